Background: an optimization exercise with open tools, aiming at small area and few clock cycles. Do not read the settings as production practice. Where RTL was checked, it was by simulation tests only, not by an equivalence proof against the original. The runs stand in the order in which they began. Some may have run side by side, so a run need not build on the results above it, and the first need not be the original design. Some runs may be left out. An edit can pass the tests and still lose a function that they never use. For runs 4 to 6 and 11 to 13, only the layout was checked, not whether the RTL still works. Power and IR drop assume default switching activity.

`run.sh`:
```
#!/bin/bash
# synth_recipe.tcl (not shown) runs the flow's synth.tcl, then flattens the netlist and writes it again
# the make line also repeats each setting of config.mk as NAME=value (left out here)
make -C /OpenROAD-flow-scripts/flow DESIGN_CONFIG=/design/flow/config.mk WORK_HOME=/design/flow/orfs CLKGATE_MAP_FILE= SYNTH_SCRIPT=/design/flow/synth_recipe.tcl finish
```
`config.mk`:
```
export PLATFORM = sky130hd
export DESIGN_NAME = djtag_core
export DESIGN_NICKNAME = djtag_core
export VERILOG_FILES = /design/flow/design.v
export SDC_FILE = /design/flow/constraint.sdc
export NUM_CORES = 4
export LEC_CHECK = 0
export CAP_MARGIN = 20
export CORE_MARGIN = 2
export CORE_UTILIZATION = 20
export SLEW_MARGIN = 20
```
`constraint.sdc`:
```
create_clock -name core_clock -period 10.0 [get_ports {clk}]
set_input_delay 2.0000 -clock core_clock [delete_from_list [all_inputs] [get_ports {clk}]]
set_output_delay 2.0000 -clock core_clock [all_outputs]
set_load 0.01 [all_outputs]
```
`design.v`:
```
module djtag_core (
    input  wire         clk,
    input  wire         rst,
    input  wire         rx_valid,
    input  wire [6:0]   rx_len,
    input  wire [511:0] rx_data,
    output wire         rx_take,
    output wire         tx_valid,
    output wire [6:0]   tx_len,
    output wire [511:0] tx_data,
    input  wire         tx_ready,
    output reg          tck_o,
    output reg          tdi_o,
    output reg          tms_o,
    input  wire         tdo_i,
    output reg          trst_oe,
    output reg          srst_oe
);
    localparam [2:0] S_B0   = 3'd0,    
                     S_B1   = 3'd1,    
                     S_B2   = 3'd2,    
                     S_XF   = 3'd3,    
                     S_JT   = 3'd4,    
                     S_DIV  = 3'd5,    
                     S_INFO = 3'd6,    
                     S_END  = 3'd7;    
    localparam [2:0] C_FREQ = 3'd2, C_XFER = 3'd3, C_SETSIG = 3'd4,
                     C_CLK = 3'd6, C_VOLT = 3'd7;
    reg [2:0]   st;
    reg [6:0]   rp;            
    reg [6:0]   oc;            
    reg         txv;
    reg [511:0] resp;
    reg [15:0]  div;
    reg         last_tdo;
    reg         scr;           
    reg [2:0]   cmd;           
    reg         fa;            
    reg         fb;            
    reg [16:0]  t;             
    reg [8:0]   r;             
    reg [2:0]   bp;            
    reg [7:1]   cap;           
    wire [7:0] pb = rx_data[{rp[5:0], 3'b000} +: 8];
    wire       at_end = (rp >= rx_len);
    wire [8:0] len_req = {fb, pb};
    wire [8:0] len_eff = (len_req > 9'd496) ? 9'd496 : len_req;
    wire [6:0] bl      = {1'b0, len_eff[8:3]} + {6'd0, |len_eff[2:0]};
    wire [7:0] last_db = {1'b0, rp} + {1'b0, bl};       
    wire [7:0] oc_bl   = {1'b0, oc} + {1'b0, bl};
    wire       xfer_ok = (last_db < {1'b0, rx_len}) && (fa || oc_bl <= 8'd64);
    wire       t_hit = (t == {div, 1'b0});
    wire       last  = (cmd == C_SETSIG) || (r == 9'd1);
    wire [2:0] bp1   = bp + 3'd1;
    wire [15:0] den   = {r[7:0], pb};
    wire [17:0] trial = {1'b0, t[15:0], div[14]} - {2'b0, den};
    wire        fits  = ~trial[17];
    wire [14:0] quo   = {div[13:0], fits};
    wire        pulse = r[0] & pb[0];
    reg [7:0] info_b;
    always @(*) begin
        case (r[3:0])
            4'd0: info_b = 8'h44;
            4'd1: info_b = 8'h4A;
            4'd2: info_b = 8'h54;
            4'd3: info_b = 8'h41;
            4'd4: info_b = 8'h47;
            4'd5: info_b = 8'h32;
            4'd6: info_b = 8'h0A;
            default: info_b = 8'h00;
        endcase
    end
    wire [7:0] xb;
    wire [7:0] capx = {cap, 1'b0};
    genvar g;
    generate
        for (g = 0; g < 8; g = g + 1) begin : g_xb
            assign xb[g] = (bp == 3'd7 - g) ? tdo_i :
                           (bp >  3'd7 - g) ? capx[g] : 1'b0;
        end
    endgenerate
    reg       we;
    reg [7:0] wd;
    wire      fall = (st == S_JT) && tck_o && t_hit;
    always @(*) begin
        we = 1'b0;
        wd = xb;
        case (st)
            S_B0: begin
                wd = {5'd0, last_tdo, 2'd0};
                we = rx_valid && !txv && !at_end && pb[3:0] == 4'h5 && oc != 7'd64;
            end
            S_B2: begin
                wd = {8{last_tdo}};
                we = !at_end && cmd == C_CLK && pb == 8'd0 && fa;
            end
            S_INFO: begin
                wd = info_b;
                we = 1'b1;
            end
            S_JT: begin
                if (cmd == C_CLK) begin
                    wd = {8{tdo_i}};
                    we = fall && last && fa;
                end else begin
                    we = fall && cmd == C_XFER && !fa && (bp == 3'd7 || last);
                end
            end
            default: ;
        endcase
    end
    generate
        for (g = 0; g < 64; g = g + 1) begin : g_resp
            always @(posedge clk) begin
                if (we && oc[5:0] == g)
                    resp[8*g +: 8] <= wd;
            end
        end
    endgenerate
    task apply_setsig;
        begin
            if (r[1]) scr     <= pb[1];
            if (r[3]) tms_o   <= pb[3];
            if (r[4]) trst_oe <= ~pb[4];
            if (r[5]) srst_oe <= ~pb[5];
        end
    endtask
    always @(posedge clk) begin
        if (rst) begin
            st       <= S_B0;
            rp       <= 7'd0;
            oc       <= 7'd0;
            txv      <= 1'b0;
            div      <= 16'd31;
            last_tdo <= 1'b0;
            scr      <= 1'b0;
            tck_o    <= 1'b0;
            tdi_o    <= 1'b0;
            tms_o    <= 1'b0;
            trst_oe  <= 1'b0;
            srst_oe  <= 1'b0;
        end else begin
            if (we) oc <= oc + 7'd1;
            case (st)
                S_B0: begin
                    if (txv) begin
                        if (tx_ready) begin
                            txv <= 1'b0;
                            oc  <= 7'd0;
                        end
                    end else if (rx_valid) begin
                        cmd <= pb[2:0];
                        fa  <= pb[7];
                        fb  <= pb[6];
                        r   <= 9'd0;
                        if (at_end) begin
                            st <= S_END;
                        end else begin
                            case (pb[3:0])
                                4'h1: st <= (oc > 7'd54) ? S_END : S_INFO;
                                4'h2, 4'h3, 4'h4, 4'h7: begin
                                    rp <= rp + 7'd1;
                                    st <= S_B1;
                                end
                                4'h5: begin
                                    if (oc == 7'd64) st <= S_END;
                                    else rp <= rp + 7'd1;
                                end
                                4'h6: begin
                                    if (pb[7] && oc == 7'd64) st <= S_END;
                                    else begin
                                        rp <= rp + 7'd1;
                                        st <= S_B1;
                                    end
                                end
                                4'h8: rp <= rp + 7'd1;
                                default: st <= S_END;
                            endcase
                        end
                    end
                end
                S_B1: begin
                    r <= {1'b0, pb};
                    if (at_end) begin
                        st <= S_END;
                    end else begin
                        case (cmd)
                            C_VOLT: begin
                                rp <= rp + 7'd1;
                                st <= S_B0;
                            end
                            C_XFER: begin
                                if (!xfer_ok) begin
                                    st <= S_END;
                                end else begin
                                    tms_o <= 1'b0;
                                    rp    <= rp + 7'd1;
                                    r     <= len_eff;
                                    bp    <= 3'd0;
                                    st    <= (len_eff == 9'd0) ? S_B0 : S_XF;
                                end
                            end
                            default: begin
                                rp <= rp + 7'd1;
                                st <= S_B2;
                            end
                        endcase
                    end
                end
                S_B2: begin
                    if (at_end) begin
                        st <= S_END;
                    end else begin
                        case (cmd)
                            C_FREQ: begin
                                if (den == 16'd0) begin
                                    div <= 16'hFFFF;
                                    rp  <= rp + 7'd1;
                                    st  <= S_B0;
                                end else begin
                                    div      <= 16'd31250;
                                    t[15:0]  <= 16'd0;
                                    {fb, bp} <= 4'd0;
                                    st       <= S_DIV;
                                end
                            end
                            C_SETSIG: begin
                                if (pulse) begin
                                    tdi_o <= scr;
                                    t     <= 17'd1;
                                    st    <= S_JT;
                                end else begin
                                    apply_setsig;
                                    rp <= rp + 7'd1;
                                    st <= S_B0;
                                end
                            end
                            default: begin    
                                if (pb != 8'd0) begin
                                    tms_o <= r[3];
                                    tdi_o <= r[1];
                                    r     <= {1'b0, pb};
                                    t     <= 17'd1;
                                    st    <= S_JT;
                                end else begin
                                    rp <= rp + 7'd1;
                                    st <= S_B0;
                                end
                            end
                        endcase
                    end
                end
                S_XF: begin
                    tdi_o <= pb[7];
                    t     <= 17'd1;
                    st    <= S_JT;
                end
                S_JT: begin
                    if (!t_hit) begin
                        t <= t + 17'd1;
                    end else if (!tck_o) begin
                        tck_o <= 1'b1;
                        t     <= 17'd1;
                    end else begin
                        tck_o <= 1'b0;
                        t     <= 17'd1;
                        r     <= r - 9'd1;
                        case (cmd)
                            C_XFER: begin
                                if (bp != 3'd7) cap[3'd7 - bp] <= tdo_i;
                                bp <= bp1;
                                if (last) begin
                                    if (bp != 3'd7) rp <= rp + 7'd1;
                                    st <= S_B0;
                                end else begin
                                    tdi_o <= pb[3'd7 - bp1];
                                    if (bp1 == 3'd7) rp <= rp + 7'd1;
                                end
                            end
                            C_SETSIG: begin
                                last_tdo <= tdo_i;
                                apply_setsig;
                                rp <= rp + 7'd1;
                                st <= S_B0;
                            end
                            default: begin    
                                last_tdo <= tdo_i;
                                if (last) begin
                                    rp <= rp + 7'd1;
                                    st <= S_B0;
                                end
                            end
                        endcase
                    end
                end
                S_DIV: begin
                    t[15:0]  <= fits ? trial[15:0] : {t[14:0], div[14]};
                    {fb, bp} <= {fb, bp} + 4'd1;
                    if ({fb, bp} == 4'd14) begin
                        div <= (quo == 15'd0) ? 16'd1 : {1'b0, quo};
                        rp  <= rp + 7'd1;
                        st  <= S_B0;
                    end else begin
                        div <= {1'b0, quo};
                    end
                end
                S_INFO: begin
                    r <= r + 9'd1;
                    if (r[3:0] == 4'd9) begin
                        rp <= rp + 7'd1;
                        st <= S_B0;
                    end
                end
                default: begin    
                    txv <= (oc != 7'd0);
                    rp  <= 7'd0;
                    st  <= S_B0;
                end
            endcase
        end
    end
    assign rx_take  = (st == S_END);
    assign tx_valid = txv;
    assign tx_len   = oc;
    assign tx_data  = resp;
endmodule
```
==> flow_summary_export.csv, run 1 <==
group,metric,value,unit
global_route,grt_pass1_wl,169500,um
timing,fin_crit,8.383,ns
clock_tree,ctsHoldBuffers,0,
detailed_routing,top_layer,"met5",
floorplanning,core.rowCount,136,
synthesis,yosysSeqAreaShare,0.6301,
synthesis,yosysMostFrequentCell,"edfxtp_1",
flow_run,cap_violations,0,
global_route,grt_max_degree,65,
detailed_routing,drcViolationCount,0,
layout,nets,3580,
power,peakVddDrop,0.0001241,V
global_route,first_global_vias,22290,
placed_design,portBuffers,1049,
placed_design,placed_cells,4709,
min_path,hold_class,"reg -> reg",
timing,whs,0.4622,ns
layout,design_area,42640,um^2
setup_path,worst_setup_path_end_kind,"flip-flop",
detailed_routing,antenna_left,0,
global_route,grt.overflow.total,0,
detailed_routing,totalWireLength,124000,um
power,power_density,192.4,nW/um^2
synthesis,async_flop_share,0,
detailed_routing,post_drt_wl_per_cell,25.61,um
placed_design,pre_cts_ws,0.9966,ns
clock_tree,cts_sinks,594,
setup_path,required,10.60,ns
timing,fin_ws,1.617,ns
floorplanning,die_h,375.9,um
synthesis,avgSynthCellArea,14.47,um^2
synthesis,postSynthCellCount,1911,
synthesis,synth-main-ff-cell,"edfxtp_1",
clock_tree,clk_pin_slew,0.05,ns
global_route,grt_use_total,0.1688,
setup_path,cp.arrival,8.98,ns
detailed_routing,vias,21980,
timing,fin_skew,0.06336,ns
layout,layout-drive-gt1-share,0.1054,
placed_design,gp_congestion,0.9280,
timing,drv_slew,0,
outcome,run_status,"complete, no violations",
clock_tree,clock-root-buffer,"clkbuf_16",
floorplanning,pin_count,1050,
timing,setup_violations,0,
clock_tree,numCtsBuffers,67,
clock_tree,cts_max_level,3,
synthesis,synthesis.area,27660,um^2
synthesis,ys_seq_elements,594,
synthesis,synth_top_area_cell,"edfxtp_1",
clock_tree,clk_latency,0.67,ns
global_route,grt_antenna_before_repair,30,
detailed_routing,drtPass1Iterations,5,
timing,worstMarginPinSlew,1.083,ns
detailed_routing,via_per_inst,4.538,
floorplanning,start_util,0.2014,
timing,max_freq,0.1193,GHz
floorplanning,core_area,137300,um^2
floorplanning,dieWidth,375.9,um
clock_tree,tritoncts,"done",
layout,layout.cells.non_filler,4843,
synthesis,synth_cell_types,82,
setup_path,worst-path-max-fanout,12,
placed_design,place_area,40450,um^2
synthesis,synth_edf_count,553,
synthesis,synthTopCellsByCount,"edfxtp_1, nor2_1, nand2_1",
clock_tree,cts_resized,0,
setup_path,start_kind,"input port",
layout,area_growth,54.16,%
clock_tree,post_cts_buffers,0,
timing,slew_headroom,0.2780,
synthesis,synth_top_area_share,0.6004,
timing,rsz0062_at_grt,"false",
synthesis,ys_top_cells_by_area,"edfxtp_1, mux4_2, ha_1",
power,leakagePower,14.22,nW
detailed_routing,met3_length,9508,um
timing,period_share,0.8383,
synthesis,yosysWarnings,1,
placed_design,place_hpwl,95960,um
detailed_routing,m1WireLength,45140,um
detailed_routing,wl_met2,64900,um
setup_path,r2r_slack,1.99,ns
detailed_routing,dr.first_iter.drc_count,1601,
timing,tns,0,ns
timing,hold_viol,0,
clock_tree,cts_buffer_depth,3,
setup_path,critPathKind,"in -> reg",
floorplanning,die_area,141300,um^2
[stage by stage]
step           total power [mW]  utilization
4_1_cts                   8.313       0.3102
6_report                  8.204       0.3105
5_1_grt                   8.597       0.3104
2_1_floorplan             4.794            -
3_5_place_dp              5.861       0.2945
3_3_place_gp              5.845       0.2945
[critical path, stage by stage]
cell,delay [ns]
clkdlybuf4s50_1,0.42
mux4_2,0.61
mux4_2,0.55
mux4_2,0.56
and3_1,0.24
and3_1,0.21
a21oi_1,0.15
ha_1,0.19
ha_1,0.29
fa_1,0.46
a21o_1,0.18
a21oi_1,0.23
o21bai_1,0.09
a21oi_1,0.17
xnor2_1,0.14
ha_1,0.26
nand3_1,0.11
nor3_1,0.08
nor4_1,0.28
nand2_1,0.13
a311o_1,0.34
a2111oi_2,0.36
nor2_1,0.25
or4_1,0.54
a21boi_1,0.14
[cells by family after synthesis]
family / synth area share
compound gates: 0.08347
fa+ha+maj: 0.03339
flops: 0.6301
simple gates: 0.08890
xor+xnor: 0.01773
mux: 0.1211
buf+inv: 0.02538
[final cells by class]
type / count / area [um^2]
Fill cell: 13720 / 94690
Sequential cell: 594 / 17440
Timing Repair Buffer: 1101 / 10920
Multi-Input combinational cell: 1162 / 9634
Tap cell: 1794 / 2245
Clock buffer: 87 / 1782
Clock inverter: 35 / 375.4
Inverter: 58 / 217.7
Antenna cell: 12 / 30.03
[layer usage]
| metal | GRT usage | vias to the layer above |
|---|---|---|
| li1 | - | 9708 |
| met1 | 0.1861 | 10980 |
| met2 | 0.3103 | 1096 |
| met3 | 0.04012 | 181 |
| met4 | 0.06623 | 14 |
| met5 | 0 | - |
[state kept, by name, summed over array words and instances, names as in the netlist, 3 cells and up]
register,flops
div,16
resp,512
bp,3
rp,7
t,17
oc,7
r,9
st,3
cap,7
cmd,3
[where the power goes]
part           switching [mW]  total [mW]  internal, mW  leakage (nW)
sequential              0.141        3.11          2.97          5.44
clock                    1.07        2.42          1.34          1.04
combinational            1.55        2.68          1.12          7.75
total                    2.77        8.20          5.44          14.2
[worst paths after layout]
kind | startpoint | cells after the start | end
worst max-delay path | rx_data[510] | 25 | rp[3]
worst min-delay path | trst_oe | 2 | trst_oe
worst max register to register | rp[0] | 25 | rp[3]
worst min register to register | trst_oe | 2 | trst_oe
[cell usage in the layout, fill, tap and decap left out, types with 16 or more instances in the layout]
master,count
clkdlybuf4s50_1,1049
edfxtp_1,553
nor2_1,164
nand2_1,122
mux4_2,118
ha_1,69
clkbuf_16,67
a21oi_1,62
inv_1,54
mux2i_1,51
o21ai_0,50
buf_4,50
nand3_1,49
nor3_1,41
dfxtp_1,37
xor2_1,33
o22ai_1,24
xnor2_1,23
a31oi_1,19
nor2b_1,18
and3_1,18
clkbuf_1,17
mux2_2,16
nand4_1,16
Testbench counts, summed over its fixed seeds: cycles 2,787,457.
==> run 2, diff against run 1 <==
==> flow/run.sh (new file) <==
#!/bin/bash
# The standard layout, with the smallest buffer (buf_1) on every port
# instead of the one buffer_ports picks by default.
set -uo pipefail
bash standard.sh "BUFFER_PORTS_ARGS=-buffer_cell sky130_fd_sc_hd__buf_1" finish > standard.log 2>&1
==> standard.sh (new file) <==
#!/bin/bash
# synth_recipe.tcl (not shown) runs the flow's synth.tcl, then flattens the netlist and writes it again
# the make line also repeats each setting of config.mk as NAME=value (left out here)
make -C /OpenROAD-flow-scripts/flow DESIGN_CONFIG=/design/flow/config.mk WORK_HOME=/design/flow/orfs CLKGATE_MAP_FILE= SYNTH_SCRIPT=/design/flow/synth_recipe.tcl "${@:-finish}"
removed: run.sh
==> run 2 against run 1 <==
  * Via count hardly changed
  * Still clean on timing, DRC and antenna
  * Global-route usage fell by 0.82 points
  * Core utilization decreased by 5.0 points
  * Clock-buffer cell count down 24
==> flow_summary_export.csv, run 2 <==
group,metric,value,unit
layout,final_common_cell,"buf_1",
setup_path,worst_setup_path_end_kind,"flip-flop",
clock_tree,numCtsBuffers,58,
min_path,hold_class,"reg -> reg",
clock_tree,cts_resized,0,
floorplanning,die_area,141300,um^2
layout,largest_reg_flops,512,
detailed_routing,drcViolationCount,0,
synthesis,yosysWarnings,1,
synthesis,yosysMostFrequentCell,"edfxtp_1",
synthesis,synthTopCellsByCount,"edfxtp_1, nor2_1, nand2_1",
timing,hold_viol,0,
timing,tns,0,ns
synthesis,synth_top_area_cell,"edfxtp_1",
layout,layout-drive-gt1-share,0.1032,
timing,period_share,0.8163,
synthesis,synth_top_area_share,0.6004,
setup_path,path_common_cell,"ha_1",
setup_path,critPathKind,"in -> reg",
floorplanning,die_h,375.9,um
global_route,grt.overflow.total,0,
placed_design,portBuffers,1049,
setup_path,slowest_delay,0.58,ns
setup_path,cp_top_family,"compound AO/OA/AOI/OAI gates",
synthesis,synth-main-ff-cell,"edfxtp_1",
layout,fillers,14350,
detailed_routing,antenna_left,0,
synthesis,ys_seq_elements,594,
timing,whs,0.4566,ns
detailed_routing,vias,21990,
clock_tree,cts_sinks,594,
placed_design,gp_congestion,0.9630,
outcome,run_status,"complete, no violations",
timing,setup_violations,0,
synthesis,synthesis.area,27660,um^2
global_route,grt_pass1_wl,161700,um
setup_path,start_kind,"input port",
clock_tree,post_cts_buffers,0,
power,power_density,218.5,nW/um^2
layout,nets,3562,
layout,layout.cells.non_filler,4828,
global_route,grt_use_total,0.1605,
detailed_routing,drtPass1Iterations,5,
clock_tree,clk_latency,0.67,ns
timing,worstMarginPinSlew,1.150,ns
synthesis,yosysSeqAreaShare,0.6301,
floorplanning,start_util,0.2014,
flow_run,cap_violations,0,
floorplanning,dieWidth,375.9,um
detailed_routing,via_per_inst,4.555,
floorplanning,core.rowCount,136,
detailed_routing,dr.first_iter.drc_count,1860,
setup_path,slowest_stage,"mux4_2",
floorplanning,core_area,137300,um^2
timing,slew_headroom,0.2319,
timing,fin_skew,0.05544,ns
synthesis,avgSynthCellArea,14.47,um^2
power,peakVddDrop,0.0001328,V
setup_path,worst-path-max-fanout,12,
timing,fin_crit,8.163,ns
floorplanning,pin_count,1050,
synthesis,postSynthCellCount,1911,
layout,top_regs,"resp x512, t x17, div x16",
placed_design,place_hpwl,93130,um
timing,max_freq,0.1225,GHz
synthesis,synth_cell_types,82,
setup_path,required,10.59,ns
setup_path,cp.arrival,8.75,ns
placed_design,placed_cells,4699,
layout,regMostFlops,"resp",
timing,rsz0062_at_grt,"false",
timing,drv_slew,0,
global_route,first_global_vias,21250,
setup_path,cp.buffers_inverters,1,
global_route,grt_antenna_before_repair,30,
clock_tree,ctsHoldBuffers,0,
power,leakagePower,11.21,nW
layout,area_growth,29.42,%
clock_tree,clock-root-buffer,"clkbuf_16",
detailed_routing,post_drt_wl_per_cell,24.75,um
clock_tree,tritoncts,"done",
clock_tree,cts_max_level,2,
clock_tree,clk_pin_slew,0.06,ns
layout,layout_common_cells,"buf_1, edfxtp_1, nor2_1",
synthesis,async_flop_share,0,
synthesis,synth_edf_count,553,
global_route,grt_max_degree,65,
detailed_routing,totalWireLength,119500,um
synthesis,ys_top_cells_by_area,"edfxtp_1, mux4_2, ha_1",
clock_tree,cts_buffer_depth,3,
==> run 2: cell families (layout without fill, tap and decap cells) <==
| kind of cell | Yosys count | after routing | synth area share |
|---|---|---|---|
| and+or+nand+nor | 516 | 516 | 0.08890 |
| muxes | 185 | 185 | 0.1211 |
| AOI/OAI and AO/OA | 333 | 333 | 0.08347 |
| other | 0 | 20 | 0 |
| buffers and inverters | 155 | 1258 | 0.02538 |
| xor gates and xnor gates | 56 | 56 | 0.01773 |
| DFF | 594 | 594 | 0.6301 |
| adders and majority gates | 72 | 72 | 0.03339 |
==> run 2: power by group <==
group / internal [mW] / total (mW) / leakage (nW) / switching, mW
Combinational: 0.975 / 2.47 / 4.84 / 1.50
Sequential: 2.97 / 3.14 / 5.44 / 0.173
Clock: 1.21 / 2.21 / 0.934 / 0.999
Total: 5.15 / 7.82 / 11.2 / 2.67
==> run 2: final cells by class <==
cell class	count	area [um^2]	share of cell area
timing repair buffer	1092	4283	0.1196
inverter	58	217.7	0.006082
sequential	594	17440	0.4872
tap	1794	2245	0.06271
antenna	20	50.05	0.001398
multi-input combinational	1162	9634	0.2691
clock buffer	63	1470	0.04107
clock inverter	45	457.9	0.01279
==> run 2: worst register-to-register path: cells and delay by family (launching register included) <==
kind,cells,cell delay [ns]
compound gates,12,2.80
flops,1,0.77
simple gates,9,2.84
fa+ha+maj,4,1.29
xor+xnor,1,0.15
buf+inv,1,0.23
==> run 2: per-stage QoR <==
stage	instance area [um^2]	total power [mW]	setup WS (ns)	utilization
floorplan	27660	4.794	2.273	-
global placement	33810	5.671	1.328	0.2462
detailed placement	33810	5.689	1.255	0.2462
CTS	35740	7.908	1.888	0.2603
global route	35780	8.192	1.451	0.2605
finish	35800	7.823	1.837	0.2607
==> run 2: metal layers <==
metal / global-route usage / part of all wire
met1: 0.1793 / 0.36
met2: 0.2930 / 0.52
met3: 0.03208 / 0.080
met4: 0.07206 / 0.044
met5: 0 / 0.00036
==> run 2: final timing paths <==
| path | from | endpoint | slack [ns] | depth (start not counted) |
|---|---|---|---|---|
| min reg2reg | srst_oe | srst_oe | 0.46 | 2 |
| max reg2reg | rp[1] | rp[3] | 1.84 | 27 |
| max | rx_data[399] | rp[3] | 1.84 | 28 |
| min | srst_oe | srst_oe | 0.46 | 2 |
==> run 3, diff against run 2 <==
--- a/design.v
+++ b/design.v
@@ -41,14 +41,15 @@
     reg [8:0]   r;             
     reg [2:0]   bp;            
     reg [7:1]   cap;           
-    wire [7:0] pb = rx_data[{rp[5:0], 3'b000} +: 8];
+    wire [7:0] pb;
+    djtag_rdmux u_rdmux (.d(rx_data), .sel(64'd1 << rp[5:0]), .q(pb));
     wire       at_end = (rp >= rx_len);
-    wire [8:0] len_req = {fb, pb};
-    wire [8:0] len_eff = (len_req > 9'd496) ? 9'd496 : len_req;
-    wire [6:0] bl      = {1'b0, len_eff[8:3]} + {6'd0, |len_eff[2:0]};
-    wire [7:0] last_db = {1'b0, rp} + {1'b0, bl};       
-    wire [7:0] oc_bl   = {1'b0, oc} + {1'b0, bl};
-    wire       xfer_ok = (last_db < {1'b0, rx_len}) && (fa || oc_bl <= 8'd64);
+    wire       clamp   = fb & (&pb[7:4]) & (|pb[3:0]);      
+    wire [8:0] len_eff = {fb, pb[7:4], pb[3:0] & {4{~clamp}}};
+    wire       part    = |len_eff[2:0];
+    wire [7:0] last_db = {1'b0, rp} + {2'b0, len_eff[8:3]} + {7'd0, part};
+    wire [7:0] oc_bl   = {1'b0, oc} + {2'b0, len_eff[8:3]} + {7'd0, part};
+    wire       xfer_ok = (last_db < {1'b0, rx_len}) && (fa || !oc_bl[7] && (!oc_bl[6] || oc_bl[5:0] == 6'd0));
     wire       t_hit = (t == {div, 1'b0});
     wire       last  = (cmd == C_SETSIG) || (r == 9'd1);
     wire [2:0] bp1   = bp + 3'd1;
@@ -324,3 +325,15 @@
     assign tx_len   = oc;
     assign tx_data  = resp;
 endmodule
+module djtag_rdmux (
+    input  wire [511:0] d,
+    input  wire [63:0]  sel,
+    output reg  [7:0]   q
+);
+    integer k;
+    always @(*) begin
+        q = 8'd0;
+        for (k = 0; k < 64; k = k + 1)
+            q = q | (d[8*k +: 8] & {8{sel[k]}});
+    end
+endmodule
--- a/config.mk
+++ b/config.mk
@@ -9,3 +9,4 @@
 export CORE_MARGIN = 2
 export CORE_UTILIZATION = 20
 export SLEW_MARGIN = 20
+export SYNTH_HIERARCHICAL = 1
==> run 3 against run 2 <==
  * Global-route usage increased by 3.4 points
  * Cell count increased by 1.1%
  * Worst hold slack improved by 0.017 ns
  * Register-to-register slack got worse by 0.15 ns
  * Routed wire length increased by 18%
  * Sequential power about the same
  * Critical endpoint is now bp[1]
  * Highest routed layer unchanged
==> flow_summary_export.csv, run 3 <==
group,metric,value,unit
timing,hold_viol,0,
layout,layout_common_cells,"buf_1, edfxtp_1, nor2_1",
global_route,grt_antenna_before_repair,69,
layout,area_growth,29.80,%
synthesis,yosysSeqAreaShare,0.6499,
detailed_routing,totalWireLength,140800,um
layout,layout.cells.non_filler,4879,
power,p_clk_frac,0.288,
floorplanning,pin_count,1050,
timing,fin_crit,8.309,ns
timing,period_share,0.8309,
global_route,grt_max_degree,61,
placed_design,place_hpwl,115200,um
detailed_routing,antenna_left,0,
clock_tree,cts_resized,0,
global_route,grt.overflow.total,0,
synthesis,synth_top_area_cell,"edfxtp_1",
setup_path,required,10.31,ns
layout,final_common_cell,"buf_1",
timing,rsz0062_at_grt,"false",
setup_path,cp.arrival,8.62,ns
floorplanning,core.rowCount,134,
synthesis,postSynthCellCount,1997,
layout,top_regs,"resp x512, t x17, div x16",
synthesis,avgSynthCellArea,13.43,um^2
clock_tree,post_cts_buffers,0,
detailed_routing,drtPass1Iterations,6,
synthesis,synthesis.area,26810,um^2
synthesis,synth-main-ff-cell,"edfxtp_1",
global_route,first_global_vias,22210,
power,pwr-share-comb,0.309,
clock_tree,clk_pin_slew,0.06,ns
power,power_density,224.4,nW/um^2
placed_design,placed_cells,4728,
floorplanning,dieWidth,370.2,um
placed_design,pre_cts_ws,1.143,ns
layout,fillers,14190,
global_route,grt_pass1_wl,184700,um
flow_run,cap_violations,0,
layout,layout-drive-gt1-share,0.05604,
floorplanning,die_h,370.2,um
setup_path,worst-path-max-fanout,8,
floorplanning,core_area,133300,um^2
timing,slew_headroom,0.2498,
power,leakagePower,11.03,nW
setup_path,slowest_delay,0.75,ns
outcome,run_status,"complete, no violations",
synthesis,yosysMostFrequentCell,"edfxtp_1",
synthesis,ys_top_cells_by_area,"edfxtp_1, a22o_1, a221oi_1",
clock_tree,tritoncts,"done",
power,p_int,5.068,mW
power,switching_share,0.3513,
synthesis,synth_edf_count,553,
timing,drv_slew,0,
clock_tree,numCtsBuffers,60,
timing,worstMarginPinSlew,1.121,ns
clock_tree,cts_buffer_depth,3,
layout,regMostFlops,"resp",
timing,max_freq,0.1204,GHz
power,peakVddDrop,0.0001462,V
detailed_routing,drcViolationCount,0,
synthesis,async_flop_share,0,
detailed_routing,vias,22910,
floorplanning,die_area,137000,um^2
timing,fin_skew,0.06003,ns
placed_design,portBuffers,1049,
clock_tree,clock-root-buffer,"clkbuf_16",
power,p_switching,2.744,mW
min_path,hold_class,"reg -> reg",
power,p_seq_frac,0.403,
detailed_routing,via_per_inst,4.696,
setup_path,cp_top_family,"compound AO/OA/AOI/OAI gates",
layout,largest_reg_flops,512,
detailed_routing,post_drt_wl_per_cell,28.86,um
clock_tree,cts_max_level,2,
synthesis,synth_cell_types,86,
synthesis,synthTopCellsByCount,"edfxtp_1, nor2_1, a22o_1",
synthesis,yosysWarnings,8,
clock_tree,clk_latency,0.66,ns
setup_path,path_common_cell,"inv_1",
clock_tree,ctsHoldBuffers,0,
layout,nets,3621,
floorplanning,start_util,0.2012,
global_route,grt_use_total,0.1947,
synthesis,ys_seq_elements,594,
timing,whs,0.4736,ns
timing,fin_ws,1.691,ns
clock_tree,cts_sinks,594,
timing,setup_violations,0,
detailed_routing,dr.first_iter.drc_count,2307,
synthesis,synth_top_area_share,0.6193,
setup_path,critPathKind,"reg -> reg",
setup_path,slowest_stage,"or4_1",
setup_path,start_kind,"flip-flop",
placed_design,gp_congestion,1.013,
setup_path,cp.buffers_inverters,4,
setup_path,worst_setup_path_end_kind,"flip-flop",
timing,tns,0,ns
run 3: cell count changes in the layout (fill, tap and decap cells not counted), moves of 17 or more:
| cell | before | now |
|---|---|---|
| mux4_2 | 118 | 2 |
| nand2_1 | 122 | 100 |
| a22o_1 | 11 | 133 |
| xnor2_1 | 23 | 41 |
| mux2i_1 | 51 | 18 |
| o21ai_0 | 50 | 33 |
| nand4_1 | 16 | 49 |
| diode_2 | 20 | 42 |
| a221oi_1 | 14 | 130 |
| nor2_1 | 164 | 211 |
run 3: path summary, 6_finish.rpt:
path | start | slack [ns] | end | cells after the start
min | div[15] | 0.47 | div[15] | 2
max | rp[1] | 1.69 | bp[1] | 27
min reg2reg | div[15] | 0.47 | div[15] | 2
max reg2reg | rp[1] | 1.69 | bp[1] | 27
run 3: routing by layer:
metal,global-route usage,share of wire,wire length (um)
met1,0.1948,0.33,46570
met2,0.3561,0.52,73110
met3,0.04192,0.071,9980
met4,0.1384,0.079,11070
met5,0,0.00049,69
run 3: logic make-up after synthesis:
kind of cell	share of synthesized area
and+or+nand+nor	0.1046
xor gates and xnor gates	0.02058
AOI/OAI and AO/OA	0.1446
muxes	0.01302
DFF	0.6499
adders and majority gates	0.03640
buffers and inverters	0.03098
run 3: cell type report:
class                           count  area [um^2]  area share
Clock buffer                       76         1562     0.04486
Antenna cell                       42        105.1    0.003020
Multi-Input combinational cell   1228         8682      0.2494
Tap cell                         1768         2212     0.06356
Clock inverter                     33        419.2     0.01204
Inverter                           55        206.4    0.005931
Sequential cell                   594        17430      0.5007
Timing Repair Buffer             1083         4193      0.1205
run 3: tightest hold or removal path, stage by stage, from the launching register on:
cell and delay, ns:
dfxtp_1 0.32, nand2_1 0.05, a21oi_1 0.05
run 3: power by group through the flow:
stage | logic (mW) | clock network (mW) | registers, mW
3_3_place_gp | 2.37 | 0 | 3.20
5_1_grt | 2.61 | 2.41 | 3.16
6_report | 2.41 | 2.25 | 3.15
3_5_place_dp | 2.39 | 0 | 3.20
4_1_cts | 2.40 | 2.31 | 3.14
2_1_floorplan | 1.53 | 0 | 3.14
run 3: stage by stage:
step / cell area, um^2 / power [mW] / utilization
4_1_cts: 34690 / 7.852 / 0.2603
3_3_place_gp: 32710 / 5.564 / 0.2454
6_report: 34810 / 7.812 / 0.2611
5_1_grt: 34790 / 8.182 / 0.2610
2_1_floorplan: 26810 / 4.670 / -
3_5_place_dp: 32710 / 5.586 / 0.2454
run 3: Yosys stat by module (local to each module, per instance):
module       cell area (um^2)  flops+latches  cells
djtag_core              23940            594   1637
djtag_rdmux              2874              0    360
Testbench counts for the RTL of run 3, summed over its fixed seeds: cycles 2,787,457.
==> run 4, diff against run 3 <==
--- a/design.v
+++ b/design.v
@@ -41,39 +41,111 @@
     reg [8:0]   r;             
     reg [2:0]   bp;            
     reg [7:1]   cap;           
+    genvar g;
+    wire [6:0]  rp1, oc1;
+    wire [16:0] t1;
+    wire [8:0]  rm1;
+    wire [2:0]  bp1;
+    wire [7:0]  c_rp, c_oc;
+    wire [17:0] c_t;
+    wire [9:0]  b_r;
+    wire [3:0]  c_bp;
+    assign c_rp[0] = 1'b1;
+    assign c_oc[0] = 1'b1;
+    assign c_t[0]  = 1'b1;
+    assign b_r[0]  = 1'b1;
+    assign c_bp[0] = 1'b1;
+    generate
+        for (g = 0; g < 7; g = g + 1) begin : g_inc7
+            assign rp1[g]    = rp[g] ^ c_rp[g];
+            assign c_rp[g+1] = rp[g] & c_rp[g];
+            assign oc1[g]    = oc[g] ^ c_oc[g];
+            assign c_oc[g+1] = oc[g] & c_oc[g];
+        end
+        for (g = 0; g < 17; g = g + 1) begin : g_inct
+            assign t1[g]    = t[g] ^ c_t[g];
+            assign c_t[g+1] = t[g] & c_t[g];
+        end
+        for (g = 0; g < 9; g = g + 1) begin : g_decr
+            assign rm1[g]   = r[g] ^ b_r[g];
+            assign b_r[g+1] = ~r[g] & b_r[g];
+        end
+        for (g = 0; g < 3; g = g + 1) begin : g_incb
+            assign bp1[g]    = bp[g] ^ c_bp[g];
+            assign c_bp[g+1] = bp[g] & c_bp[g];
+        end
+    endgenerate
     wire [7:0] pb;
     djtag_rdmux u_rdmux (.d(rx_data), .sel(64'd1 << rp[5:0]), .q(pb));
-    wire       at_end = (rp >= rx_len);
+    wire [7:0] nrp;
+    wire [7:0] c_n;
+    assign c_n[0] = 1'b0;
+    generate
+        for (g = 0; g < 7; g = g + 1) begin : g_nrp
+            assign nrp[g]   = rx_len[g] ^ ~rp[g] ^ c_n[g];
+            assign c_n[g+1] = (rx_len[g] & ~rp[g]) | (rx_len[g] & c_n[g]) | (~rp[g] & c_n[g]);
+        end
+    endgenerate
+    assign nrp[7] = c_n[7];
+    wire       at_end = ~nrp[7];
     wire       clamp   = fb & (&pb[7:4]) & (|pb[3:0]);      
     wire [8:0] len_eff = {fb, pb[7:4], pb[3:0] & {4{~clamp}}};
     wire       part    = |len_eff[2:0];
-    wire [7:0] last_db = {1'b0, rp} + {2'b0, len_eff[8:3]} + {7'd0, part};
-    wire [7:0] oc_bl   = {1'b0, oc} + {2'b0, len_eff[8:3]} + {7'd0, part};
-    wire       xfer_ok = (last_db < {1'b0, rx_len}) && (fa || !oc_bl[7] && (!oc_bl[6] || oc_bl[5:0] == 6'd0));
+    wire [6:0] room;
+    wire [7:0] b_o;
+    assign b_o[0] = 1'b0;
+    generate
+        for (g = 0; g < 7; g = g + 1) begin : g_room
+            wire k = (g == 6);
+            assign room[g]  = k ^ oc[g] ^ b_o[g];
+            assign b_o[g+1] = (~k & oc[g]) | (~k & b_o[g]) | (oc[g] & b_o[g]);
+        end
+    endgenerate
+    wire [7:0] bra, brb;
+    assign bra[0] = part;
+    assign brb[0] = part;
+    generate
+        for (g = 0; g < 7; g = g + 1) begin : g_xchk
+            wire bb = (g < 6) ? len_eff[3 + g] : 1'b0;
+            assign bra[g+1] = (~nrp[g] & bb) | (~nrp[g] & bra[g]) | (bb & bra[g]);
+            assign brb[g+1] = (~room[g] & bb) | (~room[g] & brb[g]) | (bb & brb[g]);
+        end
+    endgenerate
+    wire       xfer_ok = ~bra[7] && (fa || ~brb[7]);
+    wire       oc_gt54 = oc[6] | (oc[5] & oc[4] & (oc[3] | (oc[2] & oc[1] & oc[0])));
+    wire       oc_full = oc[6];
     wire       t_hit = (t == {div, 1'b0});
     wire       last  = (cmd == C_SETSIG) || (r == 9'd1);
-    wire [2:0] bp1   = bp + 3'd1;
-    wire [15:0] den   = {r[7:0], pb};
-    wire [17:0] trial = {1'b0, t[15:0], div[14]} - {2'b0, den};
-    wire        fits  = ~trial[17];
-    wire [14:0] quo   = {div[13:0], fits};
+    wire [15:0] den = {r[7:0], pb};
+    wire [16:0] dx  = {t[15:0], div[14]};
+    wire [16:0] dd  = {1'b0, den};
+    wire [16:0] trial;
+    wire [17:0] c_d;
+    assign c_d[0] = 1'b1;
+    generate
+        for (g = 0; g < 17; g = g + 1) begin : g_div
+            assign trial[g]  = dx[g] ^ ~dd[g] ^ c_d[g];
+            assign c_d[g+1]  = (dx[g] & ~dd[g]) | (dx[g] & c_d[g]) | (~dd[g] & c_d[g]);
+        end
+    endgenerate
+    wire        fits = c_d[17];
+    wire [14:0] quo  = {div[13:0], fits};
     wire        pulse = r[0] & pb[0];
     reg [7:0] info_b;
     always @(*) begin
         case (r[3:0])
-            4'd0: info_b = 8'h44;
-            4'd1: info_b = 8'h4A;
-            4'd2: info_b = 8'h54;
-            4'd3: info_b = 8'h41;
-            4'd4: info_b = 8'h47;
-            4'd5: info_b = 8'h32;
-            4'd6: info_b = 8'h0A;
+            4'd9: info_b = 8'h44;
+            4'd8: info_b = 8'h4A;
+            4'd7: info_b = 8'h54;
+            4'd6: info_b = 8'h41;
+            4'd5: info_b = 8'h47;
+            4'd4: info_b = 8'h32;
+            4'd3: info_b = 8'h0A;
             default: info_b = 8'h00;
         endcase
     end
     wire [7:0] xb;
     wire [7:0] capx = {cap, 1'b0};
-    genvar g;
     generate
         for (g = 0; g < 8; g = g + 1) begin : g_xb
             assign xb[g] = (bp == 3'd7 - g) ? tdo_i :
@@ -89,7 +161,7 @@
         case (st)
             S_B0: begin
                 wd = {5'd0, last_tdo, 2'd0};
-                we = rx_valid && !txv && !at_end && pb[3:0] == 4'h5 && oc != 7'd64;
+                we = rx_valid && !txv && !at_end && pb[3:0] == 4'h5 && !oc_full;
             end
             S_B2: begin
                 wd = {8{last_tdo}};
@@ -110,10 +182,12 @@
             default: ;
         endcase
     end
+    wire [63:0] wen;
+    djtag_wdec u_wdec (.we(we), .a(oc[5:0]), .en(wen));
     generate
         for (g = 0; g < 64; g = g + 1) begin : g_resp
             always @(posedge clk) begin
-                if (we && oc[5:0] == g)
+                if (wen[g])
                     resp[8*g +: 8] <= wd;
             end
         end
@@ -141,7 +215,7 @@
             trst_oe  <= 1'b0;
             srst_oe  <= 1'b0;
         end else begin
-            if (we) oc <= oc + 7'd1;
+            if (we) oc <= oc1;
             case (st)
                 S_B0: begin
                     if (txv) begin
@@ -153,28 +227,28 @@
                         cmd <= pb[2:0];
                         fa  <= pb[7];
                         fb  <= pb[6];
-                        r   <= 9'd0;
+                        r   <= 9'd9;
                         if (at_end) begin
                             st <= S_END;
                         end else begin
                             case (pb[3:0])
-                                4'h1: st <= (oc > 7'd54) ? S_END : S_INFO;
+                                4'h1: st <= oc_gt54 ? S_END : S_INFO;
                                 4'h2, 4'h3, 4'h4, 4'h7: begin
-                                    rp <= rp + 7'd1;
+                                    rp <= rp1;
                                     st <= S_B1;
                                 end
                                 4'h5: begin
-                                    if (oc == 7'd64) st <= S_END;
-                                    else rp <= rp + 7'd1;
+                                    if (oc_full) st <= S_END;
+                                    else rp <= rp1;
                                 end
                                 4'h6: begin
-                                    if (pb[7] && oc == 7'd64) st <= S_END;
+                                    if (pb[7] && oc_full) st <= S_END;
                                     else begin
-                                        rp <= rp + 7'd1;
+                                        rp <= rp1;
                                         st <= S_B1;
                                     end
                                 end
-                                4'h8: rp <= rp + 7'd1;
+                                4'h8: rp <= rp1;
                                 default: st <= S_END;
                             endcase
                         end
@@ -187,7 +261,7 @@
                     end else begin
                         case (cmd)
                             C_VOLT: begin
-                                rp <= rp + 7'd1;
+                                rp <= rp1;
                                 st <= S_B0;
                             end
                             C_XFER: begin
@@ -195,14 +269,14 @@
                                     st <= S_END;
                                 end else begin
                                     tms_o <= 1'b0;
-                                    rp    <= rp + 7'd1;
+                                    rp    <= rp1;
                                     r     <= len_eff;
                                     bp    <= 3'd0;
                                     st    <= (len_eff == 9'd0) ? S_B0 : S_XF;
                                 end
                             end
                             default: begin
-                                rp <= rp + 7'd1;
+                                rp <= rp1;
                                 st <= S_B2;
                             end
                         endcase
@@ -216,7 +290,7 @@
                             C_FREQ: begin
                                 if (den == 16'd0) begin
                                     div <= 16'hFFFF;
-                                    rp  <= rp + 7'd1;
+                                    rp  <= rp1;
                                     st  <= S_B0;
                                 end else begin
                                     div      <= 16'd31250;
@@ -232,7 +306,7 @@
                                     st    <= S_JT;
                                 end else begin
                                     apply_setsig;
-                                    rp <= rp + 7'd1;
+                                    rp <= rp1;
                                     st <= S_B0;
                                 end
                             end
@@ -244,7 +318,7 @@
                                     t     <= 17'd1;
                                     st    <= S_JT;
                                 end else begin
-                                    rp <= rp + 7'd1;
+                                    rp <= rp1;
                                     st <= S_B0;
                                 end
                             end
@@ -258,36 +332,36 @@
                 end
                 S_JT: begin
                     if (!t_hit) begin
-                        t <= t + 17'd1;
+                        t <= t1;
                     end else if (!tck_o) begin
                         tck_o <= 1'b1;
                         t     <= 17'd1;
                     end else begin
                         tck_o <= 1'b0;
                         t     <= 17'd1;
-                        r     <= r - 9'd1;
+                        r     <= rm1;
                         case (cmd)
                             C_XFER: begin
                                 if (bp != 3'd7) cap[3'd7 - bp] <= tdo_i;
                                 bp <= bp1;
                                 if (last) begin
-                                    if (bp != 3'd7) rp <= rp + 7'd1;
+                                    if (bp != 3'd7) rp <= rp1;
                                     st <= S_B0;
                                 end else begin
                                     tdi_o <= pb[3'd7 - bp1];
-                                    if (bp1 == 3'd7) rp <= rp + 7'd1;
+                                    if (bp1 == 3'd7) rp <= rp1;
                                 end
                             end
                             C_SETSIG: begin
                                 last_tdo <= tdo_i;
                                 apply_setsig;
-                                rp <= rp + 7'd1;
+                                rp <= rp1;
                                 st <= S_B0;
                             end
                             default: begin    
                                 last_tdo <= tdo_i;
                                 if (last) begin
-                                    rp <= rp + 7'd1;
+                                    rp <= rp1;
                                     st <= S_B0;
                                 end
                             end
@@ -295,20 +369,21 @@
                     end
                 end
                 S_DIV: begin
-                    t[15:0]  <= fits ? trial[15:0] : {t[14:0], div[14]};
-                    {fb, bp} <= {fb, bp} + 4'd1;
+                    t[15:0] <= fits ? trial[15:0] : dx[15:0];
+                    bp      <= bp1;
+                    fb      <= fb ^ c_bp[3];
                     if ({fb, bp} == 4'd14) begin
                         div <= (quo == 15'd0) ? 16'd1 : {1'b0, quo};
-                        rp  <= rp + 7'd1;
+                        rp  <= rp1;
                         st  <= S_B0;
                     end else begin
                         div <= {1'b0, quo};
                     end
                 end
                 S_INFO: begin
-                    r <= r + 9'd1;
-                    if (r[3:0] == 4'd9) begin
-                        rp <= rp + 7'd1;
+                    r <= rm1;
+                    if (r[3:0] == 4'd0) begin
+                        rp <= rp1;
                         st <= S_B0;
                     end
                 end
@@ -337,3 +412,10 @@
             q = q | (d[8*k +: 8] & {8{sel[k]}});
     end
 endmodule
+module djtag_wdec (
+    input  wire        we,
+    input  wire [5:0]  a,
+    output wire [63:0] en
+);
+    assign en = {63'd0, we} << a;
+endmodule
--- a/config.mk
+++ b/config.mk
@@ -8,5 +8,6 @@
 export CAP_MARGIN = 20
 export CORE_MARGIN = 2
 export CORE_UTILIZATION = 20
+export CTS_BUF_LIST = sky130_fd_sc_hd__clkbuf_8
 export SLEW_MARGIN = 20
 export SYNTH_HIERARCHICAL = 1
==> run 4 against run 3 <==
  * Still clean on timing, DRC and antenna
  * Worst hold slack improved by 0.0037 ns
  * Clock-buffer cell count rose by 24
  * Critical path depth rose by 8
  * Critical endpoint is now t[0]
  * Highest routed layer unchanged
==> flow_summary_export.csv, run 4 <==
group,metric,value,unit
floorplanning,die_area,131900,um^2
layout,regMostFlops,"resp",
outcome,run_status,"complete, no violations",
global_route,first_global_vias,21570,
layout,layout_common_cells,"buf_1, edfxtp_1, nor2_1",
layout,nets,3541,
setup_path,worst_setup_path_end_kind,"flip-flop",
clock_tree,numCtsBuffers,94,
synthesis,synth_cell_types,81,
synthesis,yosysSeqAreaShare,0.6754,
synthesis,synth-main-ff-cell,"edfxtp_1",
detailed_routing,dr.first_iter.drc_count,1882,
layout,area_growth,32.26,%
global_route,grt_pass1_wl,179100,um
clock_tree,post_cts_buffers,0,
global_route,grt_max_degree,65,
clock_tree,cts_max_level,3,
setup_path,cp.buffers_inverters,7,
timing,max_freq,0.1059,GHz
flow_run,cap_violations,0,
setup_path,r2r_start,"rp[5]",
synthesis,yosysMostFrequentCell,"edfxtp_1",
clock_tree,clk_latency,0.72,ns
global_route,grt_antenna_before_repair,83,
clock_tree,tritoncts,"done",
setup_path,r2r_slack,0.56,ns
timing,fin_skew,0.04284,ns
power,peakVddDrop,0.0001193,V
clock_tree,cts_buffer_depth,3,
setup_path,cp_top_family,"adder cells",
timing,slew_headroom,0.2083,
global_route,grt_use_total,0.1974,
synthesis,avgSynthCellArea,14.33,um^2
layout,layout-drive-gt1-share,0.09130,
synthesis,synth_top_area_cell,"edfxtp_1",
timing,rsz0062_at_grt,"false",
min_path,holdCritStartpoint,"tms_o",
floorplanning,die_h,363.2,um
setup_path,start_kind,"flip-flop",
timing,tns,0,ns
floorplanning,core.rowCount,131,
setup_path,critPathKind,"reg -> reg",
synthesis,synthTopCellsByCount,"edfxtp_1, nor2_1, a22o_1",
synthesis,ys_seq_elements,594,
clock_tree,clk_pin_slew,0.06,ns
detailed_routing,drtPass1Iterations,5,
timing,fin_crit,9.443,ns
floorplanning,core_area,127800,um^2
synthesis,yosysWarnings,8,
synthesis,synthesis.area,25800,um^2
setup_path,slowest_stage,"dfxtp_1",
setup_path,path_common_cell,"fa_1",
placed_design,place_hpwl,111800,um
detailed_routing,totalWireLength,137000,um
synthesis,synth_top_area_share,0.6436,
floorplanning,start_util,0.2018,
power,leakagePower,11.21,nW
power,power_density,212.2,nW/um^2
placed_design,portBuffers,1049,
setup_path,crit_start,"rp[5]",
setup_path,slowest_delay,0.62,ns
detailed_routing,drcViolationCount,0,
detailed_routing,post_drt_wl_per_cell,29.07,um
layout,top_regs,"resp x512, t x17, div x16",
layout,largest_reg_flops,512,
timing,hold_viol,0,
detailed_routing,antenna_left,0,
min_path,hold_class,"reg -> reg",
placed_design,gp_congestion,1.038,
detailed_routing,vias,22010,
synthesis,synth_edf_count,553,
timing,setup_violations,0,
floorplanning,dieWidth,363.2,um
clock_tree,cts_resized,0,
floorplanning,pin_count,1050,
timing,period_share,0.9443,
layout,final_common_cell,"buf_1",
setup_path,required,10.44,ns
power,power,7.240,mW
synthesis,ys_top_cells_by_area,"edfxtp_1, a22o_1, a221oi_1",
clock_tree,cts_sinks,594,
timing,worstMarginPinSlew,1.188,ns
setup_path,cp.arrival,9.88,ns
global_route,grt.overflow.total,0,
synthesis,async_flop_share,0,
setup_path,worst-path-max-fanout,12,
clock_tree,ctsHoldBuffers,0,
synthesis,postSynthCellCount,1801,
clock_tree,clock-root-buffer,"clkbuf_8",
detailed_routing,via_per_inst,4.669,
timing,drv_slew,0,
## run 4: changes by cell type after synthesis, sizes merged, moves of 14 or more
| cell | previous run | this run |
|---|---|---|
| nor2 | 212 | 177 |
| xnor2 | 41 | 7 |
| nand3 | 46 | 22 |
| nand2 | 100 | 77 |
| fa | 5 | 21 |
| nor3 | 34 | 18 |
| a21oi | 55 | 41 |
## run 4: worst min-delay path, stage by stage (launching register included)
cell and delay, ns:
dfxtp_1 0.31, nand2b_1 0.06, mux2i_1 0.05
## run 4: Yosys stat by module, one instance, submodules excluded
module       flops+latches  cells
djtag_core             594   1344
djtag_wdec               0     97
djtag_rdmux              0    360
## run 4: cells by family after synthesis
kind of cell / synth area share
buffers and inverters: 0.03142
AND/OR/NAND/NOR: 0.08875
multiplexers: 0.01532
AO/OA/AOI/OAI: 0.1349
flip-flops: 0.6754
XOR/XNOR: 0.007468
adder cells (fa/ha/maj): 0.04670
## run 4: per-layer routing
metal / global-route usage / vias up / share of wire
met1: 0.1885 / 10780 / 0.32
li1: - / 9511 / -
met4: 0.1322 / 64 / 0.071
met2: 0.3673 / 1321 / 0.53
met3: 0.05436 / 335 / 0.081
met5: 0 / - / 0.0029
## run 4: final cells by class
cell class	count	area, um^2
Clock inverter	73	518.0
Inverter	54	202.7
Timing Repair Buffer	1160	4771
Multi-Input combinational cell	1031	7651
Fill cell	13420	93720
Clock buffer	100	1376
Sequential cell	594	17430
Antenna cell	39	97.59
Tap cell	1662	2079
## run 4: worst paths after layout
path,endpoint,cells past startpoint
setup / recovery,t[0],35
hold / removal,tms_o,2
hold reg to reg,tms_o,2
setup reg to reg,t[0],35
## run 4: where the power goes
group          total (mW)  switching, mW  internal [mW]
combinational        2.16           1.45          0.710
sequential           3.06          0.101           2.96
clock                2.02          0.995           1.03
## run 4: metrics by stage
stage | instances | cell area, um^2 | setup slack, ns | utilization | hold WS [ns]
2_1_floorplan | 1801 | 25800 | 0.9341 | - | 0.4448
3_3_place_gp | 4500 | 32120 | 0.1181 | 0.2513 | 0.4593
3_5_place_dp | 4501 | 32130 | 0.1396 | 0.2513 | 0.4698
4_1_cts | 4674 | 34030 | 0.5823 | 0.2661 | 0.4785
5_1_grt | 4701 | 34090 | 0.1699 | 0.2667 | 0.5134
6_report | 4713 | 34120 | 0.5567 | 0.2669 | 0.4773
==> run 5, diff against run 4 <==
--- a/config.mk
+++ b/config.mk
@@ -7,7 +7,7 @@
 export LEC_CHECK = 0
 export CAP_MARGIN = 20
 export CORE_MARGIN = 2
-export CORE_UTILIZATION = 20
-export CTS_BUF_LIST = sky130_fd_sc_hd__clkbuf_8
+export CORE_UTILIZATION = 40
+export CTS_BUF_LIST = sky130_fd_sc_hd__clkbuf_4
 export SLEW_MARGIN = 20
 export SYNTH_HIERARCHICAL = 1
==> run 5 against run 4 <==
  * The flow now stops in I/O pin placement (3_2_place_iop)
  * Synthesized cell count unchanged
  * Synthesized area stayed put
==> flow_summary_export.csv, run 5 <==
group,metric,value,unit
floorplanning,dieWidth,258.0,um
synthesis,synthTopCellsByCount,"edfxtp_1, nor2_1, a22o_1",
floorplanning,core.rowCount,93,
floorplanning,die_h,258.0,um
synthesis,synth_top_area_share,0.6436,
synthesis,yosysMostFrequentCell,"edfxtp_1",
synthesis,avgSynthCellArea,14.33,um^2
synthesis,postSynthCellCount,1801,
synthesis,async_flop_share,0,
synthesis,synth_top_area_cell,"edfxtp_1",
floorplanning,start_util,0.4024,
synthesis,synth_cell_types,81,
outcome,run_status,"stopped before the end",
synthesis,yosysSeqAreaShare,0.6754,
outcome,stop_stage,"I/O pin placement (3_2_place_iop)",
synthesis,synth_edf_count,553,
synthesis,ys_seq_elements,594,
outcome,firstError,"[ERROR PPL-0024] Number of IO pins (1050) exceeds maximum number of available positions (930). Increase the die perimeter from 1031.90um to 1428.00um.",
synthesis,yosysWarnings,8,
synthesis,ys_top_cells_by_area,"edfxtp_1, a22o_1, a221oi_1",
synthesis,synthesis.area,25800,um^2
synthesis,synth-main-ff-cell,"edfxtp_1",
run 5: cell counts after synthesis:
No cell type changed its count.
run 5: Yosys stat by module (local to each module, per instance):
module	flip-flops and latches	cells	cell area, um^2	copies in the design
djtag_core	594	1344	22430	1
djtag_wdec	0	97	494.2	1
djtag_rdmux	0	360	2874	1
run 5: logic make-up after synthesis:
kind of cell,after synthesis,share of synthesized area
mux,36,0.01532
compound gates,442,0.1349
flops,594,0.6754
fa+ha+maj,84,0.04670
xor+xnor,22,0.007468
simple gates,447,0.08875
buf+inv,176,0.03142
==> run 6, diff against run 5 <==
--- a/config.mk
+++ b/config.mk
@@ -7,7 +7,10 @@
 export LEC_CHECK = 0
 export CAP_MARGIN = 20
 export CORE_MARGIN = 2
-export CORE_UTILIZATION = 40
-export CTS_BUF_LIST = sky130_fd_sc_hd__clkbuf_4
+export CORE_UTILIZATION = 20
+export CTS_BUF_LIST = sky130_fd_sc_hd__clkbuf_16
+export CTS_CLUSTER_DIAMETER = 150
+export CTS_CLUSTER_SIZE = 30
+export GPL_TIMING_DRIVEN = 0
 export SLEW_MARGIN = 20
 export SYNTH_HIERARCHICAL = 1
==> run 6 against run 5 <==
  * Now clean on timing, DRC and antenna
  * Synthesized area stayed put
  * Synthesized cell count stayed put
==> flow_summary_export.csv, run 6 <==
group,metric,value,unit
flow_run,cap_violations,0,
floorplanning,die_h,363.2,um
clock_tree,clk_pin_slew,0.12,ns
setup_path,cp_top_family,"adder cells",
synthesis,synth_top_area_share,0.6436,
timing,whs,0.4964,ns
timing,fin_skew,0.05746,ns
setup_path,required,10.37,ns
setup_path,path_common_cell,"fa_1",
timing,worstMarginPinSlew,1.165,ns
timing,tns,0,ns
synthesis,yosysWarnings,8,
synthesis,synth_edf_count,553,
layout,layout-drive-gt1-share,0.06284,
power,peakVddDrop,0.0001143,V
layout,layout_common_cells,"buf_1, edfxtp_1, nor2_1",
layout,top_regs,"resp x512, t x17, div x16",
power,pwr-share-comb,0.347,
setup_path,slowest_stage,"fa_1",
timing,setup_violations,0,
setup_path,cp.buffers_inverters,7,
layout,final_common_cell,"buf_1",
setup_path,r2r_slack,0.30,ns
layout,largest_reg_flops,512,
floorplanning,dieWidth,363.2,um
detailed_routing,post_drt_wl_per_cell,29.30,um
outcome,run_status,"complete, no violations",
floorplanning,core_area,127800,um^2
floorplanning,die_area,131900,um^2
timing,slew_headroom,0.2204,
power,p_int,4.138,mW
setup_path,worst_setup_path_end_kind,"flip-flop",
timing,fin_ws,0.1826,ns
synthesis,synthesis.area,25800,um^2
setup_path,worstSetupEndpoint,"t[0]",
setup_path,crit_start,"rx_data[9]",
power,power_density,194.0,nW/um^2
synthesis,synth_cell_types,81,
layout,design_area,33250,um^2
timing,period_share,0.9817,
setup_path,cp.arrival,10.18,ns
clock_tree,cts_sinks,594,
placed_design,pre_cts_ws,-0.7625,ns
clock_tree,clk_latency,0.64,ns
setup_path,start_kind,"input port",
power,p_clk_frac,0.184,
synthesis,synth-main-ff-cell,"edfxtp_1",
synthesis,ys_top_cells_by_area,"edfxtp_1, a22o_1, a221oi_1",
synthesis,async_flop_share,0,
global_route,grt_use_total,0.1929,
detailed_routing,via_per_inst,4.650,
global_route,first_global_vias,20300,
power,p_switching,2.313,mW
layout,area_growth,28.87,%
global_route,grt_antenna_before_repair,75,
clock_tree,cts_buffer_depth,3,
timing,fin_crit,9.817,ns
layout,regMostFlops,"resp",
detailed_routing,antenna_left,0,
global_route,grt_pass1_wl,175300,um
setup_path,slowest_delay,0.44,ns
setup_path,worst-path-max-fanout,10,
synthesis,postSynthCellCount,1801,
detailed_routing,drcViolationCount,0,
setup_path,path_depth,31,
floorplanning,core.rowCount,131,
layout,nets,3522,
synthesis,synthTopCellsByCount,"edfxtp_1, nor2_1, a22o_1",
global_route,grt.overflow.total,0,
placed_design,place_hpwl,114100,um
synthesis,ys_seq_elements,594,
timing,drv_slew,0,
synthesis,synth_top_area_cell,"edfxtp_1",
placed_design,place_area,32430,um^2
layout,layout.cells.non_filler,4615,
placed_design,gp_congestion,1.030,
placed_design,portBuffers,1048,
setup_path,critPathKind,"in -> reg",
synthesis,yosysSeqAreaShare,0.6754,
global_route,grt_max_degree,48,
power,leakagePower,10.64,nW
synthesis,yosysMostFrequentCell,"edfxtp_1",
placed_design,placed_cells,4553,
clock_tree,numCtsBuffers,24,
layout,finish.utilization,0.2601,
detailed_routing,drtPass1Iterations,6,
detailed_routing,vias,21460,
floorplanning,pin_count,1050,
setup_path,reg2regPathDepth,33,
detailed_routing,totalWireLength,135200,um
setup_path,r2r_end,"t[0]",
clock_tree,tritoncts,"done",
clock_tree,clock-root-buffer,"clkbuf_16",
clock_tree,cts_max_level,1,
floorplanning,start_util,0.2018,
synthesis,avgSynthCellArea,14.33,um^2
timing,hold_viol,0,
detailed_routing,dr.first_iter.drc_count,2013,
timing,max_freq,0.1019,GHz
power,power,6.452,mW
min_path,hold_class,"reg -> reg",
setup_path,r2r_start,"rp[3]",
power,p_seq_frac,0.469,
power,switching_share,0.3586,
run 6: cell counts after synthesis:
No cell type changed its count.
run 6: cell type report:
| type | count | area [um^2] |
|---|---|---|
| Multi-Input combinational cell | 1031 | 7692 |
| Antenna cell | 25 | 62.56 |
| Inverter | 54 | 202.7 |
| Sequential cell | 594 | 17430 |
| Clock inverter | 14 | 103.9 |
| Timing Repair Buffer | 1090 | 4441 |
| Tap cell | 1662 | 2079 |
| Clock buffer | 24 | 600.6 |
| Fill cell | 13480 | 94600 |
| Buffer | 121 | 639.4 |
run 6: logic make-up after synthesis:
family	after synthesis	synth area share
buffers and inverters	176	0.03142
and+or+nand+nor	447	0.08875
adders and majority gates	84	0.04670
muxes	36	0.01532
xor gates and xnor gates	22	0.007468
DFF	594	0.6754
AOI/OAI and AO/OA	442	0.1349
run 6: worst reg2reg max path, delay by kind of cell, from the launching register on:
family | cells | cell delay [ns]
buffers and inverters | 8 | 1.73
adders and majority gates | 15 | 5.52
and+or+nand+nor | 6 | 1.10
DFF | 1 | 0.53
AOI/OAI and AO/OA | 4 | 0.55
run 6: per-layer routing:
layer  GRT usage  up-vias  share of wire
met5           0        -         0.0027
met1      0.1920    10490           0.33
met2      0.3798     1246           0.55
li1            -     9381              -
met3     0.04256      281          0.073
met4     0.08071       58          0.050
run 6: worst min path at each step:
| stage | start | end | slack, ns | cells after the start |
|---|---|---|---|---|
| 2_1_floorplan | last_tdo | last_tdo | 0.44 | 2 |
| 3_3_place_gp | last_tdo | last_tdo | 0.47 | 2 |
| 3_5_place_dp | last_tdo | last_tdo | 0.47 | 2 |
| 4_1_cts | last_tdo | last_tdo | 0.49 | 2 |
| 5_1_grt | last_tdo | last_tdo | 0.52 | 2 |
| 6_report | last_tdo | last_tdo | 0.50 | 2 |
run 6: what timing repair did:
action | CTS | global route
endpoints found under the setup margin | 20 | 20
hold buffers | 0 | 0
resized for setup | 22 | 12
pin swaps | 1 | 1
setup buffers | 0 | 0
run 6: per-module statistics from Yosys, one instance, submodules excluded:
module | copies in the design | cells | flip-flops and latches
djtag_rdmux | 1 | 360 | 0
djtag_wdec | 1 | 97 | 0
djtag_core | 1 | 1344 | 594
run 6: power by group through the flow:
stage | clock network, mW | registers (mW) | logic (mW)
finish | 1.19 | 3.02 | 2.24
global route | 1.30 | 3.04 | 2.42
CTS | 1.24 | 3.02 | 2.24
detailed placement | 0 | 3.08 | 2.23
global placement | 0 | 3.15 | 2.08
floorplan | 0 | 3.08 | 1.21
==> run 7, diff against run 6 <==
--- a/design.v
+++ b/design.v
@@ -21,7 +21,6 @@
                      S_B2   = 3'd2,    
                      S_XF   = 3'd3,    
                      S_JT   = 3'd4,    
-                     S_DIV  = 3'd5,    
                      S_INFO = 3'd6,    
                      S_END  = 3'd7;    
     localparam [2:0] C_FREQ = 3'd2, C_XFER = 3'd3, C_SETSIG = 3'd4,
@@ -31,28 +30,27 @@
     reg [6:0]   oc;            
     reg         txv;
     reg [511:0] resp;
-    reg [15:0]  div;
+    reg [15:0]  kz;            
+    reg         slow;          
     reg         last_tdo;
     reg         scr;           
     reg [2:0]   cmd;           
     reg         fa;            
     reg         fb;            
-    reg [16:0]  t;             
+    reg [15:0]  acc;           
+    reg         hh;            
     reg [8:0]   r;             
     reg [2:0]   bp;            
     reg [7:1]   cap;           
     genvar g;
     wire [6:0]  rp1, oc1;
-    wire [16:0] t1;
     wire [8:0]  rm1;
     wire [2:0]  bp1;
     wire [7:0]  c_rp, c_oc;
-    wire [17:0] c_t;
     wire [9:0]  b_r;
     wire [3:0]  c_bp;
     assign c_rp[0] = 1'b1;
     assign c_oc[0] = 1'b1;
-    assign c_t[0]  = 1'b1;
     assign b_r[0]  = 1'b1;
     assign c_bp[0] = 1'b1;
     generate
@@ -62,10 +60,6 @@
             assign oc1[g]    = oc[g] ^ c_oc[g];
             assign c_oc[g+1] = oc[g] & c_oc[g];
         end
-        for (g = 0; g < 17; g = g + 1) begin : g_inct
-            assign t1[g]    = t[g] ^ c_t[g];
-            assign c_t[g+1] = t[g] & c_t[g];
-        end
         for (g = 0; g < 9; g = g + 1) begin : g_decr
             assign rm1[g]   = r[g] ^ b_r[g];
             assign b_r[g+1] = ~r[g] & b_r[g];
@@ -114,22 +108,33 @@
     wire       xfer_ok = ~bra[7] && (fa || ~brb[7]);
     wire       oc_gt54 = oc[6] | (oc[5] & oc[4] & (oc[3] | (oc[2] & oc[1] & oc[0])));
     wire       oc_full = oc[6];
-    wire       t_hit = (t == {div, 1'b0});
-    wire       last  = (cmd == C_SETSIG) || (r == 9'd1);
-    wire [15:0] den = {r[7:0], pb};
-    wire [16:0] dx  = {t[15:0], div[14]};
-    wire [16:0] dd  = {1'b0, den};
-    wire [16:0] trial;
-    wire [17:0] c_d;
-    assign c_d[0] = 1'b1;
+    wire [15:0] inc = kz;
+    wire [16:0] sum;
+    wire [16:0] c_a;
+    assign c_a[0] = 1'b0;
+    generate
+        for (g = 0; g < 16; g = g + 1) begin : g_acc
+            assign sum[g]   = acc[g] ^ inc[g] ^ c_a[g];
+            assign c_a[g+1] = (acc[g] & inc[g]) | (acc[g] & c_a[g]) | (inc[g] & c_a[g]);
+        end
+    endgenerate
+    assign sum[16] = c_a[16];
+    localparam [16:0] LIM = 17'd31250;
+    wire [17:0] gt;
+    assign gt[0] = 1'b0;
     generate
-        for (g = 0; g < 17; g = g + 1) begin : g_div
-            assign trial[g]  = dx[g] ^ ~dd[g] ^ c_d[g];
-            assign c_d[g+1]  = (dx[g] & ~dd[g]) | (dx[g] & c_d[g]) | (~dd[g] & c_d[g]);
+        for (g = 0; g < 17; g = g + 1) begin : g_lim
+            if (LIM[g]) begin : g_one
+                assign gt[g+1] = sum[g] & gt[g];
+            end else begin : g_zero
+                assign gt[g+1] = sum[g] | gt[g];
+            end
         end
     endgenerate
-    wire        fits = c_d[17];
-    wire [14:0] quo  = {div[13:0], fits};
+    wire       stretch = slow ? sum[16] : gt[17];
+    wire       t_hit   = stretch & hh;
+    wire       last    = (cmd == C_SETSIG) || (r == 9'd1);
+    wire [15:0] den    = {r[7:0], pb};
     wire        pulse = r[0] & pb[0];
     reg [7:0] info_b;
     always @(*) begin
@@ -206,7 +211,8 @@
             rp       <= 7'd0;
             oc       <= 7'd0;
             txv      <= 1'b0;
-            div      <= 16'd31;
+            kz       <= 16'd1000;
+            slow     <= 1'b0;
             last_tdo <= 1'b0;
             scr      <= 1'b0;
             tck_o    <= 1'b0;
@@ -288,21 +294,16 @@
                     end else begin
                         case (cmd)
                             C_FREQ: begin
-                                if (den == 16'd0) begin
-                                    div <= 16'hFFFF;
-                                    rp  <= rp1;
-                                    st  <= S_B0;
-                                end else begin
-                                    div      <= 16'd31250;
-                                    t[15:0]  <= 16'd0;
-                                    {fb, bp} <= 4'd0;
-                                    st       <= S_DIV;
-                                end
+                                kz   <= (den == 16'd0) ? 16'd1 : den;
+                                slow <= (den == 16'd0);
+                                rp   <= rp1;
+                                st   <= S_B0;
                             end
                             C_SETSIG: begin
                                 if (pulse) begin
                                     tdi_o <= scr;
-                                    t     <= 17'd1;
+                                    acc   <= inc;
+                                    hh    <= 1'b0;
                                     st    <= S_JT;
                                 end else begin
                                     apply_setsig;
@@ -315,7 +316,8 @@
                                     tms_o <= r[3];
                                     tdi_o <= r[1];
                                     r     <= {1'b0, pb};
-                                    t     <= 17'd1;
+                                    acc   <= inc;
+                                    hh    <= 1'b0;
                                     st    <= S_JT;
                                 end else begin
                                     rp <= rp1;
@@ -327,18 +329,18 @@
                 end
                 S_XF: begin
                     tdi_o <= pb[7];
-                    t     <= 17'd1;
+                    acc   <= inc;
+                    hh    <= 1'b0;
                     st    <= S_JT;
                 end
                 S_JT: begin
+                    acc <= stretch ? inc : sum[15:0];
+                    if (stretch) hh <= ~hh;
                     if (!t_hit) begin
-                        t <= t1;
                     end else if (!tck_o) begin
                         tck_o <= 1'b1;
-                        t     <= 17'd1;
                     end else begin
                         tck_o <= 1'b0;
-                        t     <= 17'd1;
                         r     <= rm1;
                         case (cmd)
                             C_XFER: begin
@@ -368,18 +370,6 @@
                         endcase
                     end
                 end
-                S_DIV: begin
-                    t[15:0] <= fits ? trial[15:0] : dx[15:0];
-                    bp      <= bp1;
-                    fb      <= fb ^ c_bp[3];
-                    if ({fb, bp} == 4'd14) begin
-                        div <= (quo == 15'd0) ? 16'd1 : {1'b0, quo};
-                        rp  <= rp1;
-                        st  <= S_B0;
-                    end else begin
-                        div <= {1'b0, quo};
-                    end
-                end
                 S_INFO: begin
                     r <= rm1;
                     if (r[3:0] == 4'd0) begin
@@ -403,14 +393,38 @@
 module djtag_rdmux (
     input  wire [511:0] d,
     input  wire [63:0]  sel,
-    output reg  [7:0]   q
+    output wire [7:0]   q
 );
-    integer k;
-    always @(*) begin
-        q = 8'd0;
-        for (k = 0; k < 64; k = k + 1)
-            q = q | (d[8*k +: 8] & {8{sel[k]}});
-    end
+    wire [8*22-1:0] gn;      
+    genvar k, b;
+    generate
+        for (k = 0; k < 21; k = k + 1) begin : g_grp
+            djtag_aoi3 u_aoi (.d0(d[24*k +: 8]), .d1(d[24*k+8 +: 8]), .d2(d[24*k+16 +: 8]),
+                              .s0(sel[3*k]), .s1(sel[3*k+1]), .s2(sel[3*k+2]),
+                              .qn(gn[8*k +: 8]));
+        end
+    endgenerate
+    assign gn[8*21 +: 8] = ~(d[8*63 +: 8] & {8{sel[63]}});
+    generate
+        for (b = 0; b < 8; b = b + 1) begin : g_bit
+            wire [21:0] col;
+            for (k = 0; k < 22; k = k + 1) begin : g_col
+                assign col[k] = gn[8*k + b];
+            end
+            assign q[b] = ~&col;
+        end
+    endgenerate
+endmodule
+module djtag_aoi3 (
+    input  wire [7:0] d0,
+    input  wire [7:0] d1,
+    input  wire [7:0] d2,
+    input  wire       s0,
+    input  wire       s1,
+    input  wire       s2,
+    output wire [7:0] qn
+);
+    assign qn = ~((d0 & {8{s0}}) | (d1 & {8{s1}}) | (d2 & {8{s2}}));
 endmodule
 module djtag_wdec (
     input  wire        we,
--- a/config.mk
+++ b/config.mk
@@ -8,9 +8,6 @@
 export CAP_MARGIN = 20
 export CORE_MARGIN = 2
 export CORE_UTILIZATION = 20
-export CTS_BUF_LIST = sky130_fd_sc_hd__clkbuf_16
-export CTS_CLUSTER_DIAMETER = 150
-export CTS_CLUSTER_SIZE = 30
 export GPL_TIMING_DRIVEN = 0
 export SLEW_MARGIN = 20
 export SYNTH_HIERARCHICAL = 1
==> run 7 against run 6 <==
  * Core utilization is 1.3 points higher
  * Critical endpoint is now resp[491]
  * Via count is 2.6% lower
  * Clock power is 85% higher
  * Highest routed layer unchanged
  * Die area is 4.5% lower
  * Register-to-register slack better by 0.52 ns
  * Sequential power is 1% lower
  * Setup slack better by 0.63 ns
  * Sequential cell count is 1 higher
==> flow_summary_export.csv, run 7 <==
group,metric,value,unit
outcome,run_status,"complete, no violations",
floorplanning,pin_count,1050,
layout,regArea,17450,um^2
setup_path,required,10.24,ns
detailed_routing,via_per_inst,4.641,
global_route,grt.overflow.total,0,
layout,design_area,33380,um^2
power,pwr-share-comb,0.230,
power,power_density,201.3,nW/um^2
synthesis,synth_edf_count,553,
setup_path,critPathKind,"reg -> reg",
min_path,hold_class,"reg -> reg",
timing,slew_headroom,0.1921,
power,switching_share,0.3021,
power,p_seq_frac,0.443,
synthesis,synth-main-ff-cell,"edfxtp_1",
synthesis,synth_cell_types,85,
timing,drv_slew,0,
synthesis,yosysSeqAreaShare,0.7083,
floorplanning,start_util,0.2018,
synthesis,ys_top_cells_by_area,"edfxtp_1, a222oi_1, dfxtp_1",
detailed_routing,dr.first_iter.drc_count,2850,
floorplanning,core.rowCount,128,
layout,layout-drive-gt1-share,0.09085,
power,p_int,4.690,mW
timing,setup_violations,0,
clock_tree,clk_latency,0.65,ns
synthesis,postSynthCellCount,1644,
timing,max_freq,0.1089,GHz
layout,largest_reg_flops,512,
setup_path,worst_setup_path_end_kind,"flip-flop",
synthesis,yosysMostFrequentCell,"edfxtp_1",
synthesis,yosysWarnings,7,
power,peakVddDrop,0.0001454,V
setup_path,slowest_stage,"nor2_1",
clock_tree,cts_sinks,595,
synthesis,synth_top_area_share,0.6742,
setup_path,slowest_delay,0.87,ns
clock_tree,post_cts_buffers,0,
placed_design,gp_congestion,0.9877,
placed_design,place_hpwl,103500,um
clock_tree,cts_max_level,2,
layout,multi_input_area,6601,um^2
global_route,first_global_vias,19990,
layout,top_regs,"resp x512, acc x16, kz x16",
clock_tree,numCtsBuffers,56,
clock_tree,cts_resized,0,
detailed_routing,vias,20910,
layout,area_growth,35.51,%
clock_tree,clk_pin_slew,0.07,ns
synthesis,avgSynthCellArea,14.98,um^2
power,p_clk_frac,0.327,
layout,fillers,12770,
timing,tns,0,ns
detailed_routing,drtPass1Iterations,12,
power,leakagePower,10.66,nW
power,p_switching,2.030,mW
global_route,grt_pass1_wl,165000,um
clock_tree,clock-root-buffer,"clkbuf_16",
setup_path,cp.arrival,9.42,ns
layout,final_common_cell,"buf_1",
power,power,6.720,mW
timing,hold_viol,0,
global_route,grt_max_degree,42,
timing,rsz0062_at_grt,"false",
layout,layout_common_cells,"buf_1, edfxtp_1, nor2_1",
timing,worstMarginPinSlew,1.212,ns
setup_path,worst-path-max-fanout,10,
synthesis,async_flop_share,0,
synthesis,ys_seq_elements,595,
clock_tree,ctsHoldBuffers,0,
floorplanning,die_area,126000,um^2
placed_design,place_area,31410,um^2
layout,regMostFlops,"resp",
synthesis,synthesis.area,24630,um^2
detailed_routing,antenna_left,0,
clock_tree,cts_buffer_depth,3,
timing,whs,0.4856,ns
synthesis,synth_top_area_cell,"edfxtp_1",
clock_tree,tritoncts,"done",
global_route,grt_use_total,0.1888,
detailed_routing,drcViolationCount,0,
setup_path,start_kind,"flip-flop",
timing,fin_skew,0.05695,ns
floorplanning,dieWidth,354.9,um
detailed_routing,post_drt_wl_per_cell,27.82,um
global_route,grt_antenna_before_repair,27,
setup_path,path_common_cell,"fa_1",
layout,nets,3409,
floorplanning,core_area,122000,um^2
flow_run,cap_violations,0,
timing,fin_crit,9.183,ns
timing,period_share,0.9183,
placed_design,portBuffers,1048,
detailed_routing,totalWireLength,125300,um
synthesis,synthTopCellsByCount,"edfxtp_1, nor2_1, a222oi_1",
floorplanning,die_h,354.9,um
## run 7: cell count changes after synthesis, moves of 10 or more
cell / change
clkbuf_1: -27
buf_6: -10
buf_1: -10
a221oi_1: -127
ha_1: -15
a222oi_1: +168
mux2i_1: -13
o21ai_0: -18
clkbuf_2: +38
a22o_1: -130
buf_2: -22
inv_1: +18
xor2_1: -12
## run 7: final cells by class
type | instances | area share
buffer | 89 | 0.01263
clock buffer | 63 | 0.04277
timing repair buffer | 1116 | 0.1392
antenna | 18 | 0.001349
clock inverter | 39 | 0.01458
tap | 1625 | 0.06091
multi-input combinational | 888 | 0.1978
inverter | 72 | 0.008097
sequential | 595 | 0.5227
## run 7: worst paths after layout
path / startpoint / endpoint / slack (ns) / depth (start not counted)
max: acc[0] / resp[491] / 0.82 / 30
min: rp[6] / rp[6] / 0.49 / 2
max reg2reg: acc[0] / resp[491] / 0.82 / 30
min reg2reg: rp[6] / rp[6] / 0.49 / 2
## run 7: power by group through the flow
stage	Combinational, mW	Sequential [mW]	Clock [mW]
after floorplan	0.759	3.05	0
after global placement	1.37	3.12	0
after detailed placement	1.55	3.03	0
after CTS	1.55	2.98	2.25
after global routing	1.68	2.98	2.35
final	1.54	2.98	2.20
## run 7: worst max-delay path: cells and delay by family, from the launching register on
family / cells / cell delay (ns)
AO/OA/AOI/OAI: 4 / 0.97
adder cells (fa/ha/maj): 15 / 4.54
buffers and inverters: 8 / 1.09
flip-flops: 1 / 0.37
AND/OR/NAND/NOR: 3 / 1.81
## run 7: cells by family after synthesis
logic type | share of synthesized area
AND/OR/NAND/NOR | 0.08971
adder cells (fa/ha/maj) | 0.04216
XOR/XNOR | 0.001778
AO/OA/AOI/OAI | 0.1181
buffers and inverters | 0.02809
multiplexers | 0.01184
flip-flops | 0.7083
## run 7: per-layer routing
layer  global-route usage  part of all wire  routed length, um
met3              0.03410             0.068               8486
met1               0.1824              0.31              39460
met2               0.3568              0.53              67020
met5                    0           0.00010                 13
met4               0.1389             0.083              10360
## run 7: modules after synthesis, one instance, submodules excluded
| module | area, um^2 | times used |
|---|---|---|
| djtag_wdec | 469.2 | 1 |
| djtag_rdmux | 421.7 | 1 |
| djtag_aoi3 | 90.09 | 21 |
| djtag_core | 21850 | 1 |
## run 7: metrics by stage
stage | std cells | utilization | setup WS [ns]
finish | 4505 | 0.2735 | 0.8174
global route | 4500 | 0.2734 | 0.3375
CTS | 4486 | 0.2730 | 0.5905
detailed placement | 4384 | 0.2573 | 0.7202
global placement | 4317 | 0.2507 | -8.162
floorplan | 1644 | - | 2.181
Testbench counts for the RTL of run 7, summed over its fixed seeds: cycles 2,784,847.
==> run 8, diff against run 7 <==
--- a/config.mk
+++ b/config.mk
@@ -8,6 +8,8 @@
 export CAP_MARGIN = 20
 export CORE_MARGIN = 2
 export CORE_UTILIZATION = 20
+export CTS_CLUSTER_DIAMETER = 100
+export CTS_CLUSTER_SIZE = 20
 export GPL_TIMING_DRIVEN = 0
 export SLEW_MARGIN = 20
 export SYNTH_HIERARCHICAL = 1
==> run 8 against run 7 <==
  * Core utilization shrank 0.75 points
  * Via count fell by 1.3%
  * Clock skew fell by 0.0087 ns
  * Critical path type unchanged
  * Worst hold slack improved by 0.0013 ns
  * Still clean
  * Sequential share of layout area rose by 1.5 points
  * Sequential cell count unchanged
  * Critical endpoint unchanged
  * Clock power down 34%
==> flow_summary_export.csv, run 8 <==
group,metric,value,unit
outcome,run_status,"complete, no violations",
clock_tree,tritoncts,"done",
setup_path,slowest_delay,0.85,ns
synthesis,ys_seq_elements,595,
global_route,grtUsageMet3,0.03415,
detailed_routing,vias,20640,
layout,layout.cells.non_filler,4452,
timing,fin_skew,0.04821,ns
global_route,grt_use_total,0.1876,
power,power_density,184.1,nW/um^2
global_route,grt.met1_usage,0.1798,
detailed_routing,dr.first_iter.drc_count,2808,
layout,regMostFlops,"resp",
setup_path,critPathKind,"reg -> reg",
layout,fillers,12880,
synthesis,avgSynthCellArea,14.98,um^2
layout,finish.utilization,0.2660,
layout,multi_input_area,6601,um^2
floorplanning,die_h,354.9,um
setup_path,required,10.18,ns
layout,layout-drive-gt1-share,0.07657,
synthesis,synth_top_area_share,0.6742,
detailed_routing,post_drt_wl_per_cell,27.97,um
layout,regArea,17450,um^2
timing,drv_slew,0,
placed_design,pre_cts_ws,0.7202,ns
synthesis,synthesis.area,24630,um^2
setup_path,worst_setup_path_end_kind,"flip-flop",
placed_design,portBuffers,1048,
global_route,grtUsageMet2,0.3539,
global_route,grt.overflow.total,0,
clock_tree,clock-root-buffer,"clkbuf_16",
synthesis,yosysWarnings,7,
setup_path,slowest_stage,"nor2_1",
setup_path,cp.buffers_inverters,8,
setup_path,cp.arrival,9.40,ns
timing,fin_ws,0.7785,ns
setup_path,path_common_cell,"fa_1",
timing,setup_violations,0,
layout,largest_reg_flops,512,
timing,whs,0.4868,ns
clock_tree,post_cts_buffers,0,
setup_path,cp_top_family,"adder cells",
placed_design,placed_cells,4384,
clock_tree,cts_buffer_depth,3,
clock_tree,clk_latency,0.59,ns
clock_tree,clk_pin_slew,0.08,ns
layout,top_regs,"resp x512, acc x16, kz x16",
floorplanning,start_util,0.2018,
clock_tree,cts_resized,0,
synthesis,postSynthCellCount,1644,
synthesis,yosysMostFrequentCell,"edfxtp_1",
clock_tree,cts_max_level,2,
layout,nets,3389,
flow_run,cap_violations,0,
floorplanning,pin_count,1050,
placed_design,place_hpwl,103500,um
clock_tree,ctsHoldBuffers,0,
setup_path,worst-path-max-fanout,10,
timing,fin_crit,9.221,ns
synthesis,synth_cell_types,85,
detailed_routing,totalWireLength,124500,um
placed_design,gp_congestion,0.9877,
global_route,grt-busiest-layer,"met2",
timing,max_freq,0.1084,GHz
synthesis,ys_top_cells_by_area,"edfxtp_1, a222oi_1, dfxtp_1",
min_path,hold_class,"reg -> reg",
floorplanning,dieWidth,354.9,um
global_route,grt_pass1_wl,163800,um
global_route,first_global_vias,19840,
detailed_routing,via_per_inst,4.636,
synthesis,synthTopCellsByCount,"edfxtp_1, nor2_1, a222oi_1",
timing,worstMarginPinSlew,1.215,ns
synthesis,synth_edf_count,553,
layout,layout_common_cells,"buf_1, edfxtp_1, nor2_1",
synthesis,synth_top_area_cell,"edfxtp_1",
detailed_routing,drcViolationCount,0,
power,peakVddDrop,0.0001010,V
layout,final_common_cell,"buf_1",
global_route,grt_max_degree,42,
synthesis,synth-main-ff-cell,"edfxtp_1",
synthesis,yosysSeqAreaShare,0.7083,
layout,area_growth,31.79,%
clock_tree,cts_sinks,595,
setup_path,start_kind,"flip-flop",
power,leakagePower,10.22,nW
timing,hold_viol,0,
timing,slew_headroom,0.1899,
detailed_routing,antenna_left,0,
floorplanning,core.rowCount,128,
floorplanning,core_area,122000,um^2
global_route,grt_antenna_before_repair,27,
timing,period_share,0.9221,
synthesis,async_flop_share,0,
timing,rsz0062_at_grt,"false",
floorplanning,die_area,126000,um^2
clock_tree,numCtsBuffers,36,
detailed_routing,drtPass1Iterations,10,
## run 8: path summary, 6_finish.rpt
kind | from | to | slack [ns] | depth (start not counted)
worst min-delay path | rp[6] | rp[6] | 0.49 | 2
worst max-delay path | acc[0] | resp[491] | 0.78 | 30
worst min register to register | rp[6] | rp[6] | 0.49 | 2
worst max register to register | acc[0] | resp[491] | 0.78 | 30
## run 8: power by group
group / leakage, nW / switching, mW / internal, mW
clock: 0.482 / 0.788 / 0.667
sequential: 5.42 / 0.0451 / 2.93
combinational: 4.32 / 1.04 / 0.507
## run 8: layer usage
layer,vias to the layer above,share of wire,routed length [um]
met5,-,0.000088,11
met4,2,0.081,10120
met3,240,0.065,8141
met2,1261,0.54,66930
met1,10140,0.32,39320
li1,8998,-,-
## run 8: tightest hold or removal path: stages, from the launching register on
cell,delay (ns)
dfxtp_1,0.33
o31ai_1,0.06
a21oi_1,0.05
## run 8: cell families after synthesis
kind of cell / Yosys count / synth area share
compound gates: 343 / 0.1181
xor+xnor: 5 / 0.001778
fa+ha+maj: 71 / 0.04216
buf+inv: 161 / 0.02809
flops: 595 / 0.7083
mux: 25 / 0.01184
simple gates: 444 / 0.08971
## run 8: modules after synthesis (local to each module, per instance)
module / flip-flops and latches / copies in the design / cell area [um^2] / cells inside
djtag_aoi3: 0 / 21 / 90.09 / 10
djtag_rdmux: 0 / 1 / 421.7 / 73
djtag_core: 595 / 1 / 21850 / 1268
djtag_wdec: 0 / 1 / 469.2 / 93
## run 8: final cells by class
type | instances | share of cell area
clock buffer | 42 | 0.02844
clock inverter | 6 | 0.002235
antenna | 19 | 0.001465
tap | 1625 | 0.06263
multi-input combinational | 888 | 0.2034
buffer | 89 | 0.01299
sequential | 595 | 0.5374
timing repair buffer | 1116 | 0.1431
inverter | 72 | 0.008325
## run 8: through the flow
| stage | instance area, um^2 | TNS (ns) | total power [mW] |
|---|---|---|---|
| 3_5_place_dp | 31410 | 0 | 4.578 |
| 5_1_grt | 32450 | 0 | 6.234 |
| 4_1_cts | 32400 | 0 | 6.026 |
| 2_1_floorplan | 24630 | 0 | 3.807 |
| 3_3_place_gp | 30600 | -762.03 | 4.493 |
| 6_report | 32460 | 0 | 5.975 |
==> run 9, diff against run 8 <==
==> flow/run.sh (replaced) <==
#!/bin/bash
# The standard layout, with the smallest buffer (buf_1) on every port
# instead of the one buffer_ports picks by default, and pins one routing
# track apart so that the 1050 ports fit around a die sized for the cells.
set -uo pipefail
bash standard.sh "BUFFER_PORTS_ARGS=-buffer_cell sky130_fd_sc_hd__buf_1" \
    "PLACE_PINS_ARGS=-min_distance 1 -min_distance_in_tracks" finish > standard.log 2>&1
--- a/config.mk
+++ b/config.mk
@@ -6,10 +6,9 @@
 export NUM_CORES = 4
 export LEC_CHECK = 0
 export CAP_MARGIN = 20
-export CORE_MARGIN = 2
-export CORE_UTILIZATION = 20
-export CTS_CLUSTER_DIAMETER = 100
-export CTS_CLUSTER_SIZE = 20
+export CORE_AREA = 6 6 234 234
+export DIE_AREA = 0 0 240 240
 export GPL_TIMING_DRIVEN = 0
+export PLACE_DENSITY = 0.7
 export SLEW_MARGIN = 20
 export SYNTH_HIERARCHICAL = 1
==> run 9 against run 8 <==
  * Sequential share of layout area up 0.96 points
  * Global-route usage is 19 points higher
  * Still clean
  * Sequential cell count unchanged
  * Fmax grew 1.4%
  * Power rose by 8.4%
  * Die area decreased by 54%
  * Sequential power about the same
  * First-iteration DRC count rose by 23%
  * Design area decreased by 1.8%
  * Largest cell class unchanged
  * Non-clock buffer count is 24 lower
==> flow_summary_export.csv, run 9 <==
group,metric,value,unit
synthesis,async_flop_share,0,
setup_path,worst-path-max-fanout,10,
synthesis,synth-main-ff-cell,"edfxtp_1",
setup_path,critPathKind,"reg -> reg",
detailed_routing,dr.first_iter.drc_count,3458,
detailed_routing,via_per_inst,6.235,
floorplanning,core_area,51300,um^2
detailed_routing,antenna_left,0,
timing,setup_violations,0,
power,pwr-share-comb,0.222,
placed_design,gp_congestion,1.235,
floorplanning,start_util,0.4801,
clock_tree,ctsHoldBuffers,0,
layout,fillers,3970,
clock_tree,cts_resized,0,
layout,design_area,31890,um^2
synthesis,synthesis.area,24630,um^2
floorplanning,pin_count,1050,
floorplanning,core.rowCount,83,
synthesis,yosysWarnings,7,
clock_tree,cts_sinks,595,
clock_tree,clock-root-buffer,"clkbuf_16",
synthesis,synth_top_area_share,0.6742,
layout,final_common_cell,"buf_1",
timing,fin_skew,0.02991,ns
timing,max_freq,0.1100,GHz
clock_tree,clk_latency,0.59,ns
global_route,first_global_vias,21700,
power,p_int,4.579,mW
setup_path,slowest_delay,0.88,ns
clock_tree,clk_pin_slew,0.06,ns
synthesis,synth_edf_count,553,
timing,period_share,0.9094,
detailed_routing,drtPass1Iterations,13,
global_route,grt.overflow.total,0,
layout,layout.cells.non_filler,3563,
synthesis,postSynthCellCount,1644,
placed_design,portBuffers,1048,
global_route,grt_use_total,0.3728,
clock_tree,numCtsBuffers,55,
layout,nets,3384,
clock_tree,post_cts_buffers,0,
power,peakVddDrop,0.0001462,V
detailed_routing,totalWireLength,113500,um
placed_design,place_area,30000,um^2
placed_design,pre_cts_ws,0.9199,ns
power,power_density,203.0,nW/um^2
setup_path,slowest_stage,"nor2_1",
synthesis,synth_cell_types,85,
power,switching_share,0.2927,
outcome,run_status,"complete, no violations",
power,p_clk_frac,0.318,
layout,top_regs,"resp x512, acc x16, kz x16",
synthesis,synthTopCellsByCount,"edfxtp_1, nor2_1, a222oi_1",
clock_tree,cts_buffer_depth,3,
synthesis,ys_top_cells_by_area,"edfxtp_1, a222oi_1, dfxtp_1",
layout,regMostFlops,"resp",
min_path,hold_class,"reg -> reg",
timing,worstMarginPinSlew,1.124,ns
floorplanning,die_h,240,um
power,p_seq_frac,0.460,
timing,fin_ws,0.9060,ns
placed_design,place_hpwl,90030,um
layout,regArea,17450,um^2
power,leakagePower,10.51,nW
timing,rsz0062_at_grt,"false",
synthesis,yosysSeqAreaShare,0.7083,
timing,slew_headroom,0.2492,
clock_tree,cts_max_level,2,
layout,largest_reg_flops,512,
setup_path,worst_setup_path_end_kind,"flip-flop",
placed_design,placed_cells,3416,
layout,area_growth,29.47,%
flow_run,cap_violations,0,
timing,fin_crit,9.094,ns
layout,layout_common_cells,"buf_1, edfxtp_1, nor2_1",
detailed_routing,drcViolationCount,0,
setup_path,path_common_cell,"fa_1",
floorplanning,dieWidth,240,um
floorplanning,die_area,57600,um^2
synthesis,synth_top_area_cell,"edfxtp_1",
setup_path,cp.arrival,9.31,ns
global_route,grt_pass1_wl,156200,um
setup_path,cp_top_family,"adder cells",
setup_path,cp.buffers_inverters,8,
setup_path,required,10.21,ns
global_route,grt_antenna_before_repair,44,
power,p_switching,1.895,mW
detailed_routing,vias,22220,
layout,multi_input_area,6574,um^2
synthesis,yosysMostFrequentCell,"edfxtp_1",
timing,drv_slew,0,
clock_tree,tritoncts,"done",
synthesis,ys_seq_elements,595,
layout,layout-drive-gt1-share,0.07787,
timing,tns,0,ns
synthesis,avgSynthCellArea,14.98,um^2
timing,hold_viol,0,
detailed_routing,post_drt_wl_per_cell,31.86,um
global_route,grt_max_degree,51,
setup_path,start_kind,"flip-flop",
==> run 9: changes by cell type in the layout (fill, tap and decap cells not counted), moves of 5 or more <==
| cell | previous run | this run |
|---|---|---|
| diode_2 | 19 | 45 |
| clkbuf_16 | 36 | 56 |
| clkinv_2 | 0 | 16 |
| buf_4 | 46 | 32 |
| clkinv_1 | 0 | 14 |
| nor2_1 | 174 | 184 |
| nor2_2 | 10 | 0 |
| buf_2 | 14 | 7 |
| bufinv_16 | 0 | 5 |
==> run 9: worst min-delay path: stages, from the launching register on <==
cell,delay [ns]
dfxtp_1,0.32
o31ai_1,0.06
a21oi_1,0.06
==> run 9: stage by stage <==
stage	hold WS (ns)	utilization	power, mW
2_1_floorplan	0.4519	-	3.807
3_3_place_gp	0.4652	0.5734	4.346
3_5_place_dp	0.4786	0.5849	4.430
4_1_cts	0.4951	0.6193	6.461
5_1_grt	0.5133	0.6212	6.680
6_report	0.4875	0.6216	6.474
==> run 9: layout make-up <==
cell class,instances,area share
multi-input cells,888,0.2061
plain buffers,89,0.01322
clock inverters,41,0.01091
flip-flops and latches,595,0.5471
inverters,72,0.008475
clock buffers,61,0.04453
diodes,45,0.003531
repair buffers,1092,0.1394
well taps,680,0.02668
==> run 9: logic make-up (layout without fill, tap and decap cells) <==
| group | Yosys count | in the layout | synth area share |
|---|---|---|---|
| flip-flops | 595 | 595 | 0.7083 |
| AND/OR/NAND/NOR | 444 | 444 | 0.08971 |
| AO/OA/AOI/OAI | 343 | 343 | 0.1181 |
| buffers and inverters | 161 | 1355 | 0.02809 |
| adder cells (fa/ha/maj) | 71 | 71 | 0.04216 |
| multiplexers | 25 | 25 | 0.01184 |
| XOR/XNOR | 5 | 5 | 0.001778 |
| other | 0 | 45 | 0 |
==> run 9: per-module statistics from Yosys, one instance, submodules excluded <==
module       cell area [um^2]  cells
djtag_aoi3              90.09     10
djtag_core              21850   1268
djtag_rdmux             421.7     73
djtag_wdec              469.2     93
==> run 9: path summary, 6_finish.rpt <==
kind / start / to / slack, ns / depth (start not counted)
max reg2reg: acc[0] / resp[429] / 0.91 / 30
min: rp[6] / rp[6] / 0.49 / 2
min reg2reg: rp[6] / rp[6] / 0.49 / 2
max: acc[0] / resp[429] / 0.91 / 30
==> run 9: routing by layer <==
layer / vias to the layer above / part of all wire / track usage
li1: 9052 / - / -
met1: 10620 / 0.32 / 0.4298
met2: 2084 / 0.44 / 0.5761
met3: 456 / 0.15 / 0.1549
met4: 6 / 0.087 / 0.2310
met5: - / 0.00066 / 0.02857
==> run 9: power by group through the flow <==
stage	Sequential, mW	Clock, mW	Combinational (mW)
finish	2.98	2.06	1.44
global route	2.98	2.17	1.53
CTS	2.98	2.07	1.41
detailed placement	3.03	0	1.40
global placement	3.11	0	1.24
floorplan	3.05	0	0.759
==> run 10, diff against run 9 <==
==> flow/run.sh (replaced) <==
#!/bin/bash
# The standard layout, with the smallest buffer (buf_1) on every port
# instead of the one buffer_ports picks by default, and the buffers that
# synthesis inserted removed at floorplan (repair_design re-buffers the nets
# that need it once the cells are placed).
set -uo pipefail
bash standard.sh "BUFFER_PORTS_ARGS=-buffer_cell sky130_fd_sc_hd__buf_1" \
    REMOVE_ABC_BUFFERS=1 finish > standard.log 2>&1
--- a/config.mk
+++ b/config.mk
@@ -6,9 +6,10 @@
 export NUM_CORES = 4
 export LEC_CHECK = 0
 export CAP_MARGIN = 20
-export CORE_AREA = 6 6 234 234
-export DIE_AREA = 0 0 240 240
+export CORE_MARGIN = 2
+export CORE_UTILIZATION = 20
+export CTS_CLUSTER_DIAMETER = 100
+export CTS_CLUSTER_SIZE = 20
 export GPL_TIMING_DRIVEN = 0
-export PLACE_DENSITY = 0.7
 export SLEW_MARGIN = 20
 export SYNTH_HIERARCHICAL = 1
==> run 10 against run 9 <==
  * Non-clock buffer count fell by 54
  * Cell count rose by 23%
  * Synthesized area did not move
  * Critical path depth fell by 1
  * Sequential share of layout area fell by 0.86 points
  * Core utilization fell by 36 points
  * Critical path type unchanged
  * Largest power group unchanged
==> flow_summary_export.csv, run 10 <==
group,metric,value,unit
layout,final_common_cell,"buf_1",
floorplanning,dieWidth,354.9,um
setup_path,path_common_cell,"fa_1",
timing,drv_slew,0,
placed_design,gp_congestion,1.019,
power,power_density,187.5,nW/um^2
detailed_routing,totalWireLength,124400,um
layout,regMostFlops,"resp",
synthesis,synth_edf_count,553,
synthesis,synth_top_area_cell,"edfxtp_1",
timing,whs,0.4880,ns
layout,top_regs,"resp x512, acc x16, kz x16",
timing,rsz0062_at_grt,"false",
floorplanning,core.rowCount,128,
synthesis,ys_seq_elements,595,
setup_path,cp.arrival,9.29,ns
detailed_routing,drcViolationCount,0,
placed_design,place_hpwl,102500,um
global_route,grt.overflow.total,0,
timing,max_freq,0.1100,GHz
min_path,hold_depth,2,
detailed_routing,dr.first_iter.drc_count,2846,
layout,largest_reg_flops,512,
synthesis,synthTopCellsByCount,"edfxtp_1, nor2_1, a222oi_1",
global_route,grt_antenna_before_repair,29,
placed_design,place_area,31180,um^2
setup_path,worst_setup_path_end_kind,"flip-flop",
clock_tree,ctsHoldBuffers,0,
timing,setup_violations,0,
floorplanning,start_util,0.2018,
power,peakVddDrop,0.0001375,V
floorplanning,die_h,354.9,um
global_route,grt_pass1_wl,162800,um
min_path,hold_class,"reg -> reg",
layout,design_area,32410,um^2
placed_design,portBuffers,1049,
detailed_routing,vias,20640,
layout,layout_common_cells,"buf_1, edfxtp_1, a222oi_1",
clock_tree,cts_max_level,2,
synthesis,yosysWarnings,7,
global_route,grt_max_degree,45,
timing,slew_headroom,0.2327,
layout,nets,3313,
layout,area_growth,31.58,%
global_route,grt_use_total,0.1868,
clock_tree,clk_latency,0.60,ns
outcome,run_status,"complete, no violations",
synthesis,yosysSeqAreaShare,0.7083,
power,leakagePower,10.10,nW
synthesis,synth_cell_types,85,
detailed_routing,antenna_left,0,
setup_path,slowest_stage,"nor2_1",
timing,period_share,0.9093,
flow_run,cap_violations,0,
timing,fin_ws,0.9075,ns
timing,fin_skew,0.03468,ns
timing,worstMarginPinSlew,1.151,ns
setup_path,start_kind,"flip-flop",
synthesis,ys_top_cells_by_area,"edfxtp_1, a222oi_1, dfxtp_1",
global_route,first_global_vias,19550,
synthesis,async_flop_share,0,
setup_path,required,10.19,ns
clock_tree,numCtsBuffers,38,
detailed_routing,via_per_inst,4.718,
floorplanning,die_area,126000,um^2
layout,layout-drive-gt1-share,0.07130,
power,power,6.076,mW
floorplanning,pin_count,1050,
detailed_routing,post_drt_wl_per_cell,28.42,um
synthesis,postSynthCellCount,1644,
setup_path,critPathKind,"reg -> reg",
clock_tree,clk_pin_slew,0.08,ns
clock_tree,cts_buffer_depth,3,
setup_path,worst-path-max-fanout,16,
setup_path,slowest_delay,0.97,ns
setup_path,r2r_slack,0.91,ns
timing,hold_viol,0,
synthesis,synth-main-ff-cell,"edfxtp_1",
setup_path,reg2regPathDepth,29,
clock_tree,tritoncts,"done",
clock_tree,cts_resized,0,
placed_design,pre_cts_ws,0.9378,ns
synthesis,synthesis.area,24630,um^2
synthesis,avgSynthCellArea,14.98,um^2
clock_tree,cts_sinks,595,
clock_tree,clock-root-buffer,"clkbuf_16",
timing,tns,0,ns
clock_tree,post_cts_buffers,0,
timing,fin_crit,9.093,ns
floorplanning,core_area,122000,um^2
detailed_routing,drtPass1Iterations,10,
synthesis,yosysMostFrequentCell,"edfxtp_1",
synthesis,synth_top_area_share,0.6742,
## run 10: changes by cell type in the layout (fill, tap and decap cells not counted), moves of 3 or more
cell	change
clkinv_1	-14
bufinv_16	-3
dfxtp_2	+5
clkbuf_16	-18
clkbuf_1	-35
buf_16	+3
nor2_2	+17
diode_2	-30
dfxtp_1	-5
clkbuf_2	-41
nor2_1	-17
clkinv_2	-16
buf_4	+14
buf_8	+7
## run 10: worst paths after layout
check	startpoint	endpoint
worst max-delay path	acc[0]	resp[40]
worst min-delay path	rp[6]	rp[6]
worst max register to register	acc[0]	resp[40]
worst min register to register	rp[6]	rp[6]
## run 10: metrics by stage
step / instances / util
finish: 4375 / 0.2656
global route: 4372 / 0.2655
CTS: 4357 / 0.2650
detailed placement: 4304 / 0.2555
global placement: 4229 / 0.2473
floorplan: 1555 / -
## run 10: where the power goes
part / switching, mW / total [mW] / internal, mW
clock: 0.834 / 1.60 / 0.764
combinational: 0.972 / 1.46 / 0.484
sequential: 0.0918 / 3.02 / 2.93
## run 10: Yosys stat by module (local to each module, per instance)
module | cell area [um^2] | cells | copies in the design
djtag_aoi3 | 90.09 | 10 | 21
djtag_core | 21850 | 1268 | 1
djtag_rdmux | 421.7 | 73 | 1
djtag_wdec | 469.2 | 93 | 1
## run 10: final cells by class
class | instances | area [um^2]
Fill cell | 12850 | 89630
Sequential cell | 595 | 17450
Multi-Input combinational cell | 888 | 6636
Timing Repair Buffer | 1127 | 4818
Tap cell | 1625 | 2033
Clock buffer | 42 | 965.9
Inverter | 72 | 270.3
Clock inverter | 11 | 195.2
Antenna cell | 15 | 37.54
## run 10: cells by family after synthesis
kind of cell	after synthesis	share of synthesized area
compound gates	343	0.1181
xor+xnor	5	0.001778
fa+ha+maj	71	0.04216
buf+inv	161	0.02809
flops	595	0.7083
mux	25	0.01184
simple gates	444	0.08971
## run 10: critical path: cells and delay by family (launching register included)
family | cells | cell delay (ns)
compound gates | 4 | 1.00
fa+ha+maj | 15 | 4.44
simple gates | 3 | 2.25
flops | 1 | 0.38
buf+inv | 7 | 0.60
## run 10: layer usage
layer	vias to the layer above	GRT usage	share of wire
met2	1315	0.3533	0.54
li1	8841	-	-
met3	255	0.03728	0.071
met5	-	0	0.00055
met4	10	0.1177	0.070
met1	10220	0.1856	0.32
==> run 11, diff against run 10 <==
--- a/design.v
+++ b/design.v
@@ -197,6 +197,13 @@
             end
         end
     endgenerate
+    wire tload = (st == S_XF) ||
+                 (st == S_B2 && !at_end &&
+                  ((cmd == C_SETSIG && pulse) || (cmd == C_CLK && pb != 8'd0)));
+    always @(posedge clk) begin
+        acc <= (tload || stretch) ? inc : sum[15:0];
+        hh  <= !tload && (hh ^ stretch);
+    end
     task apply_setsig;
         begin
             if (r[1]) scr     <= pb[1];
@@ -302,8 +309,6 @@
                             C_SETSIG: begin
                                 if (pulse) begin
                                     tdi_o <= scr;
-                                    acc   <= inc;
-                                    hh    <= 1'b0;
                                     st    <= S_JT;
                                 end else begin
                                     apply_setsig;
@@ -316,8 +321,6 @@
                                     tms_o <= r[3];
                                     tdi_o <= r[1];
                                     r     <= {1'b0, pb};
-                                    acc   <= inc;
-                                    hh    <= 1'b0;
                                     st    <= S_JT;
                                 end else begin
                                     rp <= rp1;
@@ -329,13 +332,9 @@
                 end
                 S_XF: begin
                     tdi_o <= pb[7];
-                    acc   <= inc;
-                    hh    <= 1'b0;
                     st    <= S_JT;
                 end
                 S_JT: begin
-                    acc <= stretch ? inc : sum[15:0];
-                    if (stretch) hh <= ~hh;
                     if (!t_hit) begin
                     end else if (!tck_o) begin
                         tck_o <= 1'b1;
--- a/config.mk
+++ b/config.mk
@@ -9,7 +9,7 @@
 export CORE_MARGIN = 2
 export CORE_UTILIZATION = 20
 export CTS_CLUSTER_DIAMETER = 100
-export CTS_CLUSTER_SIZE = 20
+export CTS_CLUSTER_SIZE = 25
 export GPL_TIMING_DRIVEN = 0
 export SLEW_MARGIN = 20
 export SYNTH_HIERARCHICAL = 1
==> run 11 against run 10 <==
  * Synthesized cell count down 0.73%
  * Combinational power down 15%
  * Die area down 0.73%
  * Clock-buffer cell count down 7
==> flow_summary_export.csv, run 11 <==
group,metric,value,unit
global_route,grtUsageMet2,0.3706,
detailed_routing,via_per_inst,4.650,
floorplanning,start_util,0.2011,
layout,layout-drive-gt1-share,0.06398,
synthesis,yosysSeqAreaShare,0.7066,
setup_path,r2r_slack,0.31,ns
layout,fillers,12760,
synthesis,postSynthCellCount,1632,
layout,finish.utilization,0.2642,
layout,multi_input_area,6598,um^2
min_path,hold_depth,2,
min_path,hold_end,"rp[6]",
placed_design,place_hpwl,101100,um
layout,regArea,17280,um^2
timing,worstMarginPinSlew,1.242,ns
global_route,grt_pass1_wl,160800,um
layout,regMostFlops,"resp",
synthesis,synth_edf_count,536,
setup_path,start_kind,"flip-flop",
synthesis,ys_seq_elements,595,
detailed_routing,totalWireLength,122600,um
setup_path,path_common_cell,"fa_1",
floorplanning,core.rowCount,128,
layout,nets,3284,
global_route,grtUsageMet3,0.02464,
layout,layout_common_cells,"buf_1, edfxtp_1, nor2_1",
global_route,grt.overflow.total,0,
global_route,grt_antenna_before_repair,46,
setup_path,required,10.19,ns
clock_tree,cts_sinks,595,
flow_run,cap_violations,0,
clock_tree,ctsHoldBuffers,0,
clock_tree,numCtsBuffers,35,
detailed_routing,vias,20200,
setup_path,reg2regPathDepth,31,
synthesis,synthesis.area,24450,um^2
layout,largest_reg_flops,512,
timing,slew_headroom,0.1721,
power,power,5.750,mW
detailed_routing,post_drt_wl_per_cell,28.22,um
timing,rsz0062_at_grt,"true",
clock_tree,tritoncts,"done",
setup_path,slowest_delay,0.94,ns
timing,hold_viol,0,
layout,top_regs,"resp x512, acc x16, kz x16",
detailed_routing,drcViolationCount,0,
global_route,grt.met1_usage,0.1901,
synthesis,async_flop_share,0,
placed_design,place_area,30950,um^2
synthesis,synth_cell_types,84,
detailed_routing,dr.first_iter.drc_count,2867,
floorplanning,die_area,125100,um^2
global_route,grt_max_degree,28,
clock_tree,cts_max_level,2,
min_path,hold_class,"reg -> reg",
setup_path,r2r_start,"kz[0]",
synthesis,ys_top_cells_by_area,"edfxtp_1, a222oi_1, dfxtp_1",
clock_tree,clock-root-buffer,"clkbuf_16",
timing,whs,0.4669,ns
clock_tree,clk_pin_slew,0.10,ns
global_route,grt-busiest-layer,"met2",
setup_path,worst_setup_path_end_kind,"flip-flop",
floorplanning,die_h,353.6,um
synthesis,yosysWarnings,7,
synthesis,synth-main-ff-cell,"edfxtp_1",
timing,max_freq,0.1032,GHz
timing,drv_slew,0,
detailed_routing,drtPass1Iterations,17,
clock_tree,cts_resized,0,
synthesis,synthTopCellsByCount,"edfxtp_1, nor2_1, a222oi_1",
synthesis,synth_top_area_share,0.6583,
timing,fin_skew,0.02742,ns
placed_design,pre_cts_ws,0.2786,ns
outcome,run_status,"complete, no violations",
floorplanning,pin_count,1050,
power,leakagePower,10.07,nW
placed_design,gp_congestion,0.9775,
timing,period_share,0.9690,
layout,design_area,32110,um^2
min_path,holdCritStartpoint,"rp[6]",
setup_path,cp.arrival,9.88,ns
placed_design,portBuffers,1049,
timing,setup_violations,0,
power,power_density,179.1,nW/um^2
setup_path,slowest_stage,"nor2_1",
timing,fin_crit,9.690,ns
detailed_routing,antenna_left,0,
floorplanning,dieWidth,353.6,um
setup_path,r2r_end,"resp[3]",
timing,fin_ws,0.3102,ns
global_route,grt_use_total,0.1858,
power,peakVddDrop,0.00009610,V
synthesis,synth_top_area_cell,"edfxtp_1",
clock_tree,cts_buffer_depth,3,
clock_tree,clk_latency,0.58,ns
global_route,first_global_vias,19010,
clock_tree,post_cts_buffers,0,
setup_path,worst-path-max-fanout,16,
floorplanning,core_area,121600,um^2
synthesis,avgSynthCellArea,14.98,um^2
setup_path,critPathKind,"reg -> reg",
layout,area_growth,31.35,%
synthesis,yosysMostFrequentCell,"edfxtp_1",
layout,final_common_cell,"buf_1",
## run 11: changes by cell type after synthesis, sizes merged, moves of 8 or more
cell    before  now
nand2       80   88
edfxtp     553  536
nor2       184  176
dfxtp       42   59
a21oi       47   37
## run 11: worst max-delay path by stage
stage	startpoint	end	slack, ns	cells after the start
global route	kz[0]	resp[3]	-0.22	31
floorplan	kz[0]	resp[56]	1.90	31
CTS	kz[0]	resp[3]	0.19	31
global placement	tdo_i	resp[41]	-8.44	3
finish	kz[0]	resp[3]	0.31	31
detailed placement	kz[0]	resp[7]	0.28	31
## run 11: stage by stage
step	instances	TNS, ns
after floorplan	1540	0
after global placement	4214	-890.65
after detailed placement	4280	0
after CTS	4329	0
after global routing	4339	-5.379
final	4345	0
## run 11: per-layer routing
layer / share of wire / wire length (um) / vias to the layer above
li1: - / - / 8745
met5: 0.00013 / 16 / -
met3: 0.061 / 7533 / 240
met1: 0.33 / 40490 / 9903
met4: 0.055 / 6726 / 2
met2: 0.55 / 67860 / 1314
## run 11: layout make-up
class	instances	area share
antenna	16	0.001247
timing repair buffer	1115	0.1492
sequential	595	0.5381
multi-input combinational	879	0.2054
clock buffer	35	0.02727
inverter	66	0.007714
tap	1625	0.06331
clock inverter	14	0.007675
## run 11: power by group
group | total [mW] | internal (mW) | switching, mW
combinational | 1.24 | 0.441 | 0.799
clock | 1.55 | 0.704 | 0.846
sequential | 2.96 | 2.87 | 0.0938
total | 5.75 | 4.01 | 1.74
## run 11: cells by family (layout without fill, tap and decap cells)
kind of cell | count (synthesis) | count (layout) | share of synthesized area
flops | 595 | 595 | 0.7066
simple gates | 431 | 431 | 0.08828
xor+xnor | 8 | 8 | 0.002866
mux | 33 | 33 | 0.01520
other cells | 0 | 16 | 0
fa+ha+maj | 69 | 69 | 0.04166
compound gates | 338 | 338 | 0.1168
buf+inv | 158 | 1230 | 0.02861
## run 11: worst max-delay path: cells and delay by family, from the launching register on
family          cells  cell delay, ns
simple gates        4            2.57
fa+ha+maj          16            4.71
buf+inv             7            0.63
flops               1            0.34
compound gates      4            1.03
## run 11: Yosys stat by module (local to each module, per instance)
module,cells,flops+latches
djtag_core,1256,595
djtag_aoi3,10,0
djtag_rdmux,73,0
djtag_wdec,93,0
==> run 12, diff against run 11 <==
==> flow/run.sh (replaced) <==
#!/bin/bash
# The standard layout, with the smallest buffer (buf_1) on every port
# instead of the one buffer_ports picks by default, the buffers that
# synthesis inserted removed at floorplan (repair_design re-buffers the nets
# that need it once the cells are placed), and the inputs on the left edge,
# the outputs on the right edge, one routing track apart.
set -uo pipefail
bash standard.sh "BUFFER_PORTS_ARGS=-buffer_cell sky130_fd_sc_hd__buf_1" \
    REMOVE_ABC_BUFFERS=1 \
    "PLACE_PINS_ARGS=-min_distance 1 -min_distance_in_tracks" \
    "PRE_IO_PLACEMENT_TCL=$PWD/flow/pins.tcl" finish > standard.log 2>&1
==> flow/pins.tcl (new file) <==
# All inputs on the left edge, all outputs on the right edge: the packet
# read port gathers at the left, the response buffer at the right.
set_io_pin_constraint -direction input -region left:*
set_io_pin_constraint -direction output -region right:*
--- a/config.mk
+++ b/config.mk
@@ -9,7 +9,7 @@
 export CORE_MARGIN = 2
 export CORE_UTILIZATION = 20
 export CTS_CLUSTER_DIAMETER = 100
-export CTS_CLUSTER_SIZE = 25
+export CTS_CLUSTER_SIZE = 20
 export GPL_TIMING_DRIVEN = 0
 export SLEW_MARGIN = 20
 export SYNTH_HIERARCHICAL = 1
==> run 12 against run 11 <==
  * Synthesized area is the same
  * Synthesized cell count is the same
  * The flow now stops in I/O pin placement (3_2_place_iop)
==> flow_summary_export.csv, run 12 <==
group,metric,value,unit
outcome,run_status,"stopped before the end",
outcome,stop_stage,"I/O pin placement (3_2_place_iop)",
outcome,firstError,"[ERROR PPL-0111] 2 constraint(s) does not have available slots for the pins.",
synthesis,synth-main-ff-cell,"edfxtp_1",
synthesis,synth_top_area_share,0.6583,
floorplanning,die_h,353.6,um
floorplanning,dieWidth,353.6,um
synthesis,yosysWarnings,7,
floorplanning,core.rowCount,128,
synthesis,avgSynthCellArea,14.98,um^2
synthesis,yosysSeqAreaShare,0.7066,
synthesis,synthTopCellsByCount,"edfxtp_1, nor2_1, a222oi_1",
synthesis,synth_edf_count,536,
synthesis,postSynthCellCount,1632,
synthesis,synth_top_area_cell,"edfxtp_1",
synthesis,yosysMostFrequentCell,"edfxtp_1",
floorplanning,start_util,0.2011,
synthesis,async_flop_share,0,
synthesis,ys_seq_elements,595,
synthesis,ys_top_cells_by_area,"edfxtp_1, a222oi_1, dfxtp_1",
synthesis,synth_cell_types,84,
synthesis,synthesis.area,24450,um^2
-- run 12: per-module statistics from Yosys (local to each module, per instance) --
module,cells,flops+latches,cell area (um^2)
djtag_core,1256,595,21670
djtag_wdec,93,0,469.2
djtag_rdmux,73,0,421.7
djtag_aoi3,10,0,90.09
-- run 12: cell families after synthesis --
group,count (synthesis),share of synthesized area
DFF,595,0.7066
and+or+nand+nor,431,0.08828
AOI/OAI and AO/OA,338,0.1168
buffers and inverters,158,0.02861
adders and majority gates,69,0.04166
muxes,33,0.01520
xor gates and xnor gates,8,0.002866
==> run 13, diff against run 12 <==
==> flow/run.sh (replaced) <==
#!/bin/bash
# The standard layout, with the smallest buffer (buf_1) on every port
# instead of the one buffer_ports picks by default, the buffers that
# synthesis inserted removed at floorplan (repair_design re-buffers the nets
# that need it once the cells are placed), and rx_data and tx_data each kept
# to one corner of the die.
set -uo pipefail
bash standard.sh "BUFFER_PORTS_ARGS=-buffer_cell sky130_fd_sc_hd__buf_1" \
    REMOVE_ABC_BUFFERS=1 \
    "PRE_IO_PLACEMENT_TCL=$PWD/flow/pins.tcl" finish > standard.log 2>&1
==> flow/pins.tcl (replaced) <==
# rx_data on the left and bottom edges, tx_data on the right and top edges:
# the packet read port gathers at the bottom left, the response buffer at
# the top right.  The other ports go where the placer puts them.
foreach {bus edge0 edge1} {rx_data left bottom tx_data right top} {
  set lo {}
  set hi {}
  for {set i 0} {$i < 256} {incr i} {
    lappend lo "${bus}\[$i\]"
    lappend hi "${bus}\[[expr {$i + 256}]\]"
  }
  set_io_pin_constraint -pin_names $lo -region ${edge0}:*
  set_io_pin_constraint -pin_names $hi -region ${edge1}:*
}
==> run 13 against run 12 <==
  * Now clean on timing, DRC and antenna
  * Synthesized cell count unchanged
  * Synthesized area unchanged
==> flow_summary_export.csv, run 13 <==
group,metric,value,unit
detailed_routing,vias,20360,
synthesis,synthesis.area,24450,um^2
timing,max_freq,0.1029,GHz
synthesis,yosysWarnings,7,
setup_path,cp.arrival,9.92,ns
timing,period_share,0.9720,
layout,top_regs,"resp x512, acc x16, kz x16",
floorplanning,core_area,121600,um^2
synthesis,synth_edf_count,536,
synthesis,yosysSeqAreaShare,0.7066,
global_route,grt_max_degree,47,
placed_design,place_hpwl,104000,um
layout,regMostFlops,"resp",
detailed_routing,post_drt_wl_per_cell,28.93,um
setup_path,slowest_delay,0.94,ns
layout,finish.utilization,0.2630,
setup_path,worst_setup_path_end_kind,"flip-flop",
synthesis,synth_top_area_share,0.6583,
placed_design,pre_cts_ws,0.3038,ns
clock_tree,cts_sinks,595,
setup_path,r2r_end,"resp[267]",
floorplanning,start_util,0.2011,
layout,layout-drive-gt1-share,0.06211,
timing,worstMarginPinSlew,1.388,ns
setup_path,reg2regPathDepth,31,
clock_tree,numCtsBuffers,37,
placed_design,placed_cells,4276,
power,peakVddDrop,0.0001160,V
timing,fin_ws,0.2803,ns
setup_path,r2r_start,"kz[0]",
clock_tree,clk_latency,0.60,ns
synthesis,async_flop_share,0,
layout,largest_reg_flops,512,
outcome,run_status,"complete, no violations",
floorplanning,die_area,125100,um^2
flow_run,cap_violations,0,
power,power_density,178.1,nW/um^2
global_route,grt_antenna_before_repair,32,
min_path,hold_end,"scr",
detailed_routing,drcViolationCount,0,
synthesis,synth_cell_types,84,
clock_tree,tritoncts,"done",
setup_path,required,10.20,ns
layout,layout_common_cells,"buf_1, edfxtp_1, nor2_1",
placed_design,place_area,30830,um^2
clock_tree,cts_max_level,2,
layout,fillers,12790,
timing,rsz0062_at_grt,"true",
timing,fin_crit,9.720,ns
clock_tree,clk_pin_slew,0.10,ns
floorplanning,dieWidth,353.6,um
synthesis,yosysMostFrequentCell,"edfxtp_1",
layout,area_growth,30.77,%
placed_design,portBuffers,1049,
floorplanning,core.rowCount,128,
floorplanning,pin_count,1050,
layout,final_common_cell,"buf_1",
synthesis,synth_top_area_cell,"edfxtp_1",
setup_path,r2r_slack,0.28,ns
synthesis,postSynthCellCount,1632,
synthesis,ys_seq_elements,595,
setup_path,worst-path-max-fanout,16,
layout,layout.cells.non_filler,4345,
timing,hold_viol,0,
detailed_routing,dr.first_iter.drc_count,2622,
min_path,hold_class,"reg -> reg",
setup_path,critPathKind,"reg -> reg",
clock_tree,clock-root-buffer,"clkbuf_16",
detailed_routing,totalWireLength,125700,um
detailed_routing,drtPass1Iterations,10,
global_route,grt_pass1_wl,167000,um
global_route,first_global_vias,19270,
synthesis,avgSynthCellArea,14.98,um^2
timing,setup_violations,0,
min_path,hold_depth,2,
timing,fin_skew,0.06249,ns
detailed_routing,antenna_left,0,
setup_path,slowest_stage,"nor2_1",
timing,slew_headroom,0.07470,
detailed_routing,via_per_inst,4.686,
floorplanning,die_h,353.6,um
setup_path,path_common_cell,"fa_1",
layout,nets,3285,
synthesis,ys_top_cells_by_area,"edfxtp_1, a222oi_1, dfxtp_1",
clock_tree,cts_buffer_depth,3,
setup_path,start_kind,"flip-flop",
global_route,grt_use_total,0.1916,
timing,drv_slew,0,
min_path,holdCritStartpoint,"scr",
synthesis,synthTopCellsByCount,"edfxtp_1, nor2_1, a222oi_1",
layout,design_area,31970,um^2
synthesis,synth-main-ff-cell,"edfxtp_1",
placed_design,gp_congestion,1.024,
power,leakagePower,10.02,nW
global_route,grt.overflow.total,0,
clock_tree,ctsHoldBuffers,0,
## run 13: cell counts after synthesis
No cell type changed its count.
## run 13: per-layer routing
metal  wire, um  global-route usage  vias to the layer above
met4       6392             0.08962                       12
met1      45190              0.2143                    10200
met5         79                   0                        -
li1           -                   -                     8740
met3       9871             0.04253                      195
met2      64160              0.3445                     1217
## run 13: report_power, final
part           switching [mW]  internal [mW]
clock                   0.798          0.710
combinational           0.794          0.436
sequential             0.0890           2.87
total                    1.68           4.01
## run 13: per-stage QoR
step / TNS, ns / hold slack (ns) / power [mW]
finish: 0 / 0.4668 / 5.693
global route: -5.814 / 0.5033 / 5.944
CTS: 0 / 0.4645 / 5.745
detailed placement: 0 / 0.4522 / 4.242
global placement: -582.62 / 0.4423 / 4.180
floorplan: 0 / 0.4307 / 3.632
## run 13: final cells by class
cell class              count  area (um^2)  share of cell area
flip-flops and latches    595        17280              0.5405
multi-input cells         879         6595              0.2063
repair buffers           1114         4712              0.1474
well taps                1625         2033             0.06359
clock buffers              45        980.9             0.03068
inverters                  66        247.7            0.007749
clock inverters             6        83.83            0.002622
diodes                     15        37.54            0.001174
## run 13: how the worst max path moves through the flow
stage                     slack (ns)  startpoint        end
after floorplan                 1.90       kz[0]   resp[56]
after detailed placement        0.30       kz[0]    resp[0]
after global routing           -0.14       kz[0]  resp[308]
after CTS                       0.20       kz[0]    resp[0]
final                           0.28       kz[0]  resp[267]
after global placement         -7.03       tdo_i  resp[145]
## run 13: timing repair
| action | CTS | global route |
|---|---|---|
| setup buffers | 0 | 0 |
| resized for setup | 0 | 5 |
| endpoints found under the setup margin | 0 | 112 |
## run 13: logic make-up (layout without fill, tap and decap cells)
logic type	count (synthesis)	in the layout	synth area share
xor+xnor	8	8	0.002866
buf+inv	158	1231	0.02861
mux	33	33	0.01520
compound gates	338	338	0.1168
other cells	0	15	0
flops	595	595	0.7066
simple gates	431	431	0.08828
fa+ha+maj	69	69	0.04166
## run 13: Yosys stat by module (local to each module, per instance)
module       area, um^2  cells inside  times used
djtag_rdmux       421.7            73           1
djtag_core        21670          1256           1
djtag_wdec        469.2            93           1
djtag_aoi3        90.09            10          21
## run 13: critical path, delay by kind of cell (launching register included)
family	cells	cell delay, ns
and+or+nand+nor	4	2.57
AOI/OAI and AO/OA	4	1.03
buffers and inverters	7	0.62
adders and majority gates	16	4.71
DFF	1	0.34
==> run 14, diff against run 13 <==
--- a/design.v
+++ b/design.v
@@ -37,7 +37,7 @@
     reg [2:0]   cmd;           
     reg         fa;            
     reg         fb;            
-    reg [15:0]  acc;           
+    reg [16:0]  acc;           
     reg         hh;            
     reg [8:0]   r;             
     reg [2:0]   bp;            
@@ -118,20 +118,20 @@
             assign c_a[g+1] = (acc[g] & inc[g]) | (acc[g] & c_a[g]) | (inc[g] & c_a[g]);
         end
     endgenerate
-    assign sum[16] = c_a[16];
+    assign sum[16] = c_a[16];        
     localparam [16:0] LIM = 17'd31250;
     wire [17:0] gt;
     assign gt[0] = 1'b0;
     generate
         for (g = 0; g < 17; g = g + 1) begin : g_lim
             if (LIM[g]) begin : g_one
-                assign gt[g+1] = sum[g] & gt[g];
+                assign gt[g+1] = acc[g] & gt[g];
             end else begin : g_zero
-                assign gt[g+1] = sum[g] | gt[g];
+                assign gt[g+1] = acc[g] | gt[g];
             end
         end
     endgenerate
-    wire       stretch = slow ? sum[16] : gt[17];
+    wire       stretch = slow ? acc[16] : gt[17];
     wire       t_hit   = stretch & hh;
     wire       last    = (cmd == C_SETSIG) || (r == 9'd1);
     wire [15:0] den    = {r[7:0], pb};
@@ -201,7 +201,7 @@
                  (st == S_B2 && !at_end &&
                   ((cmd == C_SETSIG && pulse) || (cmd == C_CLK && pb != 8'd0)));
     always @(posedge clk) begin
-        acc <= (tload || stretch) ? inc : sum[15:0];
+        acc <= (tload || stretch) ? {inc, 1'b0} : sum;
         hh  <= !tload && (hh ^ stretch);
     end
     task apply_setsig;
==> run 14 against run 13 <==
  * Largest power group unchanged
  * Sequential power up 3%
  * Core utilization about the same
  * Synthesized area up 0.51%
  * Critical endpoint is now resp[10]
  * Sequential share of layout area down 0.094 points
  * Setup slack better by 1.7 ns
  * Clock-buffer cell count down 1
  * Largest cell class unchanged
  * Still clean
  * Design area up 0.30%
  * Non-clock buffer count up 1
  * Power up 4.9%
==> flow_summary_export.csv, run 14 <==
group,metric,value,unit
outcome,run_status,"complete, no violations",
timing,fin_ws,1.971,ns
layout,top_regs,"resp x512, acc x17, kz x16",
setup_path,start_kind,"flip-flop",
synthesis,synth-main-ff-cell,"edfxtp_1",
floorplanning,start_util,0.2016,
timing,hold_viol,0,
detailed_routing,post_drt_wl_per_cell,28.42,um
flow_run,cap_violations,0,
floorplanning,dieWidth,354.5,um
placed_design,pre_cts_ws,1.802,ns
synthesis,async_flop_share,0,
setup_path,path_cells,"inv_1 -> nand2_1 -> nor2_1 -> a222oi_1 -> nand4_1 -> nor4_1 -> nand2_1 -> nor4_1 -> nand2_1 -> o22ai_1 -> a311oi_4 -> inv_1 -> or3b_1 -> nor2_1",
timing,slew_headroom,0.07883,
global_route,grtUsageMet3,0.04571,
floorplanning,core.rowCount,128,
setup_path,r2r_end,"resp[10]",
global_route,grt.overflow.total,0,
timing,fin_skew,0.02527,ns
layout,layout-drive-gt1-share,0.06148,
timing,tns,0,ns
synthesis,synth_comb_area_leader,"compound AO/OA/AOI/OAI gates",
min_path,hold_class,"reg -> reg",
power,peakVddDrop,0.0001099,V
setup_path,worstSetupEndpoint,"resp[10]",
setup_path,slowest_stage,"a222oi_1",
setup_path,worst_setup_path_end_kind,"flip-flop",
clock_tree,tritoncts,"done",
setup_path,r2r_slack,1.97,ns
clock_tree,clk_pin_slew,0.08,ns
floorplanning,die_h,354.5,um
setup_path,cp.arrival,8.23,ns
placed_design,gp_congestion,1.007,
global_route,grt-busiest-layer,"met2",
timing,max_freq,0.1245,GHz
timing,setup_violations,0,
synthesis,synth_fa_ha_area_frac,0.04226,
setup_path,critPathKind,"reg -> reg",
layout,regMostFlops,"resp",
layout,final_common_cell,"buf_1",
synthesis,yosysWarnings,7,
clock_tree,clk_latency,0.60,ns
synthesis,ys_seq_elements,596,
global_route,first_global_vias,19260,
synthesis,avgSynthCellArea,15.04,um^2
synthesis,synth_top_area_share,0.6550,
clock_tree,cts_sinks,596,
detailed_routing,drtPass1Iterations,11,
placed_design,placed_cells,4273,
global_route,grtUsageMet2,0.3236,
synthesis,synthMuxAreaShare,0.01701,
synthesis,ys_top_cells_by_area,"edfxtp_1, a222oi_1, dfxtp_1",
detailed_routing,vias,20600,
synthesis,synth_edf_count,536,
global_route,grt_max_degree,43,
timing,fin_crit,8.029,ns
detailed_routing,via_per_inst,4.749,
floorplanning,pin_count,1050,
detailed_routing,drcViolationCount,0,
synthesis,synthTopCellsByCount,"edfxtp_1, nor2_1, a222oi_1",
setup_path,required,10.20,ns
detailed_routing,dr.first_iter.drc_count,3124,
detailed_routing,totalWireLength,123300,um
layout,design_area,32070,um^2
synthesis,yosysSeqAreaShare,0.7038,
floorplanning,die_area,125700,um^2
global_route,grt.met1_usage,0.2030,
global_route,grt_antenna_before_repair,22,
floorplanning,core_area,121900,um^2
setup_path,reg2regPathDepth,14,
synthesis,yosysMostFrequentCell,"edfxtp_1",
layout,layout_common_cells,"buf_1, edfxtp_1, nor2_1",
synthesis,synthesis.area,24570,um^2
clock_tree,cts_resized,0,
clock_tree,numCtsBuffers,37,
clock_tree,clock-root-buffer,"clkbuf_16",
synthesis,synth_xor_xnor_area_share,0.003208,
clock_tree,cts_buffer_depth,3,
timing,worstMarginPinSlew,1.382,ns
placed_design,place_hpwl,100900,um
clock_tree,cts_max_level,2,
synthesis,postSynthCellCount,1634,
timing,rsz0062_at_grt,"false",
placed_design,portBuffers,1049,
setup_path,slowest_delay,1.24,ns
detailed_routing,antenna_left,0,
layout,nets,3279,
synthesis,synth_compound_area_frac,0.1191,
synthesis,yosys.area_share.simple,0.08732,
power,leakagePower,9.988,nW
timing,period_share,0.8029,
synthesis,synth_top_area_cell,"edfxtp_1",
layout,fillers,12850,
layout,layout.cells.non_filler,4337,
placed_design,place_area,30960,um^2
timing,drv_slew,0,
clock_tree,post_cts_buffers,0,
synthesis,synth_cell_types,85,
clock_tree,ctsHoldBuffers,0,
global_route,grt_use_total,0.1857,
power,power_density,186.3,nW/um^2
setup_path,worst-path-max-fanout,16,
layout,largest_reg_flops,512,
setup_path,r2r_start,"rp[2]",
global_route,grt_pass1_wl,162400,um
setup_path,path_common_cell,"nand2_1",
min_path,holdCritStartpoint,"scr",
setup_path,crit_start,"rp[2]",
layout,area_growth,30.49,%
-- run 14: cell count changes after synthesis, sizes merged, moves of 5 or more --
cell | previous run | this run
nor3 | 15 | 8
inv | 65 | 53
nor3b | 11 | 5
nand2 | 88 | 66
nor2b | 7 | 12
nor2 | 176 | 191
o21ai | 33 | 27
clkbuf | 72 | 83
mux2 | 13 | 18
a211oi | 9 | 15
a2bb2oi | 1 | 6
-- run 14: how the worst min path moves through the flow --
| stage | endpoint | slack (ns) | cells past startpoint |
|---|---|---|---|
| after global placement | scr | 0.45 | 2 |
| after CTS | scr | 0.47 | 2 |
| after detailed placement | scr | 0.46 | 2 |
| final | scr | 0.47 | 2 |
| after floorplan | scr | 0.43 | 2 |
| after global routing | scr | 0.50 | 2 |
-- run 14: kinds of logic (layout without fill, tap and decap cells) --
logic type	count (synthesis)	in the layout
xor gates and xnor gates	9	9
adders and majority gates	71	71
muxes	37	37
other	0	12
DFF	596	596
and+or+nand+nor	427	427
buffers and inverters	154	1220
AOI/OAI and AO/OA	340	340
-- run 14: per-module statistics from Yosys (local to each module, per instance) --
module | flops+latches | cells inside | copies in the design | area [um^2]
djtag_wdec | 0 | 93 | 1 | 469.2
djtag_core | 596 | 1258 | 1 | 21790
djtag_rdmux | 0 | 73 | 1 | 421.7
djtag_aoi3 | 0 | 10 | 21 | 90.09
-- run 14: worst max-delay path, delay by kind of cell (launching register included) --
kind,cells,cell delay [ns]
simple gates,9,4.96
compound gates,3,1.80
flops,1,0.40
buf+inv,2,0.43
-- run 14: layout make-up --
cell class | instances | area (um^2) | share of cell area
diodes | 12 | 30.03 | 0.0009364
clock buffers | 44 | 973.4 | 0.03036
clock inverters | 7 | 92.59 | 0.002887
inverters | 54 | 202.7 | 0.006321
multi-input cells | 884 | 6724 | 0.2097
flip-flops and latches | 596 | 17300 | 0.5396
well taps | 1625 | 2033 | 0.06340
repair buffers | 1115 | 4708 | 0.1468
-- run 14: power breakdown --
part | leakage [nW] | switching [mW] | internal (mW)
logic | 4.03 | 0.914 | 0.487
clock network | 0.511 | 0.818 | 0.704
registers | 5.45 | 0.121 | 2.93
-- run 14: per-stage QoR --
stage	utilization	hold WS, ns	power [mW]
floorplan	-	0.4296	3.758
CTS	0.2628	0.4716	6.021
global placement	0.2468	0.4536	4.400
finish	0.2631	0.4727	5.974
detailed placement	0.2540	0.4554	4.499
global route	0.2630	0.5019	6.222
-- run 14: layer usage --
layer,part of all wire,up-vias
li1,-,8761
met1,0.35,10150
met2,0.49,1436
met3,0.091,243
met4,0.068,10
met5,0.00050,-
Testbench counts for the RTL of run 14, summed over its fixed seeds: cycles 2,784,847.
==> run 15, diff against run 14 <==
--- a/config.mk
+++ b/config.mk
@@ -9,7 +9,7 @@
 export CORE_MARGIN = 2
 export CORE_UTILIZATION = 20
 export CTS_CLUSTER_DIAMETER = 100
-export CTS_CLUSTER_SIZE = 20
+export CTS_CLUSTER_SIZE = 25
 export GPL_TIMING_DRIVEN = 0
 export SLEW_MARGIN = 20
 export SYNTH_HIERARCHICAL = 1
==> run 15 against run 14 <==
  * Sequential cell count is the same
  * Via count shrank 0.35%
  * Critical endpoint is now resp[13]
  * Synthesized area is the same
  * Fmax grew 0.23%
  * Register-to-register slack gained 0.02 ns
==> flow_summary_export.csv, run 15 <==
group,metric,value,unit
synthesis,yosysMostFrequentCell,"edfxtp_1",
synthesis,synthTopCellsByCount,"edfxtp_1, nor2_1, a222oi_1",
timing,worstMarginPinSlew,1.386,ns
timing,hold_viol,0,
power,peakVddDrop,0.0001433,V
timing,drv_slew,0,
clock_tree,cts_sinks,596,
layout,final_common_cell,"buf_1",
synthesis,yosysSeqAreaShare,0.7038,
flow_run,cap_violations,0,
floorplanning,core.rowCount,128,
power,power,5.802,mW
synthesis,async_flop_share,0,
global_route,grt-busiest-layer,"met2",
placed_design,portBuffers,1049,
layout,layout_common_cells,"buf_1, edfxtp_1, nor2_1",
floorplanning,start_util,0.2016,
clock_tree,post_cts_buffers,0,
placed_design,placed_cells,4273,
detailed_routing,drtPass1Iterations,10,
synthesis,ys_seq_elements,596,
synthesis,synthesis.area,24570,um^2
placed_design,pre_cts_ws,1.802,ns
timing,rsz0062_at_grt,"false",
synthesis,postSynthCellCount,1634,
floorplanning,die_h,354.5,um
detailed_routing,totalWireLength,122700,um
clock_tree,clock-root-buffer,"clkbuf_16",
layout,nets,3271,
floorplanning,dieWidth,354.5,um
detailed_routing,drcViolationCount,0,
synthesis,synth_edf_count,536,
clock_tree,ctsHoldBuffers,0,
detailed_routing,vias,20520,
layout,layout.cells.non_filler,4330,
global_route,grt_max_degree,43,
global_route,grtUsageMet3,0.04339,
min_path,hold_class,"reg -> reg",
global_route,grt.met1_usage,0.2013,
clock_tree,clk_pin_slew,0.10,ns
global_route,grt_pass1_wl,161800,um
global_route,first_global_vias,19160,
synthesis,avgSynthCellArea,15.04,um^2
setup_path,cp_top_family,"simple AND/OR/NAND/NOR gates",
setup_path,cp.buffers_inverters,2,
placed_design,place_hpwl,100900,um
global_route,grt.overflow.total,0,
floorplanning,pin_count,1050,
global_route,grt_antenna_before_repair,22,
timing,fin_skew,0.03177,ns
timing,slew_headroom,0.07602,
outcome,run_status,"complete, no violations",
setup_path,slowest_delay,1.13,ns
clock_tree,cts_buffer_depth,3,
synthesis,yosysWarnings,7,
setup_path,r2r_slack,1.99,ns
setup_path,required,10.26,ns
clock_tree,cts_resized,0,
synthesis,synth_top_area_share,0.6550,
layout,fillers,12860,
layout,layout-drive-gt1-share,0.05786,
setup_path,cp.arrival,8.27,ns
synthesis,synth_cell_types,85,
clock_tree,cts_max_level,1,
timing,max_freq,0.1248,GHz
layout,area_growth,29.67,%
timing,setup_violations,0,
detailed_routing,via_per_inst,4.740,
timing,fin_ws,1.989,ns
global_route,grtUsageMet2,0.3245,
global_route,grt_use_total,0.1841,
power,leakagePower,9.898,nW
synthesis,ys_top_cells_by_area,"edfxtp_1, a222oi_1, dfxtp_1",
clock_tree,tritoncts,"done",
clock_tree,clk_latency,0.66,ns
detailed_routing,dr.first_iter.drc_count,3012,
setup_path,path_common_cell,"nand2_1",
timing,whs,0.4735,ns
timing,fin_crit,8.011,ns
setup_path,worst-path-max-fanout,16,
layout,top_regs,"resp x512, acc x17, kz x16",
synthesis,synth_top_area_cell,"edfxtp_1",
placed_design,gp_congestion,1.007,
layout,regMostFlops,"resp",
setup_path,start_kind,"flip-flop",
detailed_routing,post_drt_wl_per_cell,28.33,um
layout,largest_reg_flops,512,
timing,period_share,0.8011,
floorplanning,die_area,125700,um^2
synthesis,synth-main-ff-cell,"edfxtp_1",
setup_path,worst_setup_path_end_kind,"flip-flop",
power,power_density,182.1,nW/um^2
floorplanning,core_area,121900,um^2
setup_path,slowest_stage,"a222oi_1",
setup_path,path_cells,"inv_1 -> nand2_1 -> nor2_1 -> a222oi_1 -> nand4_1 -> nor4_1 -> nand2_1 -> nor4_1 -> nand2_1 -> o22ai_1 -> a311oi_4 -> inv_1 -> or3b_1 -> nor2_1",
timing,tns,0,ns
setup_path,critPathKind,"reg -> reg",
clock_tree,numCtsBuffers,29,
detailed_routing,antenna_left,0,
-- run 15: worst paths after layout --
check             depth (start not counted)  endpoint  startpoint
setup / recovery                         14  resp[13]       rp[2]
hold / removal                            2       scr         scr
setup reg to reg                         14  resp[13]       rp[2]
hold reg to reg                           2       scr         scr
-- run 15: cell type report --
class	count	area (um^2)	area share
antenna	9	22.52	0.0007068
clock buffer	42	795.8	0.02497
clock inverter	5	76.32	0.002395
inverter	54	202.7	0.006361
multi-input combinational	884	6724	0.2110
sequential	596	17300	0.5430
tap	1625	2033	0.06381
timing repair buffer	1115	4708	0.1478
-- run 15: worst min-delay path, cell delays in order (launching register included) --
cell and delay, ns:
dfxtp_1 0.33, nand2_1 0.05, a21oi_1 0.05
-- run 15: where the power goes --
| group | switching [mW] | total, mW | leakage [nW] | internal [mW] |
|---|---|---|---|---|
| registers | 0.122 | 3.05 | 5.45 | 2.93 |
| logic | 0.911 | 1.40 | 4.03 | 0.487 |
| clock network | 0.782 | 1.35 | 0.421 | 0.569 |
| total | 1.82 | 5.80 | 9.90 | 3.99 |
-- run 15: per-layer routing --
| layer | part of all wire | wire, um |
|---|---|---|
| met5 | 0.00055 | 67 |
| met4 | 0.068 | 8325 |
| met3 | 0.090 | 11070 |
| met2 | 0.50 | 60930 |
| met1 | 0.34 | 42290 |
-- run 15: per-stage QoR --
stage	area, um^2	utilization
2_1_floorplan	24110	-
3_3_place_gp	30080	0.2468
3_5_place_dp	30960	0.2540
4_1_cts	31830	0.2612
5_1_grt	31860	0.2614
6_report	31870	0.2615
-- run 15: Yosys stat by module (local to each module, per instance) --
module       flops+latches  cells  area [um^2]  copies in the design
djtag_wdec               0     93        469.2                     1
djtag_aoi3               0     10        90.09                    21
djtag_core             596   1258        21790                     1
djtag_rdmux              0     73        421.7                     1
-- run 15: kinds of logic after synthesis --
family,after synthesis,synth area share
compound gates,340,0.1191
flops,596,0.7038
mux,37,0.01700
fa+ha+maj,71,0.04226
simple gates,427,0.08732
buf+inv,154,0.02729
xor+xnor,9,0.003208
==> run 16, diff against run 15 <==
--- a/config.mk
+++ b/config.mk
@@ -11,5 +11,6 @@
 export CTS_CLUSTER_DIAMETER = 100
 export CTS_CLUSTER_SIZE = 25
 export GPL_TIMING_DRIVEN = 0
+export PLACE_DENSITY = 0.8
 export SLEW_MARGIN = 20
 export SYNTH_HIERARCHICAL = 1
==> run 16 against run 15 <==
  * Routed wire length is 4.2% lower
  * Core utilization hardly changed
  * Cell count hardly changed
  * Sequential power hardly changed
  * Via count is 1.7% higher
  * Worst hold slack better by 0.024 ns
  * Synthesized area stayed put
  * Still clean
  * Combinational power is 3% lower
  * Power is 1.4% lower
  * Design area hardly changed
  * Critical path depth is 1 higher
  * Synthesized cell count stayed put
==> flow_summary_export.csv, run 16 <==
group,metric,value,unit
setup_path,worst-path-max-fanout,16,
placed_design,place_hpwl,96510,um
synthesis,postSynthCellCount,1634,
global_route,grt_max_degree,49,
floorplanning,pin_count,1050,
layout,layout_common_cells,"buf_1, edfxtp_1, nor2_1",
global_route,grtUsageMet3,0.03522,
layout,layout-drive-gt1-share,0.05823,
outcome,run_status,"complete, no violations",
clock_tree,clk_latency,0.66,ns
setup_path,r2r_start,"rp[0]",
floorplanning,start_util,0.2016,
global_route,grtUsageMet2,0.3129,
timing,worstMarginPinSlew,1.193,ns
layout,final_common_cell,"buf_1",
placed_design,gp_congestion,1.010,
synthesis,yosysWarnings,7,
clock_tree,clk_pin_slew,0.12,ns
floorplanning,dieWidth,354.5,um
synthesis,synth_edf_count,536,
timing,tns,0,ns
floorplanning,core.rowCount,128,
synthesis,avgSynthCellArea,15.04,um^2
synthesis,synth_top_area_share,0.6550,
global_route,grt_pass1_wl,157500,um
timing,fin_ws,1.681,ns
clock_tree,cts_buffer_depth,3,
timing,drv_slew,0,
timing,whs,0.4972,ns
flow_run,cap_violations,0,
global_route,grt.met1_usage,0.1980,
timing,rsz0062_at_grt,"false",
global_route,grt-busiest-layer,"met2",
layout,area_growth,29.54,%
synthesis,yosysMostFrequentCell,"edfxtp_1",
floorplanning,core_area,121900,um^2
timing,max_freq,0.1202,GHz
placed_design,place_area,30940,um^2
timing,period_share,0.8319,
global_route,grt_use_total,0.1771,
setup_path,worstSetupEndpoint,"resp[41]",
clock_tree,numCtsBuffers,29,
detailed_routing,post_drt_wl_per_cell,27.15,um
placed_design,pre_cts_ws,1.459,ns
layout,design_area,31830,um^2
min_path,hold_class,"reg -> reg",
clock_tree,cts_max_level,1,
global_route,first_global_vias,19510,
setup_path,r2r_end,"resp[41]",
floorplanning,die_h,354.5,um
synthesis,synth_cell_types,85,
synthesis,async_flop_share,0,
detailed_routing,dr.first_iter.drc_count,3518,
setup_path,cp.arrival,8.57,ns
clock_tree,tritoncts,"done",
setup_path,required,10.25,ns
setup_path,critPathKind,"reg -> reg",
clock_tree,clock-root-buffer,"clkbuf_16",
global_route,grt_antenna_before_repair,28,
synthesis,synthesis.area,24570,um^2
synthesis,synth_top_area_cell,"edfxtp_1",
timing,fin_skew,0.04872,ns
clock_tree,cts_resized,0,
synthesis,ys_top_cells_by_area,"edfxtp_1, a222oi_1, dfxtp_1",
setup_path,reg2regPathDepth,15,
power,peakVddDrop,0.0001332,V
synthesis,yosysSeqAreaShare,0.7038,
global_route,grt.overflow.total,0,
layout,top_regs,"resp x512, acc x17, kz x16",
power,power_density,179.8,nW/um^2
detailed_routing,via_per_inst,4.823,
setup_path,crit_start,"rp[0]",
detailed_routing,vias,20870,
clock_tree,post_cts_buffers,0,
timing,setup_violations,0,
layout,largest_reg_flops,512,
detailed_routing,totalWireLength,117500,um
detailed_routing,drcViolationCount,0,
layout,finish.utilization,0.2612,
timing,slew_headroom,0.2020,
synthesis,synthTopCellsByCount,"edfxtp_1, nor2_1, a222oi_1",
detailed_routing,drtPass1Iterations,13,
floorplanning,die_area,125700,um^2
detailed_routing,antenna_left,0,
power,leakagePower,9.876,nW
synthesis,ys_seq_elements,596,
setup_path,worst_setup_path_end_kind,"flip-flop",
clock_tree,ctsHoldBuffers,0,
layout,nets,3272,
setup_path,start_kind,"flip-flop",
layout,regMostFlops,"resp",
placed_design,portBuffers,1049,
clock_tree,cts_sinks,596,
timing,hold_viol,0,
timing,fin_crit,8.319,ns
synthesis,synth-main-ff-cell,"edfxtp_1",
setup_path,r2r_slack,1.68,ns
run 16: cell types whose count changed in the layout (fill, tap and decap cells not counted), sizes merged:
cell	change
clkinv	-1
clkinvlp	+1
diode	-2
run 16: kinds of logic after synthesis:
logic type | after synthesis | synth area share
muxes | 37 | 0.01700
buffers and inverters | 154 | 0.02729
AOI/OAI and AO/OA | 340 | 0.1191
and+or+nand+nor | 427 | 0.08732
xor gates and xnor gates | 9 | 0.003208
adders and majority gates | 71 | 0.04226
DFF | 596 | 0.7038
run 16: area by class of cell:
| class | instances | area, um^2 |
|---|---|---|
| Clock buffer | 41 | 770.7 |
| Timing Repair Buffer | 1116 | 4700 |
| Sequential cell | 596 | 17300 |
| Clock inverter | 5 | 80.08 |
| Antenna cell | 7 | 17.52 |
| Multi-Input combinational cell | 884 | 6728 |
| Inverter | 54 | 202.7 |
| Tap cell | 1625 | 2033 |
| Fill cell | 12610 | 90040 |
run 16: critical path: stages (launching register included):
cell	delay, ns
dfxtp_1	0.58
inv_1	0.28
ha_1	0.36
nand3_1	0.37
nor2_1	0.32
a222oi_1	1.05
nand3_1	0.46
nor4_1	0.73
nand2_1	0.55
nor4_1	0.47
nand2_1	0.21
o22ai_1	0.27
a311oi_4	0.25
inv_1	0.19
or3b_1	0.79
nor2_1	0.97
run 16: per-layer routing:
layer  vias to the layer above  wire, um
li1                       8729         -
met2                      1634     58930
met3                       252     10630
met4                         6      7654
met1                     10250     40230
met5                         -        36
run 16: Yosys stat by module (local to each module, per instance):
module / flops+latches / times used
djtag_rdmux: 0 / 1
djtag_wdec: 0 / 1
djtag_core: 596 / 1
djtag_aoi3: 0 / 21
run 16: how the worst min path moves through the flow:
stage | start | end | slack (ns) | cells after the start
5_1_grt | scr | scr | 0.50 | 2
3_3_place_gp | scr | scr | 0.45 | 2
2_1_floorplan | scr | scr | 0.43 | 2
3_5_place_dp | scr | scr | 0.47 | 2
4_1_cts | scr | scr | 0.49 | 2
6_report | rp[6] | rp[6] | 0.50 | 2
run 16: per-stage QoR:
stage / cells / power, mW
2_1_floorplan: 1534 / 3.758
5_1_grt: 4327 / 5.953
3_3_place_gp: 4208 / 4.353
3_5_place_dp: 4273 / 4.451
4_1_cts: 4319 / 5.754
6_report: 4328 / 5.723
run 16: report_power, final:
| group | internal [mW] | switching, mW |
|---|---|---|
| clock network | 0.554 | 0.762 |
| registers | 2.93 | 0.119 |
| logic | 0.477 | 0.881 |
==> run 17, diff against run 16 <==
--- a/config.mk
+++ b/config.mk
@@ -7,10 +7,9 @@
 export LEC_CHECK = 0
 export CAP_MARGIN = 20
 export CORE_MARGIN = 2
-export CORE_UTILIZATION = 20
+export CORE_UTILIZATION = 25
 export CTS_CLUSTER_DIAMETER = 100
 export CTS_CLUSTER_SIZE = 25
 export GPL_TIMING_DRIVEN = 0
-export PLACE_DENSITY = 0.8
 export SLEW_MARGIN = 20
 export SYNTH_HIERARCHICAL = 1
==> run 17 against run 16 <==
  * The flow now stops in I/O pin placement (3_2_place_iop)
  * Synthesized cell count unchanged
  * Synthesized area did not move
==> flow_summary_export.csv, run 17 <==
group,metric,value,unit
outcome,run_status,"stopped before the end",
outcome,stop_stage,"I/O pin placement (3_2_place_iop)",
outcome,firstError,"[ERROR PPL-0111] 2 constraint(s) does not have available slots for the pins.",
synthesis,ys_seq_elements,596,
synthesis,async_flop_share,0,
synthesis,yosysSeqAreaShare,0.7038,
synthesis,postSynthCellCount,1634,
synthesis,synth-main-ff-cell,"edfxtp_1",
synthesis,yosysWarnings,7,
synthesis,avgSynthCellArea,15.04,um^2
floorplanning,die_h,317.5,um
floorplanning,core.rowCount,115,
synthesis,synthesis.area,24570,um^2
synthesis,synth_top_area_cell,"edfxtp_1",
synthesis,synth_edf_count,536,
synthesis,synth_cell_types,85,
synthesis,synthTopCellsByCount,"edfxtp_1, nor2_1, a222oi_1",
synthesis,synth_top_area_share,0.6550,
synthesis,ys_top_cells_by_area,"edfxtp_1, a222oi_1, dfxtp_1",
synthesis,yosysMostFrequentCell,"edfxtp_1",
floorplanning,dieWidth,317.5,um
floorplanning,start_util,0.2512,
==> run 17: cell counts after synthesis <==
No cell type changed its count.
==> run 17: logic make-up after synthesis <==
kind of cell,after synthesis,share of synthesized area
AO/OA/AOI/OAI,340,0.1191
multiplexers,37,0.01700
flip-flops,596,0.7038
adder cells (fa/ha/maj),71,0.04226
AND/OR/NAND/NOR,427,0.08732
buffers and inverters,154,0.02729
XOR/XNOR,9,0.003208
==> run 17: per-module statistics from Yosys, one instance, submodules excluded <==
| module | cells inside | flops+latches | copies in the design | cell area (um^2) |
|---|---|---|---|---|
| djtag_rdmux | 73 | 0 | 1 | 421.7 |
| djtag_wdec | 93 | 0 | 1 | 469.2 |
| djtag_aoi3 | 10 | 0 | 21 | 90.09 |
| djtag_core | 1258 | 596 | 1 | 21790 |
==> run 18, diff against run 17 <==
--- a/config.mk
+++ b/config.mk
@@ -7,9 +7,10 @@
 export LEC_CHECK = 0
 export CAP_MARGIN = 20
 export CORE_MARGIN = 2
-export CORE_UTILIZATION = 25
-export CTS_CLUSTER_DIAMETER = 100
-export CTS_CLUSTER_SIZE = 25
+export CORE_UTILIZATION = 20
+export CTS_BUF_LIST = sky130_fd_sc_hd__clkbuf_8
+export CTS_CLUSTER_DIAMETER = 80
+export CTS_CLUSTER_SIZE = 16
 export GPL_TIMING_DRIVEN = 0
 export SLEW_MARGIN = 20
 export SYNTH_HIERARCHICAL = 1
==> run 18 against run 17 <==
  * Synthesized area unchanged
  * The run now finishes clean
  * Synthesized cell count unchanged
==> flow_summary_export.csv, run 18 <==
group,metric,value,unit
outcome,run_status,"complete, no violations",
setup_path,start_kind,"flip-flop",
clock_tree,ctsHoldBuffers,0,
synthesis,synth_top_area_cell,"edfxtp_1",
synthesis,yosysSeqAreaShare,0.7038,
setup_path,cp.arrival,8.31,ns
synthesis,ys_seq_elements,596,
synthesis,synthTopCellsByCount,"edfxtp_1, nor2_1, a222oi_1",
global_route,grt_use_total,0.1862,
timing,worstMarginPinSlew,1.400,ns
timing,fin_crit,8.028,ns
synthesis,yosysWarnings,7,
detailed_routing,post_drt_wl_per_cell,28.32,um
min_path,hold_class,"reg -> reg",
layout,nets,3288,
clock_tree,clock-root-buffer,"clkbuf_8",
setup_path,required,10.28,ns
floorplanning,core.rowCount,128,
clock_tree,numCtsBuffers,46,
timing,max_freq,0.1246,GHz
global_route,grt.overflow.total,0,
detailed_routing,drcViolationCount,0,
detailed_routing,via_per_inst,4.740,
power,peakVddDrop,0.00009887,V
global_route,first_global_vias,19410,
synthesis,synth_top_area_share,0.6550,
placed_design,gp_congestion,1.007,
synthesis,avgSynthCellArea,15.04,um^2
floorplanning,dieWidth,354.5,um
synthesis,synthesis.area,24570,um^2
floorplanning,die_h,354.5,um
synthesis,postSynthCellCount,1634,
synthesis,synth_edf_count,536,
clock_tree,clk_latency,0.70,ns
synthesis,ys_top_cells_by_area,"edfxtp_1, a222oi_1, dfxtp_1",
clock_tree,cts_max_level,2,
layout,area_growth,29.47,%
global_route,grt_max_degree,43,
layout,top_regs,"resp x512, acc x17, kz x16",
layout,final_common_cell,"buf_1",
layout,layout-drive-gt1-share,0.06527,
timing,rsz0062_at_grt,"false",
clock_tree,post_cts_buffers,0,
layout,largest_reg_flops,512,
timing,slew_headroom,0.06663,
floorplanning,pin_count,1050,
synthesis,synth-main-ff-cell,"edfxtp_1",
timing,setup_violations,0,
flow_run,cap_violations,0,
clock_tree,cts_sinks,596,
clock_tree,cts_buffer_depth,3,
detailed_routing,vias,20620,
setup_path,critPathKind,"reg -> reg",
floorplanning,die_area,125700,um^2
detailed_routing,totalWireLength,123200,um
clock_tree,clk_pin_slew,0.10,ns
layout,regMostFlops,"resp",
power,leakagePower,9.917,nW
synthesis,yosysMostFrequentCell,"edfxtp_1",
setup_path,worst_setup_path_end_kind,"flip-flop",
setup_path,r2r_slack,1.97,ns
detailed_routing,dr.first_iter.drc_count,2953,
layout,finish.utilization,0.2611,
timing,drv_slew,0,
timing,fin_skew,0.05904,ns
placed_design,portBuffers,1049,
detailed_routing,antenna_left,0,
timing,hold_viol,0,
timing,period_share,0.8028,
clock_tree,tritoncts,"done",
global_route,grt_antenna_before_repair,26,
placed_design,place_hpwl,100900,um
detailed_routing,drtPass1Iterations,10,
synthesis,async_flop_share,0,
floorplanning,start_util,0.2016,
floorplanning,core_area,121900,um^2
timing,tns,0,ns
setup_path,worst-path-max-fanout,16,
layout,layout_common_cells,"buf_1, edfxtp_1, nor2_1",
power,power_density,180.1,nW/um^2
clock_tree,cts_resized,0,
synthesis,synth_cell_types,85,
global_route,grt_pass1_wl,162900,um
[run 18: cell counts after synthesis]
Identical to the previous run, type by type.
[run 18: layout make-up]
| cell class | count | area [um^2] |
|---|---|---|
| Fill cell | 12890 | 90060 |
| Sequential cell | 596 | 17300 |
| Multi-Input combinational cell | 884 | 6724 |
| Timing Repair Buffer | 1115 | 4708 |
| Tap cell | 1625 | 2033 |
| Clock buffer | 46 | 633.1 |
| Inverter | 54 | 202.7 |
| Clock inverter | 17 | 177.7 |
| Antenna cell | 14 | 35.03 |
[run 18: worst max-delay path: stages, from the launching register on]
cell	delay, ns
dfxtp_1	0.55
inv_1	0.27
ha_1	0.36
nand2_1	0.19
nor2_1	0.27
a222oi_1	1.23
nand4_1	0.48
nor4_1	0.40
nand2_1	0.53
nor4_1	0.55
nand2_1	0.25
o22ai_1	0.30
a311oi_4	0.25
inv_1	0.20
or3b_1	0.77
nor2_1	0.95
[run 18: path summary, 6_finish.rpt]
check / from / to / cells after the start
setup / recovery: rp[0] / resp[13] / 15
hold / removal: scr / scr / 2
setup reg to reg: rp[0] / resp[13] / 15
hold reg to reg: scr / scr / 2
[run 18: cells by family after synthesis]
logic type,after synthesis,synth area share
AOI/OAI and AO/OA,340,0.1191
xor gates and xnor gates,9,0.003208
adders and majority gates,71,0.04226
buffers and inverters,154,0.02729
DFF,596,0.7038
muxes,37,0.01700
and+or+nand+nor,427,0.08732
[run 18: routing by layer]
layer | up-vias | global-route usage | part of all wire
met5 | - | 0 | 0.00036
met4 | 8 | 0.1169 | 0.074
met3 | 276 | 0.04674 | 0.093
met2 | 1497 | 0.3234 | 0.49
met1 | 10070 | 0.2029 | 0.34
li1 | 8769 | - | -
[run 18: per-module statistics from Yosys, one instance, submodules excluded]
module | flip-flops and latches | cell area (um^2)
djtag_core | 596 | 21790
djtag_wdec | 0 | 469.2
djtag_rdmux | 0 | 421.7
djtag_aoi3 | 0 | 90.09
[run 18: per-stage QoR]
stage / hold WS, ns / power (mW) / worst slack (ns) / area, um^2 / cells
final: 0.4765 / 5.729 / 1.972 / 31820 / 4351
after global routing: 0.5049 / 5.987 / 1.776 / 31800 / 4344
after CTS: 0.4746 / 5.792 / 2.099 / 31770 / 4336
after detailed placement: 0.4554 / 4.499 / 1.802 / 30960 / 4273
after global placement: 0.4536 / 4.400 / -6.600 / 30080 / 4208
after floorplan: 0.4296 / 3.758 / 2.763 / 24110 / 1534
[run 18: power by group]
| part | total [mW] | switching (mW) | internal (mW) |
|---|---|---|---|
| registers | 3.05 | 0.120 | 2.93 |
| clock network | 1.28 | 0.794 | 0.488 |
| logic | 1.40 | 0.911 | 0.487 |
| total | 5.73 | 1.82 | 3.90 |
==> run 19, diff against run 18 <==
==> config.mk (replaced) <==
export PLATFORM = sky130hd
export DESIGN_NAME = djtag_core
export DESIGN_NICKNAME = djtag_core
export VERILOG_FILES = /design/flow/design.v
export SDC_FILE = /design/flow/constraint.sdc
export NUM_CORES = 4
export LEC_CHECK = 0
export CAP_MARGIN = 10
export CORE_MARGIN = 2
export CORE_UTILIZATION = 20
export CTS_CLUSTER_DIAMETER = 100
export CTS_CLUSTER_SIZE = 25
export GPL_TIMING_DRIVEN = 0
export SLEW_MARGIN = 10
export SYNTH_HIERARCHICAL = 1
==> run 19 against run 18 <==
  * Sequential share of layout area up 0.41 points
  * Core utilization decreased by 0.20 points
  * Die area unchanged
  * Fmax fell by 3.8%
  * Clock power grew 5%
  * Worst hold slack better by 0.0017 ns
  * Via count is essentially flat
  * Sequential power about the same
  * Non-clock buffer count shrank 20
  * Critical path type unchanged
  * Highest routed layer unchanged
==> flow_summary_export.csv, run 19 <==
group,metric,value,unit
synthesis,ys_seq_elements,596,
synthesis,synth_top_area_share,0.6550,
detailed_routing,via_per_inst,4.788,
layout,area_growth,28.46,%
clock_tree,cts_buffer_depth,3,
min_path,holdCritStartpoint,"scr",
timing,slew_headroom,0.03652,
timing,tns,0,ns
detailed_routing,met3_length,10770,um
clock_tree,ctsHoldBuffers,0,
clock_tree,cts_resized,0,
synthesis,synth_top_area_cell,"edfxtp_1",
floorplanning,pin_count,1050,
setup_path,r2r_end,"resp[426]",
timing,fin_crit,8.341,ns
timing,whs,0.4782,ns
min_path,hold_class,"reg -> reg",
layout,regMostFlops,"resp",
detailed_routing,top_layer,"met5",
layout,layout_common_cells,"buf_1, edfxtp_1, nor2_1",
synthesis,yosys.area_share.simple,0.08732,
synthesis,yosysMostFrequentCell,"edfxtp_1",
power,power,5.742,mW
detailed_routing,vias,20630,
synthesis,synth_xor_xnor_area_share,0.003208,
layout,finish.utilization,0.2590,
global_route,grt_pass1_wl,161800,um
flow_run,cap_violations,0,
layout,top_regs,"resp x512, acc x17, kz x16",
floorplanning,die_h,354.5,um
layout,layout-drive-gt1-share,0.04821,
setup_path,r2r_slack,1.66,ns
setup_path,r2r_start,"rp[2]",
timing,drv_slew,0,
timing,fin_skew,0.03701,ns
floorplanning,dieWidth,354.5,um
floorplanning,core_area,121900,um^2
global_route,grt_use_total,0.1842,
synthesis,synth_fa_ha_area_frac,0.04226,
detailed_routing,m1WireLength,42610,um
synthesis,yosysWarnings,7,
synthesis,synth-main-ff-cell,"edfxtp_1",
timing,rsz0062_at_grt,"false",
timing,setup_violations,0,
detailed_routing,drtPass1Iterations,10,
synthesis,synth_cell_types,85,
timing,hold_viol,0,
power,peakVddDrop,0.0001370,V
placed_design,place_hpwl,100400,um
synthesis,synthMuxAreaShare,0.01701,
min_path,hold_depth,2,
setup_path,critPathKind,"reg -> reg",
detailed_routing,antenna_left,0,
placed_design,place_area,30690,um^2
setup_path,worst_setup_path_end_kind,"flip-flop",
detailed_routing,post_drt_wl_per_cell,28.44,um
timing,worstMarginPinSlew,1.445,ns
synthesis,postSynthCellCount,1634,
clock_tree,clk_pin_slew,0.10,ns
synthesis,synthesis.area,24570,um^2
global_route,grt.overflow.total,0,
placed_design,gp_congestion,1.007,
synthesis,ys_top_cells_by_area,"edfxtp_1, a222oi_1, dfxtp_1",
detailed_routing,totalWireLength,122500,um
global_route,grt_antenna_before_repair,21,
timing,period_share,0.8341,
detailed_routing,drcViolationCount,0,
floorplanning,start_util,0.2016,
floorplanning,die_area,125700,um^2
setup_path,start_kind,"flip-flop",
setup_path,reg2regPathDepth,14,
power,power_density,181.9,nW/um^2
synthesis,synthTopCellsByCount,"edfxtp_1, nor2_1, a222oi_1",
floorplanning,core.rowCount,128,
synthesis,avgSynthCellArea,15.04,um^2
power,leakagePower,9.747,nW
clock_tree,clk_latency,0.66,ns
global_route,first_global_vias,19110,
setup_path,required,10.27,ns
synthesis,synth_edf_count,536,
clock_tree,numCtsBuffers,29,
timing,max_freq,0.1199,GHz
min_path,hold_end,"scr",
clock_tree,cts_sinks,596,
synthesis,yosysSeqAreaShare,0.7038,
layout,final_common_cell,"buf_1",
synthesis,async_flop_share,0,
detailed_routing,dr.first_iter.drc_count,3198,
global_route,grt_max_degree,50,
clock_tree,post_cts_buffers,0,
layout,largest_reg_flops,512,
detailed_routing,wl_met2,61040,um
placed_design,portBuffers,1049,
layout,nets,3251,
layout,design_area,31570,um^2
synthesis,synth_compound_area_frac,0.1191,
setup_path,worst-path-max-fanout,16,
synthesis,synth_comb_area_leader,"compound AO/OA/AOI/OAI gates",
clock_tree,cts_max_level,1,
setup_path,cp.arrival,8.61,ns
clock_tree,tritoncts,"done",
outcome,run_status,"complete, no violations",
clock_tree,clock-root-buffer,"clkbuf_16",
-- run 19: cell types whose count changed in the layout (fill, tap and decap cells not counted), sizes merged --
| cell | before | now |
|---|---|---|
| diode | 14 | 7 |
| clkbuf | 46 | 42 |
| inv | 63 | 57 |
| bufinv | 2 | 0 |
| clkinv | 6 | 2 |
| buf | 1115 | 1095 |
-- run 19: worst max path at each step --
| stage | endpoint | cells after the start | slack, ns | from |
|---|---|---|---|---|
| detailed placement | resp[101] | 12 | 1.08 | rx_data[148] |
| global route | resp[367] | 14 | 1.41 | rp[3] |
| floorplan | resp[105] | 2 | 2.76 | tdo_i |
| CTS | resp[99] | 14 | 1.51 | rp[3] |
| global placement | resp[9] | 3 | -6.60 | tdo_i |
| finish | resp[426] | 14 | 1.66 | rp[2] |
-- run 19: final cells by class --
cell class                      count  area [um^2]
Sequential cell                   596        17300
Multi-Input combinational cell    884         6711
Tap cell                         1625         2033
Clock buffer                       42        784.5
Inverter                           54        202.7
Timing Repair Buffer             1095         4446
Fill cell                       12930        90310
Clock inverter                      5        76.32
Antenna cell                        7        17.52
-- run 19: critical path: stages, from the launching register on --
cell and delay, ns:
dfxtp_1 0.40, inv_1 0.22, nand2_1 0.60, nor2_1 0.47
a222oi_1 1.27, nand4_1 0.51, nor4_1 0.41, nand2_1 0.50
nor4_1 0.50, nand2_1 0.25, o22ai_1 0.30, a311oi_4 0.25
inv_1 0.18, nand3b_1 0.82, nor2_1 1.23
-- run 19: cell families after synthesis --
| group | count (synthesis) |
|---|---|
| fa+ha+maj | 71 |
| compound gates | 340 |
| flops | 596 |
| mux | 37 |
| buf+inv | 154 |
| xor+xnor | 9 |
| simple gates | 427 |
-- run 19: metrics by stage --
step | worst slack (ns) | instances
floorplan | 2.763 | 1534
global placement | -6.600 | 4208
detailed placement | 1.083 | 4254
CTS | 1.511 | 4301
global route | 1.409 | 4307
finish | 1.659 | 4308
-- run 19: power breakdown --
group	total, mW	leakage (nW)	switching [mW]	internal, mW
Combinational	1.35	3.88	0.905	0.450
Clock	1.34	0.416	0.778	0.562
Sequential	3.05	5.45	0.118	2.93
-- run 19: Yosys stat by module (local to each module, per instance) --
module,flops+latches,times used
djtag_core,596,1
djtag_wdec,0,1
djtag_rdmux,0,1
djtag_aoi3,0,21
-- run 19: routing by layer --
layer | GRT usage | up-vias
li1 | - | 8696
met2 | 0.3233 | 1469
met3 | 0.03918 | 213
met4 | 0.1058 | 8
met5 | 0 | -
met1 | 0.2062 | 10240
==> run 20, diff against run 19 <==
--- a/config.mk
+++ b/config.mk
@@ -8,8 +8,9 @@
 export CAP_MARGIN = 10
 export CORE_MARGIN = 2
 export CORE_UTILIZATION = 20
-export CTS_CLUSTER_DIAMETER = 100
-export CTS_CLUSTER_SIZE = 25
+export CTS_BUF_LIST = sky130_fd_sc_hd__clkbuf_8
+export CTS_CLUSTER_DIAMETER = 80
+export CTS_CLUSTER_SIZE = 16
 export GPL_TIMING_DRIVEN = 0
 export SLEW_MARGIN = 10
 export SYNTH_HIERARCHICAL = 1
==> run 20 against run 19 <==
  * Still clean
  * Cell count up 0.46%
  * Fmax down 0.78%
  * Global-route usage up 0.18 points
  * Synthesized cell count unchanged
  * Clock skew up 0.020 ns
  * Sequential cell count unchanged
  * Largest power group unchanged
==> flow_summary_export.csv, run 20 <==
group,metric,value,unit
outcome,run_status,"complete, no violations",
layout,design_area,31520,um^2
setup_path,r2r_start,"rp[3]",
clock_tree,cts_max_level,2,
clock_tree,clk_pin_slew,0.11,ns
flow_run,cap_violations,0,
placed_design,place_area,30690,um^2
timing,worstMarginPinSlew,1.468,ns
synthesis,async_flop_share,0,
min_path,hold_class,"reg -> reg",
layout,layout.cells.non_filler,4328,
detailed_routing,drcViolationCount,0,
synthesis,synth-main-ff-cell,"edfxtp_1",
synthesis,synth_edf_count,536,
layout,regMostFlops,"resp",
setup_path,worst_setup_path_end_kind,"flip-flop",
setup_path,required,10.29,ns
clock_tree,numCtsBuffers,46,
synthesis,yosysMostFrequentCell,"edfxtp_1",
clock_tree,clk_latency,0.71,ns
floorplanning,start_util,0.2016,
layout,final_common_cell,"buf_1",
setup_path,start_kind,"flip-flop",
setup_path,cp.buffers_inverters,2,
synthesis,postSynthCellCount,1634,
clock_tree,post_cts_buffers,0,
setup_path,critPathKind,"reg -> reg",
min_path,holdCritStartpoint,"scr",
synthesis,yosysWarnings,7,
synthesis,synth_top_area_share,0.6550,
setup_path,crit_start,"rp[3]",
synthesis,ys_seq_elements,596,
floorplanning,dieWidth,354.5,um
floorplanning,pin_count,1050,
layout,fillers,12930,
timing,period_share,0.8407,
power,power_density,180.1,nW/um^2
clock_tree,ctsHoldBuffers,0,
global_route,grt_use_total,0.1860,
timing,fin_ws,1.593,ns
detailed_routing,antenna_left,0,
setup_path,slowest_delay,1.19,ns
detailed_routing,post_drt_wl_per_cell,28.47,um
global_route,grt.overflow.total,0,
timing,hold_viol,0,
layout,nets,3268,
clock_tree,cts_buffer_depth,3,
timing,slew_headroom,0.02142,
global_route,first_global_vias,19370,
layout,area_growth,28.25,%
setup_path,path_cells,"inv_1 -> nand2_1 -> nor2_1 -> a222oi_1 -> nand4_1 -> nor4_1 -> nand2_1 -> nor4_1 -> nand2_1 -> o22ai_1 -> a311oi_4 -> inv_1 -> nand3b_1 -> nor2_1",
floorplanning,core_area,121900,um^2
floorplanning,die_area,125700,um^2
timing,max_freq,0.1190,GHz
detailed_routing,vias,20630,
timing,drv_slew,0,
power,peakVddDrop,0.0001102,V
clock_tree,tritoncts,"done",
layout,layout_common_cells,"buf_1, edfxtp_1, nor2_1",
global_route,grt_max_degree,50,
placed_design,gp_congestion,1.007,
synthesis,avgSynthCellArea,15.04,um^2
placed_design,pre_cts_ws,1.083,ns
synthesis,synthesis.area,24570,um^2
layout,largest_reg_flops,512,
setup_path,cp.arrival,8.70,ns
timing,rsz0062_at_grt,"false",
detailed_routing,dr.first_iter.drc_count,3172,
setup_path,path_common_cell,"nand2_1",
layout,top_regs,"resp x512, acc x17, kz x16",
clock_tree,cts_resized,0,
timing,setup_violations,0,
detailed_routing,drtPass1Iterations,13,
global_route,grt_pass1_wl,162600,um
power,leakagePower,9.770,nW
clock_tree,cts_sinks,596,
detailed_routing,totalWireLength,123200,um
layout,layout-drive-gt1-share,0.05535,
floorplanning,die_h,354.5,um
synthesis,synth_cell_types,85,
setup_path,slowest_stage,"nor2_1",
setup_path,cp_top_family,"simple AND/OR/NAND/NOR gates",
setup_path,worst-path-max-fanout,16,
global_route,grt_antenna_before_repair,23,
clock_tree,clock-root-buffer,"clkbuf_8",
synthesis,ys_top_cells_by_area,"edfxtp_1, a222oi_1, dfxtp_1",
synthesis,synthTopCellsByCount,"edfxtp_1, nor2_1, a222oi_1",
timing,fin_skew,0.05683,ns
floorplanning,core.rowCount,128,
placed_design,placed_cells,4254,
timing,fin_crit,8.407,ns
placed_design,portBuffers,1049,
synthesis,yosysSeqAreaShare,0.7038,
placed_design,place_hpwl,100400,um
detailed_routing,via_per_inst,4.766,
synthesis,synth_top_area_cell,"edfxtp_1",
run 20: through the flow:
| stage | hold WS (ns) | total power [mW] | util | setup TNS, ns |
|---|---|---|---|---|
| 2_1_floorplan | 0.4296 | 3.758 | - | 0 |
| 3_3_place_gp | 0.4536 | 4.400 | 0.2468 | -556.37 |
| 3_5_place_dp | 0.4579 | 4.454 | 0.2518 | 0 |
| 4_1_cts | 0.4776 | 5.729 | 0.2584 | 0 |
| 5_1_grt | 0.5057 | 5.927 | 0.2585 | 0 |
| 6_report | 0.4785 | 5.676 | 0.2586 | 0 |
run 20: kinds of logic (layout without fill, tap and decap cells):
logic type | count (synthesis) | in the layout | share of synthesized area
simple gates | 427 | 427 | 0.08732
compound gates | 340 | 340 | 0.1191
mux | 37 | 37 | 0.01700
fa+ha+maj | 71 | 71 | 0.04226
buf+inv | 154 | 1212 | 0.02729
other cells | 0 | 11 | 0
xor+xnor | 9 | 9 | 0.003208
flops | 596 | 596 | 0.7038
run 20: worst register-to-register path, stage by stage (launching register included):
cell	delay, ns
dfxtp_1	0.53
inv_1	0.30
nand2_1	0.58
nor2_1	0.34
a222oi_1	1.04
nand4_1	0.70
nor4_1	0.52
nand2_1	0.51
nor4_1	0.43
nand2_1	0.24
o22ai_1	0.31
a311oi_4	0.26
inv_1	0.19
nand3b_1	0.89
nor2_1	1.20
run 20: per-module statistics from Yosys (local to each module, per instance):
module       cells inside  copies in the design
djtag_wdec             93                     1
djtag_core           1258                     1
djtag_aoi3             10                    21
djtag_rdmux            73                     1
run 20: final timing paths:
| path | to | slack [ns] | cells after the start |
|---|---|---|---|
| worst min-delay path | scr | 0.48 | 2 |
| worst min register to register | scr | 0.48 | 2 |
| worst max register to register | resp[367] | 1.59 | 14 |
| worst max-delay path | resp[367] | 1.59 | 14 |
run 20: layout make-up:
type | count | area [um^2] | area share
multi-input combinational | 884 | 6711 | 0.2130
inverter | 54 | 202.7 | 0.006431
clock buffer | 47 | 646.9 | 0.02052
clock inverter | 16 | 151.4 | 0.004804
antenna | 11 | 27.53 | 0.0008734
sequential | 596 | 17300 | 0.5488
tap | 1625 | 2033 | 0.06451
timing repair buffer | 1095 | 4446 | 0.1411
run 20: per-layer routing:
| layer | wire length [um] | GRT usage | vias to the layer above |
|---|---|---|---|
| li1 | - | - | 8724 |
| met4 | 8920 | 0.1171 | 8 |
| met1 | 42530 | 0.2051 | 10160 |
| met5 | 47 | 0 | - |
| met3 | 11250 | 0.04411 | 275 |
| met2 | 60460 | 0.3220 | 1461 |
run 20: report_power, final:
part           internal, mW  total [mW]  switching [mW]
combinational         0.450        1.35           0.900
clock                 0.471        1.28           0.805
sequential             2.93        3.05           0.120
total                  3.85        5.68            1.82

## re-timing with driven ports
In the flow no input, the clock included, has a driving cell. The finished layouts below were timed again as built, in two steps. Step 1 (the two cells are an assumption about what drives the block):
set clk [get_ports {clk}]
set_driving_cell -lib_cell sky130_fd_sc_hd__clkbuf_16 $clk
set_driving_cell -lib_cell sky130_fd_sc_hd__buf_2 [delete_from_list [all_inputs] $clk]
Step 2 adds t to the input delays and takes it off the output delays; t is the mean of the earliest and latest rising clock arrival at the registers after step 1. Input paths then give back, and output paths get back, about the clock's delay inside the block. a / b / c = ideal ports / drivers / drivers and shift; a / b = the first two.
run | shift t [ns] | setup WS [ns] | pins driven straight from the clock port
run 1 | 0.705 | 1.617 / 1.647 / 0.943 | 1
run 2 | 0.695 | 1.837 / 1.838 / 1.164 | 1
run 3 | 0.712 | 1.691 / 1.691 / 1.214 | 1
run 4 | 0.774 | 0.557 / 0.557 / 0.063 | 1
run 6 | 0.662 | 0.183 / 0.209 / -0.453 | 1
run 7 | 0.681 | 0.817 / 0.817 / 0.817 | 1
run 8 | 0.631 | 0.779 / 0.779 / 0.779 | 1
run 9 | 0.633 | 0.906 / 0.906 / 0.906 | 1
run 10 | 0.637 | 0.907 / 0.907 / 0.907 | 1
run 11 | 0.625 | 0.310 / 0.310 / 0.310 | 1
run 13 | 0.630 | 0.280 / 0.280 / 0.280 | 1
run 14 | 0.651 | 1.971 / 1.971 / 1.642 | 1
run 15 | 0.706 | 1.989 / 1.989 / 1.692 | 1
run 16 | 0.714 | 1.681 / 1.681 / 1.626 | 1
run 18 | 0.738 | 1.972 / 1.972 / 1.674 | 1
run 19 | 0.700 | 1.659 / 1.659 / 1.241 | 1
run 20 | 0.744 | 1.593 / 1.593 / 1.212 | 1
Met with ideal ports but missed after step 2: setup timing in run 6. The setup slack of run 1, which loses most, moves by +0.030 ns with the drivers and by -0.674 ns with both steps.
